From an optimization exercise on the open Yosys and OpenROAD flow, aimed at small area, a short achievable clock period and few clock cycles per item; shortcuts taken in it are not production practice. Function was checked by simulation only, so behaviour that the tests miss may differ from the original. Runs are listed by start time; runs that overlapped did not see each other's results, and the first one shown may already differ from the original design. Not every run is shown, and edits may drop behaviour that the tests do not exercise.

==> flow/design.v <==
module ctp_fmul (
    input  wire [31:0] a,
    input  wire [31:0] b,
    output reg  [31:0] y
);
    wire        sa = a[31];
    wire        sb = b[31];
    wire [7:0]  ea = a[30:23];
    wire [7:0]  eb = b[30:23];
    wire [22:0] fa = a[22:0];
    wire [22:0] fb = b[22:0];
    wire a_nan  = (ea == 8'hFF) && (fa != 0);
    wire b_nan  = (eb == 8'hFF) && (fb != 0);
    wire a_inf  = (ea == 8'hFF) && (fa == 0);
    wire b_inf  = (eb == 8'hFF) && (fb == 0);
    wire a_zero = (ea == 8'h00) && (fa == 0);
    wire b_zero = (eb == 8'h00) && (fb == 0);
    wire sign   = sa ^ sb;
    wire [23:0] ma  = {ea != 0, fa};
    wire [23:0] mb  = {eb != 0, fb};
    wire [8:0]  eae = (ea == 0) ? 9'd1 : {1'b0, ea};
    wire [8:0]  ebe = (eb == 0) ? 9'd1 : {1'b0, eb};
    wire [47:0] prod = ma * mb;
    reg [5:0] k;
    integer i;
    always @* begin
        k = 6'd0;
        for (i = 0; i < 48; i = i + 1)
            if (prod[i]) k = i[5:0];
    end
    wire signed [11:0] e_raw = $signed({6'd0, k}) + $signed({3'd0, eae}) + $signed({3'd0, ebe}) - 12'sd173;
    wire               tiny  = (e_raw < 12'sd1);
    wire signed [11:0] e_use = tiny ? 12'sd1 : e_raw;
    wire signed [11:0] pos_s = $signed({6'd0, k}) - 12'sd23 + (e_use - e_raw);
    wire [6:0]         pos   = (pos_s > 12'sd49) ? 7'd49 : pos_s[6:0];
    wire [48:0] shifted = {prod, 1'b0} >> pos;
    wire [23:0] kept    = shifted[24:1];
    wire        guard   = shifted[0];
    wire [47:0] below   = (pos >= 7'd2) ? ((48'd1 << (pos - 7'd1)) - 48'd1) : 48'd0;
    wire        sticky  = |(prod & below);
    wire        inc     = guard & (sticky | kept[0]);
    wire [33:0] packed_sum = (({22'd0, e_use} - 34'd1) << 23)
                             + {10'd0, kept} + {33'd0, inc};
    wire        ovf = (packed_sum[33:23] >= 11'd255);
    always @* begin
        if (a_nan || b_nan || (a_inf && b_zero) || (b_inf && a_zero))
            y = 32'h7FC00000;
        else if (a_inf || b_inf)
            y = {sign, 8'hFF, 23'd0};
        else if (a_zero || b_zero)
            y = {sign, 31'd0};
        else if (ovf)
            y = {sign, 8'hFF, 23'd0};
        else
            y = {sign, packed_sum[30:0]};
    end
endmodule
module ctp_fadd (
    input  wire [31:0] a,
    input  wire [31:0] b,
    output reg  [31:0] y
);
    wire a_nan = (a[30:23] == 8'hFF) && (a[22:0] != 0);
    wire b_nan = (b[30:23] == 8'hFF) && (b[22:0] != 0);
    wire a_inf = (a[30:23] == 8'hFF) && (a[22:0] == 0);
    wire b_inf = (b[30:23] == 8'hFF) && (b[22:0] == 0);
    wire        swap = (a[30:0] < b[30:0]);
    wire [31:0] big  = swap ? b : a;
    wire [31:0] sml  = swap ? a : b;
    wire [23:0] mbig = {big[30:23] != 0, big[22:0]};
    wire [23:0] msml = {sml[30:23] != 0, sml[22:0]};
    wire [7:0]  ebig = (big[30:23] == 0) ? 8'd1 : big[30:23];
    wire [7:0]  esml = (sml[30:23] == 0) ? 8'd1 : sml[30:23];
    wire [7:0]  d    = ebig - esml;
    wire        sub  = big[31] ^ sml[31];
    wire [26:0] sml_x   = {msml, 3'b000};
    wire [26:0] sml_sh  = (d > 8'd27) ? 27'd0 : (sml_x >> d);
    wire [26:0] lost    = (d > 8'd27) ? 27'h7FFFFFF : ((27'd1 << d) - 27'd1);
    wire        sml_st  = |(sml_x & lost);
    wire [26:0] sml_al  = {sml_sh[26:1], sml_sh[0] | sml_st};
    wire [26:0] big_x   = {mbig, 3'b000};
    wire [27:0] sum = sub ? ({1'b0, big_x} - {1'b0, sml_al}) : ({1'b0, big_x} + {1'b0, sml_al});
    reg [4:0] lz;
    integer i;
    always @* begin
        lz = 5'd27;
        for (i = 0; i < 27; i = i + 1)
            if (sum[i]) lz = 5'd26 - i[4:0];
    end
    wire [7:0]  lmax  = ebig - 8'd1;
    wire [7:0]  lsh   = ({3'd0, lz} > lmax) ? lmax : {3'd0, lz};
    wire [26:0] norm  = sum[27] ? {sum[27:2], sum[1] | sum[0]} : (sum[26:0] << lsh);
    wire [8:0]  e_res = sum[27] ? ({1'b0, ebig} + 9'd1) : ({1'b0, ebig} - {1'b0, lsh});
    wire [23:0] kept  = norm[26:3];
    wire        guard = norm[2];
    wire        stk   = norm[1] | norm[0];
    wire        inc   = guard & (stk | kept[0]);
    wire [32:0] packed_sum = (({24'd0, e_res} - 33'd1) << 23) + {9'd0, kept} + {32'd0, inc};
    wire        ovf = (packed_sum[32:23] >= 10'd255);
    always @* begin
        if (a_nan || b_nan || (a_inf && b_inf && (a[31] != b[31])))
            y = 32'h7FC00000;
        else if (a_inf)
            y = a;
        else if (b_inf)
            y = b;
        else if (sum == 0)
            y = {a[31] & b[31], 31'd0};
        else if (ovf)
            y = {big[31], 8'hFF, 23'd0};
        else
            y = {big[31], packed_sum[30:0]};
    end
endmodule
module ctp_gamut (
    input  wire        clk,
    input  wire        rst,
    input  wire        in_valid,
    output wire        in_ready,
    input  wire [31:0] in_r,
    input  wire [31:0] in_g,
    input  wire [31:0] in_b,
    output wire        out_valid,
    input  wire        out_ready,
    output wire [31:0] out_x0,
    output wire [31:0] out_x1,
    output wire [31:0] out_x2,
    output wire [15:0] out_y
);
    localparam [31:0] C_S    = 32'h3CA64C30;    
    localparam [31:0] C_M00  = 32'h3F209DE0;
    localparam [31:0] C_M01  = 32'h3D8D914E;
    localparam [31:0] C_M02  = 32'h3C868A5E;
    localparam [31:0] C_M10  = 32'h3EA894C4;
    localparam [31:0] C_M11  = 32'h3F6B6790;
    localparam [31:0] C_M12  = 32'h3DB45268;
    localparam [31:0] C_M20  = 32'h3D313DE0;
    localparam [31:0] C_M21  = 32'h3C397AE0;
    localparam [31:0] C_M22  = 32'h3F654728;
    localparam [31:0] C_LW0  = 32'h3E86809D;
    localparam [31:0] C_LW1  = 32'h3F2D9168;
    localparam [31:0] C_LW2  = 32'h3D72E48F;
    localparam [31:0] C_NITS = 32'h461C4000;
    localparam [3:0] R_V0 = 4'd0, R_V1 = 4'd1, R_V2 = 4'd2;
    localparam [3:0] R_X0 = 4'd3, R_X1 = 4'd4, R_X2 = 4'd5;
    localparam [3:0] R_P  = 4'd6, R_Q  = 4'd7, R_S  = 4'd8;
    localparam [1:0] OP_MUL = 2'd0, OP_ADD = 2'd1, OP_ADDC = 2'd2, OP_LUMA = 2'd3;
    localparam [1:0] ST_IDLE = 2'd0, ST_RUN = 2'd1, ST_OUT = 2'd2;
    localparam [4:0] LAST_STEP = 5'd23;
    reg [1:0]  state;
    reg [4:0]  step;
    reg [31:0] rf [0:8];
    reg [15:0] y_q;
    reg [1:0]  op;
    reg [3:0]  src_a, src_b, dst;
    reg [31:0] kconst;
    always @* begin
        op = OP_MUL; src_a = R_V0; src_b = R_P; dst = R_P; kconst = C_S;
        case (step)
            5'd0:  begin op = OP_MUL;  src_a = R_V0; kconst = C_S;    dst = R_V0; end
            5'd1:  begin op = OP_MUL;  src_a = R_V1; kconst = C_S;    dst = R_V1; end
            5'd2:  begin op = OP_MUL;  src_a = R_V2; kconst = C_S;    dst = R_V2; end
            5'd3:  begin op = OP_MUL;  src_a = R_V0; kconst = C_M00;  dst = R_P;  end
            5'd4:  begin op = OP_MUL;  src_a = R_V1; kconst = C_M01;  dst = R_Q;  end
            5'd5:  begin op = OP_ADD;  src_a = R_P;  src_b = R_Q;     dst = R_S;  end
            5'd6:  begin op = OP_MUL;  src_a = R_V2; kconst = C_M02;  dst = R_P;  end
            5'd7:  begin op = OP_ADDC; src_a = R_S;  src_b = R_P;     dst = R_X0; end
            5'd8:  begin op = OP_MUL;  src_a = R_V0; kconst = C_M10;  dst = R_P;  end
            5'd9:  begin op = OP_MUL;  src_a = R_V1; kconst = C_M11;  dst = R_Q;  end
            5'd10: begin op = OP_ADD;  src_a = R_P;  src_b = R_Q;     dst = R_S;  end
            5'd11: begin op = OP_MUL;  src_a = R_V2; kconst = C_M12;  dst = R_P;  end
            5'd12: begin op = OP_ADDC; src_a = R_S;  src_b = R_P;     dst = R_X1; end
            5'd13: begin op = OP_MUL;  src_a = R_V0; kconst = C_M20;  dst = R_P;  end
            5'd14: begin op = OP_MUL;  src_a = R_V1; kconst = C_M21;  dst = R_Q;  end
            5'd15: begin op = OP_ADD;  src_a = R_P;  src_b = R_Q;     dst = R_S;  end
            5'd16: begin op = OP_MUL;  src_a = R_V2; kconst = C_M22;  dst = R_P;  end
            5'd17: begin op = OP_ADDC; src_a = R_S;  src_b = R_P;     dst = R_X2; end
            5'd18: begin op = OP_MUL;  src_a = R_X0; kconst = C_LW0;  dst = R_P;  end
            5'd19: begin op = OP_MUL;  src_a = R_X1; kconst = C_LW1;  dst = R_Q;  end
            5'd20: begin op = OP_ADD;  src_a = R_P;  src_b = R_Q;     dst = R_S;  end
            5'd21: begin op = OP_MUL;  src_a = R_X2; kconst = C_LW2;  dst = R_P;  end
            5'd22: begin op = OP_ADD;  src_a = R_S;  src_b = R_P;     dst = R_S;  end
            5'd23: begin op = OP_LUMA; src_a = R_S;  kconst = C_NITS; dst = R_P;  end
            default: ;
        endcase
    end
    wire [31:0] opa = rf[src_a];
    wire [31:0] opb = rf[src_b];
    wire [31:0] mul_y, add_y;
    ctp_fmul u_mul (.a(opa), .b(kconst), .y(mul_y));
    ctp_fadd u_add (.a(opa), .b(opb),    .y(add_y));
    wire [31:0] add_c = (add_y[31] || add_y[30:0] == 31'd0 || add_y[30:0] > 31'h7F800000) ? 32'h00000000 :
                        (add_y[30:0] >= 31'h3F800000) ? 32'h3F800000 : add_y;
    wire [7:0]  pe    = mul_y[30:23];
    wire [23:0] pm    = {1'b1, mul_y[22:0]};
    wire [7:0]  psh   = 8'd149 - pe;
    wire [23:0] twice = pm >> psh;                  
    wire [16:0] rnd   = ({1'b0, twice[16:0]} + 17'd1) >> 1;
    wire [15:0] luma  = (mul_y[31] || pe < 8'd126) ? 16'd0 :
                        (pe >= 8'd143) ? 16'hFFFF :
                        (rnd[16] ? 16'hFFFF : rnd[15:0]);
    always @(posedge clk) begin
        if (rst) begin
            state <= ST_IDLE;
            step  <= 5'd0;
        end else begin
            case (state)
                ST_IDLE: if (in_valid) begin
                    state <= ST_RUN;
                    step  <= 5'd0;
                end
                ST_RUN: begin
                    if (step == LAST_STEP) state <= ST_OUT;
                    else step <= step + 5'd1;
                end
                ST_OUT: if (out_ready) state <= ST_IDLE;
                default: state <= ST_IDLE;
            endcase
        end
    end
    always @(posedge clk) begin
        if (state == ST_IDLE && in_valid) begin
            rf[R_V0] <= in_r;
            rf[R_V1] <= in_g;
            rf[R_V2] <= in_b;
        end else if (state == ST_RUN) begin
            case (op)
                OP_MUL:  rf[dst] <= mul_y;
                OP_ADD:  rf[dst] <= add_y;
                OP_ADDC: rf[dst] <= add_c;
                OP_LUMA: y_q     <= luma;
                default: ;
            endcase
        end
    end
    assign in_ready  = (state == ST_IDLE);
    assign out_valid = (state == ST_OUT);
    assign out_x0    = rf[R_X0];
    assign out_x1    = rf[R_X1];
    assign out_x2    = rf[R_X2];
    assign out_y     = y_q;
endmodule
==> flow/run.sh <==
#!/bin/bash
# synth_recipe.tcl (not shown) runs the flow's synth.tcl, then flattens the netlist and writes it again
# the make line also repeats each setting of config.mk as NAME=value (left out here)
make -C /OpenROAD-flow-scripts/flow DESIGN_CONFIG=/design/flow/config.mk WORK_HOME=/design/flow/orfs CLKGATE_MAP_FILE= SYNTH_SCRIPT=/design/flow/synth_recipe.tcl finish
==> flow/config.mk <==
export PLATFORM = sky130hd
export DESIGN_NAME = ctp_gamut
export DESIGN_NICKNAME = ctp_gamut
export VERILOG_FILES = /design/flow/design.v
export SDC_FILE = /design/flow/constraint.sdc
export NUM_CORES = 4
export LEC_CHECK = 0
export CAP_MARGIN = 20
export CORE_MARGIN = 2
export CORE_UTILIZATION = 40
export SETUP_SLACK_MARGIN = 2
export SLEW_MARGIN = 20
==> flow/constraint.sdc <==
create_clock -name core_clock -period 25.0 [get_ports {clk}]
set_input_delay 5.0000 -clock core_clock [delete_from_list [all_inputs] [get_ports {clk}]]
set_output_delay 5.0000 -clock core_clock [all_outputs]
set_load 0.01 [all_outputs]
==> results of run 1 <==
## layer usage
| layer | vias up | global-route usage, % | part of all wire, % |
|---|---|---|---|
| met3 | 655 | 5.88 | 9.1 |
| met5 | - | 0 | 0.033 |
| met2 | 3162 | 53.7 | 45 |
| li1 | 26600 | - | - |
| met4 | 12 | 15.8 | 5.7 |
| met1 | 30100 | 43.8 | 40 |
## registers in the layout, indices dropped and copies added, names as in the netlist
| register | cells |
|---|---|
| dst | 4 |
| op | 2 |
| rf | 384 |
| src_a | 4 |
| src_b | 1 |
| state | 2 |
| step | 5 |
| u_mul.eb | 5 |
| u_mul.fb | 23 |
| y_q | 16 |
## cell usage in the layout, fill, tap and decap left out, types with 213 or more instances in the layout
master                            instances
sky130_fd_sc_hd__a21oi_1                368
sky130_fd_sc_hd__and2_1                 282
sky130_fd_sc_hd__buf_4                  569
sky130_fd_sc_hd__clkdlybuf4s50_1        213
sky130_fd_sc_hd__edfxtp_1               400
sky130_fd_sc_hd__fa_1                   496
sky130_fd_sc_hd__ha_1                   309
sky130_fd_sc_hd__inv_1                  732
sky130_fd_sc_hd__nand2_1                811
sky130_fd_sc_hd__nor2_1                 491
sky130_fd_sc_hd__o21ai_0                292
## area by class of cell
| cell class | count | area [sq um] |
|---|---|---|
| Fill cell | 15100 | 81800 |
| Clock inverter | 27 | 293 |
| Inverter | 740 | 2790 |
| Sequential cell | 446 | 12900 |
| Clock buffer | 54 | 1160 |
| Timing Repair Buffer | 851 | 7640 |
| Tap cell | 2058 | 2570 |
| Multi-Input combinational cell | 5605 | 46800 |
| Antenna cell | 2 | 5.00 |
## logic make-up (layout without fill, tap and decap cells)
logic type | after synthesis | after routing
simple gates | 2498 | 2498
flops | 446 | 446
compound gates | 1709 | 1710
buf+inv | 1151 | 1672
other cells | 2 | 4
fa+ha+maj | 827 | 827
mux | 359 | 359
xor+xnor | 209 | 209
## worst max-delay path: cells and delay by family (launching register included)
kind	cells	cell delay [ps]
AOI/OAI and AO/OA	35	6580
xor gates and xnor gates	5	790
adders and majority gates	16	6390
buffers and inverters	22	2820
DFF	1	360
muxes	2	480
and+or+nand+nor	24	4520
## final timing paths
| check | end | slack, ps | cells past startpoint |
|---|---|---|---|
| hold reg to reg | state[1] | 610 | 3 |
| setup / recovery | y_q[11] | 2660 | 104 |
| hold / removal | state[1] | 610 | 3 |
| setup reg to reg | y_q[11] | 2660 | 104 |
## stage by stage
stage,cells,instance area [sq um]
2_1_floorplan,7201,62700
3_3_place_gp,9588,70000
3_5_place_dp,9589,70000
4_1_cts,9702,72400
5_1_grt,9781,74200
6_report,9783,74200
## what timing repair did
action | in CTS | in global routing
setup buffers | 28 | 69
cloned | 4 | 7
setup endpoints to repair | 162 | 306
resized for setup | 113 | 229
pin swaps | 13 | 71
hold endpoints to repair | 0 | 0
==> results.txt, run 1 <==
Cells with a size suffix above 1 make up 17.1% of the layout. The min-delay analysis places its worst path in the category flip-flop to flip-flop. The pre-CTS setup slack is 604 ps, and the total of flip-flops plus latches after synthesis is 446. Entering global routing, the biggest net connects 65 pins.

The tools report the worst reg2reg path startpoint as src_a[0]. For the worst setup path, the data required time is 25330 ps. The floorplan die height is 400 microns. Summed over all layers, the routed wires come to 275 mm. The synthesized area divided by synthesized cell count came out at 8.71 sq um.

The routed via count divided by cell count is 6.19. The clock transition at the registers of the reported paths is 70 ps. The detail route stage leaves a number of antenna-violating nets equal to 0.

The total routing usage reported by global routing was 33.4%; the core occupancy in the finished layout was 47.5%. The run gives 8615 as the number of nets in the final layout. Row generation in the floorplan step produced 145 rows. The run gives 0 as the number of buffers inserted by hold repair at cts. The detailed router placed 60600 vias in this run.

Parity-gate share of the synthesized area counting xor and xnor cells: 3.00%. Post-synthesis cell type with the largest combined area: sky130_fd_sc_hd__edfxtp_1. Startpoint class of the critical path: a flip-flop. The die is 400 microns wide.

The logs give 0 for the total of endpoints with negative setup slack in the final report and 156000 sq um for the standard cell core area. Mux contribution to synthesized area: 7.98%. The dominant cell by count in the synthesized netlist was sky130_fd_sc_hd__nand2_1. Max-cap violations in this run came to 0. For this run, the leading register cell type out of synthesis is sky130_fd_sc_hd__edfxtp_1. The count of boundary I/O pins came out at 214.

Counting instances in the post-synthesis netlist gives the leading cell types as 835 x sky130_fd_sc_hd__nand2_1, 732 x sky130_fd_sc_hd__inv_1, 508 x sky130_fd_sc_hd__nor2_1. The count of buffers from port buffering was 213; the later-pin clock latency in the skew report was 630 ps. The worst pin sits at a relative slew slack of 11.5%.

The final-report hold violation count was 0; the initial DRC count was 6636. The post-synthesis share of cell area spent on full adders, half adders and majority gates works out to 22.5%. The via count of the first global-routing pass is 59900. In this run the clock root is driven by a sky130_fd_sc_hd__clkbuf_16. The remaining global-route overflow came out at 0. In this run the most critical hold path is launched from state[1]. The number of clock sinks was 446. The synthesized netlist occupies a cell area of 62700 sq um. Largest fanout on the critical path: 23. The combinational family with the most area after synthesis is adder cells. Summed over all nets, the half-perimeter wirelength after detailed placement is 213 mm.

In the synthesized netlist, the number of instances is 7201. Routability-driven placement finished with a final weighted congestion of 1.01. The area share of the leading cell type in the synthesized netlist came out at 19.2%.

TritonCTS built the clock tree. The clock passes through at most 3 buffers. The pre-antenna-repair detailed-routing pass consisted of 6 iterations. The initial antenna violation count was 13. Of the total synthesized cell area, the portion taken by AND, OR, NAND and NOR gates is 19.6%. The run gives 3 as the number of warnings issued by yosys. The clock period minus worst slack works out to 22340 ps. The minimum hold slack is 606 ps. After synthesis, the netlist uses 136 different library cells. Number of slew-limit violations in the final report: 0. In the final timing run, aggregate negative setup slack is 0 ps.

The flow ran to the end and the layout has no timing, DRC or antenna violations. The share of the cycle needed by the critical path after routing was 89.4%. The worst setup path is of the flip-flop to flip-flop kind. For the final database, setup skew stands at 37.2 ps. The floorplan step defined a die boundary enclosing 160000 sq um. Data on the critical path arrives at its endpoint at 22670 ps.

The synthesized netlist devotes 19.0% of its cell area to compound gates. Yosys mapped a number of flops with a built-in enable equal to 400. The start point of the critical path was src_a[0]. In this design, the stage delay of the slowest critical-path cell is 550 ps. For this run, asynchronously set or reset flops after synthesis account for 0%. TritonCTS created 45 clock buffers. The H-tree generated during clock tree synthesis spans 2 levels. At the pin with the least slew margin, the transition time is 1290 ps. The tools report the initial core utilization as 40.2%. Once routing completed, OpenROAD measured the worst setup slack at 2660 ps.

Setup repair after global routing left no endpoint under its margin. By area the synthesized netlist is led by sky130_fd_sc_hd__edfxtp_1 19%, sky130_fd_sc_hd__fa_1 16%, sky130_fd_sc_hd__ha_1 6.5%. The total DRC errors in the routed layout came out at 0.

The routed length per placed instance came out at 28.1 microns. Sequential cells were found to cover 20.6% of the synthesized design area. The cell at the slowest stage of the critical path was sky130_fd_sc_hd__fa_1. The tools report the timing-limited maximum frequency as 44.8 MHz.

The type of element capturing the critical path was a flip-flop. First-pass GRT wire length: 400 mm. From synthesis to final layout, the design area changed by 18.3%.
Testbench counts, summed over its fixed seeds: cycles 208,000, items 8,000.
Power of run 1 is left out: the tool's default activity adds up to more than one toggle a clock period on the data nets, which glitch-free logic cannot reach.
==> run 2: too many edits to list; what changed since run 1 <==
flow/design.v: 242 -> 5804 lines; modules unchanged: 0
  ctp_mul_a0: new, 619 lines, not shown
  ctp_fmu_a0: new, 18 lines
  ctp_mul_a1: new, 628 lines, not shown
  ctp_fmu_a1: new, 18 lines
  ctp_mul_a2: new, 707 lines, not shown
  ctp_fmu_a2: new, 18 lines
  ctp_mul_b0: new, 461 lines, not shown
  ctp_fmu_b0: new, 18 lines
  ctp_mul_b1: new, 712 lines, not shown
  ctp_fmu_b1: new, 18 lines
  ctp_mul_b2: new, 632 lines, not shown
  ctp_fmu_b2: new, 18 lines
  ctp_mul_v: new, 743 lines, shown in part
  ctp_fmu_v: new, 18 lines
  ctp_mul_u: new, 587 lines, not shown
  ctp_fmu_u: new, 18 lines
  ctp_bk_add: new, 41 lines
  ctp_bk_inc: new, 32 lines
  ctp_fadd: edited, 57 -> 78 lines
  ctp_faddp: new, 41 lines
  ctp_fmul_pre: new, 63 lines
  ctp_fmul_post: new, 19 lines
  ctp_fadd2: new, 92 lines
  ctp_faddp2: new, 53 lines
  ctp_gamut: edited, 128 -> 152 lines
  removed: ctp_fmul
==> module ctp_fmu_a0 as of run 2 <==
module ctp_fmu_a0 (
    input  wire        clk,
    input  wire        en,
    input  wire [31:0] a,
    input  wire        sel,
    output wire [31:0] y
);
    wire [8:0]  inj;
    wire [14:0] info;
    wire [48:0] p;
    ctp_mul_a0 u_core (.x({a[30:23] != 8'd0, a[22:0]}), .sel(sel), .inj(inj), .p(p));
    ctp_fmul_pre #(.KA(32'h3CA64C30), .KB(32'h3EA894C4), .FTZ(0)) u_pre (.a(a), .sel(sel), .inj(inj), .info(info));
    reg [48:0] rp;
    reg [14:0] ri;
    always @(posedge clk)
        if (en) begin rp <= p; ri <= info; end
    ctp_fmul_post u_post (.p(rp), .info(ri), .y(y));
endmodule
==> module ctp_fmu_a1 as of run 2 <==
module ctp_fmu_a1 (
    input  wire        clk,
    input  wire        en,
    input  wire [31:0] a,
    input  wire        sel,
    output wire [31:0] y
);
    wire [8:0]  inj;
    wire [14:0] info;
    wire [48:0] p;
    ctp_mul_a1 u_core (.x({a[30:23] != 8'd0, a[22:0]}), .sel(sel), .inj(inj), .p(p));
    ctp_fmul_pre #(.KA(32'h3CA64C30), .KB(32'h3F6B6790), .FTZ(0)) u_pre (.a(a), .sel(sel), .inj(inj), .info(info));
    reg [48:0] rp;
    reg [14:0] ri;
    always @(posedge clk)
        if (en) begin rp <= p; ri <= info; end
    ctp_fmul_post u_post (.p(rp), .info(ri), .y(y));
endmodule
==> module ctp_fmu_a2 as of run 2 <==
module ctp_fmu_a2 (
    input  wire        clk,
    input  wire        en,
    input  wire [31:0] a,
    input  wire        sel,
    output wire [31:0] y
);
    wire [8:0]  inj;
    wire [14:0] info;
    wire [48:0] p;
    ctp_mul_a2 u_core (.x({a[30:23] != 8'd0, a[22:0]}), .sel(sel), .inj(inj), .p(p));
    ctp_fmul_pre #(.KA(32'h3CA64C30), .KB(32'h3DB45268), .FTZ(0)) u_pre (.a(a), .sel(sel), .inj(inj), .info(info));
    reg [48:0] rp;
    reg [14:0] ri;
    always @(posedge clk)
        if (en) begin rp <= p; ri <= info; end
    ctp_fmul_post u_post (.p(rp), .info(ri), .y(y));
endmodule
==> module ctp_fmu_b0 as of run 2 <==
module ctp_fmu_b0 (
    input  wire        clk,
    input  wire        en,
    input  wire [31:0] a,
    input  wire        sel,
    output wire [31:0] y
);
    wire [8:0]  inj;
    wire [14:0] info;
    wire [48:0] p;
    ctp_mul_b0 u_core (.x({a[30:23] != 8'd0, a[22:0]}), .sel(sel), .inj(inj), .p(p));
    ctp_fmul_pre #(.KA(32'h3F209DE0), .KB(32'h3D313DE0), .FTZ(0)) u_pre (.a(a), .sel(sel), .inj(inj), .info(info));
    reg [48:0] rp;
    reg [14:0] ri;
    always @(posedge clk)
        if (en) begin rp <= p; ri <= info; end
    ctp_fmul_post u_post (.p(rp), .info(ri), .y(y));
endmodule
==> module ctp_fmu_b1 as of run 2 <==
module ctp_fmu_b1 (
    input  wire        clk,
    input  wire        en,
    input  wire [31:0] a,
    input  wire        sel,
    output wire [31:0] y
);
    wire [8:0]  inj;
    wire [14:0] info;
    wire [48:0] p;
    ctp_mul_b1 u_core (.x({a[30:23] != 8'd0, a[22:0]}), .sel(sel), .inj(inj), .p(p));
    ctp_fmul_pre #(.KA(32'h3D8D914E), .KB(32'h3C397AE0), .FTZ(0)) u_pre (.a(a), .sel(sel), .inj(inj), .info(info));
    reg [48:0] rp;
    reg [14:0] ri;
    always @(posedge clk)
        if (en) begin rp <= p; ri <= info; end
    ctp_fmul_post u_post (.p(rp), .info(ri), .y(y));
endmodule
==> module ctp_fmu_b2 as of run 2 <==
module ctp_fmu_b2 (
    input  wire        clk,
    input  wire        en,
    input  wire [31:0] a,
    input  wire        sel,
    output wire [31:0] y
);
    wire [8:0]  inj;
    wire [14:0] info;
    wire [48:0] p;
    ctp_mul_b2 u_core (.x({a[30:23] != 8'd0, a[22:0]}), .sel(sel), .inj(inj), .p(p));
    ctp_fmul_pre #(.KA(32'h3C868A5E), .KB(32'h3F654728), .FTZ(0)) u_pre (.a(a), .sel(sel), .inj(inj), .info(info));
    reg [48:0] rp;
    reg [14:0] ri;
    always @(posedge clk)
        if (en) begin rp <= p; ri <= info; end
    ctp_fmul_post u_post (.p(rp), .info(ri), .y(y));
endmodule
==> module ctp_mul_v as of run 2, first 62 of 743 lines <==
module ctp_mul_v (
    input  wire [23:0] x,
    input  wire        sel,
    input  wire [8:0]  inj,
    output wire [48:0] p
);
    wire w0 = ~x[0];
    wire w1 = ~x[1];
    wire w2 = ~x[2];
    wire w3 = ~x[3];
    wire w4 = ~x[4];
    wire w5 = ~x[5];
    wire w6 = ~x[6];
    wire w7 = ~x[7];
    wire w8 = ~x[8];
    wire w9 = ~x[9];
    wire w10 = ~x[10];
    wire w11 = ~x[11];
    wire w12 = ~x[12];
    wire w13 = ~x[13];
    wire w14 = ~x[14];
    wire w15 = ~x[15];
    wire w16 = ~x[16];
    wire w17 = ~x[17];
    wire w18 = ~x[18];
    wire w19 = ~x[19];
    wire w20 = ~x[20];
    wire w21 = ~x[21];
    wire w22 = ~x[22];
    wire w23 = ~x[23];
    wire w24 = sel ? x[0] : 1'b0;
    wire w25 = sel ? x[1] : 1'b0;
    wire w26 = sel ? x[2] : 1'b0;
    wire w27 = sel ? x[3] : x[0];
    wire w28 = sel ? x[4] : x[1];
    wire w29 = sel ? x[5] : x[2];
    wire w30 = sel ? x[6] : x[3];
    wire w31 = sel ? x[7] : x[4];
    wire w32 = sel ? x[8] : x[5];
    wire w33 = sel ? x[9] : x[6];
    wire w34 = sel ? x[10] : x[7];
    wire w35 = sel ? x[11] : x[8];
    wire w36 = sel ? x[12] : x[9];
    wire w37 = sel ? x[13] : x[10];
    wire w38 = sel ? x[14] : x[11];
    wire w39 = sel ? x[15] : x[12];
    wire w40 = sel ? x[16] : x[13];
    wire w41 = sel ? x[17] : x[14];
    wire w42 = sel ? x[18] : x[15];
    wire w43 = sel ? x[19] : x[16];
    wire w44 = sel ? x[20] : x[17];
    wire w45 = sel ? x[21] : x[18];
    wire w46 = sel ? x[22] : x[19];
    wire w47 = sel ? x[23] : x[20];
    wire w48 = sel ? 1'b0 : x[21];
    wire w49 = sel ? 1'b0 : x[22];
    wire w50 = sel ? 1'b0 : x[23];
    wire w51 = sel ? ~x[0] : 1'b0;
    wire w52 = sel ? ~x[1] : 1'b0;
    wire w53 = sel ? ~x[2] : 1'b0;
    wire w54 = sel ? ~x[3] : ~x[0];
    wire w55 = sel ? ~x[4] : ~x[1];
==> module ctp_fmu_v as of run 2 <==
module ctp_fmu_v (
    input  wire        clk,
    input  wire        en,
    input  wire [31:0] a,
    input  wire        sel,
    output wire [31:0] y
);
    wire [8:0]  inj;
    wire [14:0] info;
    wire [48:0] p;
    ctp_mul_v u_core (.x({a[30:23] != 8'd0, a[22:0]}), .sel(sel), .inj(inj), .p(p));
    ctp_fmul_pre #(.KA(32'h3E86809D), .KB(32'h3F2D9168), .FTZ(1)) u_pre (.a(a), .sel(sel), .inj(inj), .info(info));
    reg [48:0] rp;
    reg [14:0] ri;
    always @(posedge clk)
        if (en) begin rp <= p; ri <= info; end
    ctp_fmul_post u_post (.p(rp), .info(ri), .y(y));
endmodule
==> module ctp_fmu_u as of run 2 <==
module ctp_fmu_u (
    input  wire        clk,
    input  wire        en,
    input  wire [31:0] a,
    input  wire        sel,
    output wire [31:0] y
);
    wire [8:0]  inj;
    wire [14:0] info;
    wire [48:0] p;
    ctp_mul_u u_core (.x({a[30:23] != 8'd0, a[22:0]}), .sel(sel), .inj(inj), .p(p));
    ctp_fmul_pre #(.KA(32'h3D72E48F), .KB(32'h3D72E48F), .FTZ(1)) u_pre (.a(a), .sel(sel), .inj(inj), .info(info));
    reg [48:0] rp;
    reg [14:0] ri;
    always @(posedge clk)
        if (en) begin rp <= p; ri <= info; end
    ctp_fmul_post u_post (.p(rp), .info(ri), .y(y));
endmodule
==> module ctp_bk_add as of run 2 <==
module ctp_bk_add #(parameter W = 32) (
    input  wire [W-1:0] a,
    input  wire [W-1:0] b,
    input  wire         ci,
    output wire [W-1:0] s,
    output wire         co
);
    function integer top_pow(input integer w);
        integer t;
        begin
            t = 1;
            while (2 * t < w) t = 2 * t;
            top_pow = t;
        end
    endfunction
    localparam integer TOP = top_pow(W);
    reg [W-1:0] g, p, G, P;
    reg [W:0]   c;
    integer d, i;
    always @* begin
        g = a & b;
        p = a ^ b;
        G = g;
        P = p;
        G[0] = g[0] | (p[0] & ci);
        for (d = 1; d < W; d = d * 2)
            for (i = 2 * d - 1; i < W; i = i + 2 * d) begin
                G[i] = G[i] | (P[i] & G[i - d]);
                P[i] = P[i] & P[i - d];
            end
        for (d = TOP; d >= 1; d = d / 2)
            for (i = 3 * d - 1; i < W; i = i + 2 * d) begin
                G[i] = G[i] | (P[i] & G[i - d]);
                P[i] = P[i] & P[i - d];
            end
        c[0] = ci;
        for (i = 0; i < W; i = i + 1) c[i + 1] = G[i];
    end
    assign s  = p ^ c[W-1:0];
    assign co = c[W];
endmodule
==> module ctp_bk_inc as of run 2 <==
module ctp_bk_inc #(parameter W = 32) (
    input  wire [W-1:0] a,
    input  wire         ci,
    output wire [W-1:0] s,
    output wire         co
);
    function integer top_pow(input integer w);
        integer t;
        begin
            t = 1;
            while (2 * t < w) t = 2 * t;
            top_pow = t;
        end
    endfunction
    localparam integer TOP = top_pow(W);
    reg [W-1:0] P;
    reg [W:0]   c;
    integer d, i;
    always @* begin
        P = a;
        for (d = 1; d < W; d = d * 2)
            for (i = 2 * d - 1; i < W; i = i + 2 * d)
                P[i] = P[i] & P[i - d];
        for (d = TOP; d >= 1; d = d / 2)
            for (i = 3 * d - 1; i < W; i = i + 2 * d)
                P[i] = P[i] & P[i - d];
        c[0] = ci;
        for (i = 0; i < W; i = i + 1) c[i + 1] = ci & P[i];
    end
    assign s  = a ^ c[W-1:0];
    assign co = c[W];
endmodule
==> module ctp_fadd as of run 2 <==
module ctp_fadd (
    input  wire [31:0] a,
    input  wire [31:0] b,
    output wire [31:0] y
);
    wire        an   = (a[30:23] != 8'd0);
    wire        bn   = (b[30:23] != 8'd0);
    wire [7:0]  ea   = {a[30:24], a[23] | ~an};
    wire [7:0]  eb   = {b[30:24], b[23] | ~bn};
    wire [23:0] ma   = {an, a[22:0]};
    wire [23:0] mb   = {bn, b[22:0]};
    wire [8:0]  dab  = {1'b0, ea} - {1'b0, eb};
    wire [7:0]  dba  = eb - ea;
    wire        agb  = ~dab[8];                  
    wire [7:0]  d    = agb ? dab[7:0] : dba;
    wire [23:0] mbig = agb ? ma : mb;
    wire [23:0] msml = agb ? mb : ma;
    wire [7:0]  ebig = agb ? ea : eb;
    wire        sbig = agb ? a[31] : b[31];
    wire        ssml = agb ? b[31] : a[31];
    wire        sub  = a[31] ^ b[31];
    wire        near = sub & (d[7:1] == 7'd0);
    wire        far  = (d > 8'd26);
    reg  [26:0] al;
    reg         st;
    always @* begin
        al = {msml, 3'b000};
        st = 1'b0;
        if (d[0]) begin st = st | al[0];           al = {1'b0,  al[26:1]};  end
        if (d[1]) begin st = st | (|al[1:0]);      al = {2'b0,  al[26:2]};  end
        if (d[2]) begin st = st | (|al[3:0]);      al = {4'b0,  al[26:4]};  end
        if (d[3]) begin st = st | (|al[7:0]);      al = {8'b0,  al[26:8]};  end
        if (d[4]) begin st = st | (|al[15:0]);     al = {16'b0, al[26:16]}; end
        if (far) begin al = 27'd0; st = (msml != 24'd0); end
    end
    wire [26:0] sml_al = {al[26:1], al[0] | st};
    wire [26:0] fs;
    wire        fc;
    ctp_bk_add #(27) u_far (.a({mbig, 3'b000}), .b(sub ? ~sml_al : sml_al), .ci(sub),
                            .s(fs), .co(fc));
    wire        fov  = fc & ~sub;                
    wire        fun  = sub & ~fs[26];            
    wire [26:0] fr   = fov ? {1'b1, fs[26:2], fs[1] | fs[0]} :
                       fun ? {fs[25:0], 1'b0} : fs;
    wire [7:0]  fe1  = fov ? ebig : (fun ? ebig - 8'd2 : ebig - 8'd1);
    wire [23:0] fk   = fr[26:3];
    wire        finc = fr[2] & (fr[1] | fr[0] | fk[0]);
    wire [30:0] fv;
    wire        fvc;
    ctp_bk_inc #(31) u_frnd (.a({fe1 + {7'd0, fk[23]}, fk[22:0]}), .ci(finc), .s(fv), .co(fvc));
    wire [24:0] nx  = {mbig, 1'b0};
    wire [24:0] ny  = d[0] ? {1'b0, msml} : {msml, 1'b0};
    wire [24:0] d1, d2;
    wire        c1, c2;
    ctp_bk_add #(25) u_n1 (.a(nx), .b(~ny), .ci(1'b1), .s(d1), .co(c1));
    ctp_bk_add #(25) u_n2 (.a(ny), .b(~nx), .ci(1'b1), .s(d2), .co(c2));
    wire        neg = ~c1;                       
    wire [24:0] m   = neg ? d2 : d1;
    wire        nsg = neg ? ssml : sbig;
    reg  [4:0]  lz;
    integer k;
    always @* begin
        lz = 5'd25;
        for (k = 0; k < 25; k = k + 1)
            if (m[k]) lz = 5'd24 - k[4:0];
    end
    wire [7:0]  lim = ebig - 8'd1;
    wire [4:0]  lsh = ({3'd0, lz} > lim) ? lim[4:0] : lz;
    wire [24:0] nn  = m << lsh;
    wire [7:0]  ne1 = ebig - 8'd1 - {3'd0, lsh};
    wire [30:0] nvr;
    wire        nvc;
    ctp_bk_inc #(23) u_nrnd0 (.a(m[23:1]), .ci(m[0] & m[1]), .s(nvr[22:0]), .co(nvc));
    assign nvr[30:23] = ebig + {7'd0, nvc};
    wire [30:0] nve = (m == 25'd0) ? 31'd0 : {ne1 + {7'd0, nn[24]}, nn[23:1]};
    wire [30:0] nv  = m[24] ? nvr : nve;
    assign y = near ? {nsg, nv} : {sbig, fv};
endmodule
==> module ctp_faddp as of run 2 <==
module ctp_faddp (
    input  wire [30:0] a,
    input  wire [30:0] b,
    output wire [30:0] y
);
    wire        swap = (a[30:23] < b[30:23]);
    wire [30:0] big  = swap ? b : a;
    wire [30:0] sml  = swap ? a : b;
    wire        bn   = (big[30:23] != 8'd0);
    wire        sn   = (sml[30:23] != 8'd0);
    wire [23:0] mbig = {bn, big[22:0]};
    wire [23:0] msml = {sn, sml[22:0]};
    wire [7:0]  d    = big[30:23] - sml[30:23];
    wire        far  = (d > 8'd26);
    reg  [26:0] al;
    reg         st;
    always @* begin
        al = {msml, 3'b000};
        st = 1'b0;
        if (d[0]) begin st = st | al[0];           al = {1'b0,  al[26:1]};  end
        if (d[1]) begin st = st | (|al[1:0]);      al = {2'b0,  al[26:2]};  end
        if (d[2]) begin st = st | (|al[3:0]);      al = {4'b0,  al[26:4]};  end
        if (d[3]) begin st = st | (|al[7:0]);      al = {8'b0,  al[26:8]};  end
        if (d[4]) begin st = st | (|al[15:0]);     al = {16'b0, al[26:16]}; end
        if (far) begin al = 27'd0; st = sn; end
    end
    wire [26:0] sml_al = {al[26:1], al[0] | st};
    wire [26:0] sum_s;
    wire        sum_c;
    ctp_bk_add #(27) u_sum (.a({mbig, 3'b000}), .b(sml_al), .ci(1'b0), .s(sum_s), .co(sum_c));
    wire [26:0] norm  = sum_c ? {1'b1, sum_s[26:2], sum_s[1] | sum_s[0]} : sum_s;
    wire [7:0]  e_res = big[30:23] + {7'd0, sum_c};
    wire [23:0] kept  = norm[26:3];
    wire        guard = norm[2];
    wire        stk   = norm[1] | norm[0];
    wire        inc   = guard & (stk | kept[0]);
    wire [30:0] r;
    wire        rc;
    ctp_bk_inc #(31) u_rnd (.a({e_res, kept[22:0]}), .ci(inc), .s(r), .co(rc));
    assign y = bn ? r : 31'd0;
endmodule
==> module ctp_fmul_pre as of run 2 <==
module ctp_fmul_pre #(
    parameter [31:0] KA  = 32'h3F800000,
    parameter [31:0] KB  = 32'h3F800000,
    parameter        FTZ = 0
) (
    input  wire [31:0] a,
    input  wire        sel,
    output wire [8:0]  inj,
    output wire [14:0] info           
);
    function integer ctz(input [23:0] m);
        integer i;
        begin
            ctz = 24;
            for (i = 23; i >= 0; i = i - 1)
                if (m[i]) ctz = i;
        end
    endfunction
    function [24:0] thr(input [23:0] m);
        reg [48:0] q;
        begin
            q = (49'd1 << 47) / {25'd0, m};
            if (q * {25'd0, m} != (49'd1 << 47)) q = q + 49'd1;
            thr = q[24:0];
        end
    endfunction
    localparam integer TZA = ctz({1'b1, KA[22:0]});
    localparam integer TZB = ctz({1'b1, KB[22:0]});
    localparam [24:0]  THA = thr({1'b1, KA[22:0]});
    localparam [24:0]  THB = thr({1'b1, KB[22:0]});
    wire [7:0]  ea = a[30:23];
    wire        an = (ea != 8'd0);
    wire [23:0] ma = {an, a[22:0]};
    wire [7:0]  ke = sel ? KA[30:23] : KB[30:23];
    wire        p47 = sel ? ({1'b0, ma} >= THA) : ({1'b0, ma} >= THB);
    wire [9:0]  eb  = {2'b00, ea[7:1], ea[0] | ~an} + {2'b00, ke} + {9'd0, p47};
    wire        nrm = eb[9] | eb[8] | eb[7];
    wire [2:0]  dn  = (FTZ || nrm) ? 3'd0 : (3'd0 - eb[2:0]);
    wire [3:0]  sh  = {1'b0, dn} + {3'd0, p47};
    assign inj = 9'd1 << sh;
    wire [23:0] por;
    genvar gi;
    generate
        for (gi = 0; gi < 24; gi = gi + 1) begin : g_por
            assign por[gi] = |ma[gi:0];
        end
    endgenerate
    function stk_of(input [23:0] po, input [3:0] j, input integer tz);
        integer t, idx;
        begin
            stk_of = 1'b0;
            for (t = 0; t < 9; t = t + 1) begin
                idx = 21 + t - tz;
                if (j == t && idx >= 0)
                    stk_of = po[(idx > 23) ? 23 : idx];
            end
        end
    endfunction
    wire        stk   = sel ? stk_of(por, sh, TZA) : stk_of(por, sh, TZB);
    wire [7:0]  ebase = nrm ? (eb[7:0] + 8'd128) : 8'd0;     
    wire        zero  = FTZ ? ~nrm : 1'b0;
    assign info = {FTZ ? 1'b0 : a[31], zero, ebase, sh, stk};
endmodule
==> module ctp_fmul_post as of run 2 <==
module ctp_fmul_post (
    input  wire [48:0] p,
    input  wire [14:0] info,
    output wire [31:0] y
);
    wire        sgn   = info[14];
    wire        zero  = info[13];
    wire [7:0]  ebase = info[12:5];
    wire [3:0]  sh    = info[4:1];
    wire        stk   = info[0];
    wire [25:0] win  = p[48:23] >> sh;
    wire [24:0] kept = win[24:0];
    reg         gb;
    always @* gb = p[22 + sh];
    wire        tie  = ~stk & ~gb;
    wire [24:0] kr   = {kept[24:1], kept[0] & ~tie};
    wire [7:0]  ef    = ebase + {6'd0, kr[24:23]};
    assign y = zero ? 32'd0 : {sgn, ef, kr[22:0]};
endmodule
==> module ctp_fadd2 as of run 2 <==
module ctp_fadd2 (
    input  wire        clk,
    input  wire        en,
    input  wire [31:0] a,
    input  wire [31:0] b,
    output wire [31:0] y
);
    wire        an   = (a[30:23] != 8'd0);
    wire        bn   = (b[30:23] != 8'd0);
    wire [7:0]  ea   = {a[30:24], a[23] | ~an};
    wire [7:0]  eb   = {b[30:24], b[23] | ~bn};
    wire [23:0] ma   = {an, a[22:0]};
    wire [23:0] mb   = {bn, b[22:0]};
    wire [8:0]  dab  = {1'b0, ea} - {1'b0, eb};
    wire [7:0]  dba  = eb - ea;
    wire        agb  = ~dab[8];                  
    wire [7:0]  d    = agb ? dab[7:0] : dba;
    wire [23:0] mbig = agb ? ma : mb;
    wire [23:0] msml = agb ? mb : ma;
    wire [7:0]  ebig = agb ? ea : eb;
    wire        sbig = agb ? a[31] : b[31];
    wire        ssml = agb ? b[31] : a[31];
    wire        sub  = a[31] ^ b[31];
    wire        near = sub & (d[7:1] == 7'd0);
    wire        far  = (d > 8'd26);
    reg  [26:0] al;
    reg         st;
    always @* begin
        al = {msml, 3'b000};
        st = 1'b0;
        if (d[0]) begin st = st | al[0];           al = {1'b0,  al[26:1]};  end
        if (d[1]) begin st = st | (|al[1:0]);      al = {2'b0,  al[26:2]};  end
        if (d[2]) begin st = st | (|al[3:0]);      al = {4'b0,  al[26:4]};  end
        if (d[3]) begin st = st | (|al[7:0]);      al = {8'b0,  al[26:8]};  end
        if (d[4]) begin st = st | (|al[15:0]);     al = {16'b0, al[26:16]}; end
        if (far) begin al = 27'd0; st = (msml != 24'd0); end
    end
    wire [26:0] sml_al = {al[26:1], al[0] | st};
    wire [26:0] fs;
    wire        fc;
    ctp_bk_add #(27) u_far (.a({mbig, 3'b000}), .b(sub ? ~sml_al : sml_al), .ci(sub),
                            .s(fs), .co(fc));
    wire        fov  = fc & ~sub;                
    wire        fun  = sub & ~fs[26];            
    wire [24:0] nx  = {mbig, 1'b0};
    wire [24:0] ny  = d[0] ? {1'b0, msml} : {msml, 1'b0};
    wire [24:0] d1, d2;
    wire        c1, c2;
    ctp_bk_add #(25) u_n1 (.a(nx), .b(~ny), .ci(1'b1), .s(d1), .co(c1));
    ctp_bk_add #(25) u_n2 (.a(ny), .b(~nx), .ci(1'b1), .s(d2), .co(c2));
    wire        neg = ~c1;                       
    wire [24:0] m   = neg ? d2 : d1;
    reg  [26:0] r;           
    reg  [7:0]  re;          
    reg         rnear, rov, run, rs;
    always @(posedge clk)
        if (en) begin
            r     <= near ? {2'b00, m} : fs;
            re    <= ebig;
            rnear <= near;
            rov   <= fov;
            run   <= fun;
            rs    <= near ? (neg ? ssml : sbig) : sbig;
        end
    wire [26:0] fr   = rov ? {1'b1, r[26:2], r[1] | r[0]} :
                       run ? {r[25:0], 1'b0} : r;
    wire [7:0]  fe1  = rov ? re : (run ? re - 8'd2 : re - 8'd1);
    wire [23:0] fk   = fr[26:3];
    wire        finc = fr[2] & (fr[1] | fr[0] | fk[0]);
    wire [30:0] fv;
    wire        fvc;
    ctp_bk_inc #(31) u_frnd (.a({fe1 + {7'd0, fk[23]}, fk[22:0]}), .ci(finc), .s(fv), .co(fvc));
    wire [24:0] nm = r[24:0];
    reg  [4:0]  lz;
    integer k;
    always @* begin
        lz = 5'd25;
        for (k = 0; k < 25; k = k + 1)
            if (nm[k]) lz = 5'd24 - k[4:0];
    end
    wire [7:0]  lim = re - 8'd1;
    wire [4:0]  lsh = ({3'd0, lz} > lim) ? lim[4:0] : lz;
    wire [24:0] nn  = nm << lsh;
    wire [7:0]  ne1 = re - 8'd1 - {3'd0, lsh};
    wire [30:0] nvr;
    wire        nvc;
    ctp_bk_inc #(23) u_nrnd0 (.a(nm[23:1]), .ci(nm[0] & nm[1]), .s(nvr[22:0]), .co(nvc));
    assign nvr[30:23] = re + {7'd0, nvc};
    wire [30:0] nve = (nm == 25'd0) ? 31'd0 : {ne1 + {7'd0, nn[24]}, nn[23:1]};
    wire [30:0] nv  = nm[24] ? nvr : nve;
    assign y = {rs, rnear ? nv : fv};
endmodule
==> module ctp_faddp2 as of run 2 <==
module ctp_faddp2 (
    input  wire        clk,
    input  wire        en,
    input  wire [30:0] a,
    input  wire [30:0] b,
    output wire [30:0] y
);
    wire        swap = (a[30:23] < b[30:23]);
    wire [30:0] big  = swap ? b : a;
    wire [30:0] sml  = swap ? a : b;
    wire        bn   = (big[30:23] != 8'd0);
    wire        sn   = (sml[30:23] != 8'd0);
    wire [23:0] mbig = {bn, big[22:0]};
    wire [23:0] msml = {sn, sml[22:0]};
    wire [7:0]  d    = big[30:23] - sml[30:23];
    wire        far  = (d > 8'd26);
    reg  [26:0] al;
    reg         st;
    always @* begin
        al = {msml, 3'b000};
        st = 1'b0;
        if (d[0]) begin st = st | al[0];           al = {1'b0,  al[26:1]};  end
        if (d[1]) begin st = st | (|al[1:0]);      al = {2'b0,  al[26:2]};  end
        if (d[2]) begin st = st | (|al[3:0]);      al = {4'b0,  al[26:4]};  end
        if (d[3]) begin st = st | (|al[7:0]);      al = {8'b0,  al[26:8]};  end
        if (d[4]) begin st = st | (|al[15:0]);     al = {16'b0, al[26:16]}; end
        if (far) begin al = 27'd0; st = sn; end
    end
    wire [26:0] sml_al = {al[26:1], al[0] | st};
    wire [26:0] sum_s;
    wire        sum_c;
    ctp_bk_add #(27) u_sum (.a({mbig, 3'b000}), .b(sml_al), .ci(1'b0), .s(sum_s), .co(sum_c));
    reg  [26:0] r;
    reg         rc, rbn;
    reg  [7:0]  re;
    always @(posedge clk)
        if (en) begin
            r   <= sum_s;
            rc  <= sum_c;
            rbn <= bn;
            re  <= big[30:23];
        end
    wire [26:0] norm  = rc ? {1'b1, r[26:2], r[1] | r[0]} : r;
    wire [7:0]  e_res = re + {7'd0, rc};
    wire [23:0] kept  = norm[26:3];
    wire        guard = norm[2];
    wire        stk   = norm[1] | norm[0];
    wire        inc   = guard & (stk | kept[0]);
    wire [30:0] rr;
    wire        rco;
    ctp_bk_inc #(31) u_rnd (.a({e_res, kept[22:0]}), .ci(inc), .s(rr), .co(rco));
    assign y = rbn ? rr : 31'd0;
endmodule
==> module ctp_gamut as of run 2 <==
module ctp_gamut (
    input  wire        clk,
    input  wire        rst,
    input  wire        in_valid,
    output wire        in_ready,
    input  wire [31:0] in_r,
    input  wire [31:0] in_g,
    input  wire [31:0] in_b,
    output wire        out_valid,
    input  wire        out_ready,
    output wire [31:0] out_x0,
    output wire [31:0] out_x1,
    output wire [31:0] out_x2,
    output wire [15:0] out_y
);
    localparam integer LAST = 17;
    reg            ph;              
    reg  [19:0]    pc;
    reg  [LAST:0]  vs;              
    reg            ov;              
    wire           en   = ~(ov & vs[LAST]);
    wire           take = in_valid & in_ready;
    wire           ev   = en & ~ph;     
    wire           od   = en & ph;      
    assign in_ready = en & ph;
    always @(posedge clk) begin
        if (rst) begin
            ph <= 1'b1;
            pc <= {20{1'b1}};
            vs <= {(LAST + 1){1'b0}};
            ov <= 1'b0;
        end else begin
            if (en) begin
                ph <= ~ph;
                pc <= ~pc;
                vs <= {vs[LAST-1:0], take};
            end
            ov <= (vs[LAST] & ~ov) | (ov & ~out_ready);
        end
    end
    reg [31:0] in0, in1, in2;
    always @(posedge clk)
        if (od) begin in0 <= in_r; in1 <= in_g; in2 <= in_b; end
    function [1:0] cls(input [31:0] v);    
        cls = {(v[30:23] == 8'hFF) && (v[22:0] != 23'd0), (v[30:23] == 8'hFF) && (v[22:0] == 23'd0)};
    endfunction
    wire [1:0] c_r = cls(in0), c_g = cls(in1), c_b = cls(in2);
    wire any_nan  = c_r[1] | c_g[1] | c_b[1];
    wire any_pinf = (c_r[0] & ~in0[31]) | (c_g[0] & ~in1[31]) | (c_b[0] & ~in2[31]);
    wire any_ninf = (c_r[0] & in0[31]) | (c_g[0] & in1[31]) | (c_b[0] & in2[31]);
    reg  [1:0] f1, f2, f3, f4;      
    always @(posedge clk)
        if (od) begin
            f1 <= {any_nan | any_pinf | any_ninf, ~any_nan & any_pinf & ~any_ninf};
            f2 <= f1;
            f3 <= f2;
            f4 <= f3;
        end
    reg  [31:0] n0, n1, n2;
    reg  [31:0] p00, p01, p02, p10, p11, p12, p20, p21, p22;
    wire [31:0] ya0, ya1, ya2, yb0, yb1, yb2;
    ctp_fmu_a0 u_a0 (.clk(clk), .en(en), .a(pc[0] ? n0 : in0), .sel(~pc[3]), .y(ya0));
    ctp_fmu_a1 u_a1 (.clk(clk), .en(en), .a(pc[1] ? n1 : in1), .sel(~pc[4]), .y(ya1));
    ctp_fmu_a2 u_a2 (.clk(clk), .en(en), .a(pc[2] ? n2 : in2), .sel(~pc[5]), .y(ya2));
    ctp_fmu_b0 u_b0 (.clk(clk), .en(en), .a(n0), .sel(~pc[6]), .y(yb0));
    ctp_fmu_b1 u_b1 (.clk(clk), .en(en), .a(n1), .sel(~pc[7]), .y(yb1));
    ctp_fmu_b2 u_b2 (.clk(clk), .en(en), .a(n2), .sel(~pc[8]), .y(yb2));
    always @(posedge clk) begin
        if (od) begin
            n0 <= ya0; n1 <= ya1; n2 <= ya2;
            p00 <= yb0; p01 <= yb1; p02 <= yb2;
        end
        if (ev) begin
            p10 <= ya0; p11 <= ya1; p12 <= ya2;
            p20 <= yb0; p21 <= yb1; p22 <= yb2;
        end
    end
    reg  [31:0] s0, s1, s2, p02d, p12d, p22d;
    wire [31:0] y0, y1, y2;
    ctp_fadd2 u_u0 (.clk(clk), .en(en), .a(pc[9]  ? p10 : p00), .b(pc[10] ? p11  : p01),  .y(y0));
    ctp_fadd2 u_u1 (.clk(clk), .en(en), .a(pc[11] ? p20 : s0),  .b(pc[12] ? p21  : p02d), .y(y1));
    ctp_fadd2 u_u2 (.clk(clk), .en(en), .a(pc[13] ? s1  : s2),  .b(pc[14] ? p12d : p22d), .y(y2));
    function [30:0] clamp(input [31:0] v, input [1:0] f);
        if (f[1])
            clamp = f[0] ? 31'h3F800000 : 31'd0;
        else if (v[31])
            clamp = 31'd0;
        else if (v[30:23] >= 8'd127)
            clamp = 31'h3F800000;
        else
            clamp = v[30:0];
    endfunction
    reg [30:0] x0, x1, x2;
    always @(posedge clk) begin
        if (od) begin
            s0 <= y0; p02d <= p02;
            x0 <= clamp(y1, f3);
            x2 <= clamp(y2, f4);
        end
        if (ev) begin
            s1 <= y0; s2 <= y1; p12d <= p12; p22d <= p22;
            x1 <= clamp(y2, f4);
        end
    end
    reg  [30:0] q0, q1, q2, q2d, t, d;
    wire [31:0] yv_l, yu_l;
    wire [30:0] yw;
    ctp_fmu_v u_v (.clk(clk), .en(en), .a({1'b0, pc[15] ? x1 : x0}), .sel(~pc[16]), .y(yv_l));
    ctp_fmu_u u_u (.clk(clk), .en(en), .a({1'b0, x2}), .sel(1'b1), .y(yu_l));
    ctp_faddp2 u_w (.clk(clk), .en(en), .a(pc[17] ? q0 : t), .b(pc[18] ? q1 : q2d), .y(yw));
    always @(posedge clk) begin
        if (od) begin q0 <= yv_l[30:0]; q2 <= yu_l[30:0]; q2d <= q2; d <= yw; end
        if (ev) begin q1 <= yv_l[30:0]; t <= yw; end
    end
    wire [7:0]  de  = d[30:23];
    wire [23:0] dm  = {de != 8'd0, d[22:0]};
    wire [37:0] tp  = ({14'd0, dm} << 13) + ({14'd0, dm} << 11) - ({14'd0, dm} << 8) + ({14'd0, dm} << 4);
    wire        t37 = tp[37];
    wire [24:0] tk  = t37 ? {1'b0, tp[37:14]} : {1'b0, tp[36:13]};
    wire        tg  = t37 ? tp[13] : tp[12];
    wire        tst = t37 ? (dm[8:0] != 9'd0) : (dm[7:0] != 8'd0);
    wire        tin = tg & (tst | tk[0]);
    wire [24:0] tr  = tk + {24'd0, tin};
    wire [8:0]  sh  = 9'd136 - {1'b0, de} - {8'd0, t37};
    reg  [24:0] ytr;
    reg  [8:0]  ysh;
    always @(posedge clk)
        if (en) begin ytr <= tr; ysh <= sh; end
    wire [24:0] tw  = (ysh > 9'd24) ? 25'd0 : (ytr >> ysh[4:0]);
    wire [15:0] yv  = tw[16:1] + {15'd0, tw[0]};
    reg [30:0] x0a, x0b, x0c, x0d, x1a, x1b, x1c, x1d, x2a, x2b, x2c;
    always @(posedge clk) begin
        if (od) begin
            x0a <= x0;  x0b <= x0a; x0c <= x0b; x0d <= x0c;
            x2a <= x2;  x2b <= x2a; x2c <= x2b;
        end
        if (ev) begin
            x1a <= x1;  x1b <= x1a; x1c <= x1b; x1d <= x1c;
        end
    end
    reg [30:0] o_x0, o_x1, o_x2;
    reg [15:0] o_y;
    always @(posedge clk)
        if (vs[LAST] & en) begin
            o_x0 <= x0d; o_x1 <= x1d; o_x2 <= x2c; o_y <= yv;
        end
    assign out_valid = ov;
    assign out_x0 = {1'b0, o_x0};
    assign out_x1 = {1'b0, o_x1};
    assign out_x2 = {1'b0, o_x2};
    assign out_y  = o_y;
endmodule
==> run 2 against run 1 <==
  * Via count grew 100%
  * Critical endpoint is now u_a1.rp[47]
  * Design area grew to 2.6 times the previous value
  * First-iteration DRC count grew 79%
==> results.txt, run 2 <==
The summed negative setup slack over all endpoints was 0 ps (unchanged). The run gives 58400 sq um (+350%) as the storage element area. The tools report the startpoint of the tightest hold check path as x0a[4]. The number of buffers and inverters on the critical path was 5 (-77%); the number of clock sinks was 1958 (+340%). The run gives 16800 (+130%) as the post-synthesis instance total. The total die area came out at 441000 sq um (+180%).

Grouping stages by cell kind, the critical path spends the most delay in compound AO/OA/AOI/OAI gates. Counting instances in the post-synthesis netlist gives the leading cell types as 2372 x sky130_fd_sc_hd__inv_1, 1919 x sky130_fd_sc_hd__edfxtp_1, 1556 x sky130_fd_sc_hd__fa_1. The routed via count was 123000 (+100%). The class of the most critical hold timing path is flip-flop to flip-flop. The logs give 102 (-25%) for the number of distinct standard cells referenced by the synthesized netlist and 214 (unchanged) for the count of boundary I/O pins. The start-to-end type of the worst setup path was flip-flop to flip-flop.

The run gives 118 ps (+81.0 ps) as the clock skew. STA classifies the critical path endpoint as a flip-flop. In the layout the commonest cells are 2370 x sky130_fd_sc_hd__inv_1, 1919 x sky130_fd_sc_hd__edfxtp_1, 1556 x sky130_fd_sc_hd__fa_1, 1279 x sky130_fd_sc_hd__nor2_1, 1256 x sky130_fd_sc_hd__nand2_1. The cell occurring most often along the worst timing path was sky130_fd_sc_hd__fa_1.

The area share of the leading cell type in the synthesized netlist works out to 33.1% (+14 points). By area the synthesized netlist is led by sky130_fd_sc_hd__edfxtp_1 33%, sky130_fd_sc_hd__fa_1 18%, sky130_fd_sc_hd__ha_1 8.3%. The total routing usage reported by global routing is 22.7% (-11 points).

The flow ran to the end and the layout has no timing, DRC or antenna violations. Depth of the CTS H-tree: 4 (+2). The logs give 11900 (+79%) for the initial DRC count and 150 (+130%) for the maximum number of pins on one net before global-route repair. For the total iterations of the first detailed-routing run, the log shows 6 (unchanged). The logs give 104000 sq um (+120%) for the area of combinational cells with multiple inputs and 19500 (+130%) for the number of nets in the final layout. The count of buffers from port buffering came out at 210 (-1.4%).

The logs give 221 (+390%) for the TritonCTS buffer count and 174000 sq um (+180%) for the combined area of all synthesized cells. The timing-limited maximum frequency is 77.1 MHz (+72%), and the number of slew-limit violations in the final report is 0 (unchanged). The run gives 0 (unchanged) as the number of buffers inserted by hold repair at cts. Minimum setup slack among reg-to-reg paths: 12030 ps (+9370 ps). Leaving out fill and tap cells, the most frequent cell in the layout is sky130_fd_sc_hd__inv_1.

For the initial antenna violation count, the log shows 30 (+17). STA classifies the critical path startpoint as a flip-flop. The actual slew at the worst max-slew pin was 1230 ps (-56.6 ps); the width of the chip was 664 microns (+66%). TritonCTS built the clock tree. The share of the cycle needed by the critical path after routing works out to 51.9% (-37 points). The remaining antenna violation count after routing was 0 (unchanged); the post-synthesis sequential area ratio was 33.5% (+13 points). The logs give 0 (unchanged) for the final-report hold violation count and 0 (unchanged) for the remaining global-route overflow. The worst slew slack as a fraction of its limit is 17.2% (+5.7 points).

The area growth from synthesis to layout is 9.01%. The number of gates resized after cts was 0 (-100%). Routed length per placed instance: 22.5 microns (-20%).

The tools report the end of the worst hold path as x0b[4]. Initial core utilization: 40.1% (-0.050 points). The tools report the total DRC errors in the routed layout as 0 (unchanged). The synthesized area divided by synthesized cell count works out to 10.4 sq um (+19%). The run gives 1000 ps (+370 ps) as the later-pin clock latency in the skew report.

The run gives 0 (unchanged) as the number of maximum-capacitance violations. The worst reg2reg path startpoint was pc[1]. Number of buffers added for setup after CTS: 0 (-100%).

The instance count along the most critical hold path is 0 (-3), and the standard cell core area is 434000 sq um (+180%). The number of standard-cell rows in the floorplan was 242 (+67%). The largest individual stage delay along the critical path comes from the cell sky130_fd_sc_hd__fa_1. The arrival time at the worst endpoint was 13640 ps (-9030 ps). The HPWL after detailed placement is 407 mm (+91%).

The biggest area contributor in the post-synthesis netlist is sky130_fd_sc_hd__edfxtp_1. The total of flip-flops plus latches after synthesis was 1958 (+340%); the largest fanout on the critical path was 37 (+61%). Setup repair after global routing left no endpoint under its margin. Clock period minus worst slack: 12970 ps (-9370 ps). In this run the clock root is driven by a sky130_fd_sc_hd__clkbuf_16. The fraction of final layout cells with drive strength greater than 1 came out at 7.17% (-9.9 points).

The via count of the first global-routing pass was 122000 (+100%). The number of cell instances on the worst register-to-register path came out at 48 (-54%). First-pass GRT wire length: 768 mm (+92%). The logs give 25 (+22) for the number of warnings issued by yosys and 41600 (+170%) for the layout filler cell count. The routed via count divided by cell count works out to 5.44 (-12%). The total of endpoints with negative setup slack in the final report came out at 0 (unchanged). Among all flip-flop cells after synthesis, the most frequent one is sky130_fd_sc_hd__edfxtp_1. The tools report the wire length after detailed routing as 508 mm (+85%). The floorplan die height works out to 664 microns (+66%). The number of enable flip-flop cells after synthesis works out to 1919 (+380%). The worst register-to-register path ends at u_a1.rp[47]. Global placer's final weighted congestion: 0.964 (-4.8%). Dominant cell by count in the synthesized netlist: sky130_fd_sc_hd__inv_1. For the maximum clock insertion buffer count, the log shows 4 (+1). The clock transition at the registers of the reported paths came out at 60 ps (about the same). The maximum cell stage delay along the critical path is 600 ps (+50 ps). The required time reported for the critical path endpoint came out at 25670 ps (+340 ps).

The share of async-settable or async-resettable flops after synthesis was 0% (unchanged).
-- run 2: cell count changes after synthesis, sizes merged, moves of 220 or more --
cell    delta
inv     +1643
edfxtp  +1519
fa      +1058
ha       +833
nor2     +774
mux2i    +664
a21oi    +563
nand2    +420
o21ai    +334
xnor2    +301
clkbuf   +270
xor2     +220
-- run 2: through the flow --
step,util (%),worst slack (ps),std cells,hold WS (ps),cell area [sq um]
after detailed placement,42.1,12160,22200,405,183000
after floorplan,-,8930,16800,400,174000
final,43.8,12030,22600,388,190000
after global placement,42.1,12240,22200,400,183000
after CTS,43.7,12100,22600,372,190000
after global routing,43.8,11240,22600,405,190000
-- run 2: cells by family (layout without fill, tap and decap cells) --
family / count (synthesis) / in the layout / synth area share (%)
AO/OA/AOI/OAI: 2889 / 2889 / 10.2
XOR/XNOR: 728 / 728 / 3.66
adder cells (fa/ha/maj): 2719 / 2719 / 26.2
buffers and inverters: 3102 / 3213 / 6.73
flip-flops: 1958 / 1958 / 33.5
multiplexers: 1270 / 1270 / 8.79
other: 2 / 18 / 0.00431
AND/OR/NAND/NOR: 4083 / 4083 / 10.9
-- run 2: worst reg2reg max path: cells and delay by family (launching register included) --
| family | cells | cell delay [ps] |
|---|---|---|
| and+or+nand+nor | 12 | 2240 |
| DFF | 1 | 310 |
| adders and majority gates | 9 | 3850 |
| buffers and inverters | 5 | 960 |
| muxes | 1 | 360 |
| AOI/OAI and AO/OA | 19 | 4310 |
| xor gates and xnor gates | 2 | 710 |
-- run 2: worst max path at each step --
stage	from	end	slack (ps)	cells after the start
2_1_floorplan	ov	u_a0.ri[0]	8930	4
3_3_place_gp	pc[1]	u_a1.rp[47]	12240	48
3_5_place_dp	pc[1]	u_a1.rp[47]	12160	48
4_1_cts	pc[1]	u_a1.rp[47]	12100	48
5_1_grt	pc[1]	u_a1.rp[47]	11240	48
6_report	pc[1]	u_a1.rp[47]	12030	48
-- run 2: cell type report --
class / instances / share of cell area, %
clock inverter: 146 / 0.815
timing repair buffer: 416 / 1.94
antenna: 8 / 0.0105
tap: 5734 / 3.78
multi-input combinational: 11700 / 55.0
sequential: 1958 / 30.8
inverter: 2389 / 4.72
clock buffer: 262 / 3.02
-- run 2: routing by layer --
metal  vias up  GRT usage (%)  wire (microns)
met5         -              0              77
met4        12           6.69           16100
met3       709           3.57           34400
met2      3953           35.9          231000
met1     60900           32.0          226000
li1      57400              -               -
Testbench counts for the RTL of run 2, summed over its fixed seeds: cycles 16,072, items 8,000.
Power of run 2 is left out for the same reason.
--- run 3: outline of the changes from run 2 ---
flow/design.v: 5804 -> 5621 lines; modules unchanged: 4
  ctp_mul_a0: edited, 619 -> 623 lines, not shown
  ctp_mul_a1: edited, 628 -> 659 lines, not shown
  ctp_mul_a2: edited, 707 -> 646 lines, not shown
  ctp_mul_b0: edited, 461 -> 697 lines, shown in part
  ctp_mul_b1: edited, 712 -> 571 lines, not shown
  ctp_mul_b2: edited, 632 -> 685 lines, not shown
  ctp_mul_u: edited, 587 -> 631 lines, not shown
  ctp_mul_v: edited, 743 -> 675 lines, not shown
  ctp_fmul_rnd: new, 76 lines
  ctp_gamut: edited, 152 -> 166 lines
  removed: ctp_fmu_a0, ctp_fmu_a1, ctp_fmu_a2, ctp_fmu_b0, ctp_fmu_b1, ctp_fmu_b2, ctp_fmu_v, ctp_fmu_u, ctp_fmul_pre, ctp_fmul_post, ctp_fadd2, ctp_faddp2
==> module ctp_mul_b0 as of run 3, first 52 of 697 lines <==
module ctp_mul_b0 (
    input  wire [23:0] x,
    input  wire        sel,
    input  wire [8:0]  inj,
    output wire [48:0] p
);
    wire w0 = sel ? x[0] : 1'b0;
    wire w1 = sel ? x[1] : 1'b0;
    wire w2 = sel ? x[2] : 1'b0;
    wire w3 = sel ? x[3] : ~x[0];
    wire w4 = sel ? x[4] : ~x[1];
    wire w5 = sel ? x[5] : ~x[2];
    wire w6 = sel ? x[6] : ~x[3];
    wire w7 = sel ? x[7] : ~x[4];
    wire w8 = sel ? x[8] : ~x[5];
    wire w9 = sel ? x[9] : ~x[6];
    wire w10 = sel ? x[10] : ~x[7];
    wire w11 = sel ? x[11] : ~x[8];
    wire w12 = sel ? x[12] : ~x[9];
    wire w13 = sel ? x[13] : ~x[10];
    wire w14 = sel ? x[14] : ~x[11];
    wire w15 = sel ? x[15] : ~x[12];
    wire w16 = sel ? x[16] : ~x[13];
    wire w17 = sel ? x[17] : ~x[14];
    wire w18 = sel ? x[18] : ~x[15];
    wire w19 = sel ? x[19] : ~x[16];
    wire w20 = sel ? x[20] : ~x[17];
    wire w21 = sel ? x[21] : ~x[18];
    wire w22 = sel ? x[22] : ~x[19];
    wire w23 = sel ? x[23] : ~x[20];
    wire w24 = sel ? 1'b0 : ~x[21];
    wire w25 = sel ? 1'b0 : ~x[22];
    wire w26 = sel ? 1'b0 : ~x[23];
    wire w27 = sel ? ~x[0] : 1'b0;
    wire w28 = sel ? ~x[1] : 1'b0;
    wire w29 = sel ? ~x[2] : 1'b0;
    wire w30 = sel ? ~x[3] : ~x[0];
    wire w31 = sel ? ~x[4] : ~x[1];
    wire w32 = sel ? ~x[5] : ~x[2];
    wire w33 = sel ? ~x[6] : ~x[3];
    wire w34 = sel ? ~x[7] : ~x[4];
    wire w35 = sel ? ~x[8] : ~x[5];
    wire w36 = sel ? ~x[9] : ~x[6];
    wire w37 = sel ? ~x[10] : ~x[7];
    wire w38 = sel ? ~x[11] : ~x[8];
    wire w39 = sel ? ~x[12] : ~x[9];
    wire w40 = sel ? ~x[13] : ~x[10];
    wire w41 = sel ? ~x[14] : ~x[11];
    wire w42 = sel ? ~x[15] : ~x[12];
    wire w43 = sel ? ~x[16] : ~x[13];
    wire w44 = sel ? ~x[17] : ~x[14];
    wire w45 = sel ? ~x[18] : ~x[15];
==> module ctp_fmul_rnd as of run 3 <==
module ctp_fmul_rnd #(
    parameter [31:0] KA  = 32'h3F800000,
    parameter [31:0] KB  = 32'h3F800000,
    parameter        FTZ = 0
) (
    input  wire [31:0] a,
    input  wire        sel,
    output wire [8:0]  inj,
    input  wire [48:0] p,
    output wire [31:0] y
);
    function integer ctz(input [23:0] m);
        integer i;
        begin
            ctz = 24;
            for (i = 23; i >= 0; i = i - 1)
                if (m[i]) ctz = i;
        end
    endfunction
    function [24:0] thr(input [23:0] m);
        reg [48:0] q;
        begin
            q = (49'd1 << 47) / {25'd0, m};
            if (q * {25'd0, m} != (49'd1 << 47)) q = q + 49'd1;
            thr = q[24:0];
        end
    endfunction
    localparam integer TZA = ctz({1'b1, KA[22:0]});
    localparam integer TZB = ctz({1'b1, KB[22:0]});
    localparam [24:0]  THA = thr({1'b1, KA[22:0]});
    localparam [24:0]  THB = thr({1'b1, KB[22:0]});
    wire [7:0]  ea = a[30:23];
    wire        an = (ea != 8'd0);
    wire [23:0] ma = {an, a[22:0]};
    wire [7:0]  ke = sel ? KA[30:23] : KB[30:23];
    wire        p47 = sel ? ({1'b0, ma} >= THA) : ({1'b0, ma} >= THB);
    wire [9:0]  eb  = {2'b00, ea[7:1], ea[0] | ~an} + {2'b00, ke} + {9'd0, p47};
    wire        nrm = eb[9] | eb[8] | eb[7];
    wire [2:0]  dn  = (FTZ || nrm) ? 3'd0 : (3'd0 - eb[2:0]);
    wire [3:0]  sh  = {1'b0, dn} + {3'd0, p47};
    assign inj = 9'd1 << sh;
    wire [23:0] por;
    genvar gi;
    generate
        for (gi = 0; gi < 24; gi = gi + 1) begin : g_por
            assign por[gi] = |ma[gi:0];
        end
    endgenerate
    function stk_of(input [23:0] po, input [3:0] j, input integer tz);
        integer t, idx;
        begin
            stk_of = 1'b0;
            for (t = 0; t < 9; t = t + 1) begin
                idx = 21 + t - tz;
                if (j == t && idx >= 0)
                    stk_of = po[(idx > 23) ? 23 : idx];
            end
        end
    endfunction
    wire        stk  = sel ? stk_of(por, sh, TZA) : stk_of(por, sh, TZB);
    wire [25:0] win  = p[48:23] >> sh;
    wire [24:0] kept = win[24:0];
    reg         gb;
    always @* gb = p[22 + sh];
    wire        tie  = ~stk & ~gb;
    wire [24:0] kr   = {kept[24:1], kept[0] & ~tie};
    wire [7:0]  ebase = nrm ? (eb[7:0] + 8'd128) : 8'd0;     
    wire [7:0]  ef    = ebase + {6'd0, kr[24:23]};
    generate
        if (FTZ) begin : g_ftz
            assign y = nrm ? {1'b0, ef, kr[22:0]} : 32'd0;
        end else begin : g_full
            assign y = {a[31], ef, kr[22:0]};
        end
    endgenerate
endmodule
==> module ctp_gamut as of run 3 <==
module ctp_gamut (
    input  wire        clk,
    input  wire        rst,
    input  wire        in_valid,
    output wire        in_ready,
    input  wire [31:0] in_r,
    input  wire [31:0] in_g,
    input  wire [31:0] in_b,
    output wire        out_valid,
    input  wire        out_ready,
    output wire [31:0] out_x0,
    output wire [31:0] out_x1,
    output wire [31:0] out_x2,
    output wire [15:0] out_y
);
    localparam [31:0] C_S    = 32'h3CA64C30;    
    localparam [31:0] C_M00  = 32'h3F209DE0;
    localparam [31:0] C_M01  = 32'h3D8D914E;
    localparam [31:0] C_M02  = 32'h3C868A5E;
    localparam [31:0] C_M10  = 32'h3EA894C4;
    localparam [31:0] C_M11  = 32'h3F6B6790;
    localparam [31:0] C_M12  = 32'h3DB45268;
    localparam [31:0] C_M20  = 32'h3D313DE0;
    localparam [31:0] C_M21  = 32'h3C397AE0;
    localparam [31:0] C_M22  = 32'h3F654728;
    localparam [31:0] C_LW0  = 32'h3E86809D;
    localparam [31:0] C_LW1  = 32'h3F2D9168;
    localparam [31:0] C_LW2  = 32'h3D72E48F;
    reg        ph;                  
    reg [21:0] pc;
    reg  [7:0] vs;                  
    reg        ov;                  
    wire       en   = ~(ov & vs[7]);
    wire       take = in_valid & in_ready;
    wire       ev   = en & ~ph;     
    wire       od   = en & ph;      
    assign in_ready = en & ph;
    always @(posedge clk) begin
        if (rst) begin
            ph <= 1'b1;
            pc <= {22{1'b1}};
            vs <= 8'd0;
            ov <= 1'b0;
        end else begin
            if (en) begin
                ph <= ~ph;
                pc <= ~pc;
                vs <= {vs[6:0], take};
            end
            ov <= (vs[7] & ~ov) | (ov & ~out_ready);
        end
    end
    reg [31:0] in0, in1, in2;
    always @(posedge clk)
        if (od) begin in0 <= in_r; in1 <= in_g; in2 <= in_b; end
    function [1:0] cls(input [31:0] v);    
        cls = {(v[30:23] == 8'hFF) && (v[22:0] != 23'd0), (v[30:23] == 8'hFF) && (v[22:0] == 23'd0)};
    endfunction
    wire [1:0] c_r = cls(in0), c_g = cls(in1), c_b = cls(in2);
    wire any_nan  = c_r[1] | c_g[1] | c_b[1];
    wire any_pinf = (c_r[0] & ~in0[31]) | (c_g[0] & ~in1[31]) | (c_b[0] & ~in2[31]);
    wire any_ninf = (c_r[0] & in0[31]) | (c_g[0] & in1[31]) | (c_b[0] & in2[31]);
    reg  [31:0] n0, n1, n2;
    reg  [1:0]  fN, fP, fC;         
    wire [31:0] a0_in = pc[0] ? n0 : in0;
    wire [31:0] a1_in = pc[1] ? n1 : in1;
    wire [31:0] a2_in = pc[2] ? n2 : in2;
    wire [48:0] a0_p, a1_p, a2_p;
    wire [8:0]  a0_i, a1_i, a2_i;
    wire [31:0] a0_y, a1_y, a2_y;
    ctp_mul_a0 u_a0c (.x({a0_in[30:23] != 8'd0, a0_in[22:0]}), .sel(~pc[3]), .inj(a0_i), .p(a0_p));
    ctp_mul_a1 u_a1c (.x({a1_in[30:23] != 8'd0, a1_in[22:0]}), .sel(~pc[4]), .inj(a1_i), .p(a1_p));
    ctp_mul_a2 u_a2c (.x({a2_in[30:23] != 8'd0, a2_in[22:0]}), .sel(~pc[5]), .inj(a2_i), .p(a2_p));
    ctp_fmul_rnd #(.KA(C_S), .KB(C_M00)) u_a0r (.a(a0_in), .sel(~pc[3]), .inj(a0_i), .p(a0_p), .y(a0_y));
    ctp_fmul_rnd #(.KA(C_S), .KB(C_M01)) u_a1r (.a(a1_in), .sel(~pc[4]), .inj(a1_i), .p(a1_p), .y(a1_y));
    ctp_fmul_rnd #(.KA(C_S), .KB(C_M02)) u_a2r (.a(a2_in), .sel(~pc[5]), .inj(a2_i), .p(a2_p), .y(a2_y));
    wire [48:0] b0_p, b1_p, b2_p;
    wire [8:0]  b0_i, b1_i, b2_i;
    wire [31:0] b0_y, b1_y, b2_y;
    ctp_mul_b0 u_b0c (.x({n0[30:23] != 8'd0, n0[22:0]}), .sel(pc[6]), .inj(b0_i), .p(b0_p));
    ctp_mul_b1 u_b1c (.x({n1[30:23] != 8'd0, n1[22:0]}), .sel(pc[7]), .inj(b1_i), .p(b1_p));
    ctp_mul_b2 u_b2c (.x({n2[30:23] != 8'd0, n2[22:0]}), .sel(pc[8]), .inj(b2_i), .p(b2_p));
    ctp_fmul_rnd #(.KA(C_M10), .KB(C_M20)) u_b0r (.a(n0), .sel(pc[6]), .inj(b0_i), .p(b0_p), .y(b0_y));
    ctp_fmul_rnd #(.KA(C_M11), .KB(C_M21)) u_b1r (.a(n1), .sel(pc[7]), .inj(b1_i), .p(b1_p), .y(b1_y));
    ctp_fmul_rnd #(.KA(C_M12), .KB(C_M22)) u_b2r (.a(n2), .sel(pc[8]), .inj(b2_i), .p(b2_p), .y(b2_y));
    always @(posedge clk)
        if (ev) begin
            n0 <= a0_y; n1 <= a1_y; n2 <= a2_y;
            fN <= {any_nan | any_pinf | any_ninf, ~any_nan & any_pinf & ~any_ninf};
        end
    reg [31:0] p00, p01, p02, p10, p11, p12, p20, p21, p22;
    always @(posedge clk) begin
        if (od) begin
            p00 <= a0_y; p01 <= a1_y; p02 <= a2_y;
            p10 <= b0_y; p11 <= b1_y; p12 <= b2_y;
            fP  <= fN;
        end
        if (ev) begin
            p20 <= b0_y; p21 <= b1_y; p22 <= b2_y;
            fC  <= fP;
        end
    end
    reg  [31:0] s0, s1, s2;
    wire [31:0] xa_y, ya_y, za_y;
    ctp_fadd u_xa (.a(pc[9] ? s0 : p00), .b(pc[10] ? p02 : p01), .y(xa_y));
    ctp_fadd u_ya (.a(pc[11] ? s1 : p10), .b(pc[12] ? p12 : p11), .y(ya_y));
    ctp_fadd u_za (.a(pc[13] ? p20 : s2), .b(pc[14] ? p21 : p22), .y(za_y));
    function [30:0] clamp(input [31:0] v, input [1:0] f);
        if (f[1])
            clamp = f[0] ? 31'h3F800000 : 31'd0;
        else if (v[31])
            clamp = 31'd0;
        else if (v[30:23] >= 8'd127)
            clamp = 31'h3F800000;
        else
            clamp = v[30:0];
    endfunction
    reg [30:0] x0, x1, x2;
    always @(posedge clk) begin
        if (ev) begin s0 <= xa_y; s1 <= ya_y; x2 <= clamp(za_y, fC); end
        if (od) begin x0 <= clamp(xa_y, fC); x1 <= clamp(ya_y, fC); s2 <= za_y; end
    end
    wire [30:0] u_in = pc[15] ? x2 : x0;
    wire [48:0] u_p, v_p;
    wire [8:0]  u_i, v_i;
    wire [31:0] u_y, v_y;
    ctp_mul_u u_uc (.x({u_in[30:23] != 8'd0, u_in[22:0]}), .sel(~pc[16]), .inj(u_i), .p(u_p));
    ctp_mul_v u_vc (.x({x1[30:23] != 8'd0, x1[22:0]}), .sel(1'b1), .inj(v_i), .p(v_p));
    ctp_fmul_rnd #(.KA(C_LW0), .KB(C_LW2), .FTZ(1)) u_ur (.a({1'b0, u_in}), .sel(~pc[16]), .inj(u_i), .p(u_p), .y(u_y));
    ctp_fmul_rnd #(.KA(C_LW1), .KB(C_LW1), .FTZ(1)) u_vr (.a({1'b0, x1}), .sel(1'b1), .inj(v_i), .p(v_p), .y(v_y));
    reg [30:0] q0, q1, q2, t, d;
    wire [30:0] w_y;
    ctp_faddp u_w (.a(pc[17] ? q0 : t), .b(pc[18] ? q1 : q2), .y(w_y));
    always @(posedge clk) begin
        if (ev) begin q0 <= u_y[30:0]; q1 <= v_y[30:0]; d <= w_y; end
        if (od) begin q2 <= u_y[30:0]; t <= w_y; end
    end
    reg [30:0] xd0, xd1, xd2;
    always @(posedge clk) begin
        if (od) begin xd0 <= x0; xd1 <= x1; end
        if (ev) xd2 <= x2;
    end
    wire [7:0]  de  = d[30:23];
    wire [23:0] dm  = {de != 8'd0, d[22:0]};
    wire [37:0] tp  = ({14'd0, dm} << 13) + ({14'd0, dm} << 11) - ({14'd0, dm} << 8) + ({14'd0, dm} << 4);
    wire        t37 = tp[37];
    wire [24:0] tk  = t37 ? {1'b0, tp[37:14]} : {1'b0, tp[36:13]};
    wire        tg  = t37 ? tp[13] : tp[12];
    wire        tst = t37 ? (dm[8:0] != 9'd0) : (dm[7:0] != 8'd0);
    wire        tin = tg & (tst | tk[0]);
    wire [24:0] tr  = tk + {24'd0, tin};
    wire [8:0]  sh  = 9'd136 - {1'b0, de} - {8'd0, t37};
    wire [24:0] tw  = (sh > 9'd24) ? 25'd0 : (tr >> sh[4:0]);
    wire [15:0] yv  = tw[16:1] + {15'd0, tw[0]};
    reg [30:0] o_x0, o_x1, o_x2;
    reg [15:0] o_y;
    always @(posedge clk)
        if (vs[7] & en) begin
            o_x0 <= xd0; o_x1 <= xd1; o_x2 <= xd2; o_y <= yv;
        end
    assign out_valid = ov;
    assign out_x0 = {1'b0, o_x0};
    assign out_x1 = {1'b0, o_x1};
    assign out_x2 = {1'b0, o_x2};
    assign out_y  = o_y;
endmodule
==> run 3 against run 2 <==
  * Still clean
  * Final cell count fell by 6.2%
  * Die area is 14% lower
  * Clock skew fell by 47 ps
  * Critical path depth grew 24
  * Via count down 1.5%
  * Largest cell class unchanged
  * Critical path type unchanged
==> results.txt, run 3 <==
The library cell used most frequently in the layout, excluding fill and tap cells, is sky130_fd_sc_hd__inv_1. The total DRC errors in the routed layout was 0 (unchanged). The run gives 515 mm (+1.4%) as the wire length after detailed routing.

The logs give 1061 (-46%) for the number of clock sinks and 379000 sq um (-14%) for the total die area. In this run the critical register-to-register path is captured at x2[3]. The run gives 372000 sq um (-14%) as the standard cell core area.

The dominant cell by count in the synthesized netlist was sky130_fd_sc_hd__inv_1. Among all flip-flop cells after synthesis, the most frequent one is sky130_fd_sc_hd__edfxtp_1. The logs give 12800 (+7.8%) for the initial DRC count and 7050 ps (-4980 ps) for the minimum setup slack among reg-to-reg paths. The cell sitting at the root of the clock tree is a sky130_fd_sc_hd__clkbuf_16. The run gives 26.6% (+4.0 points) as the total routing usage reported by global routing. Number of nets in the final layout: 19000 (-2.5%). The total of endpoints with negative setup slack in the final report was 0 (unchanged); the synthesized area divided by synthesized cell count was 9.25 sq um (-11%).

TritonCTS built the clock tree. Routed via count divided by cell count: 5.71 (+5.0%). The startpoint class of the critical path is a flip-flop. The worst setup path is captured at a flip-flop. The count of boundary I/O pins is 214 (unchanged), and the number of distinct standard cells referenced by the synthesized netlist is 120 (+18%). The path with the worst hold slack has its endpoint at o_x0[17]. Maximum number of pins on one net before global-route repair: 141 (-6.0%). The width of the chip is 616 microns (-7.2%). The number of buffers and inverters on the critical path works out to 6 (+1). The maximum clock insertion buffer count was 4 (unchanged). The first-pass GRT wire length was 770 mm (+0.27%).

The actual slew at the worst max-slew pin is 1260 ps (+27.0 ps). The clock skew was 71.5 ps (-46.7 ps); the later-pin clock latency in the skew report was 900 ps (-100 ps). The run gives 0 (unchanged) as the number of maximum-capacitance violations.

For the number of gates resized after cts, the log shows 0 (unchanged). The area share of the leading cell type in the synthesized netlist is 21.2% (-12 points). The storage element area is 31600 sq um (-46%), and the number of buffers added for setup after CTS is 0 (unchanged).

The initial antenna violation count was 18 (-40%). The share of the cycle needed by the critical path after routing works out to 71.8% (+20 points). The number of slew-limit violations in the final report came out at 0 (unchanged). The number of warnings issued by yosys was 16 (-36%).

By count the netlist is led by 2065 x sky130_fd_sc_hd__inv_1, 1589 x sky130_fd_sc_hd__fa_1, 1450 x sky130_fd_sc_hd__nand2_1. The setup path with the least slack is of type flip-flop to flip-flop. Routed length per placed instance: 24.3 microns (+8.1%). The arrival time at the worst endpoint is 18670 ps (+5030 ps), and the HPWL after detailed placement is 424 mm (+4.3%). The total number of cells along the worst setup path came out at 72 (+50%). The total of flip-flops plus latches after synthesis is 1061 (-46%), and the maximum cell stage delay along the critical path is 880 ps (+280 ps). The required time reported for the critical path endpoint is 25720 ps (+50 ps). The global placer's final weighted congestion was 0.997 (+3.4%). The post-synthesis instance total came out at 16200 (-3.3%). The instance count along the most critical hold path was 0 (unchanged); the worst slew slack as a fraction of its limit was 15.1% (-2.1 points). Post-synthesis cell type with the largest combined area: sky130_fd_sc_hd__fa_1.

The clock transition at the registers of the reported paths came out at 60 ps (about the same). The floorplan die height is 616 microns (-7.2%). Share of async-settable or async-resettable flops after synthesis: 0% (unchanged). The min-delay analysis places its worst path in the category flip-flop to flip-flop. The largest fanout on the critical path was 45 (+22%); the layout filler cell count was 36300 (-13%).

Among cell families on the critical path, the largest total delay comes from compound AO/OA/AOI/OAI gates. For the remaining global-route overflow, the log shows 0 (unchanged). Fraction of final layout cells with drive strength greater than 1: 6.19% (-0.98 points). The via count of the first global-routing pass was 119000 (-2.3%). The TritonCTS buffer count is 136 (-38%). Cell at the slowest stage of the critical path: sky130_fd_sc_hd__fa_2. The tools report the depth of the CTS H-tree as 4 (unchanged). In the layout the commonest cells are 2065 x sky130_fd_sc_hd__inv_1, 1586 x sky130_fd_sc_hd__fa_1, 1446 x sky130_fd_sc_hd__nand2_1, 1338 x sky130_fd_sc_hd__nor2_1, 1192 x sky130_fd_sc_hd__ha_1. Setup repair after global routing left no endpoint under its margin. Sorting the synthesized cells by area gives the leading types as sky130_fd_sc_hd__fa_1 21%, sky130_fd_sc_hd__edfxtp_1 21%, sky130_fd_sc_hd__ha_1 10%. The tools report the remaining antenna violation count after routing as 0 (unchanged). The number of cell instances on the worst register-to-register path was 72 (+50%); the area growth from synthesis to layout was 8.43%. The number of enable flip-flop cells after synthesis is 1032 (-46%), and the area of combinational cells with multiple inputs is 108000 sq um (+3.7%). The number of buffers inserted by hold repair at cts is 0 (unchanged), and the number of standard-cell rows in the floorplan is 224 (-7.4%).

The final-report hold violation count was 0 (unchanged); the combined area of all synthesized cells was 150000 sq um (-14%). The routed via count is 121000 (-1.5%), and the count of buffers from port buffering is 210 (unchanged). The clock period minus worst slack was 17950 ps (+4980 ps). The cell that appears most often on the critical path is sky130_fd_sc_hd__a21o_1.

The startpoint of the tightest hold check path is xd0[17]. The summed negative setup slack over all endpoints is 0 ps (unchanged), and the timing-limited maximum frequency is 55.7 MHz (-28%). The flow ran to the end and the layout has no timing, DRC or antenna violations. The post-synthesis sequential area ratio is 21.1% (-12 points), and the initial core utilization is 40.2% (+0.079 points). For the total iterations of the first detailed-routing run, the log shows 7 (+1). In this run the critical register-to-register path is launched from pc[13].
-- run 3: kinds of logic (layout without fill, tap and decap cells) --
logic type,after synthesis,count (layout),share of synthesized area [%]
other cells,1,20,0.00250
mux,1251,1251,9.23
xor+xnor,768,768,4.50
buf+inv,2749,2774,6.95
fa+ha+maj,2785,2785,31.2
flops,1061,1061,21.1
simple gates,4404,4404,13.6
compound gates,3175,3175,13.5
-- run 3: metal layers --
layer	up-vias	wire [microns]	track usage, %
met1	59800	217000	36.0
met2	4834	238000	43.1
met5	-	43	0
met4	6	24100	10.8
met3	830	36200	3.42
li1	55700	-	-
-- run 3: through the flow --
step | area (sq um) | util [%] | worst slack [ps] | instances | hold WS (ps)
after floorplan | 150000 | - | 5630 | 16200 | 400
after global placement | 158000 | 42.4 | 7420 | 21000 | 400
after detailed placement | 158000 | 42.4 | 7350 | 21000 | 405
after CTS | 162000 | 43.6 | 7320 | 21200 | 414
after global routing | 162000 | 43.6 | 5860 | 21200 | 420
final | 162000 | 43.6 | 7050 | 21200 | 415
-- run 3: worst max path at each step --
stage / start / end / slack (ps)
after floorplan: ov / d[0] / 5630
after global placement: pc[13] / x2[9] / 7420
after detailed placement: pc[13] / x2[9] / 7350
after CTS: pc[14] / x2[9] / 7320
after global routing: pc[14] / x2[2] / 5860
final: pc[13] / x2[3] / 7050
-- run 3: area by class of cell --
class	instances	share of cell area, %
Multi-Input combinational cell	12400	66.7
Sequential cell	1061	19.5
Clock inverter	80	0.614
Clock buffer	161	2.20
Inverter	2085	4.82
Tap cell	4972	3.83
Timing Repair Buffer	448	2.40
Antenna cell	13	0.0200
Testbench counts for the RTL of run 3, summed over its fixed seeds: cycles 16,032, items 8,000.
Power of run 3 is left out for the same reason.
--- run 4: outline of the changes from run 3 ---
flow/design.v: 5621 -> 5708 lines; modules unchanged: 2
  ctp_mul_a0: edited, 623 -> 618 lines, not shown
  ctp_fmu_a0: new, 21 lines
  ctp_mul_a1: edited, 659 -> 627 lines, not shown
  ctp_fmu_a1: new, 21 lines
  ctp_mul_a2: edited, 646 -> 706 lines, not shown
  ctp_fmu_a2: new, 21 lines
  ctp_mul_b0: edited, 697 -> 460 lines, not shown
  ctp_fmu_b0: new, 21 lines
  ctp_mul_b1: edited, 571 -> 711 lines, not shown
  ctp_fmu_b1: new, 21 lines
  ctp_mul_b2: edited, 685 -> 631 lines, not shown
  ctp_fmu_b2: new, 21 lines
  ctp_mul_v: edited, 675 -> 742 lines, shown in part
  ctp_fmu_v: new, 21 lines
  ctp_mul_u: edited, 631 -> 586 lines, not shown
  ctp_fmu_u: new, 21 lines
  ctp_fmul_pre: new, 63 lines
  ctp_fmul_post: new, 19 lines
  ctp_fadd2: new, 92 lines
  ctp_faddp2: new, 54 lines
  ctp_gamut: edited, 166 -> 158 lines
  removed: ctp_fadd, ctp_faddp, ctp_fmul_rnd
==> module ctp_fmu_a0 as of run 4 <==
module ctp_fmu_a0 (
    input  wire        clk,
    input  wire        en,
    input  wire [31:0] a,
    input  wire        sel,
    output wire [31:0] y
);
    wire [8:0]  inj;
    wire [14:0] info;
    wire [48:0] ra, rb;
    ctp_mul_a0 u_core (.x({a[30:23] != 8'd0, a[22:0]}), .sel(sel), .inj(inj), .ra(ra), .rb(rb));
    ctp_fmul_pre #(.KA(32'h3CA64C30), .KB(32'h3EA894C4), .FTZ(0)) u_pre (.a(a), .sel(sel), .inj(inj), .info(info));
    reg [48:0] rsa, rsb;
    reg [14:0] ri;
    always @(posedge clk)
        if (en) begin rsa <= ra; rsb <= rb; ri <= info; end
    wire [48:0] p;
    wire        co;
    ctp_bk_add #(49) u_cpa (.a(rsa), .b(rsb), .ci(1'b0), .s(p), .co(co));
    ctp_fmul_post u_post (.p(p), .info(ri), .y(y));
endmodule
==> module ctp_fmu_a1 as of run 4 <==
module ctp_fmu_a1 (
    input  wire        clk,
    input  wire        en,
    input  wire [31:0] a,
    input  wire        sel,
    output wire [31:0] y
);
    wire [8:0]  inj;
    wire [14:0] info;
    wire [48:0] ra, rb;
    ctp_mul_a1 u_core (.x({a[30:23] != 8'd0, a[22:0]}), .sel(sel), .inj(inj), .ra(ra), .rb(rb));
    ctp_fmul_pre #(.KA(32'h3CA64C30), .KB(32'h3F6B6790), .FTZ(0)) u_pre (.a(a), .sel(sel), .inj(inj), .info(info));
    reg [48:0] rsa, rsb;
    reg [14:0] ri;
    always @(posedge clk)
        if (en) begin rsa <= ra; rsb <= rb; ri <= info; end
    wire [48:0] p;
    wire        co;
    ctp_bk_add #(49) u_cpa (.a(rsa), .b(rsb), .ci(1'b0), .s(p), .co(co));
    ctp_fmul_post u_post (.p(p), .info(ri), .y(y));
endmodule
==> module ctp_fmu_a2 as of run 4 <==
module ctp_fmu_a2 (
    input  wire        clk,
    input  wire        en,
    input  wire [31:0] a,
    input  wire        sel,
    output wire [31:0] y
);
    wire [8:0]  inj;
    wire [14:0] info;
    wire [48:0] ra, rb;
    ctp_mul_a2 u_core (.x({a[30:23] != 8'd0, a[22:0]}), .sel(sel), .inj(inj), .ra(ra), .rb(rb));
    ctp_fmul_pre #(.KA(32'h3CA64C30), .KB(32'h3DB45268), .FTZ(0)) u_pre (.a(a), .sel(sel), .inj(inj), .info(info));
    reg [48:0] rsa, rsb;
    reg [14:0] ri;
    always @(posedge clk)
        if (en) begin rsa <= ra; rsb <= rb; ri <= info; end
    wire [48:0] p;
    wire        co;
    ctp_bk_add #(49) u_cpa (.a(rsa), .b(rsb), .ci(1'b0), .s(p), .co(co));
    ctp_fmul_post u_post (.p(p), .info(ri), .y(y));
endmodule
==> module ctp_fmu_b0 as of run 4 <==
module ctp_fmu_b0 (
    input  wire        clk,
    input  wire        en,
    input  wire [31:0] a,
    input  wire        sel,
    output wire [31:0] y
);
    wire [8:0]  inj;
    wire [14:0] info;
    wire [48:0] ra, rb;
    ctp_mul_b0 u_core (.x({a[30:23] != 8'd0, a[22:0]}), .sel(sel), .inj(inj), .ra(ra), .rb(rb));
    ctp_fmul_pre #(.KA(32'h3F209DE0), .KB(32'h3D313DE0), .FTZ(0)) u_pre (.a(a), .sel(sel), .inj(inj), .info(info));
    reg [48:0] rsa, rsb;
    reg [14:0] ri;
    always @(posedge clk)
        if (en) begin rsa <= ra; rsb <= rb; ri <= info; end
    wire [48:0] p;
    wire        co;
    ctp_bk_add #(49) u_cpa (.a(rsa), .b(rsb), .ci(1'b0), .s(p), .co(co));
    ctp_fmul_post u_post (.p(p), .info(ri), .y(y));
endmodule
==> module ctp_fmu_b1 as of run 4 <==
module ctp_fmu_b1 (
    input  wire        clk,
    input  wire        en,
    input  wire [31:0] a,
    input  wire        sel,
    output wire [31:0] y
);
    wire [8:0]  inj;
    wire [14:0] info;
    wire [48:0] ra, rb;
    ctp_mul_b1 u_core (.x({a[30:23] != 8'd0, a[22:0]}), .sel(sel), .inj(inj), .ra(ra), .rb(rb));
    ctp_fmul_pre #(.KA(32'h3D8D914E), .KB(32'h3C397AE0), .FTZ(0)) u_pre (.a(a), .sel(sel), .inj(inj), .info(info));
    reg [48:0] rsa, rsb;
    reg [14:0] ri;
    always @(posedge clk)
        if (en) begin rsa <= ra; rsb <= rb; ri <= info; end
    wire [48:0] p;
    wire        co;
    ctp_bk_add #(49) u_cpa (.a(rsa), .b(rsb), .ci(1'b0), .s(p), .co(co));
    ctp_fmul_post u_post (.p(p), .info(ri), .y(y));
endmodule
==> module ctp_fmu_b2 as of run 4 <==
module ctp_fmu_b2 (
    input  wire        clk,
    input  wire        en,
    input  wire [31:0] a,
    input  wire        sel,
    output wire [31:0] y
);
    wire [8:0]  inj;
    wire [14:0] info;
    wire [48:0] ra, rb;
    ctp_mul_b2 u_core (.x({a[30:23] != 8'd0, a[22:0]}), .sel(sel), .inj(inj), .ra(ra), .rb(rb));
    ctp_fmul_pre #(.KA(32'h3C868A5E), .KB(32'h3F654728), .FTZ(0)) u_pre (.a(a), .sel(sel), .inj(inj), .info(info));
    reg [48:0] rsa, rsb;
    reg [14:0] ri;
    always @(posedge clk)
        if (en) begin rsa <= ra; rsb <= rb; ri <= info; end
    wire [48:0] p;
    wire        co;
    ctp_bk_add #(49) u_cpa (.a(rsa), .b(rsb), .ci(1'b0), .s(p), .co(co));
    ctp_fmul_post u_post (.p(p), .info(ri), .y(y));
endmodule
==> module ctp_mul_v as of run 4, first 62 of 742 lines <==
module ctp_mul_v (
    input  wire [23:0] x,
    input  wire        sel,
    input  wire [8:0]  inj,
    output wire [48:0] ra,
    output wire [48:0] rb
);
    wire w0 = ~x[0];
    wire w1 = ~x[1];
    wire w2 = ~x[2];
    wire w3 = ~x[3];
    wire w4 = ~x[4];
    wire w5 = ~x[5];
    wire w6 = ~x[6];
    wire w7 = ~x[7];
    wire w8 = ~x[8];
    wire w9 = ~x[9];
    wire w10 = ~x[10];
    wire w11 = ~x[11];
    wire w12 = ~x[12];
    wire w13 = ~x[13];
    wire w14 = ~x[14];
    wire w15 = ~x[15];
    wire w16 = ~x[16];
    wire w17 = ~x[17];
    wire w18 = ~x[18];
    wire w19 = ~x[19];
    wire w20 = ~x[20];
    wire w21 = ~x[21];
    wire w22 = ~x[22];
    wire w23 = ~x[23];
    wire w24 = sel ? x[0] : 1'b0;
    wire w25 = sel ? x[1] : 1'b0;
    wire w26 = sel ? x[2] : 1'b0;
    wire w27 = sel ? x[3] : x[0];
    wire w28 = sel ? x[4] : x[1];
    wire w29 = sel ? x[5] : x[2];
    wire w30 = sel ? x[6] : x[3];
    wire w31 = sel ? x[7] : x[4];
    wire w32 = sel ? x[8] : x[5];
    wire w33 = sel ? x[9] : x[6];
    wire w34 = sel ? x[10] : x[7];
    wire w35 = sel ? x[11] : x[8];
    wire w36 = sel ? x[12] : x[9];
    wire w37 = sel ? x[13] : x[10];
    wire w38 = sel ? x[14] : x[11];
    wire w39 = sel ? x[15] : x[12];
    wire w40 = sel ? x[16] : x[13];
    wire w41 = sel ? x[17] : x[14];
    wire w42 = sel ? x[18] : x[15];
    wire w43 = sel ? x[19] : x[16];
    wire w44 = sel ? x[20] : x[17];
    wire w45 = sel ? x[21] : x[18];
    wire w46 = sel ? x[22] : x[19];
    wire w47 = sel ? x[23] : x[20];
    wire w48 = sel ? 1'b0 : x[21];
    wire w49 = sel ? 1'b0 : x[22];
    wire w50 = sel ? 1'b0 : x[23];
    wire w51 = sel ? ~x[0] : 1'b0;
    wire w52 = sel ? ~x[1] : 1'b0;
    wire w53 = sel ? ~x[2] : 1'b0;
    wire w54 = sel ? ~x[3] : ~x[0];
==> module ctp_fmu_v as of run 4 <==
module ctp_fmu_v (
    input  wire        clk,
    input  wire        en,
    input  wire [31:0] a,
    input  wire        sel,
    output wire [31:0] y
);
    wire [8:0]  inj;
    wire [14:0] info;
    wire [48:0] ra, rb;
    ctp_mul_v u_core (.x({a[30:23] != 8'd0, a[22:0]}), .sel(sel), .inj(inj), .ra(ra), .rb(rb));
    ctp_fmul_pre #(.KA(32'h3E86809D), .KB(32'h3F2D9168), .FTZ(1)) u_pre (.a(a), .sel(sel), .inj(inj), .info(info));
    reg [48:0] rsa, rsb;
    reg [14:0] ri;
    always @(posedge clk)
        if (en) begin rsa <= ra; rsb <= rb; ri <= info; end
    wire [48:0] p;
    wire        co;
    ctp_bk_add #(49) u_cpa (.a(rsa), .b(rsb), .ci(1'b0), .s(p), .co(co));
    ctp_fmul_post u_post (.p(p), .info(ri), .y(y));
endmodule
==> module ctp_fmu_u as of run 4 <==
module ctp_fmu_u (
    input  wire        clk,
    input  wire        en,
    input  wire [31:0] a,
    input  wire        sel,
    output wire [31:0] y
);
    wire [8:0]  inj;
    wire [14:0] info;
    wire [48:0] ra, rb;
    ctp_mul_u u_core (.x({a[30:23] != 8'd0, a[22:0]}), .sel(sel), .inj(inj), .ra(ra), .rb(rb));
    ctp_fmul_pre #(.KA(32'h3D72E48F), .KB(32'h3D72E48F), .FTZ(1)) u_pre (.a(a), .sel(sel), .inj(inj), .info(info));
    reg [48:0] rsa, rsb;
    reg [14:0] ri;
    always @(posedge clk)
        if (en) begin rsa <= ra; rsb <= rb; ri <= info; end
    wire [48:0] p;
    wire        co;
    ctp_bk_add #(49) u_cpa (.a(rsa), .b(rsb), .ci(1'b0), .s(p), .co(co));
    ctp_fmul_post u_post (.p(p), .info(ri), .y(y));
endmodule
==> module ctp_fmul_pre as of run 4 <==
module ctp_fmul_pre #(
    parameter [31:0] KA  = 32'h3F800000,
    parameter [31:0] KB  = 32'h3F800000,
    parameter        FTZ = 0
) (
    input  wire [31:0] a,
    input  wire        sel,
    output wire [8:0]  inj,
    output wire [14:0] info           
);
    function integer ctz(input [23:0] m);
        integer i;
        begin
            ctz = 24;
            for (i = 23; i >= 0; i = i - 1)
                if (m[i]) ctz = i;
        end
    endfunction
    function [24:0] thr(input [23:0] m);
        reg [48:0] q;
        begin
            q = (49'd1 << 47) / {25'd0, m};
            if (q * {25'd0, m} != (49'd1 << 47)) q = q + 49'd1;
            thr = q[24:0];
        end
    endfunction
    localparam integer TZA = ctz({1'b1, KA[22:0]});
    localparam integer TZB = ctz({1'b1, KB[22:0]});
    localparam [24:0]  THA = thr({1'b1, KA[22:0]});
    localparam [24:0]  THB = thr({1'b1, KB[22:0]});
    wire [7:0]  ea = a[30:23];
    wire        an = (ea != 8'd0);
    wire [23:0] ma = {an, a[22:0]};
    wire [7:0]  ke = sel ? KA[30:23] : KB[30:23];
    wire        p47 = sel ? ({1'b0, ma} >= THA) : ({1'b0, ma} >= THB);
    wire [9:0]  eb  = {2'b00, ea[7:1], ea[0] | ~an} + {2'b00, ke} + {9'd0, p47};
    wire        nrm = eb[9] | eb[8] | eb[7];
    wire [2:0]  dn  = (FTZ || nrm) ? 3'd0 : (3'd0 - eb[2:0]);
    wire [3:0]  sh  = {1'b0, dn} + {3'd0, p47};
    assign inj = 9'd1 << sh;
    wire [23:0] por;
    genvar gi;
    generate
        for (gi = 0; gi < 24; gi = gi + 1) begin : g_por
            assign por[gi] = |ma[gi:0];
        end
    endgenerate
    function stk_of(input [23:0] po, input [3:0] j, input integer tz);
        integer t, idx;
        begin
            stk_of = 1'b0;
            for (t = 0; t < 9; t = t + 1) begin
                idx = 21 + t - tz;
                if (j == t && idx >= 0)
                    stk_of = po[(idx > 23) ? 23 : idx];
            end
        end
    endfunction
    wire        stk   = sel ? stk_of(por, sh, TZA) : stk_of(por, sh, TZB);
    wire [7:0]  ebase = nrm ? (eb[7:0] + 8'd128) : 8'd0;     
    wire        zero  = FTZ ? ~nrm : 1'b0;
    assign info = {FTZ ? 1'b0 : a[31], zero, ebase, sh, stk};
endmodule
==> module ctp_fmul_post as of run 4 <==
module ctp_fmul_post (
    input  wire [48:0] p,
    input  wire [14:0] info,
    output wire [31:0] y
);
    wire        sgn   = info[14];
    wire        zero  = info[13];
    wire [7:0]  ebase = info[12:5];
    wire [3:0]  sh    = info[4:1];
    wire        stk   = info[0];
    wire [25:0] win  = p[48:23] >> sh;
    wire [24:0] kept = win[24:0];
    reg         gb;
    always @* gb = p[22 + sh];
    wire        tie  = ~stk & ~gb;
    wire [24:0] kr   = {kept[24:1], kept[0] & ~tie};
    wire [7:0]  ef    = ebase + {6'd0, kr[24:23]};
    assign y = zero ? 32'd0 : {sgn, ef, kr[22:0]};
endmodule
==> module ctp_fadd2 as of run 4 <==
module ctp_fadd2 (
    input  wire        clk,
    input  wire        en,
    input  wire [31:0] a,
    input  wire [31:0] b,
    output wire [31:0] y
);
    wire        an   = (a[30:23] != 8'd0);
    wire        bn   = (b[30:23] != 8'd0);
    wire [7:0]  ea   = {a[30:24], a[23] | ~an};
    wire [7:0]  eb   = {b[30:24], b[23] | ~bn};
    wire [23:0] ma   = {an, a[22:0]};
    wire [23:0] mb   = {bn, b[22:0]};
    wire [8:0]  dab  = {1'b0, ea} - {1'b0, eb};
    wire [7:0]  dba  = eb - ea;
    wire        agb  = ~dab[8];                  
    wire [7:0]  d    = agb ? dab[7:0] : dba;
    wire [23:0] mbig = agb ? ma : mb;
    wire [23:0] msml = agb ? mb : ma;
    wire [7:0]  ebig = agb ? ea : eb;
    wire        sbig = agb ? a[31] : b[31];
    wire        ssml = agb ? b[31] : a[31];
    wire        sub  = a[31] ^ b[31];
    wire        near = sub & (d[7:1] == 7'd0);
    wire        far  = (d > 8'd26);
    reg  [26:0] al;
    reg         st;
    always @* begin
        al = {msml, 3'b000};
        st = 1'b0;
        if (d[0]) begin st = st | al[0];           al = {1'b0,  al[26:1]};  end
        if (d[1]) begin st = st | (|al[1:0]);      al = {2'b0,  al[26:2]};  end
        if (d[2]) begin st = st | (|al[3:0]);      al = {4'b0,  al[26:4]};  end
        if (d[3]) begin st = st | (|al[7:0]);      al = {8'b0,  al[26:8]};  end
        if (d[4]) begin st = st | (|al[15:0]);     al = {16'b0, al[26:16]}; end
        if (far) begin al = 27'd0; st = (msml != 24'd0); end
    end
    wire [26:0] sml_al = {al[26:1], al[0] | st};
    wire [24:0] nx  = {mbig, 1'b0};
    wire [24:0] ny  = d[0] ? {1'b0, msml} : {msml, 1'b0};
    wire [24:0] d1, d2;
    wire        c1, c2;
    ctp_bk_add #(25) u_n1 (.a(nx), .b(~ny), .ci(1'b1), .s(d1), .co(c1));
    ctp_bk_add #(25) u_n2 (.a(ny), .b(~nx), .ci(1'b1), .s(d2), .co(c2));
    wire        neg = ~c1;                       
    wire [24:0] m   = neg ? d2 : d1;
    reg  [23:0] ra;          
    reg  [26:0] rb;          
    reg  [7:0]  re;          
    reg         rnear, rsub, rs;
    always @(posedge clk)
        if (en) begin
            ra    <= mbig;
            rb    <= near ? {2'b00, m} : (sub ? ~sml_al : sml_al);
            re    <= ebig;
            rnear <= near;
            rsub  <= sub;
            rs    <= near ? (neg ? ssml : sbig) : sbig;
        end
    wire [26:0] fs;
    wire        fc;
    ctp_bk_add #(27) u_far (.a({ra, 3'b000}), .b(rb), .ci(rsub), .s(fs), .co(fc));
    wire        rov  = fc & ~rsub;               
    wire        run  = rsub & ~fs[26];           
    wire [26:0] fr   = rov ? {1'b1, fs[26:2], fs[1] | fs[0]} :
                       run ? {fs[25:0], 1'b0} : fs;
    wire [7:0]  fe1  = rov ? re : (run ? re - 8'd2 : re - 8'd1);
    wire [23:0] fk   = fr[26:3];
    wire        finc = fr[2] & (fr[1] | fr[0] | fk[0]);
    wire [30:0] fv;
    wire        fvc;
    ctp_bk_inc #(31) u_frnd (.a({fe1 + {7'd0, fk[23]}, fk[22:0]}), .ci(finc), .s(fv), .co(fvc));
    wire [24:0] nm = rb[24:0];
    reg  [4:0]  lz;
    integer k;
    always @* begin
        lz = 5'd25;
        for (k = 0; k < 25; k = k + 1)
            if (nm[k]) lz = 5'd24 - k[4:0];
    end
    wire [7:0]  lim = re - 8'd1;
    wire [4:0]  lsh = ({3'd0, lz} > lim) ? lim[4:0] : lz;
    wire [24:0] nn  = nm << lsh;
    wire [7:0]  ne1 = re - 8'd1 - {3'd0, lsh};
    wire [30:0] nvr;
    wire        nvc;
    ctp_bk_inc #(23) u_nrnd0 (.a(nm[23:1]), .ci(nm[0] & nm[1]), .s(nvr[22:0]), .co(nvc));
    assign nvr[30:23] = re + {7'd0, nvc};
    wire [30:0] nve = (nm == 25'd0) ? 31'd0 : {ne1 + {7'd0, nn[24]}, nn[23:1]};
    wire [30:0] nv  = nm[24] ? nvr : nve;
    assign y = {rs, rnear ? nv : fv};
endmodule
==> module ctp_faddp2 as of run 4 <==
module ctp_faddp2 (
    input  wire        clk,
    input  wire        en,
    input  wire [30:0] a,
    input  wire [30:0] b,
    output wire [30:0] y
);
    wire        swap = (a[30:23] < b[30:23]);
    wire [30:0] big  = swap ? b : a;
    wire [30:0] sml  = swap ? a : b;
    wire        bn   = (big[30:23] != 8'd0);
    wire        sn   = (sml[30:23] != 8'd0);
    wire [23:0] mbig = {bn, big[22:0]};
    wire [23:0] msml = {sn, sml[22:0]};
    wire [7:0]  d    = big[30:23] - sml[30:23];
    wire        far  = (d > 8'd26);
    reg  [26:0] al;
    reg         st;
    always @* begin
        al = {msml, 3'b000};
        st = 1'b0;
        if (d[0]) begin st = st | al[0];           al = {1'b0,  al[26:1]};  end
        if (d[1]) begin st = st | (|al[1:0]);      al = {2'b0,  al[26:2]};  end
        if (d[2]) begin st = st | (|al[3:0]);      al = {4'b0,  al[26:4]};  end
        if (d[3]) begin st = st | (|al[7:0]);      al = {8'b0,  al[26:8]};  end
        if (d[4]) begin st = st | (|al[15:0]);     al = {16'b0, al[26:16]}; end
        if (far) begin al = 27'd0; st = sn; end
    end
    wire [26:0] sml_al = {al[26:1], al[0] | st};
    reg  [23:0] rmb;
    reg  [26:0] rsa;
    reg         rbn;
    reg  [7:0]  re;
    always @(posedge clk)
        if (en) begin
            rmb <= mbig;
            rsa <= sml_al;
            rbn <= bn;
            re  <= big[30:23];
        end
    wire [26:0] r;
    wire        rc;
    ctp_bk_add #(27) u_sum (.a({rmb, 3'b000}), .b(rsa), .ci(1'b0), .s(r), .co(rc));
    wire [26:0] norm  = rc ? {1'b1, r[26:2], r[1] | r[0]} : r;
    wire [7:0]  e_res = re + {7'd0, rc};
    wire [23:0] kept  = norm[26:3];
    wire        guard = norm[2];
    wire        stk   = norm[1] | norm[0];
    wire        inc   = guard & (stk | kept[0]);
    wire [30:0] rr;
    wire        rco;
    ctp_bk_inc #(31) u_rnd (.a({e_res, kept[22:0]}), .ci(inc), .s(rr), .co(rco));
    assign y = rbn ? rr : 31'd0;
endmodule
==> module ctp_gamut as of run 4 <==
module ctp_gamut (
    input  wire        clk,
    input  wire        rst,
    input  wire        in_valid,
    output wire        in_ready,
    input  wire [31:0] in_r,
    input  wire [31:0] in_g,
    input  wire [31:0] in_b,
    output wire        out_valid,
    input  wire        out_ready,
    output wire [31:0] out_x0,
    output wire [31:0] out_x1,
    output wire [31:0] out_x2,
    output wire [15:0] out_y
);
    localparam integer LAST = 17;
    reg            ph;              
    reg  [19:0]    pc;
    reg  [LAST:0]  vs;              
    reg            ov;              
    wire           en   = ~(ov & vs[LAST]);
    wire           take = in_valid & in_ready;
    wire           ev   = en & ~ph;     
    wire           od   = en & ph;      
    reg            rdy;
    wire           ph_n = en ? ~ph : ph;
    wire           vl_n = en ? vs[LAST-1] : vs[LAST];
    wire           ov_n = (vs[LAST] & ~ov) | (ov & ~out_ready);
    assign in_ready = rdy;
    always @(posedge clk) begin
        if (rst) begin
            ph <= 1'b1;
            rdy <= 1'b1;
            pc <= {20{1'b1}};
            vs <= {(LAST + 1){1'b0}};
            ov <= 1'b0;
        end else begin
            if (en) begin
                ph <= ~ph;
                pc <= ~pc;
                vs <= {vs[LAST-1:0], take};
            end
            ov <= ov_n;
            rdy <= ph_n & ~(ov_n & vl_n);
        end
    end
    reg [31:0] in0, in1, in2;
    always @(posedge clk)
        if (od) begin in0 <= in_r; in1 <= in_g; in2 <= in_b; end
    function [1:0] cls(input [31:0] v);    
        cls = {(v[30:23] == 8'hFF) && (v[22:0] != 23'd0), (v[30:23] == 8'hFF) && (v[22:0] == 23'd0)};
    endfunction
    wire [1:0] c_r = cls(in0), c_g = cls(in1), c_b = cls(in2);
    wire any_nan  = c_r[1] | c_g[1] | c_b[1];
    wire any_pinf = (c_r[0] & ~in0[31]) | (c_g[0] & ~in1[31]) | (c_b[0] & ~in2[31]);
    wire any_ninf = (c_r[0] & in0[31]) | (c_g[0] & in1[31]) | (c_b[0] & in2[31]);
    reg  [1:0] f1, f2, f3, f4;      
    always @(posedge clk)
        if (od) begin
            f1 <= {any_nan | any_pinf | any_ninf, ~any_nan & any_pinf & ~any_ninf};
            f2 <= f1;
            f3 <= f2;
            f4 <= f3;
        end
    reg  [31:0] n0, n1, n2;
    reg  [31:0] p00, p01, p02, p10, p11, p12, p20, p21, p22;
    wire [31:0] ya0, ya1, ya2, yb0, yb1, yb2;
    ctp_fmu_a0 u_a0 (.clk(clk), .en(en), .a(pc[0] ? n0 : in0), .sel(~pc[3]), .y(ya0));
    ctp_fmu_a1 u_a1 (.clk(clk), .en(en), .a(pc[1] ? n1 : in1), .sel(~pc[4]), .y(ya1));
    ctp_fmu_a2 u_a2 (.clk(clk), .en(en), .a(pc[2] ? n2 : in2), .sel(~pc[5]), .y(ya2));
    ctp_fmu_b0 u_b0 (.clk(clk), .en(en), .a(n0), .sel(~pc[6]), .y(yb0));
    ctp_fmu_b1 u_b1 (.clk(clk), .en(en), .a(n1), .sel(~pc[7]), .y(yb1));
    ctp_fmu_b2 u_b2 (.clk(clk), .en(en), .a(n2), .sel(~pc[8]), .y(yb2));
    always @(posedge clk) begin
        if (od) begin
            n0 <= ya0; n1 <= ya1; n2 <= ya2;
            p00 <= yb0; p01 <= yb1; p02 <= yb2;
        end
        if (ev) begin
            p10 <= ya0; p11 <= ya1; p12 <= ya2;
            p20 <= yb0; p21 <= yb1; p22 <= yb2;
        end
    end
    reg  [31:0] s0, s1, s2, p02d, p12d, p22d;
    wire [31:0] y0, y1, y2;
    ctp_fadd2 u_u0 (.clk(clk), .en(en), .a(pc[9]  ? p10 : p00), .b(pc[10] ? p11  : p01),  .y(y0));
    ctp_fadd2 u_u1 (.clk(clk), .en(en), .a(pc[11] ? p20 : s0),  .b(pc[12] ? p21  : p02d), .y(y1));
    ctp_fadd2 u_u2 (.clk(clk), .en(en), .a(pc[13] ? s1  : s2),  .b(pc[14] ? p12d : p22d), .y(y2));
    function [30:0] clamp(input [31:0] v, input [1:0] f);
        if (f[1])
            clamp = f[0] ? 31'h3F800000 : 31'd0;
        else if (v[31])
            clamp = 31'd0;
        else if (v[30:23] >= 8'd127)
            clamp = 31'h3F800000;
        else
            clamp = v[30:0];
    endfunction
    reg [30:0] x0, x1, x2;
    always @(posedge clk) begin
        if (od) begin
            s0 <= y0; p02d <= p02;
            x0 <= clamp(y1, f3);
            x2 <= clamp(y2, f4);
        end
        if (ev) begin
            s1 <= y0; s2 <= y1; p12d <= p12; p22d <= p22;
            x1 <= clamp(y2, f4);
        end
    end
    reg  [30:0] q0, q1, q2, q2d, t, d;
    wire [31:0] yv_l, yu_l;
    wire [30:0] yw;
    ctp_fmu_v u_v (.clk(clk), .en(en), .a({1'b0, pc[15] ? x1 : x0}), .sel(~pc[16]), .y(yv_l));
    ctp_fmu_u u_u (.clk(clk), .en(en), .a({1'b0, x2}), .sel(1'b1), .y(yu_l));
    ctp_faddp2 u_w (.clk(clk), .en(en), .a(pc[17] ? q0 : t), .b(pc[18] ? q1 : q2d), .y(yw));
    always @(posedge clk) begin
        if (od) begin q0 <= yv_l[30:0]; q2 <= yu_l[30:0]; q2d <= q2; d <= yw; end
        if (ev) begin q1 <= yv_l[30:0]; t <= yw; end
    end
    wire [7:0]  de  = d[30:23];
    wire [23:0] dm  = {de != 8'd0, d[22:0]};
    wire [37:0] tp  = ({14'd0, dm} << 13) + ({14'd0, dm} << 11) - ({14'd0, dm} << 8) + ({14'd0, dm} << 4);
    wire        t37 = tp[37];
    wire [24:0] tk  = t37 ? {1'b0, tp[37:14]} : {1'b0, tp[36:13]};
    wire        tg  = t37 ? tp[13] : tp[12];
    wire        tst = t37 ? (dm[8:0] != 9'd0) : (dm[7:0] != 8'd0);
    wire        tin = tg & (tst | tk[0]);
    wire [24:0] tr  = tk + {24'd0, tin};
    wire [8:0]  sh  = 9'd136 - {1'b0, de} - {8'd0, t37};
    reg  [24:0] ytr;
    reg  [8:0]  ysh;
    always @(posedge clk)
        if (en) begin ytr <= tr; ysh <= sh; end
    wire [24:0] tw  = (ysh > 9'd24) ? 25'd0 : (ytr >> ysh[4:0]);
    wire [15:0] yv  = tw[16:1] + {15'd0, tw[0]};
    reg [30:0] x0a, x0b, x0c, x0d, x1a, x1b, x1c, x1d, x2a, x2b, x2c;
    always @(posedge clk) begin
        if (od) begin
            x0a <= x0;  x0b <= x0a; x0c <= x0b; x0d <= x0c;
            x2a <= x2;  x2b <= x2a; x2c <= x2b;
        end
        if (ev) begin
            x1a <= x1;  x1b <= x1a; x1c <= x1b; x1d <= x1c;
        end
    end
    reg [30:0] o_x0, o_x1, o_x2;
    reg [15:0] o_y;
    always @(posedge clk)
        if (vs[LAST] & en) begin
            o_x0 <= x0d; o_x1 <= x1d; o_x2 <= x2c; o_y <= yv;
        end
    assign out_valid = ov;
    assign out_x0 = {1'b0, o_x0};
    assign out_x1 = {1'b0, o_x1};
    assign out_x2 = {1'b0, o_x2};
    assign out_y  = o_y;
endmodule
==> run 4 against run 3 <==
  * Die area up 29%
  * Sequential share of layout area increased by 16 points
  * Worst hold slack lost 31 ps
  * Critical path depth decreased by 34
  * Register-to-register slack better by 8300 ps
  * Area after synthesis rose by 30%
  * Routed wire length rose by 9.9%
  * Non-clock buffer count is 5 higher
  * Core utilization rose by 0.59 points
  * Setup slack better by 8300 ps
  * Still clean on timing, DRC and antenna
  * Maximum frequency is 86% higher
==> results.txt, run 4 <==
The number of enable flip-flop cells after synthesis works out to 2508 (+140%). Ranked by instance count, the synthesized netlist is headed by 2508 x sky130_fd_sc_hd__edfxtp_1, 2321 x sky130_fd_sc_hd__inv_1, 1558 x sky130_fd_sc_hd__fa_1. The class of the most critical hold timing path is flip-flop to flip-flop. The floorplan die height is 701 microns (+14%), and the total iterations of the first detailed-routing run is 7 (unchanged). The HPWL after detailed placement is 448 mm (+5.5%). Counting stages on the worst path, the most repeated cell is sky130_fd_sc_hd__o21ai_0. The run gives 255 (+14%) as the number of standard-cell rows in the floorplan. The total routing usage reported by global routing is 22.7% (-4.0 points). The layout filler cell count was 44900 (+24%). The depth of the CTS H-tree is 5 (+1).

The library cell used most frequently in the layout, excluding fill and tap cells, is sky130_fd_sc_hd__edfxtp_1. For the number of buffers inserted by hold repair at cts, the log shows 0 (unchanged). The global placer's final weighted congestion was 0.982 (-1.5%).

The synthesized area divided by synthesized cell count was 10.9 sq um (+18%); the arrival time at the worst endpoint was 10340 ps (-8330 ps). The remaining antenna violation count after routing came out at 0 (unchanged). The tools report the worst reg2reg path startpoint as pc[10]. Actual slew at the worst max-slew pin: 1210 ps (-49.7 ps). The flow ran to the end and the layout has no timing, DRC or antenna violations. The clock period minus worst slack was 9630 ps (-8320 ps). The library cells used most frequently in the layout, excluding fill and tap cells, are 2508 x sky130_fd_sc_hd__edfxtp_1, 2317 x sky130_fd_sc_hd__inv_1, 1558 x sky130_fd_sc_hd__fa_1, 1339 x sky130_fd_sc_hd__nand2_1, 1257 x sky130_fd_sc_hd__nor2_1.

The later-pin clock latency in the skew report came out at 970 ps (+70 ps). The share of the cycle needed by the critical path after routing came out at 38.5% (-33 points). The routed via count divided by cell count is 5.49 (-3.8%), and the width of the chip is 701 microns (+14%). The number of nets in the final layout is 20600 (+8.6%), and the summed negative setup slack over all endpoints is 0 ps (unchanged).

For the required time reported for the critical path endpoint, the log shows 25710 ps (about the same). For the initial DRC count, the log shows 12600 (-1.8%). The total DRC errors in the routed layout is 0 (unchanged), and the standard cell core area is 483000 sq um (+30%).

Start-to-end type of the worst setup path: flip-flop to flip-flop. The tools report the maximum number of pins on one net before global-route repair as 150 (+6.4%). The via count of the first global-routing pass is 133000 (+12%).

The run gives 0 (unchanged) as the number of buffers added for setup after CTS. The startpoint class of the critical path was a flip-flop. The minimum setup slack among reg-to-reg paths came out at 15370 ps (+8320 ps). Among all flip-flop cells after synthesis, the most frequent one is sky130_fd_sc_hd__edfxtp_1. The flip-flop count of the largest register, all copies and words added was 48.

The number of maximum-capacitance violations is 0 (unchanged). The tools report the first-pass GRT wire length as 848 mm (+10%). The initial antenna violation count came out at 25 (+7). The run gives 566 mm (+9.9%) as the wire length after detailed routing.

The tools report the number of distinct standard cells referenced by the synthesized netlist as 115 (-4.2%). Setup repair after global routing left no endpoint under its margin. The number of clock sinks was 2548 (+140%).

TritonCTS built the clock tree. The TritonCTS buffer count came out at 295 (+120%). Largest register by flop count: u_u.rsa. The count of buffers from port buffering came out at 210 (unchanged). The area growth from synthesis to layout is 9.93%, and the total of flip-flops plus latches after synthesis is 2548 (+140%). The area share of the leading cell type in the synthesized netlist works out to 38.8% (+18 points). The clock skew was 78.5 ps (+6.91 ps). By area the synthesized netlist is led by sky130_fd_sc_hd__edfxtp_1 39%, sky130_fd_sc_hd__fa_1 16%, sky130_fd_sc_hd__ha_1 7.5%. Largest fanout on the critical path: 74 (+64%). The worst slew slack as a fraction of its limit is 18.0% (+2.9 points). Among all cell types in the netlist, the one instantiated most often is sky130_fd_sc_hd__edfxtp_1. The initial core utilization is 40.2% (about the same).

The share of async-settable or async-resettable flops after synthesis is 0% (unchanged). The clock transition at the registers of the reported paths was 70 ps (about the same). Root buffer cell: sky130_fd_sc_hd__clkbuf_16.

The run gives 0 (unchanged) as the number of slew-limit violations in the final report. For the timing-limited maximum frequency, the log shows 104 MHz (+86%). The fraction of final layout cells with drive strength greater than 1 is 6.67% (+0.49 points), and the routed via count is 135000 (+11%). The post-synthesis instance total was 17800 (+9.9%); the total of endpoints with negative setup slack in the final report was 0 (unchanged).

The maximum clock insertion buffer count is 4 (unchanged). The number of warnings issued by yosys is 25 (+9), and the post-synthesis sequential area ratio is 39.2% (+18 points). For the remaining global-route overflow, the log shows 0 (unchanged). The start point of the critical path is pc[10]. The number of gates resized after cts came out at 0 (unchanged).

The tools report the startpoint of the tightest hold check path as x1b[17]. Cell at the slowest stage of the critical path: sky130_fd_sc_hd__buf_4. For the count of boundary I/O pins, the log shows 214 (unchanged). The total die area is 491000 sq um (+29%), and the maximum cell stage delay along the critical path is 710 ps (-170 ps). The biggest area contributor in the post-synthesis netlist is sky130_fd_sc_hd__edfxtp_1. STA classifies the critical path endpoint as a flip-flop. The final-report hold violation count is 0 (unchanged), and the routed length per placed instance is 23.1 microns (-4.9%). The combined area of all synthesized cells was 194000 sq um (+30%).
run 4: changes by cell type after synthesis, moves of 70 or more:
| cell | change |
|---|---|
| sky130_fd_sc_hd__inv_1 | +256 |
| sky130_fd_sc_hd__nor2_1 | -82 |
| sky130_fd_sc_hd__nand3_1 | -70 |
| sky130_fd_sc_hd__edfxtp_1 | +1476 |
| sky130_fd_sc_hd__and2_1 | -70 |
| sky130_fd_sc_hd__xor2_1 | -73 |
| sky130_fd_sc_hd__nand2_1 | -107 |
run 4: path summary, 6_finish.rpt:
path | depth (start not counted) | end
setup / recovery | 38 | u_u0.rb[21]
hold / removal | 0 | x1c[17]
setup reg to reg | 38 | u_u0.rb[21]
hold reg to reg | 0 | x1c[17]
run 4: stage by stage:
step	instances	area, sq um	hold slack, ps	utilization [%]	setup slack (ps)
finish	24500	213000	384	44.2	15370
global route	24500	213000	395	44.2	14730
CTS	24500	213000	383	44.2	15490
detailed placement	24000	204000	405	42.2	15540
global placement	24000	204000	401	42.2	15630
floorplan	17800	194000	400	-	6300
run 4: worst max-delay path: cells and delay by family, from the launching register on:
family                     cells  cell delay (ps)
muxes                          3              960
xor gates and xnor gates       1              140
DFF                            1              310
AOI/OAI and AO/OA             20             4120
adders and majority gates      4             1370
buffers and inverters          6             1690
and+or+nand+nor                4              700
run 4: logic make-up after synthesis:
| logic type | share of synthesized area (%) |
|---|---|
| simple gates | 9.65 |
| compound gates | 10.9 |
| buf+inv | 6.01 |
| fa+ha+maj | 23.6 |
| flops | 39.2 |
| mux | 7.64 |
| xor+xnor | 3.07 |
| other cells | 0.00387 |
run 4: area by class of cell:
class	count	area (sq um)	area share, %
inverters	2351	8830	4.14
diodes	6	15.0	0.00704
flip-flops and latches	2548	76100	35.7
repair buffers	453	3980	1.87
well taps	6425	8040	3.77
multi-input cells	12200	107000	49.9
clock inverters	175	2070	0.969
clock buffers	365	7760	3.64
run 4: layer usage:
metal	part of all wire (%)	vias up	GRT usage, %
met5	0.0037	-	0
met4	4.3	4	8.41
met3	7.0	980	3.32
met2	45	4851	35.5
met1	44	66600	31.9
li1	-	62200	-
Testbench counts for the RTL of run 4, summed over its fixed seeds: cycles 16,072, items 8,000.
Power of run 4 is left out for the same reason.
==> run 5: changes to the inputs <==
==> flow/flow/run.sh (new file) <==
#!/bin/bash
# The standard layout (standard.sh, standard synthesis unchanged), with
# timing repair asked to leave extra setup slack so that it shortens the
# critical paths instead of stopping as soon as the 25 ns clock is met.
set -euo pipefail
export SETUP_SLACK_MARGIN="${CTP_SETUP_MARGIN:-17}"
bash standard.sh > standard.log 2>&1
==> flow/standard.sh (new file) <==
#!/bin/bash
# synth_recipe.tcl (not shown) runs the flow's synth.tcl, then flattens the netlist and writes it again
# the make line also repeats each setting of config.mk as NAME=value (left out here)
make -C /OpenROAD-flow-scripts/flow DESIGN_CONFIG=/design/flow/config.mk WORK_HOME=/design/flow/orfs CLKGATE_MAP_FILE= SYNTH_SCRIPT=/design/flow/synth_recipe.tcl "${@:-finish}"
--- a/flow/config.mk
+++ b/flow/config.mk
@@ -8,5 +8,5 @@
 export CAP_MARGIN = 20
 export CORE_MARGIN = 2
 export CORE_UTILIZATION = 40
-export SETUP_SLACK_MARGIN = 2
 export SLEW_MARGIN = 20
+export TNS_END_PERCENT = 5
removed: flow/run.sh
==> run 5 against run 4 <==
  * Maximum frequency up 21%
  * Still clean on timing, DRC and antenna
  * Design area is 1.1% higher
  * Non-clock buffer count up 136
  * Area after synthesis unchanged
==> results.txt, run 5 <==
The clock period minus worst slack was 7990 ps (-1640 ps). The routed length per placed instance was 23.5 microns (+1.8%); the initial antenna violation count was 41 (+64%). The clock transition at the registers of the reported paths was 60 ps (about the same); the basic-gate share of the synthesized area counting and, or, nand and nor cells was 9.65% (unchanged). The number of cell instances on the worst register-to-register path works out to 27 (-29%). Mux contribution to synthesized area: 7.64% (unchanged). The worst register-to-register path begins at pc[2]. Post-synthesis sequential area ratio: 39.2% (unchanged). Global placer's final weighted congestion: 0.979 (-0.36%). In the layout the commonest cells are 2508 x sky130_fd_sc_hd__edfxtp_1, 2309 x sky130_fd_sc_hd__inv_1, 1553 x sky130_fd_sc_hd__fa_1, 1339 x sky130_fd_sc_hd__nand2_1, 1255 x sky130_fd_sc_hd__nor2_1. The total of flip-flops plus latches after synthesis came out at 2548 (unchanged). For the total of endpoints with negative setup slack in the final report, the log shows 0 (unchanged).

The maximum number of pins on one net before global-route repair was 143 (-4.7%); the routed via count divided by cell count was 5.51 (+0.29%). The number of enable flip-flop cells after synthesis was 2508 (unchanged); the instance count along the most critical hold path was 0 (unchanged). The area growth from synthesis to layout came out at 11.1%.

The remaining antenna violation count after routing was 0 (unchanged). The total DRC errors in the routed layout was 0 (unchanged); the summed negative setup slack over all endpoints was 0 ps (unchanged). The standard cell core area was 483000 sq um (unchanged).

The post-synthesis share of cell area spent on full adders, half adders and majority gates was 23.6% (unchanged). The instance area after placement came out at 204000 sq um (about the same). The tools report the depth of the CTS H-tree as 5 (unchanged). By count the netlist is led by 2508 x sky130_fd_sc_hd__edfxtp_1, 2321 x sky130_fd_sc_hd__inv_1, 1558 x sky130_fd_sc_hd__fa_1. In this run the clock root is driven by a sky130_fd_sc_hd__clkbuf_16. The floorplan die height works out to 701 microns (unchanged).

The combinational family with the most area after synthesis was adder cells. For the post-synthesis instance total, the log shows 17800 (unchanged). The width of the chip came out at 701 microns (unchanged).

The count of buffers from port buffering is 210 (unchanged). The final-report hold violation count is 0 (unchanged). The cell that appears most often on the critical path is sky130_fd_sc_hd__fa_1.

The most critical setup path has its endpoint at u_a2.rsa[30]. The total routing usage reported by global routing was 23.2% (+0.50 points); the total die area was 491000 sq um (unchanged). The run finished with no timing, DRC or antenna violations. On the critical path, the stage with the largest delay is an instance of sky130_fd_sc_hd__ha_2. For the later-pin clock latency in the skew report, the log shows 990 ps (+20 ps). The number of distinct standard cells referenced by the synthesized netlist was 115 (unchanged).

The fraction of final layout cells with drive strength greater than 1 works out to 8.13% (+1.5 points). The first-pass GRT wire length is 864 mm (+1.8%). For the total iterations of the first detailed-routing run, the log shows 6 (-1). Setup repair after global routing could not meet its margin everywhere. Parity-gate share of the synthesized area counting xor and xnor cells: 3.07% (unchanged). The combined area of all synthesized cells is 194000 sq um (unchanged). The run gives 14.1% (-3.9 points) as the worst slew slack as a fraction of its limit. Dominant cell by count in the synthesized netlist: sky130_fd_sc_hd__edfxtp_1. The clock skew was 91.5 ps (+13.1 ps). The logs give 17010 ps (+1640 ps) for the minimum setup slack among reg-to-reg paths and 20800 (+0.72%) for the number of nets in the final layout. STA classifies the critical path startpoint as a flip-flop.

The HPWL after detailed placement came out at 454 mm (+1.3%). Via count of the first global-routing pass: 134000 (+0.54%). The worst hold path begins at p02[29]. The tools report the TritonCTS buffer count as 300 (+1.7%). The run gives 25 (unchanged) as the number of warnings issued by yosys. The tools report the number of buffers inserted by hold repair at cts as 0 (unchanged).

The fraction of the mapped netlist area in compound gates was 10.9% (unchanged); the share of the cycle needed by the critical path after routing was 31.9% (-6.6 points). For the number of slew-limit violations in the final report, the log shows 0 (unchanged). In the synthesized netlist the dominant register cell turns out to be sky130_fd_sc_hd__edfxtp_1. The area share of the leading cell type in the synthesized netlist is 38.8% (unchanged), and the routed via count is 136000 (+0.96%). The tools report the non-filler instance count after layout as 24700 (+0.67%). The end of the worst register-to-register path is u_a2.rsa[30].

The largest register by flop count was u_u.rsa. Initial DRC count: 12900 (+3.1%). Start point of the critical path: pc[2]. The run gives 0 (unchanged) as the number of maximum-capacitance violations. The most common library cell in the layout ignoring fill and taps was sky130_fd_sc_hd__edfxtp_1.

The actual slew at the worst max-slew pin is 1280 ps (+69.8 ps). The arrival time at the worst endpoint came out at 8630 ps (-1710 ps). The timing-limited maximum frequency is 125 MHz (+21%).

The final design area excluding fillers came out at 216000 sq um (+1.1%). The flip-flop count of the largest register, all copies and words added works out to 48 (unchanged). The initial core utilization is 40.2% (unchanged).

The tightest min-delay check is of the flip-flop to flip-flop type. In the post-synthesis netlist, the biggest area contributors are sky130_fd_sc_hd__edfxtp_1 39%, sky130_fd_sc_hd__fa_1 16%, sky130_fd_sc_hd__ha_1 7.5%. The synthesized design spends more area on one cell type than any other, namely sky130_fd_sc_hd__edfxtp_1. The synthesized area divided by synthesized cell count is 10.9 sq um (unchanged), and the wire length after detailed routing is 581 mm (+2.5%).

The number of clock sinks is 2548 (unchanged). The maximum cell stage delay along the critical path is 590 ps (-120 ps), and the largest fanout on the critical path is 38 (-49%). For the maximum clock insertion buffer count, the log shows 4 (unchanged). The number of cells in the design after placement was 24000 (+0.063%); the count of boundary I/O pins was 214 (unchanged). The start-to-end type of the worst setup path was flip-flop to flip-flop. The required time reported for the critical path endpoint is 25640 ps (-70 ps). The share of async-settable or async-resettable flops after synthesis is 0% (unchanged). The worst setup path is captured at a flip-flop.

The number of standard-cell rows in the floorplan came out at 255 (unchanged). The tools report the core occupancy in the finished layout as 44.7% (+0.47 points). TritonCTS built the clock tree.

The tools report the remaining global-route overflow as 0 (unchanged).
==> run 5: per-layer routing <==
layer | share of wire, % | global-route usage (%)
met5 | 0.0095 | 0
met2 | 45 | 36.5
met1 | 44 | 32.7
met4 | 4.2 | 8.46
met3 | 6.8 | 3.06
==> run 5: area by class of cell <==
cell class | instances | area [sq um]
Fill cell | 45000 | 267000
Multi-Input combinational cell | 12200 | 107000
Tap cell | 6425 | 8040
Clock inverter | 182 | 2030
Timing Repair Buffer | 589 | 5400
Clock buffer | 366 | 7840
Inverter | 2351 | 8880
Sequential cell | 2548 | 76200
Timing Repair inverter | 3 | 15.0
Antenna cell | 20 | 50.0
==> run 5: logic make-up (layout without fill, tap and decap cells) <==
group,count (synthesis),count (layout)
and+or+nand+nor,4073,4077
AOI/OAI and AO/OA,3366,3366
buffers and inverters,3083,3491
adders and majority gates,2720,2720
DFF,2548,2548
muxes,1331,1331
xor gates and xnor gates,679,679
other,2,30
==> run 5: what timing repair did <==
item                                    4_1_cts  5_1_grt
gates cloned                                  4       13
setup buffers                                37       75
gates resized for setup                     100      119
endpoints found under the setup margin      247      292
pin swaps                                    15       43
==> run 5: worst max-delay path: cells and delay by family, from the launching register on <==
kind,cells,cell delay [ps]
adder cells (fa/ha/maj),8,3490
AND/OR/NAND/NOR,7,1470
AO/OA/AOI/OAI,7,1310
buffers and inverters,4,720
multiplexers,1,360
flip-flops,1,320
==> run 5: worst min-delay path by stage <==
stage | to | slack, ps
final | p02d[29] | 330
after global routing | p02d[29] | 350
after floorplan | f2[0] | 400
after CTS | p02d[29] | 330
after detailed placement | o_x0[16] | 400
after global placement | x2b[7] | 400
==> run 5: through the flow <==
step	hold slack (ps)	setup WS, ps
after detailed placement	405	15190
after CTS	325	16910
after floorplan	400	15390
final	330	17010
after global placement	400	15400
after global routing	353	16730
Power of run 5 is left out for the same reason.
==> run 6: changes to the inputs <==
==> flow/flow/run.sh (replaced) <==
#!/bin/bash
# The standard layout (standard.sh, standard synthesis unchanged), with
# timing repair asked to leave extra setup slack so that it shortens the
# critical paths instead of stopping as soon as the 25 ns clock is met.
set -euo pipefail
export SETUP_SLACK_MARGIN="${CTP_SETUP_MARGIN:-19}"
bash standard.sh > standard.log 2>&1
--- a/flow/config.mk
+++ b/flow/config.mk
@@ -9,4 +9,4 @@
 export CORE_MARGIN = 2
 export CORE_UTILIZATION = 40
 export SLEW_MARGIN = 20
-export TNS_END_PERCENT = 5
+export TNS_END_PERCENT = 20
==> run 6 against run 5 <==
  * Critical path depth is 9 higher
  * Area after synthesis stayed put
  * Non-clock buffer count increased by 478
  * Clock skew is 4.5 ps higher
  * Maximum frequency increased by 5.6%
  * Global-route usage up 0.45 points
  * Register-to-register slack better by 420 ps
  * Synthesized cell count unchanged
  * Clock-buffer cell count stayed put
  * Critical path type unchanged
  * Largest cell class unchanged
==> results.txt, run 6 <==
The basic-gate share of the synthesized area counting and, or, nand and nor cells is 9.65% (unchanged). The area growth from synthesis to layout came out at 15.2%. The most used flip-flop cell after synthesis was sky130_fd_sc_hd__edfxtp_1. The number of distinct standard cells referenced by the synthesized netlist was 115 (unchanged); the area share of the leading cell type in the synthesized netlist was 38.8% (unchanged). The maximum number of pins on one net before global-route repair came out at 143 (unchanged).

The maximum cell stage delay along the critical path was 550 ps (-40 ps). The number of cell instances on the worst register-to-register path came out at 36 (+33%). The initial antenna violation count is 41 (unchanged), and the number of enable flip-flop cells after synthesis is 2508 (unchanged).

The instance count along the most critical hold path came out at 0 (unchanged). By count the netlist is led by 2508 x sky130_fd_sc_hd__edfxtp_1, 2321 x sky130_fd_sc_hd__inv_1, 1558 x sky130_fd_sc_hd__fa_1. In the layout the commonest cells are 2508 x sky130_fd_sc_hd__edfxtp_1, 2245 x sky130_fd_sc_hd__inv_1, 1487 x sky130_fd_sc_hd__fa_1, 1321 x sky130_fd_sc_hd__nand2_1, 1214 x sky130_fd_sc_hd__nor2_1.

In the post-synthesis netlist, the cell with the most instances is sky130_fd_sc_hd__edfxtp_1. Setup repair after global routing could not meet its margin everywhere. The clock skew is 96.0 ps (+4.47 ps). The largest register by flop count was u_u.rsa. The wire length after detailed routing came out at 595 mm (+2.6%).

Routed via count divided by cell count: 5.53 (+0.34%). The flip-flop count of the largest register, all copies and words added was 48 (unchanged). The clock period minus worst slack came out at 7560 ps (-424 ps). The count of boundary I/O pins was 214 (unchanged).

The worst setup path is captured at a flip-flop. The worst reg2reg path startpoint was p02d[26]. The arrival time at the worst endpoint was 8300 ps (-330 ps). Counting stages on the worst path, the most repeated cell is sky130_fd_sc_hd__a21oi_2. The tools report the via count of the first global-routing pass as 136000 (+2.0%). The TritonCTS buffer count was 300 (unchanged).

Share of async-settable or async-resettable flops after synthesis: 0% (unchanged). The tools report the number of maximum-capacitance violations as 0 (unchanged). In this run the clock root is driven by a sky130_fd_sc_hd__clkbuf_16.

Post-synthesis instance total: 17800 (unchanged). The startpoint identified for the worst hold timing path is p02[29]. The minimum setup slack among reg-to-reg paths was 17440 ps (+420 ps).

The critical path is of the flip-flop to flip-flop type. For the layout filler cell count, the log shows 44300 (-1.7%). The worst setup path is launched from a flip-flop. The worst hold path belongs to the class flip-flop to flip-flop.

For the initial core utilization, the log shows 40.2% (unchanged). The number of slew-limit violations in the final report was 0 (unchanged). The later-pin clock latency in the skew report is 1000 ps (about the same).

Most common library cell in the layout ignoring fill and taps: sky130_fd_sc_hd__edfxtp_1. The core occupancy in the finished layout is 46.3% (+1.7 points). The total of flip-flops plus latches after synthesis was 2548 (unchanged); the global placer's final weighted congestion was 0.979 (unchanged).

The number of nets in the final layout was 21300 (+2.3%); the total die area was 491000 sq um (unchanged). TritonCTS built the clock tree. The width of the chip is 701 microns (unchanged). Fraction of the mapped netlist area in compound gates: 10.9% (unchanged). The synthesized area divided by synthesized cell count is 10.9 sq um (unchanged), and the HPWL after detailed placement is 454 mm (unchanged).

The run gives 0 (unchanged) as the remaining antenna violation count after routing. The standard cell core area was 483000 sq um (unchanged); the mux contribution to synthesized area was 7.64% (unchanged). For hold timing, the worst endpoint is p02d[29].

Count of buffers from port buffering: 210 (unchanged). The combinational family with the most area after synthesis was adder cells. The maximum clock insertion buffer count is 4 (unchanged), and the floorplan die height is 701 microns (unchanged). The flow ran to the end and the layout has no timing, DRC or antenna violations. The endpoint identified for the worst register-to-register timing path is u_u1.rb[7].

Remaining global-route overflow: 0 (unchanged). The share of the cycle needed by the critical path after routing was 30.3% (-1.7 points); the total iterations of the first detailed-routing run was 8 (+2). The clock transition at the registers of the reported paths is 60 ps (about the same). The worst slew slack as a fraction of its limit is 12.7% (-1.3 points). The parity-gate share of the synthesized area counting xor and xnor cells is 3.07% (unchanged), and the routed length per placed instance is 23.7 microns (+0.61%). The actual slew at the worst max-slew pin is 1310 ps (+25.3 ps), and the summed negative setup slack over all endpoints is 0 ps (unchanged).

The final-report hold violation count was 0 (unchanged); the number of standard-cell rows in the floorplan was 255 (unchanged). The number of buffers inserted by hold repair at cts is 0 (unchanged), and the largest fanout on the critical path is 5 (-87%). The synthesized design spends more area on one cell type than any other, namely sky130_fd_sc_hd__edfxtp_1.

The routed via count came out at 139000 (+2.3%). The number of clock sinks was 2548 (unchanged). The tools report the required time reported for the critical path endpoint as 25730 ps (+90 ps). The first-pass GRT wire length is 880 mm (+1.9%). Ranked by total cell area, the synthesized netlist is headed by sky130_fd_sc_hd__edfxtp_1 39%, sky130_fd_sc_hd__fa_1 16%, sky130_fd_sc_hd__ha_1 7.5%. The total of endpoints with negative setup slack in the final report came out at 0 (unchanged). The total routing usage reported by global routing was 23.6% (+0.45 points).

For the number of warnings issued by yosys, the log shows 25 (unchanged). Among all stages on the critical path, the largest delay is contributed by sky130_fd_sc_hd__or4_4. The total DRC errors in the routed layout was 0 (unchanged); the depth of the CTS H-tree was 5 (unchanged).

The initial DRC count came out at 13000 (+0.64%). The post-synthesis share of cell area spent on full adders, half adders and majority gates was 23.6% (unchanged). Timing-limited maximum frequency: 132 MHz (+5.6%).

The fraction of final layout cells with drive strength greater than 1 was 13.3% (+5.2 points); the post-synthesis sequential area ratio was 39.2% (unchanged). The tools report the combined area of all synthesized cells as 194000 sq um (unchanged).
## run 6: cell counts after synthesis
No cell type changed its count.
## run 6: cell type report
cell class                      instances  area [sq um]  area share (%)
Clock buffer                          366          7840            3.51
Antenna cell                           20          50.0          0.0224
Clock inverter                        182          2030           0.907
Inverter                             2351          8940            4.00
Tap cell                             6425          8040            3.59
Timing Repair inverter                  3          15.0         0.00671
Timing Repair Buffer                 1067         10200            4.55
Sequential cell                      2548         76200            34.1
Multi-Input combinational cell      12200        110000            49.4
## run 6: worst max path at each step
stage / slack [ps] / startpoint / depth (start not counted) / end
after floorplan: 15390 / ov / 6 / d[0]
after global placement: 15400 / pc[12] / 34 / u_u1.rb[19]
after detailed placement: 15190 / pc[12] / 34 / u_u1.rb[19]
after CTS: 17400 / pc[0] / 30 / u_a0.rsa[24]
after global routing: 17160 / p02d[28] / 36 / u_u1.rb[7]
final: 17440 / p02d[26] / 36 / u_u1.rb[7]
## run 6: critical path: cells and delay by family, from the launching register on
family / cells / cell delay (ps)
compound gates: 20 / 3410
fa+ha+maj: 4 / 1190
simple gates: 3 / 1080
mux: 2 / 610
buf+inv: 6 / 560
flops: 1 / 390
xor+xnor: 1 / 140
## run 6: metal layers
| layer | wire (microns) | share of wire, % | track usage (%) |
|---|---|---|---|
| met4 | 28100 | 4.7 | 9.50 |
| met1 | 257000 | 43 | 33.0 |
| met2 | 269000 | 45 | 37.0 |
| met5 | 78 | 0.013 | 0 |
| met3 | 41200 | 6.9 | 3.32 |
## run 6: through the flow
| stage | setup WS (ps) | instance area, sq um | hold slack, ps | cells |
|---|---|---|---|---|
| floorplan | 15390 | 194000 | 400 | 17800 |
| global placement | 15400 | 204000 | 400 | 24000 |
| detailed placement | 15190 | 204000 | 405 | 24000 |
| CTS | 17400 | 219000 | 325 | 24900 |
| global route | 17160 | 224000 | 353 | 25100 |
| finish | 17440 | 224000 | 325 | 25100 |
## run 6: cell families (layout without fill, tap and decap cells)
logic type | count (synthesis) | after routing
simple gates | 4073 | 4079
xor+xnor | 679 | 679
flops | 2548 | 2548
other cells | 2 | 30
buf+inv | 3083 | 3969
fa+ha+maj | 2720 | 2720
mux | 1331 | 1333
compound gates | 3366 | 3366
## run 6: repair_timing
action	CTS	global route
gates resized for setup	528	605
cloned	41	9
setup buffers	308	255
setup endpoints to repair	676	737
pin swaps	233	279
Power of run 6 is left out for the same reason.

==> static timing again, ports no longer ideal <==
In the flow no input, the clock included, has a driving cell. The finished layouts below were timed again as built, in two steps.
Step 1, drivers: a clkbuf_16 drives clk and a buf_2 each remaining input, both assumed.
Step 2 moves the port delays by t, midway between the first and last clock arrival at a register: inputs arrive t later, outputs are due t later. That takes back most of the time a late clock gives input paths.
Slacks: ideal ports / drivers / drivers and shift; pairs: ideal ports / drivers.
run	shift t [ns]	slack for setup (ns)	latest minus earliest clock arrival (ns)
run 1	0.678	2.658 / 2.658 / 2.658	0.037 / 0.037
run 2	1.052	12.033 / 12.033 / 12.033	0.125 / 0.125
run 3	0.973	7.052 / 7.052 / 7.052	0.092 / 0.092
run 4	1.062	15.371 / 15.371 / 15.371	0.090 / 0.091
run 5	1.065	17.014 / 17.014 / 17.014	0.103 / 0.103
run 6	1.067	17.437 / 17.437 / 17.437	0.104 / 0.104
After both steps every run listed still meets setup and hold.
